This is an optimization exercise on Yosys and OpenROAD, whose aim is small area, a short achievable clock period and few clock cycles, not a production implementation.
Function was checked by simulation only, so behaviour that the tests miss may differ from the original.
The runs stand in the order in which they began. Some may have run side by side, so a run need not build on the results above it, and the first need not be the original design.
Not every run is shown, and edits may drop behaviour that the tests do not exercise.
Power is estimated from default activity; no workload was simulated.

### constraint.sdc
create_clock -name core_clock -period 12.0 [get_ports {clk}]
set_input_delay 2.4000 -clock core_clock [delete_from_list [all_inputs] [get_ports {clk}]]
set_output_delay 2.4000 -clock core_clock [all_outputs]
set_load 0.01 [all_outputs]
### design.v
module kc_div (
    input  wire        clk,
    input  wire        rst,
    input  wire        start,
    input  wire [31:0] dividend,
    input  wire [31:0] divisor,
    output wire        busy,
    output wire [31:0] quotient
);
    reg [5:0]  cnt;
    reg [31:0] q;
    reg [31:0] d;
    reg [32:0] r;
    wire [32:0] r_shift = {r[31:0], q[31]};
    wire        fits    = r_shift >= {1'b0, d};
    assign busy     = (cnt != 6'd0);
    assign quotient = q;
    always @(posedge clk) begin
        if (rst) begin
            cnt <= 6'd0;
        end else if (start) begin
            q   <= dividend;
            d   <= divisor;
            r   <= 33'd0;
            cnt <= 6'd32;
        end else if (busy) begin
            if (fits) begin
                r <= r_shift - {1'b0, d};
                q <= {q[30:0], 1'b1};
            end else begin
                r <= r_shift;
                q <= {q[30:0], 1'b0};
            end
            cnt <= cnt - 6'd1;
        end
    end
endmodule
module kc_core (
    input  wire        clk,
    input  wire        rst,
    input  wire        in_valid,
    output wire        in_ready,
    input  wire [1:0]  in_op,
    input  wire        in_wheel,
    input  wire [31:0] in_data,
    output wire [15:0] kp,
    output wire [15:0] ki,
    output wire [15:0] kd,
    output wire [23:0] setpoint_l,
    output wire [23:0] setpoint_r,
    output wire [31:0] speed_inst_l,
    output wire [31:0] speed_inst_r,
    output wire [31:0] speed_avg_l,
    output wire [31:0] speed_avg_r,
    output wire [31:0] integ_l,
    output wire [31:0] integ_r,
    output wire [31:0] prev_err_l,
    output wire [31:0] prev_err_r,
    output wire [15:0] duty_l,
    output wire [15:0] duty_r
);
    localparam OP_EST    = 2'd0;
    localparam OP_TICK   = 2'd1;
    localparam OP_SET_KP = 2'd2;
    localparam OP_SET_SP = 2'd3;
    localparam [31:0] SPEED_K   = 32'd327680000;    
    localparam [31:0] SPEED_MAX = 32'd131072;       
    localparam [31:0] ILIM_K    = 32'd1638400000;   
    localparam [31:0] S32_MAX   = 32'h7fffffff;
    localparam [3:0] S_IDLE      = 4'd0,
                     S_EST_DIV   = 4'd1,
                     S_EST_AVG   = 4'd2,
                     S_EST_AVGW  = 4'd3,
                     S_TK_KI     = 4'd4,
                     S_TK_KD     = 4'd5,
                     S_TK_LIM0   = 4'd6,
                     S_TK_LIM    = 4'd7,
                     S_TK_ERR    = 4'd8,
                     S_TK_MUL    = 4'd9,
                     S_TK_SUM    = 4'd10;
    reg [3:0] state;
    reg       w;                
    reg [15:0] kp_q, ki_q, kd_q;
    reg [23:0] sp_q [0:1];
    reg [31:0] s_inst [0:1];
    reg [31:0] s_avg  [0:1];
    reg [31:0] integ  [0:1];
    reg [31:0] perr   [0:1];
    reg [15:0] duty   [0:1];
    reg [31:0] lim;
    reg [31:0] err;
    reg signed [63:0] p_term, i_term, d_term;
    reg         div_start;
    reg  [31:0] div_n, div_d;
    wire        div_busy;
    wire [31:0] div_q;
    kc_div u_div (
        .clk      (clk),
        .rst      (rst),
        .start    (div_start),
        .dividend (div_n),
        .divisor  (div_d),
        .busy     (div_busy),
        .quotient (div_q)
    );
    wire [31:0]        err_now = {8'd0, sp_q[w]} - s_avg[w];
    wire signed [33:0] isum    = $signed({{2{integ[w][31]}}, integ[w]})
                               + $signed({{2{err_now[31]}}, err_now});
    wire signed [33:0] lim_pos = $signed({2'b00, lim});
    wire signed [33:0] lim_neg = -lim_pos;
    wire [31:0]        integ_clamped = (isum > lim_pos) ? lim :
                                       (isum < lim_neg) ? lim_neg[31:0] :
                                       isum[31:0];
    wire signed [32:0] derr    = $signed({err[31], err}) - $signed({perr[w][31], perr[w]});
    wire signed [63:0] u_raw   = p_term + i_term + d_term;
    wire [15:0]        duty_sat = (u_raw < 64'sd52428800)  ? 16'd800  :
                                  (u_raw >= 64'sd655360000) ? 16'd9999 :
                                  u_raw[31:16];
    always @(posedge clk) begin
        div_start <= 1'b0;
        if (rst) begin
            state     <= S_IDLE;
            w         <= 1'b0;
            kp_q      <= 16'd2500;
            ki_q      <= 16'd250;
            kd_q      <= 16'd25;
            sp_q[0]   <= 24'd39322;
            sp_q[1]   <= 24'd49152;
            s_inst[0] <= 32'd0;
            s_inst[1] <= 32'd0;
            s_avg[0]  <= 32'd0;
            s_avg[1]  <= 32'd0;
            integ[0]  <= 32'd0;
            integ[1]  <= 32'd0;
            perr[0]   <= 32'd0;
            perr[1]   <= 32'd0;
            duty[0]   <= 16'd0;
            duty[1]   <= 16'd0;
        end else begin
            case (state)
                S_IDLE: begin
                    if (in_valid) begin
                        case (in_op)
                            OP_EST: begin
                                w <= in_wheel;
                                if ($signed(in_data) > 32'sd500) begin
                                    div_n     <= SPEED_K;
                                    div_d     <= in_data;
                                    div_start <= 1'b1;
                                    state     <= S_EST_DIV;
                                end else begin
                                    s_inst[in_wheel] <= SPEED_MAX;
                                    state            <= S_EST_AVG;
                                end
                            end
                            OP_TICK: begin
                                div_n     <= {16'd0, kp_q};
                                div_d     <= 32'd10;
                                div_start <= 1'b1;
                                state     <= S_TK_KI;
                            end
                            OP_SET_KP: kp_q <= in_data[15:0];
                            OP_SET_SP: sp_q[in_wheel] <= in_data[23:0];
                        endcase
                    end
                end
                S_EST_DIV: begin
                    if (!div_busy && !div_start) begin
                        s_inst[w] <= div_q;
                        state     <= S_EST_AVG;
                    end
                end
                S_EST_AVG: begin
                    div_n     <= s_inst[w] + 32'd9 * s_avg[w];
                    div_d     <= 32'd10;
                    div_start <= 1'b1;
                    state     <= S_EST_AVGW;
                end
                S_EST_AVGW: begin
                    if (!div_busy && !div_start) begin
                        s_avg[w] <= div_q;
                        state    <= S_IDLE;
                    end
                end
                S_TK_KI: begin
                    if (!div_busy && !div_start) begin
                        ki_q      <= div_q[15:0];
                        div_n     <= {16'd0, kp_q};
                        div_d     <= 32'd100;
                        div_start <= 1'b1;
                        state     <= S_TK_KD;
                    end
                end
                S_TK_KD: begin
                    if (!div_busy && !div_start) begin
                        kd_q  <= div_q[15:0];
                        state <= S_TK_LIM0;
                    end
                end
                S_TK_LIM0: begin
                    if (ki_q == 16'd0) begin
                        lim   <= S32_MAX;
                        w     <= 1'b1;
                        state <= S_TK_ERR;
                    end else begin
                        div_n     <= ILIM_K;
                        div_d     <= {16'd0, ki_q};
                        div_start <= 1'b1;
                        state     <= S_TK_LIM;
                    end
                end
                S_TK_LIM: begin
                    if (!div_busy && !div_start) begin
                        lim   <= div_q;
                        w     <= 1'b1;
                        state <= S_TK_ERR;
                    end
                end
                S_TK_ERR: begin
                    err      <= err_now;
                    integ[w] <= integ_clamped;
                    state    <= S_TK_MUL;
                end
                S_TK_MUL: begin
                    p_term <= $signed({1'b0, kp_q}) * $signed(err);
                    i_term <= $signed({1'b0, ki_q}) * $signed(integ[w]);
                    d_term <= $signed({1'b0, kd_q}) * derr;
                    state  <= S_TK_SUM;
                end
                S_TK_SUM: begin
                    duty[w] <= duty_sat;
                    perr[w] <= err;
                    if (w) begin
                        w     <= 1'b0;
                        state <= S_TK_ERR;
                    end else begin
                        state <= S_IDLE;
                    end
                end
                default: state <= S_IDLE;
            endcase
        end
    end
    assign in_ready     = (state == S_IDLE);
    assign kp           = kp_q;
    assign ki           = ki_q;
    assign kd           = kd_q;
    assign setpoint_l   = sp_q[0];
    assign setpoint_r   = sp_q[1];
    assign speed_inst_l = s_inst[0];
    assign speed_inst_r = s_inst[1];
    assign speed_avg_l  = s_avg[0];
    assign speed_avg_r  = s_avg[1];
    assign integ_l      = integ[0];
    assign integ_r      = integ[1];
    assign prev_err_l   = perr[0];
    assign prev_err_r   = perr[1];
    assign duty_l       = duty[0];
    assign duty_r       = duty[1];
endmodule
### config.mk
export PLATFORM = sky130hd
export DESIGN_NAME = kc_core
export DESIGN_NICKNAME = kc_core
export VERILOG_FILES = /design/flow/design.v
export SDC_FILE = /design/flow/constraint.sdc
export NUM_CORES = 4
export LEC_CHECK = 0
export CAP_MARGIN = 20
export CORE_MARGIN = 2
export CORE_UTILIZATION = 40
export PLACE_DENSITY = 0.6
export SLEW_MARGIN = 20
### run.sh
#!/bin/bash
# synth_recipe.tcl (not shown) runs the flow's synth.tcl, then flattens the netlist and writes it again
# the make line also repeats each setting of config.mk as NAME=value (left out here)
make -C /OpenROAD-flow-scripts/flow DESIGN_CONFIG=/design/flow/config.mk WORK_HOME=/design/flow/orfs CLKGATE_MAP_FILE= SYNTH_SCRIPT=/design/flow/synth_recipe.tcl finish
==> impl_metrics.json, run 1 <==
{
  "cts.sink_count": 769,
  "die_area_um2": 252000,
  "ys_warn_count": 2,
  "max_stage_delay_ns": 0.77,
  "swShare": 0.528,
  "io_buffers": 422,
  "cts_buffers": 93,
  "dr.max_layer_used": "met5",
  "area_growth_pct": 11.5,
  "dp.final_hpwl_mm": 268,
  "hold_path.class": "flip-flop to flip-flop",
  "yosysTopAreaCell": "fa_1",
  "final_cell_area_um2": 111000,
  "io_pins": 423,
  "antenna_found_initial": 43,
  "clk-insertion-delay-late_ns": 0.81,
  "period_share": 0.940,
  "routed_wl_mm": 339,
  "hold_violations": 0,
  "drv_slew": 0,
  "p_int_mw": 14.2,
  "die_height_um": 502,
  "worst-endpoint-required_ns": 12.49,
  "synthTopCellsByArea": "fa_1, edfxtp_1, ha_1",
  "status": "complete, no violations",
  "worstSetupPathType": "flip-flop to flip-flop",
  "p_comb_frac": 0.747,
  "drt_drc_violations_left": 0,
  "syn-mean-instance-area_um2": 9.76,
  "tritoncts": "built",
  "met2_length_mm": 150,
  "grt_pass1_wl_mm": 508,
  "netlist_top_cells_count": "inv_1, fa_1, nand2_1, and2_1, edfxtp_1",
  "grt_max_degree": 69,
  "clock_path_buffers": 3,
  "cts_hold_buf": 0,
  "seq_power_share": 0.156,
  "power.switching_mw": 15.9,
  "synth_most_common_cell": "inv_1",
  "p_clk_frac": 0.097,
  "cts_max_level": 3,
  "vias_per_cell": 5.42,
  "core_um2": 246000,
  "finalPower_mw": 30.0,
  "worst_slew_margin_rel": 0.187,
  "synthCells": 10200,
  "layout.nets": 12700,
  "dr_wl_met3_mm": 32.7,
  "num_vias": 74900,
  "die_x_um": 502,
  "cp.arrival_ns": 11.77,
  "vdd_drop_max_mv": 0.504,
  "tightest_slew_ns": 1.21,
  "p_per_area_nw_per_um2": 271,
  "min_period_ns": 11.28,
  "first_pass_iters": 6,
  "place_inst": 13600,
  "synth_edf_count": 708,
  "whs_ns": 0.417,
  "grt_overflow": 0,
  "rows": 182,
  "grt_setup_unrepaired": "false",
  "wl_met1_mm": 138,
  "track_usage": 0.270,
  "syn_area_um2": 99300,
  "cap_viol_max_count": 0,
  "initial_core_util": 0.403,
  "fmax_mhz": 88.6,
  "worst_path_most_repeated_cell": "a21oi_1",
  "seq_area_frac_synth": 0.226,
  "synth-seq-cells": 769,
  "drive_gt1_frac": 0.0489,
  "instances_no_fill": 13800,
  "gp_congestion": 0.970,
  "first_global_vias": 78800,
  "drtIter0Drc": 6672,
  "yosysTopAreaCellShare": 0.315,
  "crit_fanout": 48,
  "final.setup_skew_ns": 0.101,
  "cp-start-kind": "flip-flop",
  "worst_slack_ns": 0.716,
  "cts_root_buf": "clkbuf_16",
  "pre_cts_slack_ns": 0.939,
  "slowest_stage": "buf_4",
  "clk_pin_slew_ns": 0.06,
  "power.leakage_nw": 49.6,
  "async_flop_share": 0,
  "wire_per_inst_um": 24.5,
  "fin_util": 0.449,
  "synth_flop_cell": "edfxtp_1",
  "synthDistinctLibCells": 104,
  "tns_ns": 0,
  "post_dp_cell_area_um2": 108000,
  "setup_viol": 0,
  "worstSetupEndpointType": "flip-flop",
  "ant_nets": 0
}
-- per-layer routing --
metal | vias up | GRT usage
met5 | - | 0
met4 | 10 | 0.123
met3 | 564 | 0.0638
met2 | 3285 | 0.419
met1 | 38300 | 0.359
li1 | 32700 | -
-- state kept, by name, summed over array words and instances (netlist names), named ones only --
name,flops
state,4
div_start,1
u_div.r,32
duty,32
div_n,32
integ,64
p_term,49
d_term,50
u_div.q,32
err,32
u_div.cnt,6
w,1
kp_q,16
div_d,32
lim,32
ki_q,16
kd_q,16
u_div.d,32
perr,64
sp_q,48
i_term,49
s_avg,64
s_inst,64
-- path summary, 6_finish.rpt --
| check | startpoint | to | slack, ns | cells after the start |
|---|---|---|---|---|
| worst max-delay path | flip-flop | integ[0][10] | 0.72 | 38 |
| worst min-delay path | div_d[3] | u_div.d[3] | 0.42 | 0 |
| worst max register to register | flip-flop | integ[0][10] | 0.72 | 38 |
| worst min register to register | div_d[3] | u_div.d[3] | 0.42 | 0 |
-- final cells by class --
class	instances	area, um^2
antenna	9	22.5
tap	3312	4140
multi-input combinational	7032	68200
fill	23500	136000
sequential	769	22500
clock inverter	57	658
clock buffer	117	2470
inverter	1921	7210
timing repair buffer	598	5570
-- power groups by stage --
stage	registers [mW]	logic (mW)	clock network (mW)
2_1_floorplan	4.44	14.7	0
3_3_place_gp	4.71	21.9	0
3_5_place_dp	4.71	22.2	0
4_1_cts	4.66	22.5	2.96
5_1_grt	4.69	24.6	3.06
6_report	4.67	22.5	2.91
-- worst max-delay path, delay by kind of cell (launching register included) --
kind                       cells  cell delay [ns]
DFF                            1             0.38
adders and majority gates      3             0.90
muxes                          2             0.63
xor gates and xnor gates       1             0.60
and+or+nand+nor                9             1.31
buffers and inverters          4             1.75
AOI/OAI and AO/OA             19             5.26
-- timing repair --
item                                    in CTS  in global routing
endpoints found under the setup margin       0                 10
setup buffers                                0                  0
gates resized for setup                      0                  0
-- cell usage in the layout, fill, tap and decap left out, drive strengths merged, types with 25 or more instances in the layout --
cell type | netlist | final
buf | 29 | 177
clkinv | 1 | 39
nand3 | 72 | 72
xor2 | 89 | 89
mux2i | 131 | 131
nand2 | 1264 | 1264
fa | 1564 | 1564
a21o | 185 | 185
nor3 | 116 | 116
nand3b | 28 | 28
o31ai | 27 | 27
mux2 | 98 | 98
nor4 | 28 | 28
nor2 | 312 | 312
nand4 | 72 | 72
o21bai | 42 | 42
o21a | 61 | 61
clkbuf | 423 | 117
nor2b | 98 | 98
o21ai | 182 | 182
and2 | 799 | 799
a31oi | 44 | 45
nand2b | 75 | 75
clkdlybuf4s50 | 0 | 421
xnor2 | 255 | 255
inv | 1920 | 1929
edfxtp | 708 | 708
or3 | 51 | 51
and3 | 62 | 62
ha | 652 | 652
a211oi | 46 | 46
a21oi | 379 | 379
o211ai | 25 | 25
dfxtp | 61 | 61
-- logic make-up after synthesis --
logic type / after synthesis / synth area share
compound gates: 1192 / 0.0786
xor+xnor: 344 / 0.0303
fa+ha+maj: 2216 / 0.398
buf+inv: 2373 / 0.0905
flops: 769 / 0.226
mux: 229 / 0.0243
other cells: 1 / 0.0000378
simple gates: 3046 / 0.152
Testbench counts, summed over its fixed seeds: cycles 238,660.
==> run 2, diff against run 1 <==
==> design.v (replaced) <==
module kc_div (
    input  wire [28:0] r_in,       
    input  wire [28:0] d,          
    input  wire [30:0] d3,         
    input  wire [1:0]  nb,         
    output wire [28:0] r_out,
    output wire [1:0]  q           
);
    wire [28:0] ra = {r_in[26:0], nb};
    wire [31:0] a1 = {3'd0, ra} - {3'd0, d};
    wire [31:0] a2 = {3'd0, ra} - {2'd0, d, 1'b0};
    wire [31:0] a3 = {3'd0, ra} - {1'd0, d3};
    wire        ge1 = !a1[31];
    wire        ge2 = !a2[31];
    wire        ge3 = !a3[31];
    assign q     = ge3 ? 2'd3 : ge2 ? 2'd2 : ge1 ? 2'd1 : 2'd0;
    assign r_out = ge3 ? a3[28:0] : ge2 ? a2[28:0] : ge1 ? a1[28:0] : ra;
endmodule
module kc_core (
    input  wire        clk,
    input  wire        rst,
    input  wire        in_valid,
    output wire        in_ready,
    input  wire [1:0]  in_op,
    input  wire        in_wheel,
    input  wire [31:0] in_data,
    output wire [15:0] kp,
    output wire [15:0] ki,
    output wire [15:0] kd,
    output wire [23:0] setpoint_l,
    output wire [23:0] setpoint_r,
    output wire [31:0] speed_inst_l,
    output wire [31:0] speed_inst_r,
    output wire [31:0] speed_avg_l,
    output wire [31:0] speed_avg_r,
    output wire [31:0] integ_l,
    output wire [31:0] integ_r,
    output wire [31:0] prev_err_l,
    output wire [31:0] prev_err_r,
    output wire [15:0] duty_l,
    output wire [15:0] duty_r
);
    localparam OP_EST    = 2'd0;
    localparam OP_TICK   = 2'd1;
    localparam OP_SET_KP = 2'd2;
    localparam OP_SET_SP = 2'd3;
    localparam BM = 2;    
    localparam MC = 8;    
    localparam [31:0] N_EST = 32'd327680000;     
    localparam [31:0] N_LIM = 32'd1638400000;    
    localparam [34:0] T_OFF = 35'd2197781760;
    localparam [2:0] S_IDLE = 3'd0,
                     S_EST  = 3'd1,
                     S_KI   = 3'd2,
                     S_LIM0 = 3'd3,
                     S_LIM  = 3'd4,
                     S_PREP = 3'd5,
                     S_MUL  = 3'd6,
                     S_FIN  = 3'd7;
    reg [2:0]  state;
    reg [3:0]  cnt;
    reg        w;
    reg        stale;          
    reg [15:0] kp_q;
    reg [12:0] ki_q;
    reg [9:0]  kd_q;
    reg [23:0] sp0, sp1;
    reg [19:0] inst0, inst1;
    reg [19:0] avg0, avg1;
    reg [31:0] integ0, integ1;
    reg [24:0] perr0, perr1;
    reg [13:0] duty0, duty1;
    reg [30:0] lim_q;
    reg [28:0] dt_q;           
    reg [30:0] d3_q;           
    reg [28:0] rem_q;          
    reg [1:0]  nb_q;           
    reg [1:0]  a9_q;           
    reg [3:0]  rho_q;          
    reg [3:0]  rho1_q, rho2_q; 
    reg [19:0] qa_q, qap_q;    
    reg [25:0] derr_q;
    reg [32:0] S_q, C_q;       
    reg        cy_q;
    wire idle = (state == S_IDLE);
    wire [3:0] cnt_n = cnt + 4'd1;
    wire [28:0] div_r;
    wire [1:0]  div_q;
    kc_div u_div (
        .r_in  (rem_q),
        .d     (dt_q),
        .d3    (d3_q),
        .nb    (nb_q),
        .r_out (div_r),
        .q     (div_q)
    );
    wire [31:0] ne_sh = N_EST >> (5'd16 - {cnt, 1'b0});    
    wire [31:0] nl_sh = N_LIM >> (5'd28 - {cnt, 1'b0});    
    wire [23:0] avg9_0 = {avg0, 3'd0} + {4'd0, avg0};
    wire [23:0] avg9_1 = {avg1, 3'd0} + {4'd0, avg1};
    wire [23:0] avg9_w = w ? avg9_1 : avg9_0;
    wire [23:0] avg9_i = in_wheel ? avg9_1 : avg9_0;
    wire [23:0] a9_sh  = avg9_w >> (5'd16 - {cnt, 1'b0});
    function [6:0] dstep;      
        input [3:0] r;
        input [2:0] x;
        reg   [5:0] t;
        begin
            t = {r, 2'b00} + {3'd0, x};
            if (t >= 6'd40)      dstep = {3'd4, t[3:0] - 4'd8};
            else if (t >= 6'd30) dstep = {3'd3, t[3:0] - 4'd14};
            else if (t >= 6'd20) dstep = {3'd2, t[3:0] - 4'd4};
            else if (t >= 6'd10) dstep = {3'd1, t[3:0] - 4'd10};
            else                 dstep = {3'd0, t[3:0]};
        end
    endfunction
    wire [6:0] ds0 = dstep(rho_q, {1'b0, a9_q} + 3'd0);
    wire [6:0] ds1 = dstep(rho_q, {1'b0, a9_q} + 3'd1);
    wire [6:0] ds2 = dstep(rho_q, {1'b0, a9_q} + 3'd2);
    wire [6:0] ds3 = dstep(rho_q, {1'b0, a9_q} + 3'd3);
    wire [6:0] ds  = (div_q == 2'd0) ? ds0 : (div_q == 2'd1) ? ds1 :
                     (div_q == 2'd2) ? ds2 : ds3;
    wire [2:0] yv  = ds[6:4];
    wire [19:0] qa_n  = yv[2] ? {qap_q[17:0], 2'd0} : {qa_q[17:0], yv[1:0]};
    wire [19:0] qap_n = yv[2] ? {qap_q[17:0], 2'd1} :
                        (yv[1:0] == 2'd3) ? {qap_q[17:0], 2'd0} :
                        {qa_q[17:0], yv[1:0] + 2'd1};
    wire [15:0] kp_sh = kp_q >> (5'd12 - {cnt, 2'b00});
    wire [6:0] k1a = dstep(rho1_q, {1'b0, kp_sh[3:2]});
    wire [6:0] k2a = dstep(rho2_q, {1'b0, k1a[5:4]});
    wire [6:0] k1b = dstep(k1a[3:0], {1'b0, kp_sh[1:0]});
    wire [6:0] k2b = dstep(k2a[3:0], {1'b0, k1b[5:4]});
    wire [12:0] ki_nx = {ki_q[8:0], k1a[5:4], k1b[5:4]};
    wire [9:0]  kd_nx = {kd_q[5:0], k2a[5:4], k2b[5:4]};
    wire        pw      = (state == S_PREP);
    wire [23:0] sp_p    = pw ? sp1 : sp0;
    wire [19:0] avg_p   = pw ? avg1 : avg0;
    wire [31:0] integ_p = pw ? integ1 : integ0;
    wire [24:0] perr_p  = pw ? perr1 : perr0;
    wire [24:0] err     = {1'b0, sp_p} - {5'd0, avg_p};
    wire [34:0] i_x     = {{3{integ_p[31]}}, integ_p};
    wire [34:0] isum    = i_x + {11'd0, sp_p} - {15'd0, avg_p};
    wire [34:0] gt_v    = i_x + {11'd0, sp_p} - {15'd0, avg_p} - {4'd0, lim_q} - 35'd1;
    wire [34:0] lt_v    = i_x + {11'd0, sp_p} - {15'd0, avg_p} + {4'd0, lim_q};
    wire [31:0] lim_ng  = -{1'b0, lim_q};
    wire [31:0] integ_n = !gt_v[34] ? {1'b0, lim_q} : lt_v[34] ? lim_ng : isum[31:0];
    wire [25:0] derr    = {2'd0, sp_p} - {6'd0, avg_p} - {perr_p[24], perr_p};
    wire [24:0] opE = w ? perr1 : perr0;
    wire [31:0] opI = w ? integ1 : integ0;
    wire [25:0] opD = derr_q;
    wire [15:0] kp_s = kp_q >> (BM * cnt);
    wire [15:0] ki_s = {3'd0, ki_q} >> (BM * cnt);
    wire [15:0] kd_s = {6'd0, kd_q} >> (BM * cnt);
    wire [BM-1:0] gp = kp_s[BM-1:0];
    wire [BM-1:0] gi = ki_s[BM-1:0];
    wire [BM-1:0] gd = kd_s[BM-1:0];
    wire [24:0] rowP0 = {~(gp[0] & opE[24]), gp[0] ? opE[23:0] : 24'd0};
    wire [31:0] rowI0 = {~(gi[0] & opI[31]), gi[0] ? opI[30:0] : 31'd0};
    wire [25:0] rowD0 = {~(gd[0] & opD[25]), gd[0] ? opD[24:0] : 25'd0};
    wire [24:0] rowP1 = {~(gp[1] & opE[24]), gp[1] ? opE[23:0] : 24'd0};
    wire [31:0] rowI1 = {~(gi[1] & opI[31]), gi[1] ? opI[30:0] : 31'd0};
    wire [25:0] rowD1 = {~(gd[1] & opD[25]), gd[1] ? opD[24:0] : 25'd0};
    wire [36:0] t0_0 = {4'd0, S_q};
    wire [36:0] t0_1 = {4'd0, C_q};
    wire [36:0] t0_2 = {36'd0, cy_q};
    wire [36:0] t0_3 = ({12'd0, rowP0} << 0);
    wire [36:0] t0_4 = ({5'd0, rowI0} << 0);
    wire [36:0] t0_5 = ({11'd0, rowD0} << 0);
    wire [36:0] t0_6 = ({12'd0, rowP1} << 1);
    wire [36:0] t0_7 = ({5'd0, rowI1} << 1);
    wire [36:0] t0_8 = ({11'd0, rowD1} << 1);
    wire [36:0] t1_0 = t0_0 ^ t0_1 ^ t0_2;
    wire [36:0] t1_1 = {((t0_0[35:0] & t0_1[35:0]) | (t0_0[35:0] & t0_2[35:0]) | (t0_1[35:0] & t0_2[35:0])), 1'b0};
    wire [36:0] t1_2 = t0_3 ^ t0_4 ^ t0_5;
    wire [36:0] t1_3 = {((t0_3[35:0] & t0_4[35:0]) | (t0_3[35:0] & t0_5[35:0]) | (t0_4[35:0] & t0_5[35:0])), 1'b0};
    wire [36:0] t1_4 = t0_6 ^ t0_7 ^ t0_8;
    wire [36:0] t1_5 = {((t0_6[35:0] & t0_7[35:0]) | (t0_6[35:0] & t0_8[35:0]) | (t0_7[35:0] & t0_8[35:0])), 1'b0};
    wire [36:0] t2_0 = t1_0 ^ t1_1 ^ t1_2;
    wire [36:0] t2_1 = {((t1_0[35:0] & t1_1[35:0]) | (t1_0[35:0] & t1_2[35:0]) | (t1_1[35:0] & t1_2[35:0])), 1'b0};
    wire [36:0] t2_2 = t1_3 ^ t1_4 ^ t1_5;
    wire [36:0] t2_3 = {((t1_3[35:0] & t1_4[35:0]) | (t1_3[35:0] & t1_5[35:0]) | (t1_4[35:0] & t1_5[35:0])), 1'b0};
    wire [36:0] t3_0 = t2_0 ^ t2_1 ^ t2_2;
    wire [36:0] t3_1 = {((t2_0[35:0] & t2_1[35:0]) | (t2_0[35:0] & t2_2[35:0]) | (t2_1[35:0] & t2_2[35:0])), 1'b0};
    wire [36:0] t4_0 = t3_0 ^ t3_1 ^ t2_3;
    wire [36:0] t4_1 = {((t3_0[35:0] & t3_1[35:0]) | (t3_0[35:0] & t2_3[35:0]) | (t3_1[35:0] & t2_3[35:0])), 1'b0};
    wire [36:0] csa_s = t4_0;
    wire [36:0] csa_c = t4_1;
    wire [BM:0]  low_sum = {1'b0, csa_s[BM-1:0]} + {1'b0, csa_c[BM-1:0]};
    wire [34:0] hsum = {2'd0, S_q} + {2'd0, C_q} + {34'd0, cy_q} - T_OFF;
    wire signed [34:0] hs = hsum;
    wire [13:0] duty_n = (hs < 35'sd800)   ? 14'd800 :
                         (hs >= 35'sd10000) ? 14'd9999 : hs[13:0];
    wire        dt_gt500 = !in_data[31] && (in_data[30:0] > 31'd500);
    wire        dt_big   = in_data[30] | in_data[29];
    wire [28:0] dt_n     = !dt_gt500 ? 29'd2500 : dt_big ? 29'h1fffffff : in_data[28:0];
    always @(posedge clk) begin
        if (rst) begin
            state  <= S_IDLE;
            cnt    <= 4'd0;
            w      <= 1'b0;
            stale  <= 1'b0;
            kp_q   <= 16'd2500;
            ki_q   <= 13'd250;
            kd_q   <= 10'd25;
            sp0    <= 24'd39322;
            sp1    <= 24'd49152;
            inst0  <= 20'd0;
            inst1  <= 20'd0;
            avg0   <= 20'd0;
            avg1   <= 20'd0;
            integ0 <= 32'd0;
            integ1 <= 32'd0;
            perr0  <= 25'd0;
            perr1  <= 25'd0;
            duty0  <= 14'd0;
            duty1  <= 14'd0;
            lim_q  <= 31'd6553600;
        end else begin
            case (state)
                S_IDLE: begin
                    dt_q   <= dt_n;
                    d3_q   <= 31'h7fffffff;      
                    rem_q  <= N_EST[31:20];
                    nb_q   <= N_EST[19:18];
                    a9_q   <= avg9_i[19:18];
                    rho_q  <= avg9_i[23:20];
                    rho1_q <= 4'd0;
                    rho2_q <= 4'd0;
                    qa_q   <= 20'd0;
                    qap_q  <= 20'd1;
                    cnt    <= 4'd0;
                    if (in_valid) begin
                        case (in_op)
                            OP_EST: begin
                                w     <= in_wheel;
                                state <= S_EST;
                            end
                            OP_TICK: begin
                                w     <= 1'b1;
                                state <= stale ? S_KI : S_PREP;
                            end
                            OP_SET_KP: begin
                                kp_q  <= in_data[15:0];
                                stale <= 1'b1;
                            end
                            OP_SET_SP: begin
                                if (in_wheel) sp1 <= in_data[23:0];
                                else          sp0 <= in_data[23:0];
                            end
                        endcase
                    end
                end
                S_EST: begin
                    cnt   <= cnt_n;
                    d3_q  <= {2'd0, dt_q} + {1'd0, dt_q, 1'b0};
                    rem_q <= div_r;
                    nb_q  <= ne_sh[1:0];
                    a9_q  <= a9_sh[1:0];
                    rho_q <= ds[3:0];
                    qa_q  <= qa_n;
                    qap_q <= qap_n;
                    if (w) inst1 <= {inst1[17:0], div_q};
                    else   inst0 <= {inst0[17:0], div_q};
                    if (cnt == 4'd9) begin
                        if (w) avg1 <= qa_n;
                        else   avg0 <= qa_n;
                        state <= S_IDLE;
                    end
                end
                S_KI: begin
                    cnt    <= cnt_n;
                    rho1_q <= k1b[3:0];
                    rho2_q <= k2b[3:0];
                    ki_q   <= ki_nx;
                    kd_q   <= kd_nx;
                    if (cnt == 4'd3) state <= S_LIM0;
                end
                S_LIM0: begin
                    dt_q  <= {16'd0, ki_q};
                    d3_q  <= {18'd0, ki_q} + {17'd0, ki_q, 1'b0};
                    rem_q <= 29'd0;
                    nb_q  <= N_LIM[31:30];
                    cnt   <= 4'd0;
                    state <= S_LIM;
                end
                S_LIM: begin
                    cnt   <= cnt_n;
                    rem_q <= div_r;
                    nb_q  <= nl_sh[1:0];
                    lim_q <= {lim_q[28:0], div_q};
                    if (cnt == 4'd15) begin
                        stale <= 1'b0;
                        state <= S_PREP;
                    end
                end
                S_PREP: begin
                    integ1 <= integ_n;
                    perr1  <= err;
                    derr_q <= derr;
                    S_q    <= 33'd0;
                    C_q    <= 33'd0;
                    cy_q   <= 1'b0;
                    cnt    <= 4'd0;
                    state  <= S_MUL;
                end
                S_MUL: begin
                    cnt  <= cnt_n;
                    S_q  <= csa_s[BM+32:BM];
                    C_q  <= csa_c[BM+32:BM];
                    cy_q <= low_sum[BM];
                    if (cnt == MC - 1) state <= S_FIN;
                end
                S_FIN: begin
                    if (w) begin
                        duty1  <= duty_n;
                        integ0 <= integ_n;
                        perr0  <= err;
                        derr_q <= derr;
                        S_q    <= 33'd0;
                        C_q    <= 33'd0;
                        cy_q   <= 1'b0;
                        cnt    <= 4'd0;
                        w      <= 1'b0;
                        state  <= S_MUL;
                    end else begin
                        duty0  <= duty_n;
                        state  <= S_IDLE;
                    end
                end
                default: state <= S_IDLE;
            endcase
        end
    end
    assign in_ready     = idle;
    assign kp           = kp_q;
    assign ki           = {3'd0, ki_q};
    assign kd           = {6'd0, kd_q};
    assign setpoint_l   = sp0;
    assign setpoint_r   = sp1;
    assign speed_inst_l = {12'd0, inst0};
    assign speed_inst_r = {12'd0, inst1};
    assign speed_avg_l  = {12'd0, avg0};
    assign speed_avg_r  = {12'd0, avg1};
    assign integ_l      = integ0;
    assign integ_r      = integ1;
    assign prev_err_l   = {{7{perr0[24]}}, perr0};
    assign prev_err_r   = {{7{perr1[24]}}, perr1};
    assign duty_l       = {2'd0, duty0};
    assign duty_r       = {2'd0, duty1};
endmodule
==> run 2 against run 1 <==
  * Critical endpoint is now integ0[30]
  * Total power fell by 65%
  * Routed wire length fell by 48%
  * Utilization rose by 1.4 points
  * Cell area fell by 48%
  * Largest power group unchanged
  * Clock power fell by 22%
  * Fmax rose by 19%
  * Critical path type unchanged
  * Sequential power fell by 43%
  * Flip-flop and latch count fell by 190
==> impl_metrics.json, run 2 <==
{
  "synth_edf_count": 230,
  "instances_no_fill": 7908,
  "cts.sink_count": 579,
  "min_from": "duty0[0]",
  "layout.nets": 6921,
  "cp-start-kind": "flip-flop",
  "tightest_slew_ns": 1.12,
  "vdd_drop_max_mv": 0.119,
  "tns_ns": 0,
  "cp.arrival_ns": 10.00,
  "synth-seq-cells": 579,
  "hold_path.class": "flip-flop to flip-flop",
  "cts_resized": 0,
  "grt_pass1_wl_mm": 262,
  "fmax_mhz": 105,
  "startpoint": "state[2]",
  "clock_path_buffers": 3,
  "power.leakage_nw": 24.2,
  "final_cell_mix": "nand2_1, inv_1, a21oi_1",
  "synth_most_common_cell": "nand2_1",
  "dp.final_hpwl_mm": 135,
  "rows": 129,
  "worst_slew_margin_rel": 0.250,
  "worstSetupPathType": "flip-flop to flip-flop",
  "ant_nets": 0,
  "cap_viol_max_count": 0,
  "num_vias": 44700,
  "synthCells": 5989,
  "synthTopCellsByArea": "dfxtp_1, edfxtp_1, ha_1",
  "clk_pin_slew_ns": 0.06,
  "largest_reg_flops": 33,
  "postCtsSetupBuffers": 0,
  "track_usage": 0.269,
  "netlist_top_cells_count": "nand2_1, inv_1, a21oi_1, ha_1, nor2_1",
  "drive_gt1_frac": 0.0515,
  "crit_fanout": 76,
  "hold_violations": 0,
  "routed_wl_mm": 176,
  "setup_viol": 0,
  "yosysTopAreaCellShare": 0.140,
  "seq_area_frac_synth": 0.278,
  "wire_per_inst_um": 22.2,
  "first_pass_iters": 25,
  "slowest_stage": "buf_4",
  "grt_setup_unrepaired": "false",
  "final_common_cell": "nand2_1",
  "io_pins": 423,
  "top_register": "S_q",
  "min_period_ns": 9.51,
  "die_height_um": 357,
  "max_stage_delay_ns": 0.60,
  "cts_hold_buf": 0,
  "place_inst": 7774,
  "grt_overflow": 0,
  "final.setup_skew_ns": 0.0240,
  "reg2reg_from": "state[2]",
  "ys_warn_count": 1,
  "cts_buffers": 69,
  "clk-insertion-delay-late_ns": 0.67,
  "core_um2": 124000,
  "die_area_um2": 128000,
  "p_per_area_nw_per_um2": 183,
  "cts_root_buf": "clkbuf_16",
  "drtIter0Drc": 4176,
  "die_x_um": 357,
  "syn_area_um2": 49900,
  "drv_slew": 0,
  "async_flop_share": 0,
  "synthDistinctLibCells": 86,
  "drt_drc_violations_left": 0,
  "initial_core_util": 0.403,
  "worstSetupEndpointType": "flip-flop",
  "grt_max_degree": 206,
  "first_global_vias": 42100,
  "status": "complete, no violations",
  "cts_max_level": 3,
  "synth_flop_cell": "dfxtp_1",
  "yosysTopAreaCell": "dfxtp_1",
  "worst-endpoint-required_ns": 12.49,
  "antenna_found_initial": 6,
  "syn-mean-instance-area_um2": 8.34,
  "vias_per_cell": 5.65,
  "gp_congestion": 0.952,
  "period_share": 0.793,
  "area_growth_pct": 15.0,
  "tritoncts": "built",
  "io_buffers": 361
}
## run 2: worst paths after layout
check	to	cells past startpoint	slack, ns
max	integ0[30]	31	2.49
min	duty0[0]	2	0.45
max reg2reg	integ0[30]	31	2.49
min reg2reg	duty0[0]	2	0.45
## run 2: per-layer routing
metal	wire length [um]	global-route usage
met1	77900	0.374
met2	75100	0.406
met3	13000	0.0392
met4	9480	0.133
met5	39	0
## run 2: metrics by stage
stage               hold slack (ns)  total power, mW  cell area, um^2  worst slack (ns)   util
CTS                           0.458             10.4            57400              2.47  0.463
finish                        0.451             10.5            57400              2.49  0.464
global placement              0.435             8.07            54900              2.61  0.444
global route                  0.479             11.2            57400              1.78  0.464
detailed placement            0.446             8.13            55000              2.52  0.444
floorplan                     0.470             6.63            50100              3.51      -
## run 2: logic make-up after synthesis
| family | Yosys count | synth area share |
|---|---|---|
| AND/OR/NAND/NOR | 1822 | 0.167 |
| AO/OA/AOI/OAI | 1545 | 0.194 |
| buffers and inverters | 927 | 0.0754 |
| adder cells (fa/ha/maj) | 672 | 0.198 |
| flip-flops | 579 | 0.278 |
| XOR/XNOR | 232 | 0.0407 |
| multiplexers | 211 | 0.0475 |
| other | 1 | 0.0000751 |
## run 2: critical path, delay by kind of cell (launching register included)
kind	cells	cell delay, ns
AO/OA/AOI/OAI	13	2.88
AND/OR/NAND/NOR	9	2.55
adder cells (fa/ha/maj)	3	1.24
XOR/XNOR	1	0.37
flip-flops	1	0.53
buffers and inverters	5	1.71
## run 2: report_power, final
group / switching (mW) / internal [mW] / leakage (nW)
Combinational: 3.43 / 2.15 / 17.9
Clock: 0.947 / 1.32 / 1.17
Sequential: 0.296 / 2.34 / 5.07
Total: 4.67 / 5.81 / 24.2
## run 2: final cells by class
class,instances,area [um^2]
multi-input cells,4543,32700
diodes,4,10.0
clock buffers,94,1960
clock inverters,33,438
flip-flops and latches,579,13900
repair buffers,426,4140
fillers,12000,66400
well taps,1637,2050
inverters,592,2220
Testbench counts for the RTL of run 2, summed over its fixed seeds: cycles 41,818.
==> run 3, diff against run 2 <==
--- a/design.v
+++ b/design.v
@@ -45,9 +45,7 @@
     localparam OP_SET_KP = 2'd2;
     localparam OP_SET_SP = 2'd3;
-    localparam BM = 2;    
-    localparam MC = 8;    
     localparam [31:0] N_EST = 32'd327680000;     
     localparam [31:0] N_LIM = 32'd1638400000;    
-    localparam [34:0] T_OFF = 35'd2197781760;
+    localparam [34:0] T_OFF = 35'd1465187840;
     localparam [2:0] S_IDLE = 3'd0,
                      S_EST  = 3'd1,
@@ -76,9 +74,15 @@
     reg [28:0] rem_q;          
     reg [1:0]  nb_q;           
+    reg [1:0]  dig0_q;         
     reg [1:0]  a9_q;           
     reg [3:0]  rho_q;          
     reg [3:0]  rho1_q, rho2_q; 
     reg [19:0] qa_q, qap_q;    
+    reg [24:0] e_q;            
+    reg [31:0] i_q;            
+    reg        ex_q;           
+    reg        pw_q;           
     reg [25:0] derr_q;
+    reg [5:0]  bp_q, bi_q, bd_q;   
     reg [32:0] S_q, C_q;       
     reg        cy_q;
@@ -95,11 +99,22 @@
         .q     (div_q)
     );
-    wire [31:0] ne_sh = N_EST >> (5'd16 - {cnt, 1'b0});    
+    wire [31:0] ne_sh = N_EST >> (5'd14 - {cnt, 1'b0});    
     wire [31:0] nl_sh = N_LIM >> (5'd28 - {cnt, 1'b0});    
+    wire        dt_gt500 = !in_data[31] && (in_data[30:0] > 31'd500);
+    wire        dt_big   = in_data[30] | in_data[29];
+    wire [28:0] dt_n     = !dt_gt500 ? 29'd2500 : dt_big ? 29'h1fffffff : in_data[28:0];
+    wire        dt_le625 = dt_gt500 && (in_data[30:0] <= 31'd625);
+    wire        dt_le1250 = dt_gt500 && (in_data[30:0] <= 31'd1250);
+    wire        dt_le1667 = dt_gt500 && (in_data[30:0] <= 31'd1667);
+    wire [1:0]  dig0_n   = dt_le625 ? 2'd2 : dt_le1250 ? 2'd1 : 2'd0;
+    wire [10:0] r0_1     = 11'd1250 - in_data[10:0];
+    wire [10:0] r0_2     = 11'd1250 - {in_data[9:0], 1'b0};
+    wire [10:0] r0_n     = dt_le625 ? r0_2 : dt_le1250 ? r0_1 : 11'd1250;
+    wire [12:0] d3_s     = {2'd0, in_data[10:0]} + {1'd0, in_data[10:0], 1'b0};
+    wire [30:0] d3_n     = dt_le1667 ? {18'd0, d3_s} : 31'h7fffffff;
     wire [23:0] avg9_0 = {avg0, 3'd0} + {4'd0, avg0};
     wire [23:0] avg9_1 = {avg1, 3'd0} + {4'd0, avg1};
     wire [23:0] avg9_w = w ? avg9_1 : avg9_0;
-    wire [23:0] avg9_i = in_wheel ? avg9_1 : avg9_0;
-    wire [23:0] a9_sh  = avg9_w >> (5'd16 - {cnt, 1'b0});
+    wire [23:0] a9_sh  = avg9_w >> (5'd14 - {cnt, 1'b0});
     function [6:0] dstep;      
         input [3:0] r;
@@ -115,4 +130,15 @@
         end
     endfunction
+    wire [6:0] f00 = dstep(avg9_0[23:20], {1'b0, avg9_0[19:18]} + 3'd0);
+    wire [6:0] f01 = dstep(avg9_0[23:20], {1'b0, avg9_0[19:18]} + 3'd1);
+    wire [6:0] f02 = dstep(avg9_0[23:20], {1'b0, avg9_0[19:18]} + 3'd2);
+    wire [6:0] f10 = dstep(avg9_1[23:20], {1'b0, avg9_1[19:18]} + 3'd0);
+    wire [6:0] f11 = dstep(avg9_1[23:20], {1'b0, avg9_1[19:18]} + 3'd1);
+    wire [6:0] f12 = dstep(avg9_1[23:20], {1'b0, avg9_1[19:18]} + 3'd2);
+    wire [6:0] fw0 = in_wheel ? f10 : f00;
+    wire [6:0] fw1 = in_wheel ? f11 : f01;
+    wire [6:0] fw2 = in_wheel ? f12 : f02;
+    wire [6:0] f_n = dt_le625 ? fw2 : dt_le1250 ? fw1 : fw0;
+    wire [1:0] a9f = in_wheel ? avg9_1[17:16] : avg9_0[17:16];
     wire [6:0] ds0 = dstep(rho_q, {1'b0, a9_q} + 3'd0);
     wire [6:0] ds1 = dstep(rho_q, {1'b0, a9_q} + 3'd1);
@@ -126,4 +152,6 @@
                         (yv[1:0] == 2'd3) ? {qap_q[17:0], 2'd0} :
                         {qa_q[17:0], yv[1:0] + 2'd1};
+    wire [19:0] inst_w  = w ? inst1 : inst0;
+    wire [19:0] inst_nx = (cnt == 4'd0) ? {16'd0, dig0_q, div_q} : {inst_w[17:0], div_q};
     wire [15:0] kp_sh = kp_q >> (5'd12 - {cnt, 2'b00});
     wire [6:0] k1a = dstep(rho1_q, {1'b0, kp_sh[3:2]});
@@ -133,67 +161,649 @@
     wire [12:0] ki_nx = {ki_q[8:0], k1a[5:4], k1b[5:4]};
     wire [9:0]  kd_nx = {kd_q[5:0], k2a[5:4], k2b[5:4]};
-    wire        pw      = (state == S_PREP);
-    wire [23:0] sp_p    = pw ? sp1 : sp0;
-    wire [19:0] avg_p   = pw ? avg1 : avg0;
-    wire [31:0] integ_p = pw ? integ1 : integ0;
+    wire        ex      = ex_q;
+    wire [23:0] sp_x    = ex ? sp1 : sp0;
+    wire [19:0] avg_x   = ex ? avg1 : avg0;
+    wire [31:0] integ_x = ex ? integ1 : integ0;
+    wire [24:0] e_n     = {1'b0, sp_x} - {5'd0, avg_x};
+    wire        pw      = pw_q;
     wire [24:0] perr_p  = pw ? perr1 : perr0;
-    wire [24:0] err     = {1'b0, sp_p} - {5'd0, avg_p};
-    wire [34:0] i_x     = {{3{integ_p[31]}}, integ_p};
-    wire [34:0] isum    = i_x + {11'd0, sp_p} - {15'd0, avg_p};
-    wire [34:0] gt_v    = i_x + {11'd0, sp_p} - {15'd0, avg_p} - {4'd0, lim_q} - 35'd1;
-    wire [34:0] lt_v    = i_x + {11'd0, sp_p} - {15'd0, avg_p} + {4'd0, lim_q};
+    wire [33:0] i_x     = {{2{i_q[31]}}, i_q};
+    wire [33:0] e_x     = {{9{e_q[24]}}, e_q};
+    wire [33:0] isum    = i_x + e_x;
+    wire [33:0] gt_v    = i_x + e_x + {3'b111, ~lim_q};      
+    wire [33:0] lt_v    = i_x + e_x + {3'd0, lim_q};         
     wire [31:0] lim_ng  = -{1'b0, lim_q};
-    wire [31:0] integ_n = !gt_v[34] ? {1'b0, lim_q} : lt_v[34] ? lim_ng : isum[31:0];
-    wire [25:0] derr    = {2'd0, sp_p} - {6'd0, avg_p} - {perr_p[24], perr_p};
+    wire [31:0] integ_n = !gt_v[33] ? {1'b0, lim_q} : lt_v[33] ? lim_ng : isum[31:0];
+    wire [25:0] derr    = {e_q[24], e_q} - {perr_p[24], perr_p};
+    wire [3:0]  gsel = (state == S_MUL) ? cnt_n : 4'd0;
+    wire [16:0] kp_x = {kp_q, 1'b0} >> {gsel, 2'b00};
+    wire [16:0] ki_x = {3'd0, ki_q, 1'b0} >> {gsel, 2'b00};
+    wire [16:0] kd_x = {6'd0, kd_q, 1'b0} >> {gsel, 2'b00};
+    function [5:0] booth2;
+        input [4:0] g;         
+        begin
+            booth2[0] = g[1] ^ g[0];
+            booth2[1] = (g[2] & ~g[1] & ~g[0]) | (~g[2] & g[1] & g[0]);
+            booth2[2] = g[2] & ~(g[1] & g[0]);
+            booth2[3] = g[3] ^ g[2];
+            booth2[4] = (g[4] & ~g[3] & ~g[2]) | (~g[4] & g[3] & g[2]);
+            booth2[5] = g[4] & ~(g[3] & g[2]);
+        end
+    endfunction
+    wire [5:0] bp_n = booth2(kp_x[4:0]);
+    wire [5:0] bi_n = booth2(ki_x[4:0]);
+    wire [5:0] bd_n = booth2(kd_x[4:0]);
     wire [24:0] opE = w ? perr1 : perr0;
     wire [31:0] opI = w ? integ1 : integ0;
     wire [25:0] opD = derr_q;
-    wire [15:0] kp_s = kp_q >> (BM * cnt);
-    wire [15:0] ki_s = {3'd0, ki_q} >> (BM * cnt);
-    wire [15:0] kd_s = {6'd0, kd_q} >> (BM * cnt);
-    wire [BM-1:0] gp = kp_s[BM-1:0];
-    wire [BM-1:0] gi = ki_s[BM-1:0];
-    wire [BM-1:0] gd = kd_s[BM-1:0];
-    wire [24:0] rowP0 = {~(gp[0] & opE[24]), gp[0] ? opE[23:0] : 24'd0};
-    wire [31:0] rowI0 = {~(gi[0] & opI[31]), gi[0] ? opI[30:0] : 31'd0};
-    wire [25:0] rowD0 = {~(gd[0] & opD[25]), gd[0] ? opD[24:0] : 25'd0};
-    wire [24:0] rowP1 = {~(gp[1] & opE[24]), gp[1] ? opE[23:0] : 24'd0};
-    wire [31:0] rowI1 = {~(gi[1] & opI[31]), gi[1] ? opI[30:0] : 31'd0};
-    wire [25:0] rowD1 = {~(gd[1] & opD[25]), gd[1] ? opD[24:0] : 25'd0};
-    wire [36:0] t0_0 = {4'd0, S_q};
-    wire [36:0] t0_1 = {4'd0, C_q};
-    wire [36:0] t0_2 = {36'd0, cy_q};
-    wire [36:0] t0_3 = ({12'd0, rowP0} << 0);
-    wire [36:0] t0_4 = ({5'd0, rowI0} << 0);
-    wire [36:0] t0_5 = ({11'd0, rowD0} << 0);
-    wire [36:0] t0_6 = ({12'd0, rowP1} << 1);
-    wire [36:0] t0_7 = ({5'd0, rowI1} << 1);
-    wire [36:0] t0_8 = ({11'd0, rowD1} << 1);
-    wire [36:0] t1_0 = t0_0 ^ t0_1 ^ t0_2;
-    wire [36:0] t1_1 = {((t0_0[35:0] & t0_1[35:0]) | (t0_0[35:0] & t0_2[35:0]) | (t0_1[35:0] & t0_2[35:0])), 1'b0};
-    wire [36:0] t1_2 = t0_3 ^ t0_4 ^ t0_5;
-    wire [36:0] t1_3 = {((t0_3[35:0] & t0_4[35:0]) | (t0_3[35:0] & t0_5[35:0]) | (t0_4[35:0] & t0_5[35:0])), 1'b0};
-    wire [36:0] t1_4 = t0_6 ^ t0_7 ^ t0_8;
-    wire [36:0] t1_5 = {((t0_6[35:0] & t0_7[35:0]) | (t0_6[35:0] & t0_8[35:0]) | (t0_7[35:0] & t0_8[35:0])), 1'b0};
-    wire [36:0] t2_0 = t1_0 ^ t1_1 ^ t1_2;
-    wire [36:0] t2_1 = {((t1_0[35:0] & t1_1[35:0]) | (t1_0[35:0] & t1_2[35:0]) | (t1_1[35:0] & t1_2[35:0])), 1'b0};
-    wire [36:0] t2_2 = t1_3 ^ t1_4 ^ t1_5;
-    wire [36:0] t2_3 = {((t1_3[35:0] & t1_4[35:0]) | (t1_3[35:0] & t1_5[35:0]) | (t1_4[35:0] & t1_5[35:0])), 1'b0};
-    wire [36:0] t3_0 = t2_0 ^ t2_1 ^ t2_2;
-    wire [36:0] t3_1 = {((t2_0[35:0] & t2_1[35:0]) | (t2_0[35:0] & t2_2[35:0]) | (t2_1[35:0] & t2_2[35:0])), 1'b0};
-    wire [36:0] t4_0 = t3_0 ^ t3_1 ^ t2_3;
-    wire [36:0] t4_1 = {((t3_0[35:0] & t3_1[35:0]) | (t3_0[35:0] & t2_3[35:0]) | (t3_1[35:0] & t2_3[35:0])), 1'b0};
-    wire [36:0] csa_s = t4_0;
-    wire [36:0] csa_c = t4_1;
-    wire [BM:0]  low_sum = {1'b0, csa_s[BM-1:0]} + {1'b0, csa_c[BM-1:0]};
-    wire [34:0] hsum = {2'd0, S_q} + {2'd0, C_q} + {34'd0, cy_q} - T_OFF;
-    wire signed [34:0] hs = hsum;
-    wire [13:0] duty_n = (hs < 35'sd800)   ? 14'd800 :
-                         (hs >= 35'sd10000) ? 14'd9999 : hs[13:0];
-    wire        dt_gt500 = !in_data[31] && (in_data[30:0] > 31'd500);
-    wire        dt_big   = in_data[30] | in_data[29];
-    wire [28:0] dt_n     = !dt_gt500 ? 29'd2500 : dt_big ? 29'h1fffffff : in_data[28:0];
+    wire m_1 = (bp_q[0] & opE[0]) ^ bp_q[2];
+    wire m_2 = ((bp_q[0] & opE[1]) | (bp_q[1] & opE[0])) ^ bp_q[2];
+    wire m_3 = ((bp_q[0] & opE[2]) | (bp_q[1] & opE[1])) ^ bp_q[2];
+    wire m_4 = ((bp_q[0] & opE[3]) | (bp_q[1] & opE[2])) ^ bp_q[2];
+    wire m_5 = ((bp_q[0] & opE[4]) | (bp_q[1] & opE[3])) ^ bp_q[2];
+    wire m_6 = ((bp_q[0] & opE[5]) | (bp_q[1] & opE[4])) ^ bp_q[2];
+    wire m_7 = ((bp_q[0] & opE[6]) | (bp_q[1] & opE[5])) ^ bp_q[2];
+    wire m_8 = ((bp_q[0] & opE[7]) | (bp_q[1] & opE[6])) ^ bp_q[2];
+    wire m_9 = ((bp_q[0] & opE[8]) | (bp_q[1] & opE[7])) ^ bp_q[2];
+    wire m_10 = ((bp_q[0] & opE[9]) | (bp_q[1] & opE[8])) ^ bp_q[2];
+    wire m_11 = ((bp_q[0] & opE[10]) | (bp_q[1] & opE[9])) ^ bp_q[2];
+    wire m_12 = ((bp_q[0] & opE[11]) | (bp_q[1] & opE[10])) ^ bp_q[2];
+    wire m_13 = ((bp_q[0] & opE[12]) | (bp_q[1] & opE[11])) ^ bp_q[2];
+    wire m_14 = ((bp_q[0] & opE[13]) | (bp_q[1] & opE[12])) ^ bp_q[2];
+    wire m_15 = ((bp_q[0] & opE[14]) | (bp_q[1] & opE[13])) ^ bp_q[2];
+    wire m_16 = ((bp_q[0] & opE[15]) | (bp_q[1] & opE[14])) ^ bp_q[2];
+    wire m_17 = ((bp_q[0] & opE[16]) | (bp_q[1] & opE[15])) ^ bp_q[2];
+    wire m_18 = ((bp_q[0] & opE[17]) | (bp_q[1] & opE[16])) ^ bp_q[2];
+    wire m_19 = ((bp_q[0] & opE[18]) | (bp_q[1] & opE[17])) ^ bp_q[2];
+    wire m_20 = ((bp_q[0] & opE[19]) | (bp_q[1] & opE[18])) ^ bp_q[2];
+    wire m_21 = ((bp_q[0] & opE[20]) | (bp_q[1] & opE[19])) ^ bp_q[2];
+    wire m_22 = ((bp_q[0] & opE[21]) | (bp_q[1] & opE[20])) ^ bp_q[2];
+    wire m_23 = ((bp_q[0] & opE[22]) | (bp_q[1] & opE[21])) ^ bp_q[2];
+    wire m_24 = ((bp_q[0] & opE[23]) | (bp_q[1] & opE[22])) ^ bp_q[2];
+    wire m_25 = ((bp_q[0] & opE[24]) | (bp_q[1] & opE[23])) ^ bp_q[2];
+    wire m_26 = ~(((bp_q[0] & opE[24]) | (bp_q[1] & opE[24])) ^ bp_q[2]);
+    wire m_27 = (bp_q[3] & opE[0]) ^ bp_q[5];
+    wire m_28 = ((bp_q[3] & opE[1]) | (bp_q[4] & opE[0])) ^ bp_q[5];
+    wire m_29 = ((bp_q[3] & opE[2]) | (bp_q[4] & opE[1])) ^ bp_q[5];
+    wire m_30 = ((bp_q[3] & opE[3]) | (bp_q[4] & opE[2])) ^ bp_q[5];
+    wire m_31 = ((bp_q[3] & opE[4]) | (bp_q[4] & opE[3])) ^ bp_q[5];
+    wire m_32 = ((bp_q[3] & opE[5]) | (bp_q[4] & opE[4])) ^ bp_q[5];
+    wire m_33 = ((bp_q[3] & opE[6]) | (bp_q[4] & opE[5])) ^ bp_q[5];
+    wire m_34 = ((bp_q[3] & opE[7]) | (bp_q[4] & opE[6])) ^ bp_q[5];
+    wire m_35 = ((bp_q[3] & opE[8]) | (bp_q[4] & opE[7])) ^ bp_q[5];
+    wire m_36 = ((bp_q[3] & opE[9]) | (bp_q[4] & opE[8])) ^ bp_q[5];
+    wire m_37 = ((bp_q[3] & opE[10]) | (bp_q[4] & opE[9])) ^ bp_q[5];
+    wire m_38 = ((bp_q[3] & opE[11]) | (bp_q[4] & opE[10])) ^ bp_q[5];
+    wire m_39 = ((bp_q[3] & opE[12]) | (bp_q[4] & opE[11])) ^ bp_q[5];
+    wire m_40 = ((bp_q[3] & opE[13]) | (bp_q[4] & opE[12])) ^ bp_q[5];
+    wire m_41 = ((bp_q[3] & opE[14]) | (bp_q[4] & opE[13])) ^ bp_q[5];
+    wire m_42 = ((bp_q[3] & opE[15]) | (bp_q[4] & opE[14])) ^ bp_q[5];
+    wire m_43 = ((bp_q[3] & opE[16]) | (bp_q[4] & opE[15])) ^ bp_q[5];
+    wire m_44 = ((bp_q[3] & opE[17]) | (bp_q[4] & opE[16])) ^ bp_q[5];
+    wire m_45 = ((bp_q[3] & opE[18]) | (bp_q[4] & opE[17])) ^ bp_q[5];
+    wire m_46 = ((bp_q[3] & opE[19]) | (bp_q[4] & opE[18])) ^ bp_q[5];
+    wire m_47 = ((bp_q[3] & opE[20]) | (bp_q[4] & opE[19])) ^ bp_q[5];
+    wire m_48 = ((bp_q[3] & opE[21]) | (bp_q[4] & opE[20])) ^ bp_q[5];
+    wire m_49 = ((bp_q[3] & opE[22]) | (bp_q[4] & opE[21])) ^ bp_q[5];
+    wire m_50 = ((bp_q[3] & opE[23]) | (bp_q[4] & opE[22])) ^ bp_q[5];
+    wire m_51 = ((bp_q[3] & opE[24]) | (bp_q[4] & opE[23])) ^ bp_q[5];
+    wire m_52 = ~(((bp_q[3] & opE[24]) | (bp_q[4] & opE[24])) ^ bp_q[5]);
+    wire m_53 = (bi_q[0] & opI[0]) ^ bi_q[2];
+    wire m_54 = ((bi_q[0] & opI[1]) | (bi_q[1] & opI[0])) ^ bi_q[2];
+    wire m_55 = ((bi_q[0] & opI[2]) | (bi_q[1] & opI[1])) ^ bi_q[2];
+    wire m_56 = ((bi_q[0] & opI[3]) | (bi_q[1] & opI[2])) ^ bi_q[2];
+    wire m_57 = ((bi_q[0] & opI[4]) | (bi_q[1] & opI[3])) ^ bi_q[2];
+    wire m_58 = ((bi_q[0] & opI[5]) | (bi_q[1] & opI[4])) ^ bi_q[2];
+    wire m_59 = ((bi_q[0] & opI[6]) | (bi_q[1] & opI[5])) ^ bi_q[2];
+    wire m_60 = ((bi_q[0] & opI[7]) | (bi_q[1] & opI[6])) ^ bi_q[2];
+    wire m_61 = ((bi_q[0] & opI[8]) | (bi_q[1] & opI[7])) ^ bi_q[2];
+    wire m_62 = ((bi_q[0] & opI[9]) | (bi_q[1] & opI[8])) ^ bi_q[2];
+    wire m_63 = ((bi_q[0] & opI[10]) | (bi_q[1] & opI[9])) ^ bi_q[2];
+    wire m_64 = ((bi_q[0] & opI[11]) | (bi_q[1] & opI[10])) ^ bi_q[2];
+    wire m_65 = ((bi_q[0] & opI[12]) | (bi_q[1] & opI[11])) ^ bi_q[2];
+    wire m_66 = ((bi_q[0] & opI[13]) | (bi_q[1] & opI[12])) ^ bi_q[2];
+    wire m_67 = ((bi_q[0] & opI[14]) | (bi_q[1] & opI[13])) ^ bi_q[2];
+    wire m_68 = ((bi_q[0] & opI[15]) | (bi_q[1] & opI[14])) ^ bi_q[2];
+    wire m_69 = ((bi_q[0] & opI[16]) | (bi_q[1] & opI[15])) ^ bi_q[2];
+    wire m_70 = ((bi_q[0] & opI[17]) | (bi_q[1] & opI[16])) ^ bi_q[2];
+    wire m_71 = ((bi_q[0] & opI[18]) | (bi_q[1] & opI[17])) ^ bi_q[2];
+    wire m_72 = ((bi_q[0] & opI[19]) | (bi_q[1] & opI[18])) ^ bi_q[2];
+    wire m_73 = ((bi_q[0] & opI[20]) | (bi_q[1] & opI[19])) ^ bi_q[2];
+    wire m_74 = ((bi_q[0] & opI[21]) | (bi_q[1] & opI[20])) ^ bi_q[2];
+    wire m_75 = ((bi_q[0] & opI[22]) | (bi_q[1] & opI[21])) ^ bi_q[2];
+    wire m_76 = ((bi_q[0] & opI[23]) | (bi_q[1] & opI[22])) ^ bi_q[2];
+    wire m_77 = ((bi_q[0] & opI[24]) | (bi_q[1] & opI[23])) ^ bi_q[2];
+    wire m_78 = ((bi_q[0] & opI[25]) | (bi_q[1] & opI[24])) ^ bi_q[2];
+    wire m_79 = ((bi_q[0] & opI[26]) | (bi_q[1] & opI[25])) ^ bi_q[2];
+    wire m_80 = ((bi_q[0] & opI[27]) | (bi_q[1] & opI[26])) ^ bi_q[2];
+    wire m_81 = ((bi_q[0] & opI[28]) | (bi_q[1] & opI[27])) ^ bi_q[2];
+    wire m_82 = ((bi_q[0] & opI[29]) | (bi_q[1] & opI[28])) ^ bi_q[2];
+    wire m_83 = ((bi_q[0] & opI[30]) | (bi_q[1] & opI[29])) ^ bi_q[2];
+    wire m_84 = ((bi_q[0] & opI[31]) | (bi_q[1] & opI[30])) ^ bi_q[2];
+    wire m_85 = ~(((bi_q[0] & opI[31]) | (bi_q[1] & opI[31])) ^ bi_q[2]);
+    wire m_86 = (bi_q[3] & opI[0]) ^ bi_q[5];
+    wire m_87 = ((bi_q[3] & opI[1]) | (bi_q[4] & opI[0])) ^ bi_q[5];
+    wire m_88 = ((bi_q[3] & opI[2]) | (bi_q[4] & opI[1])) ^ bi_q[5];
+    wire m_89 = ((bi_q[3] & opI[3]) | (bi_q[4] & opI[2])) ^ bi_q[5];
+    wire m_90 = ((bi_q[3] & opI[4]) | (bi_q[4] & opI[3])) ^ bi_q[5];
+    wire m_91 = ((bi_q[3] & opI[5]) | (bi_q[4] & opI[4])) ^ bi_q[5];
+    wire m_92 = ((bi_q[3] & opI[6]) | (bi_q[4] & opI[5])) ^ bi_q[5];
+    wire m_93 = ((bi_q[3] & opI[7]) | (bi_q[4] & opI[6])) ^ bi_q[5];
+    wire m_94 = ((bi_q[3] & opI[8]) | (bi_q[4] & opI[7])) ^ bi_q[5];
+    wire m_95 = ((bi_q[3] & opI[9]) | (bi_q[4] & opI[8])) ^ bi_q[5];
+    wire m_96 = ((bi_q[3] & opI[10]) | (bi_q[4] & opI[9])) ^ bi_q[5];
+    wire m_97 = ((bi_q[3] & opI[11]) | (bi_q[4] & opI[10])) ^ bi_q[5];
+    wire m_98 = ((bi_q[3] & opI[12]) | (bi_q[4] & opI[11])) ^ bi_q[5];
+    wire m_99 = ((bi_q[3] & opI[13]) | (bi_q[4] & opI[12])) ^ bi_q[5];
+    wire m_100 = ((bi_q[3] & opI[14]) | (bi_q[4] & opI[13])) ^ bi_q[5];
+    wire m_101 = ((bi_q[3] & opI[15]) | (bi_q[4] & opI[14])) ^ bi_q[5];
+    wire m_102 = ((bi_q[3] & opI[16]) | (bi_q[4] & opI[15])) ^ bi_q[5];
+    wire m_103 = ((bi_q[3] & opI[17]) | (bi_q[4] & opI[16])) ^ bi_q[5];
+    wire m_104 = ((bi_q[3] & opI[18]) | (bi_q[4] & opI[17])) ^ bi_q[5];
+    wire m_105 = ((bi_q[3] & opI[19]) | (bi_q[4] & opI[18])) ^ bi_q[5];
+    wire m_106 = ((bi_q[3] & opI[20]) | (bi_q[4] & opI[19])) ^ bi_q[5];
+    wire m_107 = ((bi_q[3] & opI[21]) | (bi_q[4] & opI[20])) ^ bi_q[5];
+    wire m_108 = ((bi_q[3] & opI[22]) | (bi_q[4] & opI[21])) ^ bi_q[5];
+    wire m_109 = ((bi_q[3] & opI[23]) | (bi_q[4] & opI[22])) ^ bi_q[5];
+    wire m_110 = ((bi_q[3] & opI[24]) | (bi_q[4] & opI[23])) ^ bi_q[5];
+    wire m_111 = ((bi_q[3] & opI[25]) | (bi_q[4] & opI[24])) ^ bi_q[5];
+    wire m_112 = ((bi_q[3] & opI[26]) | (bi_q[4] & opI[25])) ^ bi_q[5];
+    wire m_113 = ((bi_q[3] & opI[27]) | (bi_q[4] & opI[26])) ^ bi_q[5];
+    wire m_114 = ((bi_q[3] & opI[28]) | (bi_q[4] & opI[27])) ^ bi_q[5];
+    wire m_115 = ((bi_q[3] & opI[29]) | (bi_q[4] & opI[28])) ^ bi_q[5];
+    wire m_116 = ((bi_q[3] & opI[30]) | (bi_q[4] & opI[29])) ^ bi_q[5];
+    wire m_117 = ((bi_q[3] & opI[31]) | (bi_q[4] & opI[30])) ^ bi_q[5];
+    wire m_118 = ~(((bi_q[3] & opI[31]) | (bi_q[4] & opI[31])) ^ bi_q[5]);
+    wire m_119 = (bd_q[0] & opD[0]) ^ bd_q[2];
+    wire m_120 = ((bd_q[0] & opD[1]) | (bd_q[1] & opD[0])) ^ bd_q[2];
+    wire m_121 = ((bd_q[0] & opD[2]) | (bd_q[1] & opD[1])) ^ bd_q[2];
+    wire m_122 = ((bd_q[0] & opD[3]) | (bd_q[1] & opD[2])) ^ bd_q[2];
+    wire m_123 = ((bd_q[0] & opD[4]) | (bd_q[1] & opD[3])) ^ bd_q[2];
+    wire m_124 = ((bd_q[0] & opD[5]) | (bd_q[1] & opD[4])) ^ bd_q[2];
+    wire m_125 = ((bd_q[0] & opD[6]) | (bd_q[1] & opD[5])) ^ bd_q[2];
+    wire m_126 = ((bd_q[0] & opD[7]) | (bd_q[1] & opD[6])) ^ bd_q[2];
+    wire m_127 = ((bd_q[0] & opD[8]) | (bd_q[1] & opD[7])) ^ bd_q[2];
+    wire m_128 = ((bd_q[0] & opD[9]) | (bd_q[1] & opD[8])) ^ bd_q[2];
+    wire m_129 = ((bd_q[0] & opD[10]) | (bd_q[1] & opD[9])) ^ bd_q[2];
+    wire m_130 = ((bd_q[0] & opD[11]) | (bd_q[1] & opD[10])) ^ bd_q[2];
+    wire m_131 = ((bd_q[0] & opD[12]) | (bd_q[1] & opD[11])) ^ bd_q[2];
+    wire m_132 = ((bd_q[0] & opD[13]) | (bd_q[1] & opD[12])) ^ bd_q[2];
+    wire m_133 = ((bd_q[0] & opD[14]) | (bd_q[1] & opD[13])) ^ bd_q[2];
+    wire m_134 = ((bd_q[0] & opD[15]) | (bd_q[1] & opD[14])) ^ bd_q[2];
+    wire m_135 = ((bd_q[0] & opD[16]) | (bd_q[1] & opD[15])) ^ bd_q[2];
+    wire m_136 = ((bd_q[0] & opD[17]) | (bd_q[1] & opD[16])) ^ bd_q[2];
+    wire m_137 = ((bd_q[0] & opD[18]) | (bd_q[1] & opD[17])) ^ bd_q[2];
+    wire m_138 = ((bd_q[0] & opD[19]) | (bd_q[1] & opD[18])) ^ bd_q[2];
+    wire m_139 = ((bd_q[0] & opD[20]) | (bd_q[1] & opD[19])) ^ bd_q[2];
+    wire m_140 = ((bd_q[0] & opD[21]) | (bd_q[1] & opD[20])) ^ bd_q[2];
+    wire m_141 = ((bd_q[0] & opD[22]) | (bd_q[1] & opD[21])) ^ bd_q[2];
+    wire m_142 = ((bd_q[0] & opD[23]) | (bd_q[1] & opD[22])) ^ bd_q[2];
+    wire m_143 = ((bd_q[0] & opD[24]) | (bd_q[1] & opD[23])) ^ bd_q[2];
+    wire m_144 = ((bd_q[0] & opD[25]) | (bd_q[1] & opD[24])) ^ bd_q[2];
+    wire m_145 = ~(((bd_q[0] & opD[25]) | (bd_q[1] & opD[25])) ^ bd_q[2]);
+    wire m_146 = (bd_q[3] & opD[0]) ^ bd_q[5];
+    wire m_147 = ((bd_q[3] & opD[1]) | (bd_q[4] & opD[0])) ^ bd_q[5];
+    wire m_148 = ((bd_q[3] & opD[2]) | (bd_q[4] & opD[1])) ^ bd_q[5];
+    wire m_149 = ((bd_q[3] & opD[3]) | (bd_q[4] & opD[2])) ^ bd_q[5];
+    wire m_150 = ((bd_q[3] & opD[4]) | (bd_q[4] & opD[3])) ^ bd_q[5];
+    wire m_151 = ((bd_q[3] & opD[5]) | (bd_q[4] & opD[4])) ^ bd_q[5];
+    wire m_152 = ((bd_q[3] & opD[6]) | (bd_q[4] & opD[5])) ^ bd_q[5];
+    wire m_153 = ((bd_q[3] & opD[7]) | (bd_q[4] & opD[6])) ^ bd_q[5];
+    wire m_154 = ((bd_q[3] & opD[8]) | (bd_q[4] & opD[7])) ^ bd_q[5];
+    wire m_155 = ((bd_q[3] & opD[9]) | (bd_q[4] & opD[8])) ^ bd_q[5];
+    wire m_156 = ((bd_q[3] & opD[10]) | (bd_q[4] & opD[9])) ^ bd_q[5];
+    wire m_157 = ((bd_q[3] & opD[11]) | (bd_q[4] & opD[10])) ^ bd_q[5];
+    wire m_158 = ((bd_q[3] & opD[12]) | (bd_q[4] & opD[11])) ^ bd_q[5];
+    wire m_159 = ((bd_q[3] & opD[13]) | (bd_q[4] & opD[12])) ^ bd_q[5];
+    wire m_160 = ((bd_q[3] & opD[14]) | (bd_q[4] & opD[13])) ^ bd_q[5];
+    wire m_161 = ((bd_q[3] & opD[15]) | (bd_q[4] & opD[14])) ^ bd_q[5];
+    wire m_162 = ((bd_q[3] & opD[16]) | (bd_q[4] & opD[15])) ^ bd_q[5];
+    wire m_163 = ((bd_q[3] & opD[17]) | (bd_q[4] & opD[16])) ^ bd_q[5];
+    wire m_164 = ((bd_q[3] & opD[18]) | (bd_q[4] & opD[17])) ^ bd_q[5];
+    wire m_165 = ((bd_q[3] & opD[19]) | (bd_q[4] & opD[18])) ^ bd_q[5];
+    wire m_166 = ((bd_q[3] & opD[20]) | (bd_q[4] & opD[19])) ^ bd_q[5];
+    wire m_167 = ((bd_q[3] & opD[21]) | (bd_q[4] & opD[20])) ^ bd_q[5];
+    wire m_168 = ((bd_q[3] & opD[22]) | (bd_q[4] & opD[21])) ^ bd_q[5];
+    wire m_169 = ((bd_q[3] & opD[23]) | (bd_q[4] & opD[22])) ^ bd_q[5];
+    wire m_170 = ((bd_q[3] & opD[24]) | (bd_q[4] & opD[23])) ^ bd_q[5];
+    wire m_171 = ((bd_q[3] & opD[25]) | (bd_q[4] & opD[24])) ^ bd_q[5];
+    wire m_172 = ~(((bd_q[3] & opD[25]) | (bd_q[4] & opD[25])) ^ bd_q[5]);
+    wire f173_s = S_q[2] ^ C_q[2] ^ m_3;
+    wire f173_c = (S_q[2] & C_q[2]) | (S_q[2] & m_3) | (C_q[2] & m_3);
+    wire f174_s = S_q[0] ^ C_q[0] ^ cy_q;
+    wire f174_c = (S_q[0] & C_q[0]) | (S_q[0] & cy_q) | (C_q[0] & cy_q);
+    wire h175_s = m_1 ^ bp_q[2];
+    wire h175_c = m_1 & bp_q[2];
+    wire h176_s = S_q[1] ^ C_q[1];
+    wire h176_c = S_q[1] & C_q[1];
+    wire f177_s = f173_s ^ m_27 ^ bp_q[5];
+    wire f177_c = (f173_s & m_27) | (f173_s & bp_q[5]) | (m_27 & bp_q[5]);
+    wire f178_s = m_55 ^ m_86 ^ bi_q[5];
+    wire f178_c = (m_55 & m_86) | (m_55 & bi_q[5]) | (m_86 & bi_q[5]);
+    wire f179_s = S_q[3] ^ C_q[3] ^ m_4;
+    wire f179_c = (S_q[3] & C_q[3]) | (S_q[3] & m_4) | (C_q[3] & m_4);
+    wire f180_s = m_28 ^ m_56 ^ m_87;
+    wire f180_c = (m_28 & m_56) | (m_28 & m_87) | (m_56 & m_87);
+    wire h181_s = m_122 ^ m_147;
+    wire h181_c = m_122 & m_147;
+    wire f182_s = S_q[4] ^ C_q[4] ^ m_5;
+    wire f182_c = (S_q[4] & C_q[4]) | (S_q[4] & m_5) | (C_q[4] & m_5);
+    wire f183_s = m_29 ^ m_57 ^ m_88;
+    wire f183_c = (m_29 & m_57) | (m_29 & m_88) | (m_57 & m_88);
+    wire h184_s = m_123 ^ m_148;
+    wire h184_c = m_123 & m_148;
+    wire f185_s = S_q[5] ^ C_q[5] ^ m_6;
+    wire f185_c = (S_q[5] & C_q[5]) | (S_q[5] & m_6) | (C_q[5] & m_6);
+    wire f186_s = m_30 ^ m_58 ^ m_89;
+    wire f186_c = (m_30 & m_58) | (m_30 & m_89) | (m_58 & m_89);
+    wire h187_s = m_124 ^ m_149;
+    wire h187_c = m_124 & m_149;
+    wire f188_s = S_q[6] ^ C_q[6] ^ m_7;
+    wire f188_c = (S_q[6] & C_q[6]) | (S_q[6] & m_7) | (C_q[6] & m_7);
+    wire f189_s = m_31 ^ m_59 ^ m_90;
+    wire f189_c = (m_31 & m_59) | (m_31 & m_90) | (m_59 & m_90);
+    wire h190_s = m_125 ^ m_150;
+    wire h190_c = m_125 & m_150;
+    wire f191_s = S_q[7] ^ C_q[7] ^ m_8;
+    wire f191_c = (S_q[7] & C_q[7]) | (S_q[7] & m_8) | (C_q[7] & m_8);
+    wire f192_s = m_32 ^ m_60 ^ m_91;
+    wire f192_c = (m_32 & m_60) | (m_32 & m_91) | (m_60 & m_91);
+    wire h193_s = m_126 ^ m_151;
+    wire h193_c = m_126 & m_151;
+    wire f194_s = S_q[8] ^ C_q[8] ^ m_9;
+    wire f194_c = (S_q[8] & C_q[8]) | (S_q[8] & m_9) | (C_q[8] & m_9);
+    wire f195_s = m_33 ^ m_61 ^ m_92;
+    wire f195_c = (m_33 & m_61) | (m_33 & m_92) | (m_61 & m_92);
+    wire h196_s = m_127 ^ m_152;
+    wire h196_c = m_127 & m_152;
+    wire f197_s = S_q[9] ^ C_q[9] ^ m_10;
+    wire f197_c = (S_q[9] & C_q[9]) | (S_q[9] & m_10) | (C_q[9] & m_10);
+    wire f198_s = m_34 ^ m_62 ^ m_93;
+    wire f198_c = (m_34 & m_62) | (m_34 & m_93) | (m_62 & m_93);
+    wire h199_s = m_128 ^ m_153;
+    wire h199_c = m_128 & m_153;
+    wire f200_s = S_q[10] ^ C_q[10] ^ m_11;
+    wire f200_c = (S_q[10] & C_q[10]) | (S_q[10] & m_11) | (C_q[10] & m_11);
+    wire f201_s = m_35 ^ m_63 ^ m_94;
+    wire f201_c = (m_35 & m_63) | (m_35 & m_94) | (m_63 & m_94);
+    wire h202_s = m_129 ^ m_154;
+    wire h202_c = m_129 & m_154;
+    wire f203_s = S_q[11] ^ C_q[11] ^ m_12;
+    wire f203_c = (S_q[11] & C_q[11]) | (S_q[11] & m_12) | (C_q[11] & m_12);
+    wire f204_s = m_36 ^ m_64 ^ m_95;
+    wire f204_c = (m_36 & m_64) | (m_36 & m_95) | (m_64 & m_95);
+    wire h205_s = m_130 ^ m_155;
+    wire h205_c = m_130 & m_155;
+    wire f206_s = S_q[12] ^ C_q[12] ^ m_13;
+    wire f206_c = (S_q[12] & C_q[12]) | (S_q[12] & m_13) | (C_q[12] & m_13);
+    wire f207_s = m_37 ^ m_65 ^ m_96;
+    wire f207_c = (m_37 & m_65) | (m_37 & m_96) | (m_65 & m_96);
+    wire h208_s = m_131 ^ m_156;
+    wire h208_c = m_131 & m_156;
+    wire f209_s = S_q[13] ^ C_q[13] ^ m_14;
+    wire f209_c = (S_q[13] & C_q[13]) | (S_q[13] & m_14) | (C_q[13] & m_14);
+    wire f210_s = m_38 ^ m_66 ^ m_97;
+    wire f210_c = (m_38 & m_66) | (m_38 & m_97) | (m_66 & m_97);
+    wire h211_s = m_132 ^ m_157;
+    wire h211_c = m_132 & m_157;
+    wire f212_s = S_q[14] ^ C_q[14] ^ m_15;
+    wire f212_c = (S_q[14] & C_q[14]) | (S_q[14] & m_15) | (C_q[14] & m_15);
+    wire f213_s = m_39 ^ m_67 ^ m_98;
+    wire f213_c = (m_39 & m_67) | (m_39 & m_98) | (m_67 & m_98);
+    wire h214_s = m_133 ^ m_158;
+    wire h214_c = m_133 & m_158;
+    wire f215_s = S_q[15] ^ C_q[15] ^ m_16;
+    wire f215_c = (S_q[15] & C_q[15]) | (S_q[15] & m_16) | (C_q[15] & m_16);
+    wire f216_s = m_40 ^ m_68 ^ m_99;
+    wire f216_c = (m_40 & m_68) | (m_40 & m_99) | (m_68 & m_99);
+    wire h217_s = m_134 ^ m_159;
+    wire h217_c = m_134 & m_159;
+    wire f218_s = S_q[16] ^ C_q[16] ^ m_17;
+    wire f218_c = (S_q[16] & C_q[16]) | (S_q[16] & m_17) | (C_q[16] & m_17);
+    wire f219_s = m_41 ^ m_69 ^ m_100;
+    wire f219_c = (m_41 & m_69) | (m_41 & m_100) | (m_69 & m_100);
+    wire h220_s = m_135 ^ m_160;
+    wire h220_c = m_135 & m_160;
+    wire f221_s = S_q[17] ^ C_q[17] ^ m_18;
+    wire f221_c = (S_q[17] & C_q[17]) | (S_q[17] & m_18) | (C_q[17] & m_18);
+    wire f222_s = m_42 ^ m_70 ^ m_101;
+    wire f222_c = (m_42 & m_70) | (m_42 & m_101) | (m_70 & m_101);
+    wire h223_s = m_136 ^ m_161;
+    wire h223_c = m_136 & m_161;
+    wire f224_s = S_q[18] ^ C_q[18] ^ m_19;
+    wire f224_c = (S_q[18] & C_q[18]) | (S_q[18] & m_19) | (C_q[18] & m_19);
+    wire f225_s = m_43 ^ m_71 ^ m_102;
+    wire f225_c = (m_43 & m_71) | (m_43 & m_102) | (m_71 & m_102);
+    wire h226_s = m_137 ^ m_162;
+    wire h226_c = m_137 & m_162;
+    wire f227_s = S_q[19] ^ C_q[19] ^ m_20;
+    wire f227_c = (S_q[19] & C_q[19]) | (S_q[19] & m_20) | (C_q[19] & m_20);
+    wire f228_s = m_44 ^ m_72 ^ m_103;
+    wire f228_c = (m_44 & m_72) | (m_44 & m_103) | (m_72 & m_103);
+    wire h229_s = m_138 ^ m_163;
+    wire h229_c = m_138 & m_163;
+    wire f230_s = S_q[20] ^ C_q[20] ^ m_21;
+    wire f230_c = (S_q[20] & C_q[20]) | (S_q[20] & m_21) | (C_q[20] & m_21);
+    wire f231_s = m_45 ^ m_73 ^ m_104;
+    wire f231_c = (m_45 & m_73) | (m_45 & m_104) | (m_73 & m_104);
+    wire h232_s = m_139 ^ m_164;
+    wire h232_c = m_139 & m_164;
+    wire f233_s = S_q[21] ^ C_q[21] ^ m_22;
+    wire f233_c = (S_q[21] & C_q[21]) | (S_q[21] & m_22) | (C_q[21] & m_22);
+    wire f234_s = m_46 ^ m_74 ^ m_105;
+    wire f234_c = (m_46 & m_74) | (m_46 & m_105) | (m_74 & m_105);
+    wire h235_s = m_140 ^ m_165;
+    wire h235_c = m_140 & m_165;
+    wire f236_s = S_q[22] ^ C_q[22] ^ m_23;
+    wire f236_c = (S_q[22] & C_q[22]) | (S_q[22] & m_23) | (C_q[22] & m_23);
+    wire f237_s = m_47 ^ m_75 ^ m_106;
+    wire f237_c = (m_47 & m_75) | (m_47 & m_106) | (m_75 & m_106);
+    wire h238_s = m_141 ^ m_166;
+    wire h238_c = m_141 & m_166;
+    wire f239_s = S_q[23] ^ C_q[23] ^ m_24;
+    wire f239_c = (S_q[23] & C_q[23]) | (S_q[23] & m_24) | (C_q[23] & m_24);
+    wire f240_s = m_48 ^ m_76 ^ m_107;
+    wire f240_c = (m_48 & m_76) | (m_48 & m_107) | (m_76 & m_107);
+    wire h241_s = m_142 ^ m_167;
+    wire h241_c = m_142 & m_167;
+    wire f242_s = S_q[24] ^ C_q[24] ^ m_25;
+    wire f242_c = (S_q[24] & C_q[24]) | (S_q[24] & m_25) | (C_q[24] & m_25);
+    wire f243_s = m_49 ^ m_77 ^ m_108;
+    wire f243_c = (m_49 & m_77) | (m_49 & m_108) | (m_77 & m_108);
+    wire h244_s = m_143 ^ m_168;
+    wire h244_c = m_143 & m_168;
+    wire f245_s = S_q[25] ^ C_q[25] ^ m_26;
+    wire f245_c = (S_q[25] & C_q[25]) | (S_q[25] & m_26) | (C_q[25] & m_26);
+    wire f246_s = m_50 ^ m_78 ^ m_109;
+    wire f246_c = (m_50 & m_78) | (m_50 & m_109) | (m_78 & m_109);
+    wire h247_s = m_144 ^ m_169;
+    wire h247_c = m_144 & m_169;
+    wire f248_s = S_q[26] ^ C_q[26] ^ m_51;
+    wire f248_c = (S_q[26] & C_q[26]) | (S_q[26] & m_51) | (C_q[26] & m_51);
+    wire f249_s = m_79 ^ m_110 ^ m_145;
+    wire f249_c = (m_79 & m_110) | (m_79 & m_145) | (m_110 & m_145);
+    wire f250_s = S_q[27] ^ C_q[27] ^ m_52;
+    wire f250_c = (S_q[27] & C_q[27]) | (S_q[27] & m_52) | (C_q[27] & m_52);
+    wire f251_s = f174_s ^ h175_s ^ m_53;
+    wire f251_c = (f174_s & h175_s) | (f174_s & m_53) | (h175_s & m_53);
+    wire f252_s = h176_s ^ m_2 ^ m_54;
+    wire f252_c = (h176_s & m_2) | (h176_s & m_54) | (m_2 & m_54);
+    wire h253_s = m_120 ^ f174_c;
+    wire h253_c = m_120 & f174_c;
+    wire f254_s = f177_s ^ f178_s ^ m_121;
+    wire f254_c = (f177_s & f178_s) | (f177_s & m_121) | (f178_s & m_121);
+    wire f255_s = m_146 ^ bd_q[5] ^ h176_c;
+    wire f255_c = (m_146 & bd_q[5]) | (m_146 & h176_c) | (bd_q[5] & h176_c);
+    wire f256_s = f179_s ^ f180_s ^ h181_s;
+    wire f256_c = (f179_s & f180_s) | (f179_s & h181_s) | (f180_s & h181_s);
+    wire f257_s = f173_c ^ f177_c ^ f178_c;
+    wire f257_c = (f173_c & f177_c) | (f173_c & f178_c) | (f177_c & f178_c);
+    wire f258_s = f182_s ^ f183_s ^ h184_s;
+    wire f258_c = (f182_s & f183_s) | (f182_s & h184_s) | (f183_s & h184_s);
+    wire f259_s = f179_c ^ f180_c ^ h181_c;
+    wire f259_c = (f179_c & f180_c) | (f179_c & h181_c) | (f180_c & h181_c);
+    wire f260_s = f185_s ^ f186_s ^ h187_s;
+    wire f260_c = (f185_s & f186_s) | (f185_s & h187_s) | (f186_s & h187_s);
+    wire f261_s = f182_c ^ f183_c ^ h184_c;
+    wire f261_c = (f182_c & f183_c) | (f182_c & h184_c) | (f183_c & h184_c);
+    wire f262_s = f188_s ^ f189_s ^ h190_s;
+    wire f262_c = (f188_s & f189_s) | (f188_s & h190_s) | (f189_s & h190_s);
+    wire f263_s = f185_c ^ f186_c ^ h187_c;
+    wire f263_c = (f185_c & f186_c) | (f185_c & h187_c) | (f186_c & h187_c);
+    wire f264_s = f191_s ^ f192_s ^ h193_s;
+    wire f264_c = (f191_s & f192_s) | (f191_s & h193_s) | (f192_s & h193_s);
+    wire f265_s = f188_c ^ f189_c ^ h190_c;
+    wire f265_c = (f188_c & f189_c) | (f188_c & h190_c) | (f189_c & h190_c);
+    wire f266_s = f194_s ^ f195_s ^ h196_s;
+    wire f266_c = (f194_s & f195_s) | (f194_s & h196_s) | (f195_s & h196_s);
+    wire f267_s = f191_c ^ f192_c ^ h193_c;
+    wire f267_c = (f191_c & f192_c) | (f191_c & h193_c) | (f192_c & h193_c);
+    wire f268_s = f197_s ^ f198_s ^ h199_s;
+    wire f268_c = (f197_s & f198_s) | (f197_s & h199_s) | (f198_s & h199_s);
+    wire f269_s = f194_c ^ f195_c ^ h196_c;
+    wire f269_c = (f194_c & f195_c) | (f194_c & h196_c) | (f195_c & h196_c);
+    wire f270_s = f200_s ^ f201_s ^ h202_s;
+    wire f270_c = (f200_s & f201_s) | (f200_s & h202_s) | (f201_s & h202_s);
+    wire f271_s = f197_c ^ f198_c ^ h199_c;
+    wire f271_c = (f197_c & f198_c) | (f197_c & h199_c) | (f198_c & h199_c);
+    wire f272_s = f203_s ^ f204_s ^ h205_s;
+    wire f272_c = (f203_s & f204_s) | (f203_s & h205_s) | (f204_s & h205_s);
+    wire f273_s = f200_c ^ f201_c ^ h202_c;
+    wire f273_c = (f200_c & f201_c) | (f200_c & h202_c) | (f201_c & h202_c);
+    wire f274_s = f206_s ^ f207_s ^ h208_s;
+    wire f274_c = (f206_s & f207_s) | (f206_s & h208_s) | (f207_s & h208_s);
+    wire f275_s = f203_c ^ f204_c ^ h205_c;
+    wire f275_c = (f203_c & f204_c) | (f203_c & h205_c) | (f204_c & h205_c);
+    wire f276_s = f209_s ^ f210_s ^ h211_s;
+    wire f276_c = (f209_s & f210_s) | (f209_s & h211_s) | (f210_s & h211_s);
+    wire f277_s = f206_c ^ f207_c ^ h208_c;
+    wire f277_c = (f206_c & f207_c) | (f206_c & h208_c) | (f207_c & h208_c);
+    wire f278_s = f212_s ^ f213_s ^ h214_s;
+    wire f278_c = (f212_s & f213_s) | (f212_s & h214_s) | (f213_s & h214_s);
+    wire f279_s = f209_c ^ f210_c ^ h211_c;
+    wire f279_c = (f209_c & f210_c) | (f209_c & h211_c) | (f210_c & h211_c);
+    wire f280_s = f215_s ^ f216_s ^ h217_s;
+    wire f280_c = (f215_s & f216_s) | (f215_s & h217_s) | (f216_s & h217_s);
+    wire f281_s = f212_c ^ f213_c ^ h214_c;
+    wire f281_c = (f212_c & f213_c) | (f212_c & h214_c) | (f213_c & h214_c);
+    wire f282_s = f218_s ^ f219_s ^ h220_s;
+    wire f282_c = (f218_s & f219_s) | (f218_s & h220_s) | (f219_s & h220_s);
+    wire f283_s = f215_c ^ f216_c ^ h217_c;
+    wire f283_c = (f215_c & f216_c) | (f215_c & h217_c) | (f216_c & h217_c);
+    wire f284_s = f221_s ^ f222_s ^ h223_s;
+    wire f284_c = (f221_s & f222_s) | (f221_s & h223_s) | (f222_s & h223_s);
+    wire f285_s = f218_c ^ f219_c ^ h220_c;
+    wire f285_c = (f218_c & f219_c) | (f218_c & h220_c) | (f219_c & h220_c);
+    wire f286_s = f224_s ^ f225_s ^ h226_s;
+    wire f286_c = (f224_s & f225_s) | (f224_s & h226_s) | (f225_s & h226_s);
+    wire f287_s = f221_c ^ f222_c ^ h223_c;
+    wire f287_c = (f221_c & f222_c) | (f221_c & h223_c) | (f222_c & h223_c);
+    wire f288_s = f227_s ^ f228_s ^ h229_s;
+    wire f288_c = (f227_s & f228_s) | (f227_s & h229_s) | (f228_s & h229_s);
+    wire f289_s = f224_c ^ f225_c ^ h226_c;
+    wire f289_c = (f224_c & f225_c) | (f224_c & h226_c) | (f225_c & h226_c);
+    wire f290_s = f230_s ^ f231_s ^ h232_s;
+    wire f290_c = (f230_s & f231_s) | (f230_s & h232_s) | (f231_s & h232_s);
+    wire f291_s = f227_c ^ f228_c ^ h229_c;
+    wire f291_c = (f227_c & f228_c) | (f227_c & h229_c) | (f228_c & h229_c);
+    wire f292_s = f233_s ^ f234_s ^ h235_s;
+    wire f292_c = (f233_s & f234_s) | (f233_s & h235_s) | (f234_s & h235_s);
+    wire f293_s = f230_c ^ f231_c ^ h232_c;
+    wire f293_c = (f230_c & f231_c) | (f230_c & h232_c) | (f231_c & h232_c);
+    wire f294_s = f236_s ^ f237_s ^ h238_s;
+    wire f294_c = (f236_s & f237_s) | (f236_s & h238_s) | (f237_s & h238_s);
+    wire f295_s = f233_c ^ f234_c ^ h235_c;
+    wire f295_c = (f233_c & f234_c) | (f233_c & h235_c) | (f234_c & h235_c);
+    wire f296_s = f239_s ^ f240_s ^ h241_s;
+    wire f296_c = (f239_s & f240_s) | (f239_s & h241_s) | (f240_s & h241_s);
+    wire f297_s = f236_c ^ f237_c ^ h238_c;
+    wire f297_c = (f236_c & f237_c) | (f236_c & h238_c) | (f237_c & h238_c);
+    wire f298_s = f242_s ^ f243_s ^ h244_s;
+    wire f298_c = (f242_s & f243_s) | (f242_s & h244_s) | (f243_s & h244_s);
+    wire f299_s = f239_c ^ f240_c ^ h241_c;
+    wire f299_c = (f239_c & f240_c) | (f239_c & h241_c) | (f240_c & h241_c);
+    wire f300_s = f245_s ^ f246_s ^ h247_s;
+    wire f300_c = (f245_s & f246_s) | (f245_s & h247_s) | (f246_s & h247_s);
+    wire f301_s = f242_c ^ f243_c ^ h244_c;
+    wire f301_c = (f242_c & f243_c) | (f242_c & h244_c) | (f243_c & h244_c);
+    wire f302_s = f248_s ^ f249_s ^ m_170;
+    wire f302_c = (f248_s & f249_s) | (f248_s & m_170) | (f249_s & m_170);
+    wire f303_s = f245_c ^ f246_c ^ h247_c;
+    wire f303_c = (f245_c & f246_c) | (f245_c & h247_c) | (f246_c & h247_c);
+    wire f304_s = f250_s ^ m_80 ^ m_111;
+    wire f304_c = (f250_s & m_80) | (f250_s & m_111) | (m_80 & m_111);
+    wire f305_s = m_171 ^ f248_c ^ f249_c;
+    wire f305_c = (m_171 & f248_c) | (m_171 & f249_c) | (f248_c & f249_c);
+    wire f306_s = S_q[28] ^ C_q[28] ^ m_81;
+    wire f306_c = (S_q[28] & C_q[28]) | (S_q[28] & m_81) | (C_q[28] & m_81);
+    wire f307_s = m_112 ^ m_172 ^ f250_c;
+    wire f307_c = (m_112 & m_172) | (m_112 & f250_c) | (m_172 & f250_c);
+    wire f308_s = S_q[29] ^ C_q[29] ^ m_82;
+    wire f308_c = (S_q[29] & C_q[29]) | (S_q[29] & m_82) | (C_q[29] & m_82);
+    wire h309_s = S_q[30] ^ C_q[30];
+    wire h309_c = S_q[30] & C_q[30];
+    wire h310_s = S_q[31] ^ C_q[31];
+    wire h310_c = S_q[31] & C_q[31];
+    wire h311_s = S_q[32] ^ C_q[32];
+    wire h311_c = S_q[32] & C_q[32];
+    wire h312_s = f251_s ^ bi_q[2];
+    wire h312_c = f251_s & bi_q[2];
+    wire f313_s = f252_s ^ h253_s ^ h175_c;
+    wire f313_c = (f252_s & h253_s) | (f252_s & h175_c) | (h253_s & h175_c);
+    wire f314_s = f254_s ^ f255_s ^ f252_c;
+    wire f314_c = (f254_s & f255_s) | (f254_s & f252_c) | (f255_s & f252_c);
+    wire f315_s = f256_s ^ f257_s ^ f254_c;
+    wire f315_c = (f256_s & f257_s) | (f256_s & f254_c) | (f257_s & f254_c);
+    wire f316_s = f258_s ^ f259_s ^ f256_c;
+    wire f316_c = (f258_s & f259_s) | (f258_s & f256_c) | (f259_s & f256_c);
+    wire f317_s = f260_s ^ f261_s ^ f258_c;
+    wire f317_c = (f260_s & f261_s) | (f260_s & f258_c) | (f261_s & f258_c);
+    wire f318_s = f262_s ^ f263_s ^ f260_c;
+    wire f318_c = (f262_s & f263_s) | (f262_s & f260_c) | (f263_s & f260_c);
+    wire f319_s = f264_s ^ f265_s ^ f262_c;
+    wire f319_c = (f264_s & f265_s) | (f264_s & f262_c) | (f265_s & f262_c);
+    wire f320_s = f266_s ^ f267_s ^ f264_c;
+    wire f320_c = (f266_s & f267_s) | (f266_s & f264_c) | (f267_s & f264_c);
+    wire f321_s = f268_s ^ f269_s ^ f266_c;
+    wire f321_c = (f268_s & f269_s) | (f268_s & f266_c) | (f269_s & f266_c);
+    wire f322_s = f270_s ^ f271_s ^ f268_c;
+    wire f322_c = (f270_s & f271_s) | (f270_s & f268_c) | (f271_s & f268_c);
+    wire f323_s = f272_s ^ f273_s ^ f270_c;
+    wire f323_c = (f272_s & f273_s) | (f272_s & f270_c) | (f273_s & f270_c);
+    wire f324_s = f274_s ^ f275_s ^ f272_c;
+    wire f324_c = (f274_s & f275_s) | (f274_s & f272_c) | (f275_s & f272_c);
+    wire f325_s = f276_s ^ f277_s ^ f274_c;
+    wire f325_c = (f276_s & f277_s) | (f276_s & f274_c) | (f277_s & f274_c);
+    wire f326_s = f278_s ^ f279_s ^ f276_c;
+    wire f326_c = (f278_s & f279_s) | (f278_s & f276_c) | (f279_s & f276_c);
+    wire f327_s = f280_s ^ f281_s ^ f278_c;
+    wire f327_c = (f280_s & f281_s) | (f280_s & f278_c) | (f281_s & f278_c);
+    wire f328_s = f282_s ^ f283_s ^ f280_c;
+    wire f328_c = (f282_s & f283_s) | (f282_s & f280_c) | (f283_s & f280_c);
+    wire f329_s = f284_s ^ f285_s ^ f282_c;
+    wire f329_c = (f284_s & f285_s) | (f284_s & f282_c) | (f285_s & f282_c);
+    wire f330_s = f286_s ^ f287_s ^ f284_c;
+    wire f330_c = (f286_s & f287_s) | (f286_s & f284_c) | (f287_s & f284_c);
+    wire f331_s = f288_s ^ f289_s ^ f286_c;
+    wire f331_c = (f288_s & f289_s) | (f288_s & f286_c) | (f289_s & f286_c);
+    wire f332_s = f290_s ^ f291_s ^ f288_c;
+    wire f332_c = (f290_s & f291_s) | (f290_s & f288_c) | (f291_s & f288_c);
+    wire f333_s = f292_s ^ f293_s ^ f290_c;
+    wire f333_c = (f292_s & f293_s) | (f292_s & f290_c) | (f293_s & f290_c);
+    wire f334_s = f294_s ^ f295_s ^ f292_c;
+    wire f334_c = (f294_s & f295_s) | (f294_s & f292_c) | (f295_s & f292_c);
+    wire f335_s = f296_s ^ f297_s ^ f294_c;
+    wire f335_c = (f296_s & f297_s) | (f296_s & f294_c) | (f297_s & f294_c);
+    wire f336_s = f298_s ^ f299_s ^ f296_c;
+    wire f336_c = (f298_s & f299_s) | (f298_s & f296_c) | (f299_s & f296_c);
+    wire f337_s = f300_s ^ f301_s ^ f298_c;
+    wire f337_c = (f300_s & f301_s) | (f300_s & f298_c) | (f301_s & f298_c);
+    wire f338_s = f302_s ^ f303_s ^ f300_c;
+    wire f338_c = (f302_s & f303_s) | (f302_s & f300_c) | (f303_s & f300_c);
+    wire f339_s = f304_s ^ f305_s ^ f302_c;
+    wire f339_c = (f304_s & f305_s) | (f304_s & f302_c) | (f305_s & f302_c);
+    wire f340_s = f306_s ^ f307_s ^ f304_c;
+    wire f340_c = (f306_s & f307_s) | (f306_s & f304_c) | (f307_s & f304_c);
+    wire f341_s = f308_s ^ m_113 ^ f306_c;
+    wire f341_c = (f308_s & m_113) | (f308_s & f306_c) | (m_113 & f306_c);
+    wire f342_s = h309_s ^ m_83 ^ m_114;
+    wire f342_c = (h309_s & m_83) | (h309_s & m_114) | (m_83 & m_114);
+    wire f343_s = h310_s ^ m_84 ^ m_115;
+    wire f343_c = (h310_s & m_84) | (h310_s & m_115) | (m_84 & m_115);
+    wire f344_s = h311_s ^ m_85 ^ m_116;
+    wire f344_c = (h311_s & m_85) | (h311_s & m_116) | (m_85 & m_116);
+    wire h345_s = h312_s ^ m_119;
+    wire h345_c = h312_s & m_119;
+    wire f346_s = f313_s ^ f251_c ^ h312_c;
+    wire f346_c = (f313_s & f251_c) | (f313_s & h312_c) | (f251_c & h312_c);
+    wire f347_s = f314_s ^ h253_c ^ f313_c;
+    wire f347_c = (f314_s & h253_c) | (f314_s & f313_c) | (h253_c & f313_c);
+    wire f348_s = f315_s ^ f255_c ^ f314_c;
+    wire f348_c = (f315_s & f255_c) | (f315_s & f314_c) | (f255_c & f314_c);
+    wire f349_s = f316_s ^ f257_c ^ f315_c;
+    wire f349_c = (f316_s & f257_c) | (f316_s & f315_c) | (f257_c & f315_c);
+    wire f350_s = f317_s ^ f259_c ^ f316_c;
+    wire f350_c = (f317_s & f259_c) | (f317_s & f316_c) | (f259_c & f316_c);
+    wire f351_s = f318_s ^ f261_c ^ f317_c;
+    wire f351_c = (f318_s & f261_c) | (f318_s & f317_c) | (f261_c & f317_c);
+    wire f352_s = f319_s ^ f263_c ^ f318_c;
+    wire f352_c = (f319_s & f263_c) | (f319_s & f318_c) | (f263_c & f318_c);
+    wire f353_s = f320_s ^ f265_c ^ f319_c;
+    wire f353_c = (f320_s & f265_c) | (f320_s & f319_c) | (f265_c & f319_c);
+    wire f354_s = f321_s ^ f267_c ^ f320_c;
+    wire f354_c = (f321_s & f267_c) | (f321_s & f320_c) | (f267_c & f320_c);
+    wire f355_s = f322_s ^ f269_c ^ f321_c;
+    wire f355_c = (f322_s & f269_c) | (f322_s & f321_c) | (f269_c & f321_c);
+    wire f356_s = f323_s ^ f271_c ^ f322_c;
+    wire f356_c = (f323_s & f271_c) | (f323_s & f322_c) | (f271_c & f322_c);
+    wire f357_s = f324_s ^ f273_c ^ f323_c;
+    wire f357_c = (f324_s & f273_c) | (f324_s & f323_c) | (f273_c & f323_c);
+    wire f358_s = f325_s ^ f275_c ^ f324_c;
+    wire f358_c = (f325_s & f275_c) | (f325_s & f324_c) | (f275_c & f324_c);
+    wire f359_s = f326_s ^ f277_c ^ f325_c;
+    wire f359_c = (f326_s & f277_c) | (f326_s & f325_c) | (f277_c & f325_c);
+    wire f360_s = f327_s ^ f279_c ^ f326_c;
+    wire f360_c = (f327_s & f279_c) | (f327_s & f326_c) | (f279_c & f326_c);
+    wire f361_s = f328_s ^ f281_c ^ f327_c;
+    wire f361_c = (f328_s & f281_c) | (f328_s & f327_c) | (f281_c & f327_c);
+    wire f362_s = f329_s ^ f283_c ^ f328_c;
+    wire f362_c = (f329_s & f283_c) | (f329_s & f328_c) | (f283_c & f328_c);
+    wire f363_s = f330_s ^ f285_c ^ f329_c;
+    wire f363_c = (f330_s & f285_c) | (f330_s & f329_c) | (f285_c & f329_c);
+    wire f364_s = f331_s ^ f287_c ^ f330_c;
+    wire f364_c = (f331_s & f287_c) | (f331_s & f330_c) | (f287_c & f330_c);
+    wire f365_s = f332_s ^ f289_c ^ f331_c;
+    wire f365_c = (f332_s & f289_c) | (f332_s & f331_c) | (f289_c & f331_c);
+    wire f366_s = f333_s ^ f291_c ^ f332_c;
+    wire f366_c = (f333_s & f291_c) | (f333_s & f332_c) | (f291_c & f332_c);
+    wire f367_s = f334_s ^ f293_c ^ f333_c;
+    wire f367_c = (f334_s & f293_c) | (f334_s & f333_c) | (f293_c & f333_c);
+    wire f368_s = f335_s ^ f295_c ^ f334_c;
+    wire f368_c = (f335_s & f295_c) | (f335_s & f334_c) | (f295_c & f334_c);
+    wire f369_s = f336_s ^ f297_c ^ f335_c;
+    wire f369_c = (f336_s & f297_c) | (f336_s & f335_c) | (f297_c & f335_c);
+    wire f370_s = f337_s ^ f299_c ^ f336_c;
+    wire f370_c = (f337_s & f299_c) | (f337_s & f336_c) | (f299_c & f336_c);
+    wire f371_s = f338_s ^ f301_c ^ f337_c;
+    wire f371_c = (f338_s & f301_c) | (f338_s & f337_c) | (f301_c & f337_c);
+    wire f372_s = f339_s ^ f303_c ^ f338_c;
+    wire f372_c = (f339_s & f303_c) | (f339_s & f338_c) | (f303_c & f338_c);
+    wire f373_s = f340_s ^ f305_c ^ f339_c;
+    wire f373_c = (f340_s & f305_c) | (f340_s & f339_c) | (f305_c & f339_c);
+    wire f374_s = f341_s ^ f307_c ^ f340_c;
+    wire f374_c = (f341_s & f307_c) | (f341_s & f340_c) | (f307_c & f340_c);
+    wire f375_s = f342_s ^ f308_c ^ f341_c;
+    wire f375_c = (f342_s & f308_c) | (f342_s & f341_c) | (f308_c & f341_c);
+    wire f376_s = f343_s ^ h309_c ^ f342_c;
+    wire f376_c = (f343_s & h309_c) | (f343_s & f342_c) | (h309_c & f342_c);
+    wire f377_s = f344_s ^ h310_c ^ f343_c;
+    wire f377_c = (f344_s & h310_c) | (f344_s & f343_c) | (h310_c & f343_c);
+    wire f378_s = m_117 ^ h311_c ^ f344_c;
+    wire f378_c = (m_117 & h311_c) | (m_117 & f344_c) | (h311_c & f344_c);
+    wire [36:0] csa_s = {1'b0, 1'b0, m_118, f378_s, f377_s, f376_s, f375_s, f374_s, f373_s, f372_s, f371_s, f370_s, f369_s, f368_s, f367_s, f366_s, f365_s, f364_s, f363_s, f362_s, f361_s, f360_s, f359_s, f358_s, f357_s, f356_s, f355_s, f354_s, f353_s, f352_s, f351_s, f350_s, f349_s, f348_s, f347_s, f346_s, h345_s};
+    wire [36:0] csa_c = {1'b0, 1'b0, f378_c, f377_c, f376_c, f375_c, f374_c, f373_c, f372_c, f371_c, f370_c, f369_c, f368_c, f367_c, f366_c, f365_c, f364_c, f363_c, f362_c, f361_c, f360_c, f359_c, f358_c, f357_c, f356_c, f355_c, f354_c, f353_c, f352_c, f351_c, f350_c, f349_c, f348_c, f347_c, f346_c, h345_c, bd_q[2]};
+    wire [4:0]  low_sum = {1'b0, csa_s[3:0]} + {1'b0, csa_c[3:0]};
+    wire [34:0] kp15e = kp_q[15] ? {{10{opE[24]}}, opE} : 35'd0;
+    wire [34:0] fa_a  = {2'd0, S_q};
+    wire [34:0] fa_b  = {2'd0, C_q};
+    wire [34:0] fx    = fa_a ^ fa_b ^ kp15e;
+    wire [34:0] fy    = {(fa_a[33:0] & fa_b[33:0]) | (fa_a[33:0] & kp15e[33:0]) |
+                         (fa_b[33:0] & kp15e[33:0]), cy_q};
+    localparam [34:0] C_LO = 35'd0 - T_OFF - 35'd800;
+    localparam [34:0] C_HI = 35'd0 - T_OFF - 35'd10000;
+    wire [34:0] h_lo  = fx + fy + C_LO;           
+    wire [34:0] h_hi  = fx + fy + C_HI;           
+    wire [13:0] h_bits = fx[13:0] + fy[13:0] - T_OFF[13:0];
+    wire [13:0] duty_n = h_lo[34]  ? 14'd800 :
+                         !h_hi[34] ? 14'd9999 : h_bits;
     always @(posedge clk) begin
+        e_q  <= e_n;
+        i_q  <= integ_x;
+        bp_q <= bp_n;
+        bi_q <= bi_n;
+        bd_q <= bd_n;
         if (rst) begin
+            ex_q   <= 1'b1;
+            pw_q   <= 1'b0;
             state  <= S_IDLE;
             cnt    <= 4'd0;
@@ -220,13 +830,14 @@
                 S_IDLE: begin
                     dt_q   <= dt_n;
-                    d3_q   <= 31'h7fffffff;      
-                    rem_q  <= N_EST[31:20];
-                    nb_q   <= N_EST[19:18];
-                    a9_q   <= avg9_i[19:18];
-                    rho_q  <= avg9_i[23:20];
+                    d3_q   <= d3_n;
+                    rem_q  <= {18'd0, r0_n};
+                    nb_q   <= N_EST[17:16];
+                    dig0_q <= dig0_n;
+                    a9_q   <= a9f;
+                    rho_q  <= f_n[3:0];
+                    qa_q   <= {17'd0, f_n[6:4]};
+                    qap_q  <= {17'd0, f_n[6:4]} + 20'd1;
                     rho1_q <= 4'd0;
                     rho2_q <= 4'd0;
-                    qa_q   <= 20'd0;
-                    qap_q  <= 20'd1;
                     cnt    <= 4'd0;
                     if (in_valid) begin
@@ -238,4 +849,5 @@
                             OP_TICK: begin
                                 w     <= 1'b1;
+                                pw_q  <= !stale;
                                 state <= stale ? S_KI : S_PREP;
                             end
@@ -260,7 +872,7 @@
                     qa_q  <= qa_n;
                     qap_q <= qap_n;
-                    if (w) inst1 <= {inst1[17:0], div_q};
-                    else   inst0 <= {inst0[17:0], div_q};
-                    if (cnt == 4'd9) begin
+                    if (w) inst1 <= inst_nx;
+                    else   inst0 <= inst_nx;
+                    if (cnt == 4'd8) begin
                         if (w) avg1 <= qa_n;
                         else   avg0 <= qa_n;
@@ -291,4 +903,5 @@
                     if (cnt == 4'd15) begin
                         stale <= 1'b0;
+                        pw_q  <= 1'b1;
                         state <= S_PREP;
                     end
@@ -296,6 +909,8 @@
                 S_PREP: begin
                     integ1 <= integ_n;
-                    perr1  <= err;
+                    perr1  <= e_q;
                     derr_q <= derr;
+                    pw_q   <= 1'b0;
+                    ex_q   <= 1'b0;
                     S_q    <= 33'd0;
                     C_q    <= 33'd0;
@@ -306,8 +921,11 @@
                 S_MUL: begin
                     cnt  <= cnt_n;
-                    S_q  <= csa_s[BM+32:BM];
-                    C_q  <= csa_c[BM+32:BM];
-                    cy_q <= low_sum[BM];
-                    if (cnt == MC - 1) state <= S_FIN;
+                    S_q  <= csa_s[36:4];
+                    C_q  <= csa_c[36:4];
+                    cy_q <= low_sum[4];
+                    if (cnt == 4'd3) begin
+                        ex_q  <= 1'b1;
+                        state <= S_FIN;
+                    end
                 end
                 S_FIN: begin
@@ -315,6 +933,7 @@
                         duty1  <= duty_n;
                         integ0 <= integ_n;
-                        perr0  <= err;
+                        perr0  <= e_q;
                         derr_q <= derr;
+                        ex_q   <= 1'b0;
                         S_q    <= 33'd0;
                         C_q    <= 33'd0;
==> flow/run.sh (new file) <==
#!/bin/bash
set -euo pipefail
bash standard.sh SETUP_SLACK_MARGIN=7 finish > make_finish.log 2>&1
==> standard.sh (new file) <==
#!/bin/bash
# synth_recipe.tcl (not shown) runs the flow's synth.tcl, then flattens the netlist and writes it again
# the make line also repeats each setting of config.mk as NAME=value (left out here)
make -C /OpenROAD-flow-scripts/flow DESIGN_CONFIG=/design/flow/config.mk WORK_HOME=/design/flow/orfs CLKGATE_MAP_FILE= SYNTH_SCRIPT=/design/flow/synth_recipe.tcl "${@:-finish}"
--- a/config.mk
+++ b/config.mk
@@ -10,3 +10,4 @@
 export CORE_UTILIZATION = 40
 export PLACE_DENSITY = 0.6
+export SETUP_SLACK_MARGIN = 5
 export SLEW_MARGIN = 20
removed: run.sh
==> run 3 against run 2 <==
  * Die area grew 16%
  * Clock skew up 0.023 ns
  * Total power rose by 34%
  * Flip-flop and latch count is 77 higher
  * Final cell count up 15%
  * Count of clock-buffer cells in the layout increased by 23
==> impl_metrics.json, run 3 <==
{
  "r2r_slack_ns": 6.34,
  "dp.final_hpwl_mm": 161,
  "layout.nets": 7942,
  "synth_edf_count": 230,
  "tns_ns": 0,
  "crit_fanout": 12,
  "gp_congestion": 0.966,
  "max_stage_delay_ns": 0.34,
  "grt_overflow": 0,
  "reg.largest.list": "i_q x32, integ0 x32, integ1 x32",
  "worst-path-buf-inv": 3,
  "area_growth_pct": 19.4,
  "ys_warn_count": 1,
  "finalPower_mw": 14.0,
  "tritoncts": "built",
  "seq_area_frac_synth": 0.266,
  "vdd_drop_max_mv": 0.185,
  "p_comb_frac": 0.590,
  "drive_gt1_frac": 0.123,
  "routed_wl_mm": 213,
  "cts.sink_count": 656,
  "syn-mean-instance-area_um2": 8.49,
  "slowest_stage": "dfxtp_2",
  "clk-insertion-delay-late_ns": 0.73,
  "synth_most_common_cell": "nand2_1",
  "p_int_mw": 7.63,
  "startpoint": "e_q[8]",
  "instances_no_fill": 9109,
  "fin_util": 0.482,
  "seq_power_share": 0.220,
  "final.setup_skew_ns": 0.0467,
  "yosysTopAreaCellShare": 0.147,
  "hold_violations": 0,
  "reg2reg_to": "integ1[25]",
  "grt_pass1_wl_mm": 313,
  "die_x_um": 385,
  "antenna_found_initial": 4,
  "worst_slew_margin_rel": 0.181,
  "whs_ns": 0.458,
  "yosysTopAreaCell": "dfxtp_1",
  "cts_buffers": 82,
  "die_area_um2": 148000,
  "crit_family": "compound AO/OA/AOI/OAI gates",
  "final_cell_mix": "nand2_1, inv_1, a21oi_1",
  "io_pins": 423,
  "first_global_vias": 49900,
  "status": "complete, no violations",
  "clk_pin_slew_ns": 0.06,
  "num_vias": 52600,
  "drt_drc_violations_left": 0,
  "initial_core_util": 0.403,
  "min_period_ns": 5.66,
  "drtIter0Drc": 4792,
  "clock_path_buffers": 3,
  "track_usage": 0.276,
  "grt_max_degree": 171,
  "syn_area_um2": 58000,
  "cp.arrival_ns": 6.19,
  "place_inst": 8840,
  "synth-seq-cells": 656,
  "hold_path.class": "flip-flop to flip-flop",
  "synth_flop_cell": "dfxtp_1",
  "synthDistinctLibCells": 95,
  "reg2reg_from": "e_q[8]",
  "core_um2": 144000,
  "power.switching_mw": 6.40,
  "io_buffers": 361,
  "critPathCapture": "integ1[25]",
  "worst-endpoint-required_ns": 12.53,
  "vias_per_cell": 5.77,
  "die_height_um": 385,
  "rows": 139,
  "cts_root_buf": "clkbuf_16",
  "synthTopCellsByArea": "dfxtp_1, edfxtp_1, ha_1",
  "p_per_area_nw_per_um2": 203,
  "grt_setup_unrepaired": "true",
  "cp_num_cells": 28,
  "ff2ff_path_depth": 28,
  "cp-start-kind": "flip-flop",
  "wire_per_inst_um": 23.4,
  "cap_viol_max_count": 0,
  "setup_viol": 0,
  "power.leakage_nw": 28.4,
  "ant_nets": 0,
  "cts_max_level": 3,
  "synthCells": 6832,
  "swShare": 0.456,
  "period_share": 0.472,
  "fmax_mhz": 177,
  "tightest_slew_ns": 1.22,
  "netlist_top_cells_count": "nand2_1, a21oi_1, inv_1, ha_1, nor2_1",
  "first_pass_iters": 6,
  "final_common_cell": "nand2_1",
  "worstSetupEndpointType": "flip-flop",
  "worstSetupPathType": "flip-flop to flip-flop",
  "drv_slew": 0,
  "async_flop_share": 0,
  "p_clk_frac": 0.190
}
## run 3: cell count changes in the layout (fill, tap and decap cells not counted), moves of 36 or more
| cell | change |
|---|---|
| xor2_1 | +87 |
| xnor2_1 | +124 |
| mux2i_1 | -57 |
| o21ai_1 | +46 |
| mux2_2 | +97 |
| a22oi_1 | +172 |
| o21ai_0 | -80 |
| ha_1 | +38 |
| a21oi_1 | +44 |
| o211ai_1 | +37 |
| buf_4 | +98 |
| dfxtp_2 | +36 |
## run 3: worst min-delay path: stages, from the launching register on
cell and delay, ns:
dfxtp_1 0.31, nand2_1 0.05, a21oi_1 0.05
## run 3: how the worst min path moves through the flow
stage              start   endpoint  slack (ns)  cells past startpoint
6_report       inst1[18]  inst1[18]        0.46                      2
5_1_grt        inst1[18]  inst1[18]        0.49                      2
2_1_floorplan    e_q[10]  perr0[10]        0.47                      2
3_5_place_dp   inst1[18]  inst1[18]        0.45                      2
3_3_place_gp   inst0[18]  inst0[18]        0.44                      2
4_1_cts        inst1[18]  inst1[18]        0.46                      2
## run 3: power groups by stage
stage,sequential [mW],clock [mW],combinational [mW]
after floorplan,2.92,0,5.59
after global routing,3.11,2.78,9.17
after detailed placement,3.13,0,7.44
after CTS,3.08,2.70,7.97
after global placement,3.13,0,7.29
final,3.09,2.67,8.28
## run 3: through the flow
stage	area [um^2]	setup WS (ns)
final	69300	6.34
after global routing	69200	6.15
after CTS	67700	6.23
after detailed placement	63400	4.81
after global placement	63300	4.90
after floorplan	58500	6.77
## run 3: final cells by class
type	count	area (um^2)
Antenna cell	2	5.00
Clock buffer	117	2460
Clock inverter	36	433
Fill cell	13600	74600
Inverter	620	2350
Multi-Input combinational cell	5228	40800
Sequential cell	656	15500
Tap cell	1903	2380
Timing Repair Buffer	547	5320
## run 3: timing repair
action / 4_1_cts / 5_1_grt
gates resized for setup: 225 / 268
pin swaps: 66 / 104
gates cloned: 9 / 3
setup buffers: 61 / 41
hold buffers: 0 / 0
endpoints found under the setup margin: 172 / 130
## run 3: cells by family after synthesis
group	after synthesis	share of synthesized area
AOI/OAI and AO/OA	1896	0.209
xor gates and xnor gates	465	0.0709
adders and majority gates	769	0.195
buffers and inverters	1011	0.0703
DFF	656	0.266
muxes	256	0.0497
other	1	0.0000647
and+or+nand+nor	1778	0.139
## run 3: metal layers
metal  wire, um  track usage  vias to the layer above
li1           -            -                    24600
met1      94100        0.384                    25700
met2      91500        0.416                     2025
met3      17700       0.0548                      317
met4       9420        0.119                        2
met5         13            0                        -
Testbench counts for the RTL of run 3, summed over its fixed seeds: cycles 33,706.
==> run 4, diff against run 3 <==
--- a/design.v
+++ b/design.v
@@ -74,5 +74,5 @@
     reg [28:0] rem_q;          
     reg [1:0]  nb_q;           
-    reg [1:0]  dig0_q;         
+    reg        first_q;        
     reg [1:0]  a9_q;           
     reg [3:0]  rho_q;          
@@ -99,22 +99,21 @@
         .q     (div_q)
     );
-    wire [31:0] ne_sh = N_EST >> (5'd14 - {cnt, 1'b0});    
+    wire [31:0] ne_sh = N_EST >> {cnt - 4'd1, 1'b0};       
     wire [31:0] nl_sh = N_LIM >> (5'd28 - {cnt, 1'b0});    
     wire        dt_gt500 = !in_data[31] && (in_data[30:0] > 31'd500);
     wire        dt_big   = in_data[30] | in_data[29];
     wire [28:0] dt_n     = !dt_gt500 ? 29'd2500 : dt_big ? 29'h1fffffff : in_data[28:0];
-    wire        dt_le625 = dt_gt500 && (in_data[30:0] <= 31'd625);
-    wire        dt_le1250 = dt_gt500 && (in_data[30:0] <= 31'd1250);
-    wire        dt_le1667 = dt_gt500 && (in_data[30:0] <= 31'd1667);
-    wire [1:0]  dig0_n   = dt_le625 ? 2'd2 : dt_le1250 ? 2'd1 : 2'd0;
-    wire [10:0] r0_1     = 11'd1250 - in_data[10:0];
-    wire [10:0] r0_2     = 11'd1250 - {in_data[9:0], 1'b0};
-    wire [10:0] r0_n     = dt_le625 ? r0_2 : dt_le1250 ? r0_1 : 11'd1250;
-    wire [12:0] d3_s     = {2'd0, in_data[10:0]} + {1'd0, in_data[10:0], 1'b0};
-    wire [30:0] d3_n     = dt_le1667 ? {18'd0, d3_s} : 31'h7fffffff;
+    wire        le1250   = dt_gt500 && (in_data[30:0] <= 31'd1250);
+    wire        le5000   = !dt_gt500 || (in_data[30:0] <= 31'd5000);
+    wire [3:0]  p_n      = le1250 ? 4'd9 : le5000 ? 4'd8 : 4'd7;
+    wire [31:0] r0_n     = le1250 ? 32'd312 : le5000 ? 32'd1250 : 32'd5000;
+    wire [1:0]  nb0_n    = le1250 ? N_EST[19:18] : le5000 ? N_EST[17:16] : N_EST[15:14];
+    wire        dt_small = dt_gt500 && (in_data[30:13] == 18'd0);
+    wire [14:0] d3_s     = {2'd0, in_data[12:0]} + {1'd0, in_data[12:0], 1'b0};
+    wire [30:0] d3_n     = !dt_gt500 ? 31'd7500 : dt_small ? {16'd0, d3_s} : 31'h7fffffff;
     wire [23:0] avg9_0 = {avg0, 3'd0} + {4'd0, avg0};
     wire [23:0] avg9_1 = {avg1, 3'd0} + {4'd0, avg1};
     wire [23:0] avg9_w = w ? avg9_1 : avg9_0;
-    wire [23:0] a9_sh  = avg9_w >> (5'd14 - {cnt, 1'b0});
+    wire [23:0] a9_sh  = avg9_w >> {cnt - 4'd1, 1'b0};
     function [6:0] dstep;      
         input [3:0] r;
@@ -130,15 +129,25 @@
         end
     endfunction
-    wire [6:0] f00 = dstep(avg9_0[23:20], {1'b0, avg9_0[19:18]} + 3'd0);
-    wire [6:0] f01 = dstep(avg9_0[23:20], {1'b0, avg9_0[19:18]} + 3'd1);
-    wire [6:0] f02 = dstep(avg9_0[23:20], {1'b0, avg9_0[19:18]} + 3'd2);
-    wire [6:0] f10 = dstep(avg9_1[23:20], {1'b0, avg9_1[19:18]} + 3'd0);
-    wire [6:0] f11 = dstep(avg9_1[23:20], {1'b0, avg9_1[19:18]} + 3'd1);
-    wire [6:0] f12 = dstep(avg9_1[23:20], {1'b0, avg9_1[19:18]} + 3'd2);
-    wire [6:0] fw0 = in_wheel ? f10 : f00;
-    wire [6:0] fw1 = in_wheel ? f11 : f01;
-    wire [6:0] fw2 = in_wheel ? f12 : f02;
-    wire [6:0] f_n = dt_le625 ? fw2 : dt_le1250 ? fw1 : fw0;
-    wire [1:0] a9f = in_wheel ? avg9_1[17:16] : avg9_0[17:16];
+    function [13:0] skip;
+        input [13:0] st;
+        input [1:0]  a9b;
+        reg   [6:0]  ds_;
+        begin
+            ds_  = dstep(st[3:0], {1'b0, a9b});
+            skip = {st[11:4], 2'b00, ds_[3:0]} + {7'd0, ds_[6:4], 4'd0};
+        end
+    endfunction
+    wire [13:0] s09 = {10'd0, avg9_0[23:20]};
+    wire [13:0] s08 = skip(s09, avg9_0[19:18]);
+    wire [13:0] s07 = skip(s08, avg9_0[17:16]);
+    wire [13:0] s19 = {10'd0, avg9_1[23:20]};
+    wire [13:0] s18 = skip(s19, avg9_1[19:18]);
+    wire [13:0] s17 = skip(s18, avg9_1[17:16]);
+    wire [13:0] sw9 = in_wheel ? s19 : s09;
+    wire [13:0] sw8 = in_wheel ? s18 : s08;
+    wire [13:0] sw7 = in_wheel ? s17 : s07;
+    wire [23:0] a9i = in_wheel ? avg9_1 : avg9_0;
+    wire [13:0] st_n = le1250 ? sw9 : le5000 ? sw8 : sw7;
+    wire [1:0]  a9f  = le1250 ? a9i[19:18] : le5000 ? a9i[17:16] : a9i[15:14];
     wire [6:0] ds0 = dstep(rho_q, {1'b0, a9_q} + 3'd0);
     wire [6:0] ds1 = dstep(rho_q, {1'b0, a9_q} + 3'd1);
@@ -153,5 +162,5 @@
                         {qa_q[17:0], yv[1:0] + 2'd1};
     wire [19:0] inst_w  = w ? inst1 : inst0;
-    wire [19:0] inst_nx = (cnt == 4'd0) ? {16'd0, dig0_q, div_q} : {inst_w[17:0], div_q};
+    wire [19:0] inst_nx = first_q ? {18'd0, div_q} : {inst_w[17:0], div_q};
     wire [15:0] kp_sh = kp_q >> (5'd12 - {cnt, 2'b00});
     wire [6:0] k1a = dstep(rho1_q, {1'b0, kp_sh[3:2]});
@@ -831,14 +840,15 @@
                     dt_q   <= dt_n;
                     d3_q   <= d3_n;
-                    rem_q  <= {18'd0, r0_n};
-                    nb_q   <= N_EST[17:16];
-                    dig0_q <= dig0_n;
+                    rem_q  <= r0_n[28:0];
+                    nb_q   <= nb0_n;
+                    first_q <= 1'b1;
                     a9_q   <= a9f;
-                    rho_q  <= f_n[3:0];
-                    qa_q   <= {17'd0, f_n[6:4]};
-                    qap_q  <= {17'd0, f_n[6:4]} + 20'd1;
+                    rho_q  <= st_n[3:0];
+                    qa_q   <= {10'd0, st_n[13:4]};
+                    qap_q  <= {10'd0, st_n[13:4]} + 20'd1;
                     rho1_q <= 4'd0;
                     rho2_q <= 4'd0;
                     cnt    <= 4'd0;
+                    if (in_valid && in_op == OP_EST) cnt <= p_n;
                     if (in_valid) begin
                         case (in_op)
@@ -864,5 +874,6 @@
                 end
                 S_EST: begin
-                    cnt   <= cnt_n;
+                    cnt   <= cnt - 4'd1;
+                    first_q <= 1'b0;
                     d3_q  <= {2'd0, dt_q} + {1'd0, dt_q, 1'b0};
                     rem_q <= div_r;
@@ -874,5 +885,5 @@
                     if (w) inst1 <= inst_nx;
                     else   inst0 <= inst_nx;
-                    if (cnt == 4'd8) begin
+                    if (cnt == 4'd0) begin
                         if (w) avg1 <= qa_n;
                         else   avg0 <= qa_n;
--- a/config.mk
+++ b/config.mk
@@ -9,4 +9,6 @@
 export CORE_MARGIN = 2
 export CORE_UTILIZATION = 40
+export CTS_CLUSTER_DIAMETER = 60
+export CTS_CLUSTER_SIZE = 30
 export PLACE_DENSITY = 0.6
 export SETUP_SLACK_MARGIN = 5
==> run 4 against run 3 <==
  * Sequential share of layout area shrank 0.73 points
  * First-iteration DRC count up 2.4%
  * Still clean
  * Synthesized area shrank 1.1%
==> impl_metrics.json, run 4 <==
{
  "core_um2": 142000,
  "fmax_mhz": 179,
  "synth_edf_count": 229,
  "tritoncts": "built",
  "drtIter0Drc": 4907,
  "dp.final_hpwl_mm": 155,
  "power.leakage_nw": 29.1,
  "async_flop_share": 0,
  "worst_slack_ns": 6.40,
  "reg.largest.list": "i_q x32, integ0 x32, integ1 x32",
  "synthDistinctLibCells": 100,
  "clk_pin_slew_ns": 0.06,
  "num_vias": 53100,
  "clock_path_buffers": 3,
  "fill_cells": 13100,
  "tns_ns": 0,
  "p_clk_frac": 0.163,
  "worstSetupPathType": "flip-flop to flip-flop",
  "power.switching_mw": 8.34,
  "die_height_um": 383,
  "crit_fanout": 8,
  "whs_ns": 0.474,
  "worstSetupEndpointType": "flip-flop",
  "synth_flop_cell": "dfxtp_1",
  "io_buffers": 361,
  "cts_buffers": 87,
  "cts.sink_count": 655,
  "vdd_drop_max_mv": 0.205,
  "synthCells": 6696,
  "die_x_um": 383,
  "ys_warn_count": 1,
  "seq_power_share": 0.182,
  "p_int_mw": 9.15,
  "grt_max_degree": 121,
  "pre_cts_slack_ns": 4.75,
  "yosysTopAreaCell": "dfxtp_1",
  "worst_slew_margin_rel": 0.200,
  "grt_setup_unrepaired": "true",
  "grt_overflow": 0,
  "tightest_slew_ns": 1.20,
  "first_pass_iters": 6,
  "grt_pass1_wl_mm": 318,
  "cp-start-kind": "flip-flop",
  "synthTopCellsByArea": "dfxtp_1, edfxtp_1, ha_1",
  "gp_congestion": 0.935,
  "track_usage": 0.282,
  "swShare": 0.477,
  "finalPower_mw": 17.5,
  "routed_wl_mm": 216,
  "clk-insertion-delay-late_ns": 0.73,
  "final.setup_skew_ns": 0.0452,
  "initial_core_util": 0.404,
  "synth_most_common_cell": "nand2_1",
  "worst-endpoint-required_ns": 12.59,
  "p_per_area_nw_per_um2": 244,
  "netlist_top_cells_count": "nand2_1, a21oi_1, nor2_1, ha_1, inv_1",
  "drt_drc_violations_left": 0,
  "layout.nets": 7923,
  "drv_slew": 0,
  "antenna_found_initial": 12,
  "first_global_vias": 50700,
  "hold_violations": 0,
  "final_cell_mix": "nand2_1, nor2_1, a21oi_1",
  "r2r_slack_ns": 6.40,
  "drive_gt1_frac": 0.168,
  "syn_area_um2": 57300,
  "period_share": 0.467,
  "status": "complete, no violations",
  "cap_viol_max_count": 0,
  "seq_area_frac_synth": 0.269,
  "wire_per_inst_um": 23.7,
  "io_pins": 423,
  "cts_max_level": 3,
  "rows": 138,
  "yosysTopAreaCellShare": 0.149,
  "die_area_um2": 146000,
  "min_period_ns": 5.60,
  "area_growth_pct": 24.8,
  "syn-mean-instance-area_um2": 8.56,
  "p_comb_frac": 0.655,
  "ant_nets": 0,
  "final_common_cell": "nand2_1",
  "synth-seq-cells": 655,
  "cts_root_buf": "clkbuf_16",
  "hold_path.class": "flip-flop to flip-flop",
  "cp.arrival_ns": 6.19,
  "vias_per_cell": 5.83,
  "setup_viol": 0
}
## run 4: kinds of logic after synthesis
logic type	share of synthesized area
xor+xnor	0.0643
other cells	0.0000654
flops	0.269
fa+ha+maj	0.195
buf+inv	0.0645
mux	0.0486
simple gates	0.156
compound gates	0.203
## run 4: metrics by stage
step / cells / cell area (um^2) / util
2_1_floorplan: 6756 / 58100 / -
3_3_place_gp: 8683 / 62900 / 0.443
3_5_place_dp: 8684 / 62900 / 0.443
4_1_cts: 8995 / 69500 / 0.490
5_1_grt: 9097 / 71600 / 0.504
6_report: 9101 / 71600 / 0.504
## run 4: path summary, 6_finish.rpt
kind                            startpoint   endpoint  depth (start not counted)
worst min-delay path               sp0[20]    sp0[20]                          2
worst max-delay path                     w  duty1[10]                         20
worst max register to register           w  duty1[10]                         20
worst min register to register     sp0[20]    sp0[20]                          2
## run 4: power groups by stage
stage	sequential (mW)	clock, mW	combinational (mW)
floorplan	2.96	0	6.78
global placement	3.22	0	9.03
detailed placement	3.22	0	9.19
CTS	3.17	2.90	10.4
global route	3.21	2.97	12.5
finish	3.18	2.85	11.5
## run 4: timing repair
action,CTS,global route
cloned,18,5
endpoints found under the setup margin,230,189
pin swaps,205,132
setup buffers,130,91
resized for setup,451,283
hold buffers,0,0
## run 4: area by class of cell
class / count / area (um^2) / area share
repair buffers: 679 / 6810 / 0.0951
clock inverters: 69 / 863 / 0.0121
diodes: 10 / 25.0 / 0.000350
clock buffers: 94 / 2290 / 0.0320
well taps: 1890 / 2360 / 0.0330
multi-input cells: 5198 / 41800 / 0.584
flip-flops and latches: 655 / 15500 / 0.217
inverters: 506 / 1910 / 0.0267
## run 4: per-layer routing
metal / GRT usage / wire, um / up-vias
met1: 0.384 / 92600 / 26000
met5: 0 / 46 / -
li1: - / - / 24500
met3: 0.0672 / 20200 / 403
met4: 0.107 / 8890 / 8
met2: 0.431 / 94200 / 2147
## run 4: critical path: stages, from the launching register on
cell	delay [ns]
dfxtp_4	0.45
mux2_4	0.37
and2_4	0.17
fa_1	0.49
ha_2	0.23
fa_2	0.38
a311o_1	0.31
and4_1	0.19
a221o_2	0.39
a31oi_4	0.22
o211a_1	0.22
or4b_4	0.16
a31o_4	0.16
a21oi_2	0.05
or3_1	0.33
mux2_4	0.32
nand2_2	0.07
o211ai_1	0.12
buf_4	0.21
or3_4	0.37
a32o_1	0.25
Testbench counts for the RTL of run 4, summed over its fixed seeds: cycles 31,888.
==> run 5, diff against run 4 <==
--- a/design.v
+++ b/design.v
@@ -104,12 +104,9 @@
     wire        dt_big   = in_data[30] | in_data[29];
     wire [28:0] dt_n     = !dt_gt500 ? 29'd2500 : dt_big ? 29'h1fffffff : in_data[28:0];
-    wire        le1250   = dt_gt500 && (in_data[30:0] <= 31'd1250);
-    wire        le5000   = !dt_gt500 || (in_data[30:0] <= 31'd5000);
+    wire        le1250   = dt_gt500 && (in_data[30:0] <= 31'd1666);
+    wire        le5000   = !dt_gt500 || (in_data[30:0] <= 31'd6666);
     wire [3:0]  p_n      = le1250 ? 4'd9 : le5000 ? 4'd8 : 4'd7;
     wire [31:0] r0_n     = le1250 ? 32'd312 : le5000 ? 32'd1250 : 32'd5000;
     wire [1:0]  nb0_n    = le1250 ? N_EST[19:18] : le5000 ? N_EST[17:16] : N_EST[15:14];
-    wire        dt_small = dt_gt500 && (in_data[30:13] == 18'd0);
-    wire [14:0] d3_s     = {2'd0, in_data[12:0]} + {1'd0, in_data[12:0], 1'b0};
-    wire [30:0] d3_n     = !dt_gt500 ? 31'd7500 : dt_small ? {16'd0, d3_s} : 31'h7fffffff;
     wire [23:0] avg9_0 = {avg0, 3'd0} + {4'd0, avg0};
     wire [23:0] avg9_1 = {avg1, 3'd0} + {4'd0, avg1};
@@ -180,6 +177,14 @@
     wire [33:0] e_x     = {{9{e_q[24]}}, e_q};
     wire [33:0] isum    = i_x + e_x;
-    wire [33:0] gt_v    = i_x + e_x + {3'b111, ~lim_q};      
-    wire [33:0] lt_v    = i_x + e_x + {3'd0, lim_q};         
+    wire [33:0] lm1     = {3'b111, ~lim_q};
+    wire [33:0] lp0     = {3'd0, lim_q};
+    wire [33:0] gx      = i_x ^ e_x ^ lm1;
+    wire [33:0] gy      = {(i_x[32:0] & e_x[32:0]) | (i_x[32:0] & lm1[32:0]) |
+                           (e_x[32:0] & lm1[32:0]), 1'b0};
+    wire [33:0] lx      = i_x ^ e_x ^ lp0;
+    wire [33:0] ly      = {(i_x[32:0] & e_x[32:0]) | (i_x[32:0] & lp0[32:0]) |
+                           (e_x[32:0] & lp0[32:0]), 1'b0};
+    wire [33:0] gt_v    = gx + gy;
+    wire [33:0] lt_v    = lx + ly;
     wire [31:0] lim_ng  = -{1'b0, lim_q};
     wire [31:0] integ_n = !gt_v[33] ? {1'b0, lim_q} : lt_v[33] ? lim_ng : isum[31:0];
@@ -801,6 +806,12 @@
     localparam [34:0] C_LO = 35'd0 - T_OFF - 35'd800;
     localparam [34:0] C_HI = 35'd0 - T_OFF - 35'd10000;
-    wire [34:0] h_lo  = fx + fy + C_LO;           
-    wire [34:0] h_hi  = fx + fy + C_HI;           
+    wire [34:0] hlx   = fx ^ fy ^ C_LO;
+    wire [34:0] hly   = {(fx[33:0] & fy[33:0]) | (fx[33:0] & C_LO[33:0]) |
+                         (fy[33:0] & C_LO[33:0]), 1'b0};
+    wire [34:0] hhx   = fx ^ fy ^ C_HI;
+    wire [34:0] hhy   = {(fx[33:0] & fy[33:0]) | (fx[33:0] & C_HI[33:0]) |
+                         (fy[33:0] & C_HI[33:0]), 1'b0};
+    wire [34:0] h_lo  = hlx + hly;                
+    wire [34:0] h_hi  = hhx + hhy;                
     wire [13:0] h_bits = fx[13:0] + fy[13:0] - T_OFF[13:0];
     wire [13:0] duty_n = h_lo[34]  ? 14'd800 :
@@ -839,5 +850,5 @@
                 S_IDLE: begin
                     dt_q   <= dt_n;
-                    d3_q   <= d3_n;
+                    d3_q   <= 31'h7fffffff;      
                     rem_q  <= r0_n[28:0];
                     nb_q   <= nb0_n;
==> run 5 against run 4 <==
  * Worst setup slack gained 0.19 ns
  * Combinational power shrank 47%
  * Via count shrank 2.4%
  * Fmax grew 3.6%
  * Worst hold slack lost 0.012 ns
==> impl_metrics.json, run 5 <==
{
  "synthMuxAreaShare": 0.0471,
  "fmax_mhz": 185,
  "cts_max_level": 3,
  "area_growth_pct": 18.6,
  "wire_per_inst_um": 23.6,
  "cts_buffers": 82,
  "synthCells": 6755,
  "drv_slew": 0,
  "num_vias": 51800,
  "clk-insertion-delay-late_ns": 0.74,
  "antenna_found_initial": 9,
  "synth-seq-cells": 655,
  "post_dp_cell_area_um2": 63100,
  "die_height_um": 384,
  "initial_core_util": 0.402,
  "synth_flop_cell": "dfxtp_1",
  "cts.sink_count": 655,
  "async_flop_share": 0,
  "final_cell_mix": "nand2_1, inv_1, a21oi_1",
  "dr.max_layer_used": "met5",
  "die_x_um": 384,
  "drive_gt1_frac": 0.113,
  "met2_length_mm": 92.4,
  "vdd_drop_max_mv": 0.134,
  "clock_path_buffers": 3,
  "synthAdderAreaFrac": 0.208,
  "cts_root_buf": "clkbuf_16",
  "synth_most_common_cell": "nand2_1",
  "syn-mean-instance-area_um2": 8.53,
  "die_area_um2": 147000,
  "seq_area_frac_synth": 0.267,
  "synth-xor-area-share": 0.0605,
  "synth-compound-area-share": 0.197,
  "drt_drc_violations_left": 0,
  "cp-start-kind": "input pin",
  "track_usage": 0.281,
  "tightest_slew_ns": 1.20,
  "instances_no_fill": 9046,
  "grt_max_degree": 174,
  "cp.arrival_ns": 5.85,
  "synth-simple-area-share": 0.145,
  "synthDistinctLibCells": 94,
  "grt_setup_unrepaired": "true",
  "tritoncts": "built",
  "crit_fanout": 15,
  "synthTopCellsByArea": "dfxtp_1, edfxtp_1, ha_1",
  "cap_viol_max_count": 0,
  "worstSetupPathType": "input pin to flip-flop",
  "final_cell_area_um2": 68400,
  "vias_per_cell": 5.73,
  "synth_comb_area_leader": "adder cells",
  "dp.final_hpwl_mm": 157,
  "io_pins": 423,
  "power.leakage_nw": 28.3,
  "fin_util": 0.477,
  "final.setup_skew_ns": 0.0611,
  "routed_wl_mm": 214,
  "worstSetupEndpointType": "flip-flop",
  "rows": 139,
  "layout.nets": 7906,
  "yosysTopAreaCell": "dfxtp_1",
  "min_period_ns": 5.40,
  "wl_met1_mm": 92.4,
  "dr_wl_met3_mm": 20.6,
  "setup_viol": 0,
  "p_per_area_nw_per_um2": 172,
  "io_buffers": 361,
  "tns_ns": 0,
  "yosysTopAreaCellShare": 0.148,
  "status": "complete, no violations",
  "clk_pin_slew_ns": 0.06,
  "first_pass_iters": 6,
  "cts_hold_buf": 0,
  "period_share": 0.450,
  "syn_area_um2": 57600,
  "gp_congestion": 0.921,
  "worst_slew_margin_rel": 0.191,
  "grt_overflow": 0,
  "first_global_vias": 49900,
  "netlist_top_cells_count": "nand2_1, inv_1, a21oi_1, ha_1, nor2_1",
  "ys_warn_count": 1,
  "drtIter0Drc": 4822,
  "core_um2": 143000,
  "grt_pass1_wl_mm": 316,
  "synth_edf_count": 229,
  "worst-endpoint-required_ns": 12.44,
  "place_inst": 8770,
  "hold_path.class": "flip-flop to flip-flop",
  "hold_violations": 0,
  "r2r_slack_ns": 6.69,
  "final_common_cell": "nand2_1",
  "ant_nets": 0,
  "reg.largest.list": "i_q x32, integ0 x32, integ1 x32"
}
-- run 5: cell count changes in the layout (fill, tap and decap cells not counted), moves of 34 or more --
cell	before	now
a211oi_1	74	115
a211oi_2	44	10
a21oi_1	508	561
buf_4	232	178
fa_1	215	268
inv_1	487	652
nand2_1	611	705
nor2_1	515	477
nor3_1	135	80
-- run 5: cells by family after synthesis --
logic type / Yosys count
compound gates: 1761
buf+inv: 1072
simple gates: 1830
fa+ha+maj: 798
flops: 655
xor+xnor: 398
other cells: 1
mux: 240
-- run 5: report_power, final --
| group | internal [mW] | switching (mW) |
|---|---|---|
| Clock | 1.43 | 1.26 |
| Combinational | 2.45 | 3.69 |
| Sequential | 2.57 | 0.372 |
-- run 5: final cells by class --
class,count,area [um^2]
flip-flops and latches,655,15500
diodes,3,7.51
clock inverters,61,742
inverters,675,2580
fillers,13800,74900
well taps,1903,2380
clock buffers,93,2200
multi-input cells,5091,39600
repair buffers,565,5360
-- run 5: layer usage --
layer | vias up | GRT usage
met1 | 25400 | 0.387
li1 | 24100 | -
met2 | 2071 | 0.429
met4 | 6 | 0.0978
met5 | - | 0
met3 | 340 | 0.0691
-- run 5: final timing paths --
check	startpoint	endpoint	cells after the start
max	in_data[1]	qap_q[3]	15
min	duty1[11]	duty1[11]	2
max reg2reg	avg0[3]	qap_q[3]	22
min reg2reg	duty1[11]	duty1[11]	2
-- run 5: per-stage QoR --
step | power [mW] | setup slack, ns | hold WS [ns]
after floorplan | 6.90 | 6.87 | 0.478
after global placement | 8.49 | 4.96 | 0.446
after detailed placement | 8.55 | 5.30 | 0.454
after CTS | 11.5 | 6.74 | 0.463
after global routing | 12.5 | 6.50 | 0.487
final | 11.8 | 6.60 | 0.462
-- run 5: what timing repair did --
item                       in CTS  in global routing
setup buffers                  65                 48
gates cloned                    3                  3
setup endpoints to repair     185                139
pin swaps                      54                 73
resized for setup             176                144
-- run 5: critical path: stages --
cell and delay, ns:
clkdlybuf4s50_1 0.72, a21oi_1 0.12, nor2b_1 0.13, o31a_1 0.14
o211ai_1 0.16, a21oi_2 0.27, buf_4 0.32, clkinvlp_4 0.24
nor2_1 0.26, o311ai_1 0.15, o311a_1 0.15, and2_4 0.17
buf_6 0.12, or3_1 0.35, and3_1 0.15
Testbench counts for the RTL of run 5, summed over its fixed seeds: cycles 32,125.
==> run 6, diff against run 5 <==
--- a/design.v
+++ b/design.v
@@ -51,9 +51,8 @@
                      S_EST  = 3'd1,
                      S_KI   = 3'd2,
-                     S_LIM0 = 3'd3,
-                     S_LIM  = 3'd4,
-                     S_PREP = 3'd5,
-                     S_MUL  = 3'd6,
-                     S_FIN  = 3'd7;
+                     S_LIM  = 3'd3,
+                     S_PREP = 3'd4,
+                     S_MUL  = 3'd5,
+                     S_FIN  = 3'd6;
     reg [2:0]  state;
     reg [3:0]  cnt;
@@ -908,16 +907,16 @@
                     ki_q   <= ki_nx;
                     kd_q   <= kd_nx;
-                    if (cnt == 4'd3) state <= S_LIM0;
-                end
-                S_LIM0: begin
-                    dt_q  <= {16'd0, ki_q};
-                    d3_q  <= {18'd0, ki_q} + {17'd0, ki_q, 1'b0};
-                    rem_q <= 29'd0;
-                    nb_q  <= N_LIM[31:30];
-                    cnt   <= 4'd0;
-                    state <= S_LIM;
+                    if (cnt == 4'd3) begin
+                        dt_q  <= {16'd0, ki_nx};
+                        d3_q  <= (ki_nx == 13'd0) ? 31'd0 : 31'h7fffffff;
+                        rem_q <= 29'd0;
+                        nb_q  <= N_LIM[31:30];
+                        cnt   <= 4'd0;
+                        state <= S_LIM;
+                    end
                 end
                 S_LIM: begin
                     cnt   <= cnt_n;
+                    d3_q  <= {2'd0, dt_q} + {1'd0, dt_q, 1'b0};
                     rem_q <= div_r;
                     nb_q  <= nl_sh[1:0];
--- a/config.mk
+++ b/config.mk
@@ -8,8 +8,8 @@
 export CAP_MARGIN = 20
 export CORE_MARGIN = 2
-export CORE_UTILIZATION = 40
+export CORE_UTILIZATION = 65
 export CTS_CLUSTER_DIAMETER = 60
 export CTS_CLUSTER_SIZE = 30
-export PLACE_DENSITY = 0.6
+export PLACE_DENSITY = 0.85
 export SETUP_SLACK_MARGIN = 5
 export SLEW_MARGIN = 20
==> run 6 against run 5 <==
  * Still clean
  * Flip-flop and latch count unchanged
  * Sequential power rose by 7.8%
  * First-iteration DRC count increased by 34%
  * Via count is 2.0% higher
  * Global-route usage grew 13 points
  * Routed wire length fell by 8.5%
  * Final cell count decreased by 9.2%
  * Combinational power up 39%
==> impl_metrics.json, run 6 <==
{
  "fmax_mhz": 197,
  "whs_endpoint": "duty1[0]",
  "syn_area_um2": 57500,
  "whs_ns": 0.457,
  "hold_path.class": "flip-flop to flip-flop",
  "die_x_um": 301,
  "setup_viol": 0,
  "r2r_slack_ns": 6.92,
  "ant_nets": 0,
  "synth-seq-cells": 655,
  "synth_flop_cell": "dfxtp_1",
  "yosysTopAreaCell": "dfxtp_1",
  "period_share": 0.424,
  "cts_root_buf": "clkbuf_16",
  "drive_gt1_frac": 0.113,
  "final_cell_mix": "nand2_1, inv_1, a21oi_1",
  "io_buffers": 361,
  "synthCells": 6682,
  "rows": 109,
  "worst_slew_margin_rel": 0.146,
  "pre_cts_slack_ns": 5.77,
  "initial_core_util": 0.654,
  "power.leakage_nw": 27.9,
  "antenna_found_initial": 5,
  "synth-simple-area-share": 0.146,
  "fill_cells": 6284,
  "async_flop_share": 0,
  "clock_path_buffers": 3,
  "final_common_cell": "nand2_1",
  "p_per_area_nw_per_um2": 212,
  "drv_slew": 0,
  "synth_comb_area_leader": "adder cells",
  "gp_congestion": 1.03,
  "clk-insertion-delay-late_ns": 0.70,
  "cp-start-kind": "flip-flop",
  "yosysTopAreaCellShare": 0.148,
  "wire_per_inst_um": 23.8,
  "synth-xor-area-share": 0.0627,
  "fin_util": 0.759,
  "reg.largest.list": "i_q x32, integ0 x32, integ1 x32",
  "ys_warn_count": 1,
  "post_dp_cell_area_um2": 61700,
  "cts_max_level": 3,
  "first_global_vias": 49300,
  "final.setup_skew_ns": 0.0553,
  "reg2reg_to": "qap_q[2]",
  "worst_slack_ns": 6.92,
  "cp.arrival_ns": 5.50,
  "first_pass_iters": 8,
  "min_from": "duty1[0]",
  "routed_wl_mm": 195,
  "status": "complete, no violations",
  "synthMuxAreaShare": 0.0453,
  "finalPower_mw": 14.2,
  "tightest_slew_ns": 1.28,
  "track_usage": 0.414,
  "instances_no_fill": 8218,
  "worstSetupEndpointType": "flip-flop",
  "synthTopCellsByArea": "dfxtp_1, edfxtp_1, ha_1",
  "num_vias": 52900,
  "core_um2": 88000,
  "dp.final_hpwl_mm": 144,
  "synthDistinctLibCells": 112,
  "cts_hold_buf": 0,
  "grt_overflow": 0,
  "grt_pass1_wl_mm": 291,
  "vdd_drop_max_mv": 0.200,
  "place_inst": 7944,
  "seq_area_frac_synth": 0.268,
  "clk_pin_slew_ns": 0.07,
  "area_growth_pct": 16.2,
  "cts_buffers": 70,
  "die_area_um2": 90800,
  "die_height_um": 301,
  "vias_per_cell": 6.43,
  "grt_max_degree": 105,
  "tns_ns": 0,
  "worst-endpoint-required_ns": 12.41,
  "cts.sink_count": 655,
  "hold_violations": 0,
  "final_cell_area_um2": 66800,
  "worstSetupPathType": "flip-flop to flip-flop",
  "synthAdderAreaFrac": 0.206,
  "drt_drc_violations_left": 0,
  "grt_setup_unrepaired": "true",
  "layout.nets": 7815,
  "crit_fanout": 8,
  "hold_depth": 2,
  "synth_most_common_cell": "nand2_1",
  "min_period_ns": 5.08,
  "tritoncts": "built",
  "drtIter0Drc": 6440,
  "synth-compound-area-share": 0.197,
  "reg2reg_from": "avg1[15]",
  "io_pins": 423,
  "netlist_top_cells_count": "nand2_1, inv_1, a21oi_1, ha_1, nor2_1",
  "cap_viol_max_count": 0,
  "syn-mean-instance-area_um2": 8.60,
  "ff2ff_path_depth": 26,
  "synth_edf_count": 229
}
run 6: cell type report:
type                            count  area (um^2)  area share
Antenna cell                        3         7.51    0.000112
Sequential cell                   655        15500       0.232
Multi-Input combinational cell   5025        39400       0.590
Tap cell                         1165         1460      0.0218
Clock inverter                     53          727      0.0109
Clock buffer                       77         1870      0.0280
Inverter                          675         2540      0.0381
Timing Repair Buffer              565         5300      0.0794
run 6: worst max path at each step:
stage / start / cells past startpoint / end / slack [ns]
4_1_cts: nb_q[1] / 18 / qap_q[5] / 6.97
3_5_place_dp: in_data[4] / 16 / qap_q[4] / 5.77
2_1_floorplan: rst / 3 / derr_q[0] / 6.98
5_1_grt: avg1[15] / 27 / qap_q[2] / 6.67
6_report: avg1[15] / 26 / qap_q[2] / 6.92
3_3_place_gp: in_data[4] / 16 / qap_q[4] / 5.86
run 6: critical path, stage by stage, from the launching register on:
cell and delay [ns]:
dfxtp_1 0.45, ha_1 0.39, a21oi_1 0.23, o21ai_0 0.13, a21o_1 0.22, a21oi_4 0.19, nand3_1 0.10, o211ai_1 0.16
clkinv_2 0.17, buf_4 0.18, ha_4 0.17, a41oi_4 0.19, or2_4 0.21, o311ai_4 0.13, buf_4 0.18, ha_1 0.19
a21oi_2 0.21, inv_2 0.08, o31ai_4 0.19, o21ai_2 0.09, o211ai_1 0.29, inv_1 0.13, ha_4 0.18, buf_4 0.13
xnor2_1 0.12, nor2_1 0.09, a21oi_1 0.05
run 6: what timing repair did:
| item | CTS | global route |
|---|---|---|
| resized for setup | 146 | 167 |
| endpoints found under the setup margin | 191 | 192 |
| setup buffers | 40 | 95 |
| hold endpoints to repair | 0 | 0 |
| pin swaps | 38 | 76 |
| cloned | 1 | 4 |
run 6: report_power, final:
part / switching, mW / internal (mW)
Clock: 1.19 / 1.26
Combinational: 5.11 / 3.43
Sequential: 0.481 / 2.69
Total: 6.78 / 7.38
run 6: per-layer routing:
layer	track usage	routed length (um)	up-vias
met3	0.122	26100	566
met1	0.572	76800	25300
met5	0	24	-
li1	-	-	23700
met4	0.181	10500	4
met2	0.599	82000	3288
run 6: kinds of logic after synthesis:
logic type	Yosys count
and+or+nand+nor	1815
other	1
buffers and inverters	1065
DFF	655
xor gates and xnor gates	407
AOI/OAI and AO/OA	1725
muxes	229
adders and majority gates	785
Testbench counts for the RTL of run 6, summed over its fixed seeds: cycles 32,023.
==> run 7, diff against run 6 <==
--- a/design.v
+++ b/design.v
@@ -74,4 +74,8 @@
     reg [1:0]  nb_q;           
     reg        first_q;        
+    reg [3:0]  sk9_q;          
+    reg [6:0]  sk8_q;          
+    reg [8:0]  sk7_q;
+    reg [5:0]  a9s_q;          
     reg [1:0]  a9_q;           
     reg [3:0]  rho_q;          
@@ -143,18 +147,23 @@
     wire [13:0] sw8 = in_wheel ? s18 : s08;
     wire [13:0] sw7 = in_wheel ? s17 : s07;
-    wire [23:0] a9i = in_wheel ? avg9_1 : avg9_0;
-    wire [13:0] st_n = le1250 ? sw9 : le5000 ? sw8 : sw7;
-    wire [1:0]  a9f  = le1250 ? a9i[19:18] : le5000 ? a9i[17:16] : a9i[15:14];
-    wire [6:0] ds0 = dstep(rho_q, {1'b0, a9_q} + 3'd0);
-    wire [6:0] ds1 = dstep(rho_q, {1'b0, a9_q} + 3'd1);
-    wire [6:0] ds2 = dstep(rho_q, {1'b0, a9_q} + 3'd2);
-    wire [6:0] ds3 = dstep(rho_q, {1'b0, a9_q} + 3'd3);
+    wire [23:0] a9i  = in_wheel ? avg9_1 : avg9_0;
+    wire [3:0]  rho_e = !first_q ? rho_q : (cnt == 4'd9) ? sk9_q :
+                        (cnt == 4'd8) ? sk8_q[3:0] : sk7_q[3:0];
+    wire [1:0]  a9_e  = !first_q ? a9_q : (cnt == 4'd9) ? a9s_q[5:4] :
+                        (cnt == 4'd8) ? a9s_q[3:2] : a9s_q[1:0];
+    wire [4:0]  q0_e  = (cnt == 4'd9) ? 5'd0 : (cnt == 4'd8) ? {2'd0, sk8_q[6:4]} : sk7_q[8:4];
+    wire [19:0] qa_e  = first_q ? {15'd0, q0_e} : qa_q;
+    wire [19:0] qap_e = first_q ? {15'd0, q0_e} + 20'd1 : qap_q;
+    wire [6:0] ds0 = dstep(rho_e, {1'b0, a9_e} + 3'd0);
+    wire [6:0] ds1 = dstep(rho_e, {1'b0, a9_e} + 3'd1);
+    wire [6:0] ds2 = dstep(rho_e, {1'b0, a9_e} + 3'd2);
+    wire [6:0] ds3 = dstep(rho_e, {1'b0, a9_e} + 3'd3);
     wire [6:0] ds  = (div_q == 2'd0) ? ds0 : (div_q == 2'd1) ? ds1 :
                      (div_q == 2'd2) ? ds2 : ds3;
     wire [2:0] yv  = ds[6:4];
-    wire [19:0] qa_n  = yv[2] ? {qap_q[17:0], 2'd0} : {qa_q[17:0], yv[1:0]};
-    wire [19:0] qap_n = yv[2] ? {qap_q[17:0], 2'd1} :
-                        (yv[1:0] == 2'd3) ? {qap_q[17:0], 2'd0} :
-                        {qa_q[17:0], yv[1:0] + 2'd1};
+    wire [19:0] qa_n  = yv[2] ? {qap_e[17:0], 2'd0} : {qa_e[17:0], yv[1:0]};
+    wire [19:0] qap_n = yv[2] ? {qap_e[17:0], 2'd1} :
+                        (yv[1:0] == 2'd3) ? {qap_e[17:0], 2'd0} :
+                        {qa_e[17:0], yv[1:0] + 2'd1};
     wire [19:0] inst_w  = w ? inst1 : inst0;
     wire [19:0] inst_nx = first_q ? {18'd0, div_q} : {inst_w[17:0], div_q};
@@ -853,8 +862,8 @@
                     nb_q   <= nb0_n;
                     first_q <= 1'b1;
-                    a9_q   <= a9f;
-                    rho_q  <= st_n[3:0];
-                    qa_q   <= {10'd0, st_n[13:4]};
-                    qap_q  <= {10'd0, st_n[13:4]} + 20'd1;
+                    sk9_q  <= sw9[3:0];
+                    sk8_q  <= sw8[6:0];
+                    sk7_q  <= sw7[8:0];
+                    a9s_q  <= a9i[19:14];
                     rho1_q <= 4'd0;
                     rho2_q <= 4'd0;
==> flow/run.sh (replaced) <==
#!/bin/bash
set -euo pipefail
bash standard.sh SETUP_SLACK_MARGIN=7.5 finish > make_finish.log 2>&1
==> run 7 against run 6 <==
  * Critical path depth is 6 lower
  * Clock skew decreased by 0.0090 ns
  * Flip-flop and latch count grew 24
  * Largest cell class unchanged
  * Largest power group unchanged
  * Highest routed layer unchanged
==> impl_metrics.json, run 7 <==
{
  "ys_warn_count": 1,
  "yosysTopAreaCell": "dfxtp_1",
  "cts_root_buf": "clkbuf_16",
  "final_common_cell": "nand2_1",
  "clock_path_buffers": 3,
  "cp-start-kind": "flip-flop",
  "vias_per_cell": 6.74,
  "cp.arrival_ns": 5.54,
  "synth_edf_count": 253,
  "worst-endpoint-required_ns": 12.52,
  "tightest_slew_ns": 1.41,
  "routed_wl_mm": 210,
  "die_area_um2": 91300,
  "synth-seq-cells": 679,
  "final.setup_skew_ns": 0.0463,
  "p_per_area_nw_per_um2": 134,
  "ant_nets": 0,
  "cts_hold_buf": 0,
  "layout.nets": 7835,
  "cts_max_level": 2,
  "final_cell_mix": "nand2_1, inv_1, ha_1",
  "syn-mean-instance-area_um2": 8.70,
  "worstSetupPathType": "flip-flop to flip-flop",
  "tritoncts": "built",
  "fmax_mhz": 199,
  "tns_ns": 0,
  "cap_viol_max_count": 0,
  "crit_fanout": 11,
  "die_height_um": 302,
  "power.leakage_nw": 29.1,
  "grt_overflow": 0,
  "vdd_drop_max_mv": 0.133,
  "clk_pin_slew_ns": 0.10,
  "wire_per_inst_um": 25.6,
  "gp_congestion": 1.04,
  "worst_slew_margin_rel": 0.0578,
  "rows": 109,
  "hold_path.class": "flip-flop to flip-flop",
  "first_pass_iters": 9,
  "synth_most_common_cell": "inv_1",
  "drt_drc_violations_left": 0,
  "num_vias": 55500,
  "grt_pass1_wl_mm": 298,
  "dp.final_hpwl_mm": 140,
  "yosysTopAreaCellShare": 0.148,
  "worstSetupEndpointType": "flip-flop",
  "clk-insertion-delay-late_ns": 0.73,
  "grt_max_degree": 89,
  "io_buffers": 361,
  "pre_cts_slack_ns": 6.10,
  "synthCells": 6644,
  "initial_core_util": 0.655,
  "drv_slew": 0,
  "grt_setup_unrepaired": "true",
  "synth_flop_cell": "dfxtp_1",
  "antenna_found_initial": 12,
  "finalPower_mw": 9.34,
  "worst_slack_ns": 6.98,
  "area_growth_pct": 20.3,
  "syn_area_um2": 57800,
  "hold_violations": 0,
  "cts_buffers": 60,
  "io_pins": 423,
  "drive_gt1_frac": 0.155,
  "netlist_top_cells_count": "inv_1, nand2_1, ha_1, a21oi_1, nor2_1",
  "core_um2": 88200,
  "track_usage": 0.420,
  "cts.sink_count": 679,
  "reg.largest.list": "i_q x32, integ0 x32, integ1 x32",
  "seq_area_frac_synth": 0.279,
  "die_x_um": 302,
  "async_flop_share": 0,
  "synthTopCellsByArea": "dfxtp_1, edfxtp_1, ha_1",
  "min_period_ns": 5.02,
  "setup_viol": 0,
  "synthDistinctLibCells": 95,
  "first_global_vias": 51800,
  "drtIter0Drc": 7543,
  "status": "complete, no violations",
  "period_share": 0.418
}
## run 7: critical path: stages (launching register included)
cell      delay, ns
dfxtp_1        0.46
ha_1           0.31
o21a_1         0.21
o2111a_1       0.26
o2111a_1       0.23
or2_2          0.35
a311o_2        0.49
inv_1          0.19
ha_4           0.14
a41o_1         0.23
and2_4         0.18
nor3_2         0.06
o31ai_4        0.31
inv_2          0.12
ha_4           0.17
and2_4         0.15
or4_4          0.43
o221ai_2       0.08
a22o_1         0.16
mux2i_1        0.08
a22oi_1        0.21
## run 7: cells by family (layout without fill, tap and decap cells)
logic type	after synthesis	in the layout	share of synthesized area
AOI/OAI and AO/OA	1672	1676	0.189
xor gates and xnor gates	386	386	0.0586
adders and majority gates	779	779	0.204
buffers and inverters	1068	1426	0.0743
DFF	679	679	0.279
muxes	253	253	0.0498
other	1	65	0.0000649
and+or+nand+nor	1806	1808	0.145
## run 7: final timing paths
| check | from | to | slack [ns] | depth (start not counted) |
|---|---|---|---|---|
| max reg2reg | avg1[5] | sk7_q[2] | 6.98 | 20 |
| min reg2reg | inst0[19] | inst0[19] | 0.47 | 2 |
| max | avg1[5] | sk7_q[2] | 6.98 | 20 |
| min | inst0[19] | inst0[19] | 0.47 | 2 |
## run 7: per-layer routing
layer | global-route usage | share of wire | up-vias
met5 | 0 | 0.00038 | -
met4 | 0.223 | 0.072 | 14
met3 | 0.154 | 0.16 | 1094
met2 | 0.624 | 0.42 | 4358
met1 | 0.535 | 0.35 | 26200
li1 | - | - | 23900
## run 7: where the power goes
group	internal, mW	total, mW	switching [mW]
clock network	1.09	2.29	1.20
logic	1.76	4.26	2.50
registers	2.57	2.80	0.222
## run 7: area by class of cell
class / instances / area [um^2]
diodes: 4 / 10.0
inverters: 678 / 2590
well taps: 1165 / 1460
clock inverters: 44 / 711
repair buffers: 636 / 6240
flip-flops and latches: 679 / 16200
multi-input cells: 4963 / 40800
clock buffers: 68 / 1560
fillers: 5401 / 18700
## run 7: metrics by stage
step            util  instances  hold WS [ns]  cell area, um^2
6_report       0.788       8237         0.469            69500
5_1_grt        0.788       8234         0.490            69500
4_1_cts        0.753       8101         0.463            66500
3_5_place_dp   0.707       7898         0.449            62400
3_3_place_gp   0.707       7898         0.439            62400
2_1_floorplan      -       6704         0.475            58600
## run 7: repair_timing
item / CTS / global route
setup buffers: 84 / 124
pin swaps: 104 / 186
endpoints found under the setup margin: 300 / 265
gates resized for setup: 232 / 450
gates cloned: 7 / 7
Testbench counts for the RTL of run 7, summed over its fixed seeds: cycles 32,023.
==> run 8, diff against run 7 <==
--- a/design.v
+++ b/design.v
@@ -103,5 +103,10 @@
     );
     wire [31:0] ne_sh = N_EST >> {cnt - 4'd1, 1'b0};       
-    wire [31:0] nl_sh = N_LIM >> (5'd28 - {cnt, 1'b0});    
+    wire [31:0] nl_sh = N_LIM >> {cnt - 4'd1, 1'b0};       
+    wire [3:0]  lp_n  = (kp_q >= 16'd5210) ? 4'd10 : (kp_q >= 16'd1310) ? 4'd11 :
+                        (kp_q >= 16'd330)  ? 4'd12 : (kp_q >= 16'd90)   ? 4'd13 :
+                        (kp_q >= 16'd30)   ? 4'd14 : 4'd15;
+    wire [63:0] nl_r0 = {32'd0, N_LIM} >> {{1'b0, lp_n} + 5'd1, 1'b0};
+    wire [63:0] nl_b0 = {32'd0, N_LIM} >> {lp_n, 1'b0};
     wire        dt_gt500 = !in_data[31] && (in_data[30:0] > 31'd500);
     wire        dt_big   = in_data[30] | in_data[29];
@@ -919,17 +924,19 @@
                         dt_q  <= {16'd0, ki_nx};
                         d3_q  <= (ki_nx == 13'd0) ? 31'd0 : 31'h7fffffff;
-                        rem_q <= 29'd0;
-                        nb_q  <= N_LIM[31:30];
-                        cnt   <= 4'd0;
+                        rem_q <= nl_r0[28:0];
+                        nb_q  <= nl_b0[1:0];
+                        cnt   <= lp_n;
+                        first_q <= 1'b1;
                         state <= S_LIM;
                     end
                 end
                 S_LIM: begin
-                    cnt   <= cnt_n;
+                    cnt   <= cnt - 4'd1;
+                    first_q <= 1'b0;
                     d3_q  <= {2'd0, dt_q} + {1'd0, dt_q, 1'b0};
                     rem_q <= div_r;
                     nb_q  <= nl_sh[1:0];
-                    lim_q <= {lim_q[28:0], div_q};
-                    if (cnt == 4'd15) begin
+                    lim_q <= first_q ? {29'd0, div_q} : {lim_q[28:0], div_q};
+                    if (cnt == 4'd0) begin
                         stale <= 1'b0;
                         pw_q  <= 1'b1;
==> run 8 against run 7 <==
  * Still clean
  * Critical path depth shrank 2
  * Sequential share of layout area shrank 0.14 points
  * Clock skew grew 0.0042 ns
  * First-iteration DRC count shrank 2.8%
  * Count of clock-buffer cells in the layout grew 5
  * Clock power grew 8%
  * Global-route usage shrank 0.40 points
  * Largest power group unchanged
  * Highest routed layer unchanged
==> impl_metrics.json, run 8 <==
{
  "cp.arrival_ns": 4.99,
  "cts.sink_count": 679,
  "synth_comb_area_leader": "compound AO/OA/AOI/OAI gates",
  "p_per_area_nw_per_um2": 135,
  "hold_path.class": "flip-flop to flip-flop",
  "synthMuxAreaShare": 0.0465,
  "yosysTopAreaCell": "dfxtp_1",
  "synthAdderAreaFrac": 0.201,
  "routed_wl_mm": 207,
  "final.setup_skew_ns": 0.0506,
  "synth-seq-cells": 679,
  "clk_pin_slew_ns": 0.10,
  "slowest_stage": "dfxtp_1",
  "drt_drc_violations_left": 0,
  "cap_viol_max_count": 0,
  "clk-insertion-delay-late_ns": 0.70,
  "async_flop_share": 0,
  "syn_area_um2": 58700,
  "grt_pass1_wl_mm": 304,
  "multi_input_area_um2": 41100,
  "layout.nets": 7950,
  "worst-path-buf-inv": 2,
  "finalPower_mw": 9.49,
  "seq_area_um2": 16300,
  "synth_most_common_cell": "inv_1",
  "min_from": "inst0[9]",
  "grt_setup_unrepaired": "true",
  "tns_ns": 0,
  "initial_core_util": 0.654,
  "worstSetupPathType": "flip-flop to flip-flop",
  "ys_warn_count": 1,
  "worst-endpoint-required_ns": 12.35,
  "die_area_um2": 92700,
  "min_period_ns": 4.65,
  "core_um2": 89700,
  "worst_slack_ns": 7.35,
  "hold_violations": 0,
  "dp.final_hpwl_mm": 142,
  "worst_slew_margin_rel": 0.198,
  "num_vias": 55900,
  "reg.largest.list": "i_q x32, integ0 x32, integ1 x32",
  "cp-start-kind": "flip-flop",
  "power.leakage_nw": 29.3,
  "status": "complete, no violations",
  "use_met1": 0.541,
  "period_share": 0.387,
  "die_height_um": 305,
  "fmax_mhz": 215,
  "synth_flop_cell": "dfxtp_1",
  "first_pass_iters": 9,
  "met3_usage": 0.138,
  "netlist_top_cells_count": "inv_1, nand2_1, a21oi_1, ha_1, nor2_1",
  "clock_path_buffers": 3,
  "synthDistinctLibCells": 101,
  "wire_per_inst_um": 24.7,
  "vdd_drop_max_mv": 0.128,
  "cts_max_level": 3,
  "max_stage_delay_ns": 0.58,
  "pre_cts_slack_ns": 5.79,
  "drive_gt1_frac": 0.142,
  "antenna_found_initial": 7,
  "ant_nets": 0,
  "io_pins": 423,
  "drtIter0Drc": 7332,
  "post_dp_cell_area_um2": 63100,
  "synth-simple-area-share": 0.140,
  "worstSetupEndpointType": "flip-flop",
  "synth-xor-area-share": 0.0568,
  "synthCells": 6748,
  "fill_cells": 5911,
  "synth_edf_count": 253,
  "synth-compound-area-share": 0.207,
  "die_x_um": 305,
  "busiest_layer": "met2",
  "whs_ns": 0.459,
  "track_usage": 0.416,
  "synthTopCellsByArea": "dfxtp_1, edfxtp_1, ha_1",
  "area_growth_pct": 19.6,
  "final_cell_mix": "inv_1, nand2_1, a21oi_1",
  "crit_fanout": 8,
  "syn-mean-instance-area_um2": 8.70,
  "grt_max_degree": 90,
  "gp_congestion": 1.02,
  "cts_root_buf": "clkbuf_16",
  "tightest_slew_ns": 1.17,
  "crit_chain": "ha_2 > o21ai_0 > and2_1 > or3_4 > nand2_4 > inv_1 > ha_2 > nand3_2 > a41o_1 > a211oi_2 > a211o_1 > and2_4 > a21o_1 > inv_1 > ha_1 > ha_1 > xnor2_1 > a21oi_1",
  "tritoncts": "built",
  "crit_family": "compound AO/OA/AOI/OAI gates",
  "startpoint": "avg1[18]",
  "first_global_vias": 52700,
  "seq_area_frac_synth": 0.275,
  "reg2reg_from": "avg1[18]",
  "final_cell_area_um2": 70200,
  "grt_overflow": 0,
  "setup_viol": 0,
  "met2_usage": 0.626,
  "drv_slew": 0,
  "io_buffers": 361,
  "final_common_cell": "inv_1",
  "vias_per_cell": 6.68,
  "rows": 110,
  "cts_buffers": 70,
  "yosysTopAreaCellShare": 0.145
}
run 8: cell count changes after synthesis, moves of 17 or more:
cell	delta
a21o_1	+34
a21oi_1	+33
a221o_1	+18
a22oi_1	-29
a31oi_1	+37
and2_1	+44
and3_1	-46
nand2_1	-49
nor2_1	-25
nor3_1	+26
o21a_1	+52
xor2_1	-17
run 8: routing by layer:
metal,vias up,part of all wire
li1,24400,-
met1,26600,0.37
met2,4054,0.43
met3,797,0.14
met4,6,0.055
met5,-,0.00035
run 8: stage by stage:
stage                     cells  utilization
after floorplan            6808            -
after global placement     8016        0.704
after global routing       8363        0.782
after detailed placement   8016        0.704
after CTS                  8264        0.759
final                      8367        0.782
run 8: kinds of logic after synthesis:
logic type | Yosys count
XOR/XNOR | 381
multiplexers | 243
buffers and inverters | 1064
other | 1
AND/OR/NAND/NOR | 1759
adder cells (fa/ha/maj) | 783
AO/OA/AOI/OAI | 1838
flip-flops | 679
run 8: final cells by class:
cell class | instances | share of cell area
Antenna cell | 4 | 0.000143
Inverter | 668 | 0.0362
Clock inverter | 57 | 0.0107
Tap cell | 1176 | 0.0210
Timing Repair Buffer | 644 | 0.0883
Clock buffer | 73 | 0.0260
Multi-Input combinational cell | 5066 | 0.586
Sequential cell | 679 | 0.232
run 8: final timing paths:
check / endpoint / slack (ns) / cells past startpoint
setup / recovery: sk7_q[8] / 7.35 / 18
hold / removal: inst0[11] / 0.46 / 2
setup reg to reg: sk7_q[8] / 7.35 / 18
hold reg to reg: inst0[11] / 0.46 / 2
run 8: report_power, final:
part / leakage (nW) / switching [mW] / internal, mW
Sequential: 5.83 / 0.211 / 2.58
Clock: 1.24 / 1.20 / 1.28
Combinational: 22.2 / 2.49 / 1.74
Total: 29.3 / 3.89 / 5.60
run 8: timing repair:
item	CTS	global route
resized for setup	300	301
pin swaps	74	134
hold buffers	0	0
gates cloned	7	2
setup endpoints to repair	331	231
setup buffers	111	96
run 8: worst min-delay path: cells and delay by family, from the launching register on:
family,cells,cell delay [ns]
flip-flops,1,0.33
AND/OR/NAND/NOR,1,0.07
AO/OA/AOI/OAI,1,0.06
Testbench counts for the RTL of run 8, summed over its fixed seeds: cycles 31,593.
==> run 9, diff against run 8 <==
==> flow/run.sh (replaced) <==
#!/bin/bash
set -euo pipefail
bash standard.sh SETUP_SLACK_MARGIN=7 finish > make_finish.log 2>&1
==> run 9 against run 8 <==
  * Flip-flop and latch count is the same
  * First-iteration DRC count shrank 14%
  * Register-to-register slack lost 0.30 ns
  * Highest routed layer unchanged
  * Worst hold slack lost 0.0012 ns
  * Global-route usage shrank 1.3 points
==> impl_metrics.json, run 9 <==
{
  "max_stage_delay_ns": 0.47,
  "clk_pin_slew_ns": 0.08,
  "drt_drc_violations_left": 0,
  "synth_most_common_cell": "inv_1",
  "synthCells": 6748,
  "fmax_mhz": 202,
  "slowest_stage": "edfxtp_1",
  "cts.sink_count": 679,
  "p_per_area_nw_per_um2": 136,
  "ys_warn_count": 1,
  "cts_hold_buf": 0,
  "syn_area_um2": 58700,
  "tritoncts": "built",
  "num_vias": 53900,
  "layout.nets": 7805,
  "die_x_um": 305,
  "grt_max_degree": 192,
  "worst_slack_ns": 7.05,
  "yosysTopAreaCell": "dfxtp_1",
  "cts_root_buf": "clkbuf_16",
  "setup_viol": 0,
  "finalPower_mw": 9.19,
  "dr.max_layer_used": "met5",
  "syn-mean-instance-area_um2": 8.70,
  "core_um2": 89700,
  "grt_overflow": 0,
  "crit_family": "compound AO/OA/AOI/OAI gates",
  "fill_cells": 6359,
  "drtIter0Drc": 6285,
  "final_cell_area_um2": 67300,
  "cts_buffers": 73,
  "cap_viol_max_count": 0,
  "grt_pass1_wl_mm": 294,
  "antenna_found_initial": 5,
  "worst_path_most_repeated_cell": "buf_4",
  "yosysTopAreaCellShare": 0.145,
  "async_flop_share": 0,
  "wl_met1_mm": 73.5,
  "dp.final_hpwl_mm": 142,
  "worstSetupEndpointType": "flip-flop",
  "cp.arrival_ns": 5.37,
  "seq_area_frac_synth": 0.275,
  "tns_ns": 0,
  "wire_per_inst_um": 23.6,
  "final_common_cell": "inv_1",
  "vdd_drop_max_mv": 0.147,
  "power.leakage_nw": 28.3,
  "first_global_vias": 51700,
  "die_height_um": 305,
  "netlist_top_cells_count": "inv_1, nand2_1, a21oi_1, ha_1, nor2_1",
  "synth-seq-cells": 679,
  "min_period_ns": 4.95,
  "initial_core_util": 0.654,
  "area_growth_pct": 14.7,
  "crit_fanout": 35,
  "cp-start-kind": "flip-flop",
  "routed_wl_mm": 194,
  "period_share": 0.413,
  "ant_nets": 0,
  "synth_edf_count": 253,
  "io_pins": 423,
  "synthTopCellsByArea": "dfxtp_1, edfxtp_1, ha_1",
  "worst-endpoint-required_ns": 12.42,
  "worst_slew_margin_rel": 0.194,
  "first_pass_iters": 8,
  "crit_chain": "ha_1 > nor2b_1 > o2111ai_2 > a31oi_4 > a31oi_2 > o211ai_1 > a311o_1 > nand4_1 > a21oi_2 > buf_12 > nand2_1 > a21oi_4 > ha_4 > nor3_4 > buf_4 > buf_4 > o21ai_0 > o221ai_1",
  "vias_per_cell": 6.56,
  "io_buffers": 361,
  "status": "complete, no violations",
  "final_cell_mix": "inv_1, nand2_1, a21oi_1",
  "met2_length_mm": 83.0,
  "seq_area_um2": 16200,
  "worst-path-buf-inv": 3,
  "gp_congestion": 1.00,
  "die_area_um2": 92700,
  "rows": 110,
  "reg.largest.list": "i_q x32, integ0 x32, integ1 x32",
  "grt_setup_unrepaired": "true",
  "clk-insertion-delay-late_ns": 0.71,
  "drive_gt1_frac": 0.0920,
  "hold_path.class": "flip-flop to flip-flop",
  "dr_wl_met3_mm": 27.0,
  "pre_cts_slack_ns": 4.89,
  "cts_max_level": 3,
  "post_dp_cell_area_um2": 63000,
  "whs_ns": 0.458,
  "final.setup_skew_ns": 0.0577,
  "tightest_slew_ns": 1.21,
  "synth_flop_cell": "dfxtp_1",
  "track_usage": 0.403,
  "clock_path_buffers": 3,
  "hold_violations": 0,
  "synthDistinctLibCells": 101,
  "drv_slew": 0,
  "worstSetupPathType": "flip-flop to flip-flop",
  "multi_input_area_um2": 39600
}
==> run 9: cell count changes in the layout (fill, tap and decap cells not counted), sizes merged <==
cell and change:
inv +8, clkinv -1, dlymetal6s2s -2, dlygate4sd2 -7, diode -3, clkdlybuf4s50 +10, bufinv -4, clkbuf +10
clkinvlp -6, bufbuf -2, nor2 -1, buf -147
==> run 9: final timing paths <==
check / from / endpoint / cells after the start / slack, ns
worst max-delay path: nb_q[1] / qap_q[5] / 18 / 7.05
worst min register to register: duty0[7] / duty0[7] / 2 / 0.46
worst min-delay path: duty0[7] / duty0[7] / 2 / 0.46
worst max register to register: nb_q[1] / qap_q[5] / 18 / 7.05
==> run 9: per-layer routing <==
metal / vias to the layer above / track usage
met2: 3380 / 0.599
met4: 6 / 0.202
li1: 24100 / -
met1: 25800 / 0.525
met3: 651 / 0.136
met5: - / 0
==> run 9: area by class of cell <==
cell class | instances | share of cell area
Multi-Input combinational cell | 5065 | 0.587
Sequential cell | 679 | 0.240
Timing Repair Buffer | 497 | 0.0723
Inverter | 668 | 0.0374
Clock buffer | 82 | 0.0287
Tap cell | 1176 | 0.0219
Clock inverter | 54 | 0.0118
Antenna cell | 1 | 0.0000372
==> run 9: repair_timing <==
item                                   CTS  global route
resized for setup                       94           134
setup endpoints to repair              193           158
pin swaps                               13            29
endpoints found under the hold margin    0             0
gates cloned                             1             3
setup buffers                           24            35
==> run 9: tightest hold or removal path, stage by stage, from the launching register on <==
cell     delay (ns)
dfxtp_1        0.31
nand2_1        0.05
a21oi_1        0.05
==> run 9: logic make-up (layout without fill, tap and decap cells) <==
family                     Yosys count  count (layout)  share of synthesized area
AOI/OAI and AO/OA                 1838            1838                      0.207
xor gates and xnor gates           381             381                     0.0568
adders and majority gates          783             783                      0.201
buffers and inverters             1064            1301                     0.0732
DFF                                679             679                      0.275
muxes                              243             243                     0.0465
other                                1              62                  0.0000639
and+or+nand+nor                   1759            1759                      0.140
==> run 9: stage by stage <==
stage	instances	utilization
after floorplan	6808	-
after global placement	8021	0.702
after detailed placement	8021	0.702
after CTS	8182	0.739
after global routing	8221	0.750
final	8222	0.750
==> run 9: power breakdown <==
part | leakage [nW] | internal, mW | switching, mW
Sequential | 5.81 | 2.58 | 0.204
Combinational | 21.2 | 1.54 | 2.32
Clock | 1.32 | 1.29 | 1.26
==> run 10, diff against run 9 <==
==> flow/run.sh (replaced) <==
#!/bin/bash
set -euo pipefail
bash standard.sh SETUP_SLACK_MARGIN=7.5 "BUFFER_PORTS_ARGS=-buffer_cell sky130_fd_sc_hd__buf_1" finish > make_finish.log 2>&1
==> run 10 against run 9 <==
  * Synthesized area unchanged
  * Utilization rose by 1.4 points
  * Critical path depth stayed put
==> impl_metrics.json, run 10 <==
{
  "grt_setup_unrepaired": "true",
  "synthMuxAreaShare": 0.0465,
  "seq_power_share": 0.291,
  "rows": 110,
  "p_int_mw": 5.60,
  "worstSetupPathType": "flip-flop to flip-flop",
  "cp.arrival_ns": 5.43,
  "pre_cts_slack_ns": 5.76,
  "r2r_slack_ns": 7.00,
  "slowest_stage": "dfxtp_1",
  "track_usage": 0.417,
  "crit_fanout": 5,
  "crit_family": "compound AO/OA/AOI/OAI gates",
  "drive_gt1_frac": 0.151,
  "grt_overflow": 0,
  "layout.nets": 7991,
  "async_flop_share": 0,
  "cp_num_cells": 18,
  "place_inst": 8024,
  "first_pass_iters": 12,
  "p_per_area_nw_per_um2": 140,
  "final_common_cell": "inv_1",
  "synthAdderAreaFrac": 0.201,
  "vias_per_cell": 6.72,
  "cp-start-kind": "flip-flop",
  "seq_area_frac_synth": 0.275,
  "final_cell_mix": "inv_1, nand2_1, a21oi_1",
  "setup_viol": 0,
  "period_share": 0.417,
  "reg2reg_to": "sk7_q[8]",
  "cap_viol_max_count": 0,
  "synth_edf_count": 253,
  "status": "complete, no violations",
  "yosysTopAreaCellShare": 0.145,
  "cts_max_level": 3,
  "reg.largest.list": "i_q x32, integ0 x32, integ1 x32",
  "io_pins": 423,
  "grt_pass1_wl_mm": 304,
  "swShare": 0.416,
  "grt_max_degree": 108,
  "max_stage_delay_ns": 0.54,
  "drv_slew": 0,
  "tritoncts": "built",
  "synth-xor-area-share": 0.0568,
  "synthDistinctLibCells": 101,
  "ant_nets": 0,
  "routed_wl_mm": 209,
  "cts.sink_count": 679,
  "worst_slack_ns": 7.00,
  "num_vias": 56500,
  "synthTopCellsByArea": "dfxtp_1, edfxtp_1, ha_1",
  "min_period_ns": 5.00,
  "final_cell_area_um2": 68600,
  "startpoint": "avg0[13]",
  "gp_congestion": 1.01,
  "fmax_mhz": 200,
  "hold_path.class": "flip-flop to flip-flop",
  "worst-path-buf-inv": 2,
  "drtIter0Drc": 8429,
  "area_growth_pct": 16.8,
  "tns_ns": 0,
  "vdd_drop_max_mv": 0.111,
  "post_dp_cell_area_um2": 61000,
  "clk_pin_slew_ns": 0.09,
  "clk-insertion-delay-late_ns": 0.71,
  "die_area_um2": 92700,
  "worst-endpoint-required_ns": 12.43,
  "synth-simple-area-share": 0.140,
  "worstSetupEndpointType": "flip-flop",
  "syn_area_um2": 58700,
  "syn-mean-instance-area_um2": 8.70,
  "wire_per_inst_um": 24.9,
  "synth-seq-cells": 679,
  "netlist_top_cells_count": "inv_1, nand2_1, a21oi_1, ha_1, nor2_1",
  "synth-compound-area-share": 0.207,
  "critPathCapture": "sk7_q[8]",
  "ys_warn_count": 1,
  "clock_path_buffers": 3,
  "cts_root_buf": "clkbuf_16",
  "synth_comb_area_leader": "compound AO/OA/AOI/OAI gates",
  "synth_flop_cell": "dfxtp_1",
  "dp.final_hpwl_mm": 142,
  "crit_chain": "ha_1 > and3_1 > and2_1 > a32oi_2 > a41oi_2 > xnor2_2 > buf_4 > ha_4 > a222oi_1 > buf_4 > or3_1 > o2111ai_2 > a22oi_2 > ha_2 > ha_1 > xor2_1 > nor2_1 > a21oi_1",
  "power.leakage_nw": 28.7,
  "io_buffers": 361,
  "initial_core_util": 0.654,
  "die_x_um": 305,
  "p_comb_frac": 0.446,
  "tightest_slew_ns": 1.27,
  "core_um2": 89700,
  "whs_ns": 0.458,
  "antenna_found_initial": 3,
  "synthCells": 6748,
  "reg2reg_from": "avg0[13]",
  "die_height_um": 305,
  "drt_drc_violations_left": 0,
  "synth_most_common_cell": "inv_1",
  "instances_no_fill": 8409,
  "ff2ff_path_depth": 18,
  "p_clk_frac": 0.263,
  "fin_util": 0.764,
  "worst_slew_margin_rel": 0.129,
  "first_global_vias": 53200,
  "finalPower_mw": 9.58,
  "hold_violations": 0,
  "final.setup_skew_ns": 0.0776,
  "yosysTopAreaCell": "dfxtp_1",
  "power.switching_mw": 3.98,
  "cts_buffers": 72
}
[run 10: cell count changes in the layout (fill, tap and decap cells not counted), sizes merged, moves of 2 or more]
cell | previous run | this run
dlymetal6s2s | 4 | 0
clkdlybuf4s50 | 355 | 0
clkinvlp | 4 | 10
buf | 133 | 674
inv | 700 | 695
diode | 1 | 3
[run 10: final cells by class]
class / count / area (um^2)
Fill cell: 5924 / 21200
Tap cell: 1176 / 1470
Clock buffer: 79 / 1910
Clock inverter: 55 / 726
Inverter: 668 / 2560
Multi-Input combinational cell: 5067 / 41400
Timing Repair Buffer: 682 / 4200
Sequential cell: 679 / 16300
Antenna cell: 3 / 7.51
[run 10: kinds of logic after synthesis]
| group | after synthesis |
|---|---|
| AND/OR/NAND/NOR | 1759 |
| buffers and inverters | 1064 |
| adder cells (fa/ha/maj) | 783 |
| flip-flops | 679 |
| AO/OA/AOI/OAI | 1838 |
| multiplexers | 243 |
| other | 1 |
| XOR/XNOR | 381 |
[run 10: metal layers]
layer / routed length [um] / up-vias / GRT usage
met5: 12 / - / 0
met2: 89600 / 4220 / 0.633
met1: 75300 / 26800 / 0.541
met3: 29800 / 1021 / 0.115
li1: - / 24500 / -
met4: 14500 / 2 / 0.228
[run 10: power by group through the flow]
stage / sequential (mW) / clock (mW) / combinational (mW)
6_report: 2.79 / 2.52 / 4.27
3_5_place_dp: 2.82 / 0 / 3.54
5_1_grt: 2.79 / 2.59 / 4.62
3_3_place_gp: 2.82 / 0 / 3.43
2_1_floorplan: 2.73 / 0 / 2.73
4_1_cts: 2.77 / 2.50 / 3.81
[run 10: timing repair]
item	4_1_cts	5_1_grt
setup buffers	125	114
hold buffers	0	0
setup endpoints to repair	312	275
gates resized for setup	309	338
cloned	7	1
pin swaps	93	146
[run 10: worst reg2reg max path, stage by stage (launching register included)]
cell and delay [ns]:
dfxtp_1 0.54, ha_1 0.38, and3_1 0.30, and2_1 0.22, a32oi_2 0.33, a41oi_2 0.25, xnor2_2 0.21, buf_4 0.17
ha_4 0.18, a222oi_1 0.38, buf_4 0.22, or3_1 0.14, o2111ai_2 0.16, a22oi_2 0.30, ha_2 0.22, ha_1 0.17
xor2_1 0.16, nor2_1 0.07, a21oi_1 0.41
[run 10: worst min path at each step]
stage / startpoint / to / slack [ns] / cells after the start
6_report: duty1[7] / duty1[7] / 0.46 / 2
5_1_grt: duty0[12] / duty0[12] / 0.47 / 2
4_1_cts: duty1[11] / duty1[11] / 0.46 / 2
3_5_place_dp: inst0[18] / inst0[18] / 0.44 / 2
3_3_place_gp: inst0[18] / inst0[18] / 0.44 / 2
2_1_floorplan: e_q[13] / perr1[13] / 0.48 / 2
==> run 11, diff against run 10 <==
--- a/design.v
+++ b/design.v
@@ -134,19 +134,22 @@
         end
     endfunction
-    function [13:0] skip;
-        input [13:0] st;
-        input [1:0]  a9b;
-        reg   [6:0]  ds_;
-        begin
-            ds_  = dstep(st[3:0], {1'b0, a9b});
-            skip = {st[11:4], 2'b00, ds_[3:0]} + {7'd0, ds_[6:4], 4'd0};
-        end
-    endfunction
+    wire [5:0]  x08 = avg9_0[23:18];
+    wire [7:0]  x07 = avg9_0[23:16];
+    wire [5:0]  x18 = avg9_1[23:18];
+    wire [7:0]  x17 = avg9_1[23:16];
+    wire [5:0]  q08 = x08 / 6'd10;
+    wire [5:0]  r08 = x08 % 6'd10;
+    wire [7:0]  q07 = x07 / 8'd10;
+    wire [7:0]  r07 = x07 % 8'd10;
+    wire [5:0]  q18 = x18 / 6'd10;
+    wire [5:0]  r18 = x18 % 6'd10;
+    wire [7:0]  q17 = x17 / 8'd10;
+    wire [7:0]  r17 = x17 % 8'd10;
     wire [13:0] s09 = {10'd0, avg9_0[23:20]};
-    wire [13:0] s08 = skip(s09, avg9_0[19:18]);
-    wire [13:0] s07 = skip(s08, avg9_0[17:16]);
+    wire [13:0] s08 = {4'd0, q08, r08[3:0]};
+    wire [13:0] s07 = {2'd0, q07, r07[3:0]};
     wire [13:0] s19 = {10'd0, avg9_1[23:20]};
-    wire [13:0] s18 = skip(s19, avg9_1[19:18]);
-    wire [13:0] s17 = skip(s18, avg9_1[17:16]);
+    wire [13:0] s18 = {4'd0, q18, r18[3:0]};
+    wire [13:0] s17 = {2'd0, q17, r17[3:0]};
     wire [13:0] sw9 = in_wheel ? s19 : s09;
     wire [13:0] sw8 = in_wheel ? s18 : s08;
@@ -923,5 +926,5 @@
                     if (cnt == 4'd3) begin
                         dt_q  <= {16'd0, ki_nx};
-                        d3_q  <= (ki_nx == 13'd0) ? 31'd0 : 31'h7fffffff;
+                        d3_q  <= (kp_q < 16'd10) ? 31'd0 : 31'h7fffffff;
                         rem_q <= nl_r0[28:0];
                         nb_q  <= nl_b0[1:0];
==> run 11 against run 10 <==
  * Still clean on timing, DRC and antenna
  * Register-to-register slack better by 0.37 ns
  * Routed wire length decreased by 4.4%
  * Worst hold slack about the same
  * Combinational power grew 2%
  * Synthesized area decreased by 1.6%
  * First-iteration DRC count down 13%
  * Largest cell class unchanged
  * Largest power group unchanged
  * Highest routed layer unchanged
==> impl_metrics.json, run 11 <==
{
  "multi_input_area_um2": 39500,
  "p_per_area_nw_per_um2": 144,
  "layout.nets": 7873,
  "fill_cells": 6173,
  "finalPower_mw": 9.55,
  "period_share": 0.386,
  "initial_core_util": 0.655,
  "track_usage": 0.417,
  "worst_slew_margin_rel": 0.208,
  "grt_max_degree": 90,
  "drt_drc_violations_left": 0,
  "antenna_found_initial": 5,
  "hold_violations": 0,
  "cts_root_buf": "clkbuf_16",
  "async_flop_share": 0,
  "first_global_vias": 51100,
  "core_um2": 88200,
  "status": "complete, no violations",
  "synth_flop_cell": "dfxtp_1",
  "cts_buffers": 69,
  "tightest_slew_ns": 1.19,
  "io_pins": 423,
  "worstSetupEndpointType": "flip-flop",
  "yosysTopAreaCell": "dfxtp_1",
  "wire_per_inst_um": 24.1,
  "num_vias": 54300,
  "synthCells": 6705,
  "final_common_cell": "nand2_1",
  "rows": 109,
  "die_area_um2": 91300,
  "setup_viol": 0,
  "vias_per_cell": 6.55,
  "cts.sink_count": 679,
  "final.setup_skew_ns": 0.0655,
  "seq_area_frac_synth": 0.279,
  "grt_setup_unrepaired": "true",
  "netlist_top_cells_count": "nand2_1, inv_1, a21oi_1, ha_1, nor2_1",
  "min_period_ns": 4.63,
  "drtIter0Drc": 7299,
  "routed_wl_mm": 200,
  "cts_max_level": 3,
  "drv_slew": 0,
  "cp-start-kind": "flip-flop",
  "synth-seq-cells": 679,
  "die_x_um": 302,
  "clk-insertion-delay-late_ns": 0.69,
  "cp.arrival_ns": 5.03,
  "reg.largest.list": "i_q x32, integ0 x32, integ1 x32",
  "yosysTopAreaCellShare": 0.148,
  "ant_nets": 0,
  "power.leakage_nw": 28.2,
  "vdd_drop_max_mv": 0.136,
  "worst-endpoint-required_ns": 12.39,
  "cap_viol_max_count": 0,
  "die_height_um": 302,
  "seq_area_um2": 16200,
  "crit_fanout": 7,
  "final_cell_mix": "nand2_1, inv_1, a21oi_1",
  "hold_path.class": "flip-flop to flip-flop",
  "dp.final_hpwl_mm": 141,
  "tritoncts": "built",
  "grt_pass1_wl_mm": 294,
  "grt_overflow": 0,
  "synth_edf_count": 253,
  "tns_ns": 0,
  "first_pass_iters": 10,
  "fmax_mhz": 216,
  "drive_gt1_frac": 0.125,
  "worstSetupPathType": "flip-flop to flip-flop",
  "synthDistinctLibCells": 108,
  "synth_most_common_cell": "nand2_1",
  "io_buffers": 361,
  "syn-mean-instance-area_um2": 8.62,
  "clock_path_buffers": 3,
  "synthTopCellsByArea": "dfxtp_1, edfxtp_1, ha_1",
  "clk_pin_slew_ns": 0.07,
  "ys_warn_count": 1,
  "gp_congestion": 1.01,
  "syn_area_um2": 57800,
  "area_growth_pct": 14.5
}
run 11: changes by cell type after synthesis, moves of 35 or more:
cell / delta
a21oi_1: +66
nand2_1: +63
and3_1: +39
a31oi_1: -35
and2_1: -61
a211oi_1: -37
o21a_1: -43
run 11: final timing paths:
path	end	slack, ns	start	cells after the start
hold / removal	inst0[19]	0.46	inst0[19]	2
setup reg to reg	rho2_q[2]	7.37	cnt[2]	22
setup / recovery	rho2_q[2]	7.37	cnt[2]	22
hold reg to reg	inst0[19]	0.46	inst0[19]	2
run 11: report_power, final:
group	internal (mW)	leakage, nW	switching, mW
Clock	1.25	1.21	1.16
Combinational	1.77	21.2	2.58
Sequential	2.58	5.81	0.211
Total	5.60	28.2	3.95
run 11: cells by family after synthesis:
| logic type | Yosys count | synth area share |
|---|---|---|
| other | 1 | 0.0000649 |
| adder cells (fa/ha/maj) | 766 | 0.201 |
| XOR/XNOR | 391 | 0.0599 |
| AND/OR/NAND/NOR | 1837 | 0.148 |
| buffers and inverters | 1067 | 0.0747 |
| AO/OA/AOI/OAI | 1734 | 0.192 |
| flip-flops | 679 | 0.279 |
| multiplexers | 230 | 0.0456 |
run 11: critical path, stage by stage, from the launching register on:
cell and delay, ns:
dfxtp_4 0.36, clkinvlp_4 0.12, ha_4 0.23, nor2_2 0.16, buf_6 0.19, buf_4 0.20
o211a_1 0.20, or2_4 0.23, nand2_8 0.11, inv_4 0.11, ha_2 0.20, nand2_1 0.06
a211oi_1 0.23, a21o_1 0.18, a21oi_4 0.09, a21oi_4 0.24, xnor2_4 0.14, ha_1 0.20
a21o_1 0.23, nor4_4 0.33, a211oi_2 0.16, a2111oi_4 0.29, nor2_1 0.09
run 11: what timing repair did:
action	4_1_cts	5_1_grt
endpoints found under the setup margin	349	223
resized for setup	172	247
cloned	7	3
setup buffers	85	110
hold buffers	0	0
pin swaps	39	125
run 11: per-stage QoR:
stage / instances / setup WS [ns] / hold slack [ns] / utilization / area, um^2
finish: 8297 / 7.37 / 0.458 / 0.750 / 66200
CTS: 8175 / 7.40 / 0.460 / 0.726 / 64100
detailed placement: 7957 / 5.74 / 0.450 / 0.681 / 60100
global route: 8292 / 7.31 / 0.482 / 0.750 / 66100
floorplan: 6765 / 7.08 / 0.465 / - / 58600
global placement: 7957 / 5.86 / 0.438 / 0.681 / 60100
run 11: layout make-up:
type | count | share of cell area
flip-flops and latches | 679 | 0.245
well taps | 1165 | 0.0220
clock buffers | 79 | 0.0278
inverters | 664 | 0.0388
diodes | 7 | 0.000265
repair buffers | 635 | 0.0603
multi-input cells | 5021 | 0.596
clock inverters | 47 | 0.00989
run 11: routing by layer:
| layer | global-route usage | routed length (um) | vias up |
|---|---|---|---|
| li1 | - | - | 24000 |
| met1 | 0.542 | 74700 | 26100 |
| met2 | 0.620 | 86000 | 3488 |
| met3 | 0.149 | 28500 | 729 |
| met4 | 0.195 | 10600 | 6 |
| met5 | 0 | 34 | - |
Testbench counts for the RTL of run 11, summed over its fixed seeds: cycles 31,593.
==> run 12, diff against run 11 <==
--- a/design.v
+++ b/design.v
@@ -81,4 +81,5 @@
     reg [3:0]  rho_q;          
     reg [3:0]  rho1_q, rho2_q; 
+    reg [3:0]  kpc_q;          
     reg [19:0] qa_q, qap_q;    
     reg [24:0] e_q;            
@@ -176,8 +177,9 @@
     wire [19:0] inst_w  = w ? inst1 : inst0;
     wire [19:0] inst_nx = first_q ? {18'd0, div_q} : {inst_w[17:0], div_q};
-    wire [15:0] kp_sh = kp_q >> (5'd12 - {cnt, 2'b00});
-    wire [6:0] k1a = dstep(rho1_q, {1'b0, kp_sh[3:2]});
+    wire [15:0] kp_sh = kp_q >> (5'd8 - {cnt, 2'b00});    
+    wire [3:0]  kp_c  = kpc_q;
+    wire [6:0] k1a = dstep(rho1_q, {1'b0, kp_c[3:2]});
     wire [6:0] k2a = dstep(rho2_q, {1'b0, k1a[5:4]});
-    wire [6:0] k1b = dstep(k1a[3:0], {1'b0, kp_sh[1:0]});
+    wire [6:0] k1b = dstep(k1a[3:0], {1'b0, kp_c[1:0]});
     wire [6:0] k2b = dstep(k2a[3:0], {1'b0, k1b[5:4]});
     wire [12:0] ki_nx = {ki_q[8:0], k1a[5:4], k1b[5:4]};
@@ -876,4 +878,5 @@
                     rho1_q <= 4'd0;
                     rho2_q <= 4'd0;
+                    kpc_q  <= kp_q[15:12];
                     cnt    <= 4'd0;
                     if (in_valid && in_op == OP_EST) cnt <= p_n;
@@ -922,4 +925,5 @@
                     rho1_q <= k1b[3:0];
                     rho2_q <= k2b[3:0];
+                    kpc_q  <= kp_sh[3:0];
                     ki_q   <= ki_nx;
                     kd_q   <= kd_nx;
==> run 12 against run 11 <==
  * First-iteration DRC count grew 9.9%
  * Routed wire length up 6.8%
  * Flip-flop and latch count up 4
  * Critical path type unchanged
  * Count of clock-buffer cells in the layout shrank 4
  * Still clean
  * Largest power group unchanged
  * Clock power grew 7%
  * Clock skew fell by 0.025 ns
  * Largest cell class unchanged
  * Global-route usage grew 1.5 points
  * Worst hold slack worse by 0.00082 ns
==> impl_metrics.json, run 12 <==
{
  "status": "complete, no violations",
  "final_common_cell": "nand2_1",
  "slowest_stage": "or3_4",
  "swShare": 0.434,
  "p_comb_frac": 0.468,
  "synthCells": 6794,
  "fmax_mhz": 210,
  "synth-seq-cells": 683,
  "power.leakage_nw": 28.4,
  "netlist_top_cells_count": "nand2_1, inv_1, a21oi_1, ha_1, nor2_1",
  "io_pins": 423,
  "crit_chain": "inv_6 > buf_6 > ha_4 > nand3b_1 > nor2_1 > a311oi_4 > a21oi_4 > inv_4 > ha_4 > a21oi_4 > xnor2_4 > inv_2 > ha_4 > a21oi_2 > and2_4 > a21boi_4 > nor3_2 > o21ai_1 > o22a_1 > a32oi_1 > ha_2 > or3_4 > xnor2_2 > mux2i_1",
  "io_buffers": 361,
  "async_flop_share": 0,
  "die_area_um2": 92300,
  "cts.sink_count": 683,
  "ant_nets": 0,
  "vdd_drop_max_mv": 0.130,
  "synthDistinctLibCells": 117,
  "num_vias": 56600,
  "grt_overflow": 0,
  "rows": 109,
  "hold_path.class": "flip-flop to flip-flop",
  "die_height_um": 304,
  "cp-start-kind": "flip-flop",
  "drive_gt1_frac": 0.136,
  "cts_root_buf": "clkbuf_16",
  "yosysTopAreaCellShare": 0.146,
  "first_global_vias": 53600,
  "yosysTopAreaCell": "dfxtp_1",
  "p_clk_frac": 0.251,
  "drt_drc_violations_left": 0,
  "vias_per_cell": 6.72,
  "worst_path_most_repeated_cell": "ha_4",
  "die_x_um": 304,
  "p_per_area_nw_per_um2": 152,
  "wire_per_inst_um": 25.4,
  "syn-mean-instance-area_um2": 8.60,
  "synth_most_common_cell": "nand2_1",
  "worstSetupEndpointType": "flip-flop",
  "synth_edf_count": 257,
  "antenna_found_initial": 10,
  "period_share": 0.397,
  "gp_congestion": 1.01,
  "worst-path-buf-inv": 4,
  "cap_viol_max_count": 0,
  "initial_core_util": 0.658,
  "cts_buffers": 72,
  "clk_pin_slew_ns": 0.08,
  "tns_ns": 0,
  "setup_viol": 0,
  "hold_violations": 0,
  "grt_pass1_wl_mm": 311,
  "seq_power_share": 0.281,
  "p_int_mw": 5.80,
  "grt_max_degree": 88,
  "power.switching_mw": 4.45,
  "seq_area_frac_synth": 0.278,
  "reg.largest.list": "i_q x32, integ0 x32, integ1 x32",
  "cts_max_level": 3,
  "tightest_slew_ns": 1.27,
  "worst_slew_margin_rel": 0.152,
  "fill_cells": 5982,
  "fin_util": 0.758,
  "final.setup_skew_ns": 0.0401,
  "crit_fanout": 8,
  "worst-endpoint-required_ns": 12.43,
  "core_um2": 88800,
  "min_period_ns": 4.76,
  "final_cell_mix": "nand2_1, inv_1, a21oi_1",
  "grt_setup_unrepaired": "true",
  "first_pass_iters": 9,
  "synthTopCellsByArea": "dfxtp_1, edfxtp_1, ha_1",
  "crit_family": "compound AO/OA/AOI/OAI gates",
  "worstSetupPathType": "flip-flop to flip-flop",
  "synth_flop_cell": "dfxtp_1",
  "cp.arrival_ns": 5.19,
  "syn_area_um2": 58400,
  "layout.nets": 7987,
  "dp.final_hpwl_mm": 143,
  "ys_warn_count": 1,
  "tritoncts": "built",
  "max_stage_delay_ns": 0.46,
  "clk-insertion-delay-late_ns": 0.70,
  "area_growth_pct": 15.3,
  "routed_wl_mm": 214,
  "drtIter0Drc": 8025,
  "clock_path_buffers": 3,
  "drv_slew": 0,
  "track_usage": 0.432
}
run 12: cell type report:
type                    instances  area [um^2]  area share
clock buffers                  75         1820      0.0271
multi-input cells            5102        40100       0.595
diodes                         14         35.0    0.000520
well taps                    1165         1460      0.0216
repair buffers                656         4100      0.0609
clock inverters                59          880      0.0131
flip-flops and latches        683        16300       0.243
inverters                     668         2600      0.0386
run 12: per-layer routing:
layer / vias up / global-route usage / share of wire
met3: 1111 / 0.164 / 0.15
met2: 4284 / 0.646 / 0.43
met1: 26800 / 0.524 / 0.35
met5: - / 0 / 0.00051
li1: 24400 / - / -
met4: 14 / 0.272 / 0.075
run 12: through the flow:
| stage | hold slack [ns] | setup WS (ns) | cell area, um^2 | instances | total power [mW] |
|---|---|---|---|---|---|
| floorplan | 0.476 | 6.74 | 59200 | 6854 | 5.79 |
| global placement | 0.440 | 5.84 | 60700 | 8056 | 6.73 |
| detailed placement | 0.449 | 5.79 | 60700 | 8057 | 6.86 |
| CTS | 0.461 | 7.34 | 65600 | 8315 | 9.70 |
| global route | 0.486 | 7.15 | 67300 | 8409 | 10.7 |
| finish | 0.458 | 7.24 | 67300 | 8422 | 10.2 |
run 12: worst register-to-register path, stage by stage, from the launching register on:
cell	delay (ns)
dfxtp_4	0.36
inv_6	0.09
buf_6	0.15
ha_4	0.16
nand3b_1	0.21
nor2_1	0.26
a311oi_4	0.08
a21oi_4	0.19
inv_4	0.09
ha_4	0.20
a21oi_4	0.21
xnor2_4	0.15
inv_2	0.08
ha_4	0.17
a21oi_2	0.13
and2_4	0.16
a21boi_4	0.20
nor3_2	0.05
o21ai_1	0.20
o22a_1	0.23
a32oi_1	0.10
ha_2	0.28
or3_4	0.47
xnor2_2	0.19
mux2i_1	0.10
run 12: final timing paths:
path,from,to,cells after the start,slack [ns]
max,cnt[1],qap_q[2],24,7.24
max reg2reg,cnt[1],qap_q[2],24,7.24
min reg2reg,duty0[13],duty0[13],2,0.46
min,duty0[13],duty0[13],2,0.46
run 12: power by group through the flow:
| stage | clock network [mW] | registers (mW) | logic, mW |
|---|---|---|---|
| after floorplan | 0 | 2.78 | 3.01 |
| after global placement | 0 | 2.90 | 3.83 |
| after detailed placement | 0 | 2.90 | 3.96 |
| after CTS | 2.56 | 2.85 | 4.30 |
| after global routing | 2.63 | 2.88 | 5.15 |
| final | 2.57 | 2.88 | 4.80 |
run 12: kinds of logic (layout without fill, tap and decap cells):
kind of cell	count (synthesis)	after routing	synth area share
other	1	75	0.0000642
AO/OA/AOI/OAI	1796	1799	0.199
multiplexers	211	211	0.0411
XOR/XNOR	388	388	0.0586
flip-flops	683	683	0.278
adder cells (fa/ha/maj)	766	766	0.199
buffers and inverters	1074	1458	0.0751
AND/OR/NAND/NOR	1875	1877	0.149
run 12: repair_timing:
item / in CTS / in global routing
cloned: 10 / 6
hold buffers: 0 / 0
setup buffers: 114 / 85
pin swaps: 78 / 101
endpoints found under the setup margin: 296 / 222
resized for setup: 256 / 227
Testbench counts for the RTL of run 12, summed over its fixed seeds: cycles 31,593.
==> run 13, diff against run 12 <==
--- a/design.v
+++ b/design.v
@@ -17,4 +17,95 @@
     assign r_out = ge3 ? a3[28:0] : ge2 ? a2[28:0] : ge1 ? a1[28:0] : ra;
 endmodule
+module kc_dstep (
+    input  wire [3:0] r,
+    input  wire [2:0] x,
+    output reg  [6:0] o
+);
+    always @* begin
+        case ({r, x})
+            7'd0: o = {3'd0, 4'd0};
+            7'd1: o = {3'd0, 4'd1};
+            7'd2: o = {3'd0, 4'd2};
+            7'd3: o = {3'd0, 4'd3};
+            7'd4: o = {3'd0, 4'd4};
+            7'd5: o = {3'd0, 4'd5};
+            7'd6: o = {3'd0, 4'd6};
+            7'd7: o = {3'd0, 4'd7};
+            7'd8: o = {3'd0, 4'd4};
+            7'd9: o = {3'd0, 4'd5};
+            7'd10: o = {3'd0, 4'd6};
+            7'd11: o = {3'd0, 4'd7};
+            7'd12: o = {3'd0, 4'd8};
+            7'd13: o = {3'd0, 4'd9};
+            7'd14: o = {3'd1, 4'd0};
+            7'd15: o = {3'd1, 4'd1};
+            7'd16: o = {3'd0, 4'd8};
+            7'd17: o = {3'd0, 4'd9};
+            7'd18: o = {3'd1, 4'd0};
+            7'd19: o = {3'd1, 4'd1};
+            7'd20: o = {3'd1, 4'd2};
+            7'd21: o = {3'd1, 4'd3};
+            7'd22: o = {3'd1, 4'd4};
+            7'd23: o = {3'd1, 4'd5};
+            7'd24: o = {3'd1, 4'd2};
+            7'd25: o = {3'd1, 4'd3};
+            7'd26: o = {3'd1, 4'd4};
+            7'd27: o = {3'd1, 4'd5};
+            7'd28: o = {3'd1, 4'd6};
+            7'd29: o = {3'd1, 4'd7};
+            7'd30: o = {3'd1, 4'd8};
+            7'd31: o = {3'd1, 4'd9};
+            7'd32: o = {3'd1, 4'd6};
+            7'd33: o = {3'd1, 4'd7};
+            7'd34: o = {3'd1, 4'd8};
+            7'd35: o = {3'd1, 4'd9};
+            7'd36: o = {3'd2, 4'd0};
+            7'd37: o = {3'd2, 4'd1};
+            7'd38: o = {3'd2, 4'd2};
+            7'd39: o = {3'd2, 4'd3};
+            7'd40: o = {3'd2, 4'd0};
+            7'd41: o = {3'd2, 4'd1};
+            7'd42: o = {3'd2, 4'd2};
+            7'd43: o = {3'd2, 4'd3};
+            7'd44: o = {3'd2, 4'd4};
+            7'd45: o = {3'd2, 4'd5};
+            7'd46: o = {3'd2, 4'd6};
+            7'd47: o = {3'd2, 4'd7};
+            7'd48: o = {3'd2, 4'd4};
+            7'd49: o = {3'd2, 4'd5};
+            7'd50: o = {3'd2, 4'd6};
+            7'd51: o = {3'd2, 4'd7};
+            7'd52: o = {3'd2, 4'd8};
+            7'd53: o = {3'd2, 4'd9};
+            7'd54: o = {3'd3, 4'd0};
+            7'd55: o = {3'd3, 4'd1};
+            7'd56: o = {3'd2, 4'd8};
+            7'd57: o = {3'd2, 4'd9};
+            7'd58: o = {3'd3, 4'd0};
+            7'd59: o = {3'd3, 4'd1};
+            7'd60: o = {3'd3, 4'd2};
+            7'd61: o = {3'd3, 4'd3};
+            7'd62: o = {3'd3, 4'd4};
+            7'd63: o = {3'd3, 4'd5};
+            7'd64: o = {3'd3, 4'd2};
+            7'd65: o = {3'd3, 4'd3};
+            7'd66: o = {3'd3, 4'd4};
+            7'd67: o = {3'd3, 4'd5};
+            7'd68: o = {3'd3, 4'd6};
+            7'd69: o = {3'd3, 4'd7};
+            7'd70: o = {3'd3, 4'd8};
+            7'd71: o = {3'd3, 4'd9};
+            7'd72: o = {3'd3, 4'd6};
+            7'd73: o = {3'd3, 4'd7};
+            7'd74: o = {3'd3, 4'd8};
+            7'd75: o = {3'd3, 4'd9};
+            7'd76: o = {3'd4, 4'd0};
+            7'd77: o = {3'd4, 4'd1};
+            7'd78: o = {3'd4, 4'd2};
+            7'd79: o = {3'd4, 4'd3};
+            default: o = 7'd0;
+        endcase
+    end
+endmodule
 module kc_core (
     input  wire        clk,
@@ -74,8 +165,9 @@
     reg [1:0]  nb_q;           
     reg        first_q;        
-    reg [3:0]  sk9_q;          
-    reg [6:0]  sk8_q;          
-    reg [8:0]  sk7_q;
-    reg [5:0]  a9s_q;          
+    reg [9:0]  a9r_q;          
+    reg        p9_q, p8_q;     
+    reg        second_q;       
+    reg [1:0]  dig_q;          
+    reg [1:0]  a9a_q;          
     reg [1:0]  a9_q;           
     reg [3:0]  rho_q;          
@@ -122,50 +214,35 @@
     wire [23:0] avg9_w = w ? avg9_1 : avg9_0;
     wire [23:0] a9_sh  = avg9_w >> {cnt - 4'd1, 1'b0};
-    function [6:0] dstep;      
-        input [3:0] r;
-        input [2:0] x;
-        reg   [5:0] t;
-        begin
-            t = {r, 2'b00} + {3'd0, x};
-            if (t >= 6'd40)      dstep = {3'd4, t[3:0] - 4'd8};
-            else if (t >= 6'd30) dstep = {3'd3, t[3:0] - 4'd14};
-            else if (t >= 6'd20) dstep = {3'd2, t[3:0] - 4'd4};
-            else if (t >= 6'd10) dstep = {3'd1, t[3:0] - 4'd10};
-            else                 dstep = {3'd0, t[3:0]};
-        end
-    endfunction
-    wire [5:0]  x08 = avg9_0[23:18];
-    wire [7:0]  x07 = avg9_0[23:16];
-    wire [5:0]  x18 = avg9_1[23:18];
-    wire [7:0]  x17 = avg9_1[23:16];
-    wire [5:0]  q08 = x08 / 6'd10;
-    wire [5:0]  r08 = x08 % 6'd10;
-    wire [7:0]  q07 = x07 / 8'd10;
-    wire [7:0]  r07 = x07 % 8'd10;
-    wire [5:0]  q18 = x18 / 6'd10;
-    wire [5:0]  r18 = x18 % 6'd10;
-    wire [7:0]  q17 = x17 / 8'd10;
-    wire [7:0]  r17 = x17 % 8'd10;
-    wire [13:0] s09 = {10'd0, avg9_0[23:20]};
-    wire [13:0] s08 = {4'd0, q08, r08[3:0]};
-    wire [13:0] s07 = {2'd0, q07, r07[3:0]};
-    wire [13:0] s19 = {10'd0, avg9_1[23:20]};
-    wire [13:0] s18 = {4'd0, q18, r18[3:0]};
-    wire [13:0] s17 = {2'd0, q17, r17[3:0]};
-    wire [13:0] sw9 = in_wheel ? s19 : s09;
-    wire [13:0] sw8 = in_wheel ? s18 : s08;
-    wire [13:0] sw7 = in_wheel ? s17 : s07;
     wire [23:0] a9i  = in_wheel ? avg9_1 : avg9_0;
-    wire [3:0]  rho_e = !first_q ? rho_q : (cnt == 4'd9) ? sk9_q :
-                        (cnt == 4'd8) ? sk8_q[3:0] : sk7_q[3:0];
-    wire [1:0]  a9_e  = !first_q ? a9_q : (cnt == 4'd9) ? a9s_q[5:4] :
-                        (cnt == 4'd8) ? a9s_q[3:2] : a9s_q[1:0];
-    wire [4:0]  q0_e  = (cnt == 4'd9) ? 5'd0 : (cnt == 4'd8) ? {2'd0, sk8_q[6:4]} : sk7_q[8:4];
-    wire [19:0] qa_e  = first_q ? {15'd0, q0_e} : qa_q;
-    wire [19:0] qap_e = first_q ? {15'd0, q0_e} + 20'd1 : qap_q;
-    wire [6:0] ds0 = dstep(rho_e, {1'b0, a9_e} + 3'd0);
-    wire [6:0] ds1 = dstep(rho_e, {1'b0, a9_e} + 3'd1);
-    wire [6:0] ds2 = dstep(rho_e, {1'b0, a9_e} + 3'd2);
-    wire [6:0] ds3 = dstep(rho_e, {1'b0, a9_e} + 3'd3);
+    wire [5:0]  x8   = a9r_q[9:4];
+    wire [7:0]  x7   = a9r_q[9:2];
+    wire [5:0]  q8   = x8 / 6'd10;
+    wire [5:0]  r8   = x8 % 6'd10;
+    wire [7:0]  q7   = x7 / 8'd10;
+    wire [7:0]  r7   = x7 % 8'd10;
+    wire [4:0]  q8p  = q8[4:0] + 5'd1;
+    wire [4:0]  q7p  = q7[4:0] + 5'd1;
+    wire [3:0]  rho_s = p9_q ? a9r_q[9:6] : p8_q ? r8[3:0] : r7[3:0];
+    wire [1:0]  a9_s  = p9_q ? a9r_q[5:4] : p8_q ? a9r_q[3:2] : a9r_q[1:0];
+    wire [4:0]  qa_s  = p9_q ? 5'd0 : p8_q ? q8[4:0] : q7[4:0];
+    wire [4:0]  qap_s = p9_q ? 5'd1 : p8_q ? q8p : q7p;
+    wire [6:0] dsa;
+    kc_dstep u_dsa (.r(rho_q), .x({1'b0, a9a_q} + {1'b0, dig_q}), .o(dsa));
+    wire [19:0] qa_a  = dsa[6] ? {qap_q[17:0], 2'd0} : {qa_q[17:0], dsa[5:4]};
+    wire [19:0] qap_a = dsa[6] ? {qap_q[17:0], 2'd1} :
+                        (dsa[5:4] == 2'd3) ? {qap_q[17:0], 2'd0} :
+                        {qa_q[17:0], dsa[5:4] + 2'd1};
+    wire [3:0]  rho_e = second_q ? dsa[3:0] : rho_q;
+    wire [1:0]  a9_e  = a9_q;
+    wire [19:0] qa_e  = second_q ? qa_a : qa_q;
+    wire [19:0] qap_e = second_q ? qap_a : qap_q;
+    wire [6:0] ds0;
+    kc_dstep u_ds0 (.r(rho_e), .x({1'b0, a9_e} + 3'd0), .o(ds0));
+    wire [6:0] ds1;
+    kc_dstep u_ds1 (.r(rho_e), .x({1'b0, a9_e} + 3'd1), .o(ds1));
+    wire [6:0] ds2;
+    kc_dstep u_ds2 (.r(rho_e), .x({1'b0, a9_e} + 3'd2), .o(ds2));
+    wire [6:0] ds3;
+    kc_dstep u_ds3 (.r(rho_e), .x({1'b0, a9_e} + 3'd3), .o(ds3));
     wire [6:0] ds  = (div_q == 2'd0) ? ds0 : (div_q == 2'd1) ? ds1 :
                      (div_q == 2'd2) ? ds2 : ds3;
@@ -179,8 +256,12 @@
     wire [15:0] kp_sh = kp_q >> (5'd8 - {cnt, 2'b00});    
     wire [3:0]  kp_c  = kpc_q;
-    wire [6:0] k1a = dstep(rho1_q, {1'b0, kp_c[3:2]});
-    wire [6:0] k2a = dstep(rho2_q, {1'b0, k1a[5:4]});
-    wire [6:0] k1b = dstep(k1a[3:0], {1'b0, kp_c[1:0]});
-    wire [6:0] k2b = dstep(k2a[3:0], {1'b0, k1b[5:4]});
+    wire [6:0] k1a;
+    kc_dstep u_k1a (.r(rho1_q), .x({1'b0, kp_c[3:2]}), .o(k1a));
+    wire [6:0] k2a;
+    kc_dstep u_k2a (.r(rho2_q), .x({1'b0, k1a[5:4]}), .o(k2a));
+    wire [6:0] k1b;
+    kc_dstep u_k1b (.r(k1a[3:0]), .x({1'b0, kp_c[1:0]}), .o(k1b));
+    wire [6:0] k2b;
+    kc_dstep u_k2b (.r(k2a[3:0]), .x({1'b0, k1b[5:4]}), .o(k2b));
     wire [12:0] ki_nx = {ki_q[8:0], k1a[5:4], k1b[5:4]};
     wire [9:0]  kd_nx = {kd_q[5:0], k2a[5:4], k2b[5:4]};
@@ -872,8 +953,7 @@
                     nb_q   <= nb0_n;
                     first_q <= 1'b1;
-                    sk9_q  <= sw9[3:0];
-                    sk8_q  <= sw8[6:0];
-                    sk7_q  <= sw7[8:0];
-                    a9s_q  <= a9i[19:14];
+                    a9r_q  <= a9i[23:14];
+                    p9_q   <= le1250;
+                    p8_q   <= !le1250 && le5000;
                     rho1_q <= 4'd0;
                     rho2_q <= 4'd0;
@@ -910,7 +990,10 @@
                     nb_q  <= ne_sh[1:0];
                     a9_q  <= a9_sh[1:0];
-                    rho_q <= ds[3:0];
-                    qa_q  <= qa_n;
-                    qap_q <= qap_n;
+                    second_q <= first_q;
+                    dig_q <= div_q;
+                    a9a_q <= a9_s;
+                    rho_q <= first_q ? rho_s : ds[3:0];
+                    qa_q  <= first_q ? {15'd0, qa_s} : qa_n;
+                    qap_q <= first_q ? {15'd0, qap_s} : qap_n;
                     if (w) inst1 <= inst_nx;
                     else   inst0 <= inst_nx;
--- a/config.mk
+++ b/config.mk
@@ -8,8 +8,8 @@
 export CAP_MARGIN = 20
 export CORE_MARGIN = 2
-export CORE_UTILIZATION = 65
+export CORE_UTILIZATION = 55
 export CTS_CLUSTER_DIAMETER = 60
 export CTS_CLUSTER_SIZE = 30
-export PLACE_DENSITY = 0.85
+export PLACE_DENSITY = 0.75
 export SETUP_SLACK_MARGIN = 5
 export SLEW_MARGIN = 20
==> run 13 against run 12 <==
  * Via count down 4.9%
  * Non-clock buffer count down 119
  * Sequential power about the same
  * Still clean on timing, DRC and antenna
  * Critical path depth down 6
  * Cell area down 3.3%
  * Routed wire length down 4.3%
  * Clock skew up 0.027 ns
  * Synthesized area down 0.82%
  * Total power down 5.6%
  * Fmax up 1.9%
==> impl_metrics.json, run 13 <==
{
  "ant_nets": 0,
  "hold_violations": 0,
  "dr_wl_met3_mm": 28.9,
  "tns_ns": 0,
  "drv_slew": 0,
  "max_stage_delay_ns": 0.54,
  "hold_depth": 2,
  "routed_wl_mm": 204,
  "tightest_slew_ns": 1.28,
  "min_period_ns": 4.67,
  "cts_hold_buf": 0,
  "cp_num_cells": 18,
  "layout.nets": 7826,
  "final_cell_mix": "nand2_1, inv_1, a21oi_1",
  "gp_congestion": 1.01,
  "synthDistinctLibCells": 89,
  "period_share": 0.389,
  "crit_fanout": 7,
  "reg.largest.list": "i_q x32, integ0 x32, integ1 x32",
  "clock_path_buffers": 3,
  "grt_max_degree": 190,
  "ff2ff_path_depth": 18,
  "syn-mean-instance-area_um2": 8.52,
  "antenna_found_initial": 8,
  "seq_area_frac_synth": 0.279,
  "dp.final_hpwl_mm": 149,
  "num_vias": 53800,
  "synth_most_common_cell": "nand2_1",
  "synth-seq-cells": 682,
  "hold_path.class": "flip-flop to flip-flop",
  "fmax_mhz": 214,
  "first_global_vias": 50900,
  "io_pins": 423,
  "rows": 119,
  "clk_pin_slew_ns": 0.09,
  "worstSetupPathType": "flip-flop to flip-flop",
  "grt_pass1_wl_mm": 304,
  "die_area_um2": 108000,
  "drtIter0Drc": 6254,
  "cts_root_buf": "clkbuf_16",
  "die_x_um": 329,
  "drt_drc_violations_left": 0,
  "cts.sink_count": 682,
  "grt_setup_unrepaired": "true",
  "dr.max_layer_used": "met5",
  "vdd_drop_max_mv": 0.240,
  "final.setup_skew_ns": 0.0676,
  "first_pass_iters": 7,
  "area_growth_pct": 12.4,
  "async_flop_share": 0,
  "worst-endpoint-required_ns": 12.55,
  "post_dp_cell_area_um2": 60200,
  "power.leakage_nw": 27.1,
  "final_cell_area_um2": 65100,
  "slowest_stage": "a311o_2",
  "crit_family": "compound AO/OA/AOI/OAI gates",
  "syn_area_um2": 57900,
  "synthTopCellsByArea": "dfxtp_1, edfxtp_1, ha_1",
  "cap_viol_max_count": 0,
  "cts_max_level": 3,
  "io_buffers": 361,
  "tritoncts": "built",
  "initial_core_util": 0.553,
  "synth_edf_count": 250,
  "core_um2": 105000,
  "grt_overflow": 0,
  "p_per_area_nw_per_um2": 149,
  "die_height_um": 329,
  "wire_per_inst_um": 24.0,
  "clk-insertion-delay-late_ns": 0.69,
  "worst_path_most_repeated_cell": "a21o_1",
  "cp-start-kind": "flip-flop",
  "synth_flop_cell": "dfxtp_1",
  "worstSetupEndpointType": "flip-flop",
  "track_usage": 0.364,
  "wl_met1_mm": 78.1,
  "drive_gt1_frac": 0.0960,
  "setup_viol": 0,
  "cts_buffers": 72,
  "netlist_top_cells_count": "nand2_1, inv_1, a21oi_1, nor2_1, ha_1",
  "met2_length_mm": 85.5,
  "final_common_cell": "nand2_1",
  "crit_chain": "buf_12 > buf_6 > mux2_4 > and2_4 > fa_2 > ha_2 > ha_2 > a21o_1 > a21o_1 > a21o_1 > a21o_1 > a21o_1 > a211o_1 > a211o_4 > a311o_2 > nor2_4 > a2bb2oi_2 > nor2_1",
  "worst_slew_margin_rel": 0.149,
  "ys_warn_count": 2,
  "synthCells": 6799,
  "yosysTopAreaCellShare": 0.149,
  "yosysTopAreaCell": "dfxtp_1",
  "vias_per_cell": 6.33,
  "cp.arrival_ns": 5.22,
  "status": "complete, no violations",
  "worst-path-buf-inv": 2
}
==> run 13: changes by cell type in the layout (fill, tap and decap cells not counted), moves of 24 or more <==
cell	previous run	this run
nor3_1	94	126
dfxtp_1	377	408
a21oi_1	503	537
nor2_1	446	494
a21o_1	132	88
a21oi_2	38	14
o21a_1	87	49
buf_4	246	137
o21ai_0	276	316
a31oi_1	80	56
o211ai_1	33	61
mux2i_1	78	138
==> run 13: worst register-to-register path: cells and delay by family (launching register included) <==
kind / cells / cell delay [ns]
and+or+nand+nor: 3 / 0.45
muxes: 1 / 0.35
adders and majority gates: 3 / 0.96
AOI/OAI and AO/OA: 9 / 2.08
DFF: 1 / 0.44
buffers and inverters: 2 / 0.26
==> run 13: area by class of cell <==
cell class,instances,area [um^2]
antenna,5,12.5
clock buffer,81,1910
clock inverter,53,774
fill,8878,39700
inverter,654,2470
multi-input combinational,5100,38900
sequential,682,16200
tap,1391,1740
timing repair buffer,537,3100
==> run 13: power breakdown <==
group | switching, mW | internal (mW) | leakage (nW)
combinational | 2.55 | 1.66 | 20.0
sequential | 0.293 | 2.61 | 5.82
clock | 1.23 | 1.34 | 1.30
==> run 13: kinds of logic after synthesis <==
family	count (synthesis)	synth area share
xor+xnor	378	0.0572
simple gates	1891	0.149
flops	682	0.279
buf+inv	1079	0.0749
other cells	1	0.0000647
mux	270	0.0510
compound gates	1754	0.193
fa+ha+maj	744	0.196
==> run 13: stage by stage <==
step,cells,util,hold WS (ns),setup slack (ns),power (mW)
2_1_floorplan,6859,-,0.445,7.34,5.68
3_3_place_gp,8264,0.574,0.438,6.20,6.69
3_5_place_dp,8264,0.574,0.448,6.00,6.78
4_1_cts,8457,0.611,0.463,7.41,9.46
5_1_grt,8499,0.621,0.489,7.22,10.2
6_report,8503,0.621,0.458,7.33,9.68
==> run 13: path summary, 6_finish.rpt <==
kind             start   endpoint  slack, ns
max reg2reg          w   duty0[0]       7.33
max                  w   duty0[0]       7.33
min          inst0[18]  inst0[18]       0.46
min reg2reg  inst0[18]  inst0[18]       0.46
==> run 13: per-layer routing <==
layer,GRT usage,vias up
li1,-,24100
met1,0.482,25700
met2,0.533,3331
met3,0.119,626
met4,0.184,8
met5,0,-
==> run 13: timing repair <==
| item | 4_1_cts | 5_1_grt |
|---|---|---|
| pin swaps | 44 | 73 |
| gates cloned | 6 | 5 |
| gates resized for setup | 139 | 141 |
| setup buffers | 53 | 36 |
| endpoints found under the setup margin | 254 | 164 |
Testbench counts for the RTL of run 13, summed over its fixed seeds: cycles 31,593.
==> run 14, diff against run 13 <==
--- a/config.mk
+++ b/config.mk
@@ -8,8 +8,8 @@
 export CAP_MARGIN = 20
 export CORE_MARGIN = 2
-export CORE_UTILIZATION = 55
+export CORE_UTILIZATION = 60
 export CTS_CLUSTER_DIAMETER = 60
 export CTS_CLUSTER_SIZE = 30
-export PLACE_DENSITY = 0.75
+export PLACE_DENSITY = 0.8
 export SETUP_SLACK_MARGIN = 5
 export SLEW_MARGIN = 20
==> run 14 against run 13 <==
  * Non-clock buffer count up 1
  * Largest power group unchanged
  * Flip-flop and latch count unchanged
  * Critical path type unchanged
  * Still clean on timing, DRC and antenna
  * Critical endpoint is now duty1[10]
  * Routed wire length down 1.7%
  * Largest cell class unchanged
==> impl_metrics.json, run 14 <==
{
  "cts_hold_buf": 0,
  "synthCells": 6799,
  "layout.nets": 7830,
  "worst-endpoint-required_ns": 12.54,
  "clock_path_buffers": 3,
  "worst_slack_ns": 7.32,
  "die_area_um2": 99000,
  "antenna_found_initial": 7,
  "cts_max_level": 3,
  "worstSetupPathType": "flip-flop to flip-flop",
  "cap_viol_max_count": 0,
  "area_growth_pct": 12.0,
  "initial_core_util": 0.608,
  "cts_root_buf": "clkbuf_16",
  "synthTopCellsByArea": "dfxtp_1, edfxtp_1, ha_1",
  "p_per_area_nw_per_um2": 150,
  "period_share": 0.390,
  "die_height_um": 315,
  "drt_drc_violations_left": 0,
  "fin_util": 0.681,
  "drv_slew": 0,
  "yosysTopAreaCell": "dfxtp_1",
  "setup_viol": 0,
  "die_x_um": 315,
  "worstSetupEndpointType": "flip-flop",
  "grt_setup_unrepaired": "true",
  "synthAdderAreaFrac": 0.196,
  "grt_pass1_wl_mm": 300,
  "crit_fanout": 7,
  "netlist_top_cells_count": "nand2_1, inv_1, a21oi_1, nor2_1, ha_1",
  "synth_comb_area_leader": "adder cells",
  "reg.largest.list": "i_q x32, integ0 x32, integ1 x32",
  "final_cell_mix": "nand2_1, inv_1, a21oi_1",
  "p_clk_frac": 0.271,
  "power.leakage_nw": 27.2,
  "synth_edf_count": 250,
  "hold_path.class": "flip-flop to flip-flop",
  "gp_congestion": 1.01,
  "instances_no_fill": 8380,
  "place_inst": 8142,
  "synthDistinctLibCells": 89,
  "tightest_slew_ns": 1.11,
  "synth-compound-area-share": 0.193,
  "synth-xor-area-share": 0.0572,
  "synthMuxAreaShare": 0.0510,
  "ant_nets": 0,
  "grt_overflow": 0,
  "ys_warn_count": 2,
  "vdd_drop_max_mv": 0.187,
  "finalPower_mw": 9.72,
  "drive_gt1_frac": 0.0955,
  "tns_ns": 0,
  "swShare": 0.418,
  "rows": 113,
  "syn-mean-instance-area_um2": 8.52,
  "hold_violations": 0,
  "p_int_mw": 5.65,
  "yosysTopAreaCellShare": 0.149,
  "p_comb_frac": 0.431,
  "routed_wl_mm": 201,
  "post_dp_cell_area_um2": 60100,
  "first_global_vias": 50700,
  "synth_flop_cell": "dfxtp_1",
  "final.setup_skew_ns": 0.0526,
  "cts.sink_count": 682,
  "track_usage": 0.392,
  "io_buffers": 361,
  "dp.final_hpwl_mm": 145,
  "clk-insertion-delay-late_ns": 0.69,
  "tritoncts": "built",
  "seq_power_share": 0.298,
  "synth-simple-area-share": 0.149,
  "cp.arrival_ns": 5.22,
  "first_pass_iters": 9,
  "core_um2": 95300,
  "async_flop_share": 0,
  "fmax_mhz": 214,
  "num_vias": 53900,
  "drtIter0Drc": 7122,
  "ff2ff_path_depth": 18,
  "cts_buffers": 75,
  "synth-seq-cells": 682,
  "power.switching_mw": 4.07,
  "clk_pin_slew_ns": 0.08,
  "status": "complete, no violations",
  "syn_area_um2": 57900,
  "io_pins": 423,
  "final_common_cell": "nand2_1",
  "wire_per_inst_um": 24.0,
  "whs_ns": 0.459,
  "vias_per_cell": 6.43,
  "synth_most_common_cell": "nand2_1",
  "final_cell_area_um2": 64900,
  "pre_cts_slack_ns": 5.88,
  "cp-start-kind": "flip-flop",
  "grt_max_degree": 108,
  "hold_depth": 2,
  "worst_slew_margin_rel": 0.263,
  "min_period_ns": 4.68,
  "seq_area_frac_synth": 0.279
}
[run 14: cell counts after synthesis]
Identical to the previous run, type by type.
[run 14: cell type report]
class	count	area, um^2
Multi-Input combinational cell	5100	38700
Fill cell	7558	30400
Sequential cell	682	16200
Timing Repair Buffer	538	3090
Inverter	654	2460
Clock buffer	86	2090
Tap cell	1265	1580
Clock inverter	53	699
Antenna cell	2	5.00
[run 14: power by group through the flow]
stage | combinational (mW) | sequential [mW] | clock, mW
floorplan | 2.91 | 2.78 | 0
global placement | 3.71 | 2.94 | 0
detailed placement | 3.81 | 2.94 | 0
CTS | 3.94 | 2.89 | 2.63
global route | 4.58 | 2.90 | 2.71
finish | 4.19 | 2.90 | 2.63
[run 14: logic make-up after synthesis]
logic type	after synthesis
mux	270
buf+inv	1079
xor+xnor	378
fa+ha+maj	744
compound gates	1754
other cells	1
flops	682
simple gates	1891
[run 14: path summary, 6_finish.rpt]
kind             start        end  slack (ns)
max                  w  duty1[10]        7.32
max reg2reg          w  duty1[10]        7.32
min reg2reg  inst1[18]  inst1[18]        0.46
min          inst1[18]  inst1[18]        0.46
[run 14: repair_timing]
action                     CTS  global route
setup endpoints to repair  222           128
hold endpoints to repair     0             0
resized for setup          119           126
gates cloned                 4             3
setup buffers               42            45
pin swaps                   52            91
[run 14: worst max-delay path: stages (launching register included)]
cell     delay (ns)
dfxtp_4        0.38
buf_16         0.15
buf_4          0.13
buf_4          0.14
mux2_4         0.30
and2_1         0.17
fa_1           0.48
ha_4           0.30
ha_4           0.19
a21o_1         0.20
a21o_1         0.16
a21o_1         0.14
a21o_1         0.15
a211o_1        0.32
a211o_4        0.39
a311o_2        0.51
buf_6          0.17
o21ai_4        0.15
o21ai_1        0.09
[run 14: metal layers]
metal,GRT usage,vias up,share of wire,routed length (um)
met2,0.577,3481,0.42,84800
met3,0.133,616,0.15,29600
met4,0.193,4,0.057,11400
met1,0.513,25700,0.37,75100
li1,-,24100,-,-
met5,0,-,0.000070,14
==> run 15, diff against run 14 <==
==> flow/run.sh (replaced) <==
#!/bin/bash
set -euo pipefail
bash standard.sh SETUP_SLACK_MARGIN=8 "BUFFER_PORTS_ARGS=-buffer_cell sky130_fd_sc_hd__buf_1" finish > make_finish.log 2>&1
--- a/config.mk
+++ b/config.mk
@@ -8,8 +8,8 @@
 export CAP_MARGIN = 20
 export CORE_MARGIN = 2
-export CORE_UTILIZATION = 60
+export CORE_UTILIZATION = 55
 export CTS_CLUSTER_DIAMETER = 60
 export CTS_CLUSTER_SIZE = 30
-export PLACE_DENSITY = 0.8
+export PLACE_DENSITY = 0.75
 export SETUP_SLACK_MARGIN = 5
 export SLEW_MARGIN = 20
==> run 15 against run 14 <==
  * Fmax increased by 1.6%
  * Non-clock buffer count is 105 higher
  * Worst setup slack better by 0.072 ns
  * Worst hold slack got worse by 0.0062 ns
  * Synthesized cell count did not move
  * Global-route usage shrank 2.2 points
  * Combinational power increased by 13%
  * Via count up 1.4%
  * Critical path type unchanged
  * Largest cell class unchanged
  * Highest routed layer unchanged
==> impl_metrics.json, run 15 <==
{
  "status": "complete, no violations",
  "netlist_top_cells_count": "nand2_1, inv_1, a21oi_1, nor2_1, ha_1",
  "core_um2": 105000,
  "grt_pass1_wl_mm": 307,
  "clk_pin_slew_ns": 0.08,
  "worst-endpoint-required_ns": 12.57,
  "worstSetupPathType": "flip-flop to flip-flop",
  "yosysTopAreaCellShare": 0.149,
  "crit_chain": "buf_16 > buf_4 > mux2_4 > and2_4 > fa_1 > ha_1 > ha_2 > a21o_1 > a21o_1 > a21o_1 > a21o_1 > a21o_1 > a211o_1 > a211o_4 > buf_4 > nor4_4 > or3b_4 > a21oi_1",
  "io_pins": 423,
  "max_stage_delay_ns": 0.43,
  "synth-seq-cells": 682,
  "layout.nets": 7936,
  "first_global_vias": 50800,
  "final_common_cell": "nand2_1",
  "clock_path_buffers": 3,
  "final.setup_skew_ns": 0.0503,
  "period_share": 0.384,
  "synthCells": 6799,
  "whs_ns": 0.453,
  "dp.final_hpwl_mm": 149,
  "pre_cts_slack_ns": 6.19,
  "drtIter0Drc": 6942,
  "instances_no_fill": 8617,
  "ys_warn_count": 2,
  "cts_buffers": 74,
  "syn_area_um2": 57900,
  "seq_area_frac_synth": 0.279,
  "cts_max_level": 3,
  "rows": 119,
  "cts_hold_buf": 0,
  "die_height_um": 329,
  "grt_max_degree": 99,
  "cts_root_buf": "clkbuf_16",
  "cts.sink_count": 682,
  "worst_slew_margin_rel": 0.220,
  "drive_gt1_frac": 0.147,
  "clk-insertion-delay-late_ns": 0.69,
  "grt_overflow": 0,
  "cp-start-kind": "flip-flop",
  "fmax_mhz": 217,
  "vdd_drop_max_mv": 0.145,
  "slowest_stage": "fa_1",
  "final_cell_area_um2": 67500,
  "ant_nets": 0,
  "synth_most_common_cell": "nand2_1",
  "final_cell_mix": "nand2_1, inv_1, a21oi_1",
  "cp.arrival_ns": 5.17,
  "fill_cells": 8470,
  "worstSetupEndpointType": "flip-flop",
  "drt_drc_violations_left": 0,
  "first_pass_iters": 9,
  "track_usage": 0.369,
  "io_buffers": 361,
  "tightest_slew_ns": 1.17,
  "post_dp_cell_area_um2": 60400,
  "syn-mean-instance-area_um2": 8.52,
  "gp_congestion": 1.01,
  "routed_wl_mm": 210,
  "antenna_found_initial": 6,
  "hold_violations": 0,
  "grt_setup_unrepaired": "true",
  "multi_input_area_um2": 40100,
  "vias_per_cell": 6.33,
  "synth_flop_cell": "dfxtp_1",
  "yosysTopAreaCell": "dfxtp_1",
  "synthTopCellsByArea": "dfxtp_1, edfxtp_1, ha_1",
  "drv_slew": 0,
  "p_per_area_nw_per_um2": 150,
  "synthDistinctLibCells": 89,
  "num_vias": 54600,
  "reg.largest.list": "i_q x32, integ0 x32, integ1 x32",
  "hold_path.class": "flip-flop to flip-flop",
  "worst_slack_ns": 7.40,
  "worst_path_most_repeated_cell": "a21o_1",
  "cap_viol_max_count": 0,
  "crit_fanout": 5,
  "place_inst": 8271,
  "die_x_um": 329,
  "wire_per_inst_um": 24.3,
  "tritoncts": "built",
  "setup_viol": 0,
  "area_growth_pct": 16.6,
  "async_flop_share": 0,
  "initial_core_util": 0.553,
  "die_area_um2": 108000,
  "tns_ns": 0,
  "min_period_ns": 4.60,
  "seq_area_um2": 16300,
  "power.leakage_nw": 27.9,
  "synth_edf_count": 250
}
## run 15: cell count changes in the layout (fill, tap and decap cells not counted), sizes merged, moves of 3 or more
| cell | previous run | this run |
|---|---|---|
| bufbuf | 0 | 3 |
| buf | 534 | 632 |
| inv | 679 | 682 |
| diode | 2 | 7 |
| clkbuf | 90 | 93 |
| clkinv | 23 | 18 |
## run 15: timing repair
action                                  in CTS  in global routing
endpoints found under the setup margin     346                292
setup buffers                               89                 96
pin swaps                                   62                216
cloned                                      10                  6
gates resized for setup                    272                377
## run 15: worst max-delay path: cells and delay by family, from the launching register on
kind / cells / cell delay, ns
muxes: 1 / 0.31
and+or+nand+nor: 3 / 0.83
DFF: 1 / 0.42
buffers and inverters: 3 / 0.42
adders and majority gates: 3 / 0.92
AOI/OAI and AO/OA: 8 / 1.57
## run 15: power breakdown
| part | internal (mW) | total (mW) | switching (mW) |
|---|---|---|---|
| Clock | 1.34 | 2.55 | 1.21 |
| Sequential | 2.62 | 2.88 | 0.260 |
| Combinational | 1.93 | 4.72 | 2.78 |
## run 15: per-layer routing
layer,vias up,global-route usage,part of all wire
li1,24300,-,-
met1,26100,0.476,0.38
met2,3472,0.535,0.42
met3,671,0.138,0.14
met4,8,0.201,0.062
met5,-,0.00532,0.00055
## run 15: path summary, 6_finish.rpt
kind | from | endpoint | slack, ns | cells past startpoint
max | w | duty1[12] | 7.40 | 18
min reg2reg | inst0[18] | inst0[18] | 0.45 | 2
min | inst0[18] | inst0[18] | 0.45 | 2
max reg2reg | w | duty1[12] | 7.40 | 18
## run 15: through the flow
stage / util / power (mW)
6_report: 0.644 / 10.1
5_1_grt: 0.644 / 10.6
4_1_cts: 0.621 / 9.65
3_5_place_dp: 0.576 / 6.79
3_3_place_gp: 0.576 / 6.69
2_1_floorplan: - / 5.70
## run 15: kinds of logic (layout without fill, tap and decap cells)
| family | count (synthesis) | after routing | synth area share |
|---|---|---|---|
| simple gates | 1891 | 1894 | 0.149 |
| compound gates | 1754 | 1755 | 0.193 |
| buf+inv | 1079 | 1435 | 0.0749 |
| fa+ha+maj | 744 | 744 | 0.196 |
| flops | 682 | 682 | 0.279 |
| xor+xnor | 378 | 378 | 0.0572 |
| mux | 270 | 270 | 0.0510 |
| other cells | 1 | 68 | 0.0000647 |
## run 15: area by class of cell
class,instances,share of cell area
Inverter,654,0.0367
Sequential cell,682,0.242
Clock buffer,85,0.0294
Tap cell,1391,0.0258
Multi-Input combinational cell,5102,0.594
Clock inverter,53,0.00977
Antenna cell,7,0.000259
Timing Repair Buffer,643,0.0626

==> separate check: timing with driven ports <==
No port has a modelled driver above. Below, the same layouts with a new extraction and two added sets of constraints. Step 1 (the two cells are an assumption about what drives the block):
set clk [get_ports {clk}]
set_driving_cell -lib_cell sky130_fd_sc_hd__clkbuf_16 $clk
set_driving_cell -lib_cell sky130_fd_sc_hd__buf_2 [delete_from_list [all_inputs] $clk]
Step 2 adds t to the input delays and takes it off the output delays; t is the mean of the earliest and latest rising clock arrival at the registers after step 1. Input paths then give back, and output paths get back, about the clock's delay inside the block. a / b / c = ideal / step 1 / step 2; a / b = the first two.
run	t, ns	setup WS [ns]	clock arrival spread, ns	cell pins on the clock port's net
run 1	0.856	0.716 / 0.716 / 0.716	0.109 / 0.109	1
run 2	0.726	2.485 / 2.485 / 2.485	0.028 / 0.028	1
run 3	0.780	6.337 / 6.337 / 6.337	0.047 / 0.047	1
run 4	0.793	6.401 / 6.401 / 5.916	0.046 / 0.046	1
run 5	0.789	6.596 / 6.642 / 5.853	0.061 / 0.062	1
run 6	0.743	6.916 / 6.916 / 6.255	0.055 / 0.056	1
run 7	0.780	6.981 / 6.981 / 6.738	0.049 / 0.049	1
run 8	0.744	7.352 / 7.352 / 6.751	0.058 / 0.058	1
run 9	0.762	7.049 / 7.049 / 6.400	0.060 / 0.060	1
run 10	0.744	6.995 / 6.995 / 6.790	0.077 / 0.078	1
run 11	0.740	7.367 / 7.367 / 6.691	0.065 / 0.065	1
run 12	0.760	7.239 / 7.167 / 6.407	0.040 / 0.040	1
run 13	0.728	7.326 / 7.326 / 6.865	0.072 / 0.072	1
run 14	0.738	7.324 / 7.324 / 6.813	0.057 / 0.057	1
run 15	0.742	7.396 / 7.396 / 7.129	0.055 / 0.055	1
After both steps every run listed still meets setup and hold. For run 12, which loses most, drivers alone change the setup slack by -0.072 ns; drivers and shift together by -0.832 ns.
